Context: an optimization exercise on an open-source flow, tuned for small area, a short achievable clock period and few clock cycles. The choices shown serve that exercise and are no tape-out recipe.
RTL that was checked went through simulation tests only; none was proved equivalent to the original.
The runs stand in the order in which they began. Some may have run side by side, so a run need not build on the results above it, and the first need not be the original design.
Some runs may be left out. An edit can pass the tests and still lose a function that they never use.
For runs 1 and 3, only the layout was checked, not whether the RTL still works.
No activity file was given, so power comes from the tool's default toggle rates.

==> design.v <==
module morse_keyer (
    input  wire        clk,
    input  wire        rst,           
    input  wire        cmd_valid,
    input  wire [7:0]  cmd_data,
    output wire        cmd_ready,
    output reg         rsp_valid,
    output reg  [7:0]  rsp_code,
    output reg  [31:0] rsp_value,
    output wire        tx_out,
    output wire        ind_out,
    output wire        transmit,
    output wire        busy,
    output wire [3:0]  key_state
);
    localparam [7:0] OP_TICK      = 8'h01;
    localparam [7:0] OP_CONFIGURE = 8'h02;
    localparam [7:0] OP_SEND      = 8'h03;
    localparam [7:0] OP_RESET     = 8'h04;
    localparam [7:0] OP_SET_PRE   = 8'h05;
    localparam [7:0] OP_SET_DUAL  = 8'h06;
    localparam [7:0] OP_SET_TXEN  = 8'h07;
    localparam [7:0] OP_SET_REP   = 8'h08;
    localparam [7:0] OP_READ      = 8'h09;
    localparam [7:0] OP_LOOKUP    = 8'h0A;
    localparam [7:0] RC_OK          = 8'd0;
    localparam [7:0] RC_TOO_LONG    = 8'd1;
    localparam [7:0] RC_BAD_SPEED   = 8'd2;
    localparam [7:0] RC_NOT_ENC     = 8'd3;
    localparam [7:0] RC_BAD_OPERAND = 8'd4;
    localparam [7:0] RC_ILLEGAL_OP  = 8'd5;
    localparam [3:0] S_IDLE     = 4'd0;
    localparam [3:0] S_PREAMBLE = 4'd1;
    localparam [3:0] S_DIT      = 4'd2;
    localparam [3:0] S_DAH      = 4'd3;
    localparam [3:0] S_DITDLY   = 4'd4;
    localparam [3:0] S_DAHDLY   = 4'd5;
    localparam [3:0] S_CHARGAP  = 4'd6;
    localparam [3:0] S_WORDGAP  = 4'd7;
    localparam [3:0] S_REPEAT   = 4'd8;
    localparam [3:0] S_EOM      = 4'd9;
    localparam [7:0] EOC       = 8'h7F;
    localparam [7:0] WORDSPACE = 8'hFF;
    localparam integer MSG_CAP = 255;
    localparam [20:0] MINUTE_TICKS = 21'd60000;
    localparam [2:0] R_OP   = 3'd0;    
    localparam [2:0] R_ARG  = 3'd1;    
    localparam [2:0] R_TEXT = 3'd2;    
    localparam [2:0] R_SKIP = 3'd3;    
    localparam [2:0] R_EXEC = 3'd4;    
    localparam [2:0] R_DIV  = 3'd5;    
    function [7:0] rom_byte;
        input [5:0] idx;
        begin
            case (idx)
                6'd0:  rom_byte = 8'hFF;  
                6'd1:  rom_byte = 8'hAD;  
                6'd2:  rom_byte = 8'h49;  
                6'd3:  rom_byte = 8'h7F;  
                6'd4:  rom_byte = 8'h12;  
                6'd5:  rom_byte = 8'h7F;  
                6'd6:  rom_byte = 8'h43;  
                6'd7:  rom_byte = 8'h79;  
                6'd8:  rom_byte = 8'hB3;  
                6'd9:  rom_byte = 8'hB5;  
                6'd10: rom_byte = 8'h7F;  
                6'd11: rom_byte = 8'h53;  
                6'd12: rom_byte = 8'hCD;  
                6'd13: rom_byte = 8'h85;  
                6'd14: rom_byte = 8'h55;  
                6'd15: rom_byte = 8'h93;  
                6'd16: rom_byte = 8'hFB;  
                6'd17: rom_byte = 8'h7B;  
                6'd18: rom_byte = 8'h3B;  
                6'd19: rom_byte = 8'h1B;  
                6'd20: rom_byte = 8'h0B;  
                6'd21: rom_byte = 8'h03;  
                6'd22: rom_byte = 8'h83;  
                6'd23: rom_byte = 8'hC3;  
                6'd24: rom_byte = 8'hE3;  
                6'd25: rom_byte = 8'hF3;  
                6'd26: rom_byte = 8'hE1;  
                6'd27: rom_byte = 8'hA9;  
                6'd28: rom_byte = 8'h7F;  
                6'd29: rom_byte = 8'h8B;  
                6'd30: rom_byte = 8'h7F;  
                6'd31: rom_byte = 8'h31;  
                6'd32: rom_byte = 8'h69;  
                6'd33: rom_byte = 8'h5F;  
                6'd34: rom_byte = 8'h87;  
                6'd35: rom_byte = 8'hA7;  
                6'd36: rom_byte = 8'h8F;  
                6'd37: rom_byte = 8'h3F;  
                6'd38: rom_byte = 8'h27;  
                6'd39: rom_byte = 8'hCF;  
                6'd40: rom_byte = 8'h07;  
                6'd41: rom_byte = 8'h1F;  
                6'd42: rom_byte = 8'h77;  
                6'd43: rom_byte = 8'hAF;  
                6'd44: rom_byte = 8'h47;  
                6'd45: rom_byte = 8'hDF;  
                6'd46: rom_byte = 8'h9F;  
                6'd47: rom_byte = 8'hEF;  
                6'd48: rom_byte = 8'h67;  
                6'd49: rom_byte = 8'hD7;  
                6'd50: rom_byte = 8'h4F;  
                6'd51: rom_byte = 8'h0F;  
                6'd52: rom_byte = 8'hBF;  
                6'd53: rom_byte = 8'h2F;  
                6'd54: rom_byte = 8'h17;  
                6'd55: rom_byte = 8'h6F;  
                6'd56: rom_byte = 8'h97;  
                6'd57: rom_byte = 8'hB7;  
                6'd58: rom_byte = 8'hC7;  
                6'd59: rom_byte = 8'h7F;  
                6'd60: rom_byte = 8'h7F;  
                6'd61: rom_byte = 8'h7F;  
                6'd62: rom_byte = 8'h7F;  
                default: rom_byte = 8'h35;  
            endcase
        end
    endfunction
    function [7:0] lookup;
        input [7:0] c;
        begin
            if (c < 8'd32 || c > 8'd95)
                lookup = EOC;
            else
                lookup = rom_byte(c[5:0] - 6'd32);
        end
    endfunction
    reg [31:0] tick_q;
    reg [31:0] end_tick_q;
    reg [15:0] unit_q;
    reg [31:0] wpm_q;
    reg [3:0]  state_q;
    reg [7:0]  msg_len_q;
    reg [7:0]  cursor_q;
    reg [7:0]  chars_q;
    reg [7:0]  stream_q;
    reg        started_q;
    reg        busy_q;
    reg        pre_en_q;
    reg        dual_q;
    reg        txen_q;
    reg [7:0]  repeat_q;
    reg [7:0]  msg_buf [0:MSG_CAP-1];
    wire key_down = (state_q == S_PREAMBLE) || (state_q == S_DIT) || (state_q == S_DAH);
    assign transmit  = key_down & txen_q;
    assign tx_out    = dual_q ? (busy_q & txen_q & (state_q != S_REPEAT)) : transmit;
    assign ind_out   = dual_q ? busy_q : transmit;
    assign busy      = busy_q;
    assign key_state = state_q;
    reg [2:0]  rx_q;
    reg [7:0]  op_q;
    reg [31:0] arg_q;         
    reg [2:0]  arg_cnt_q;     
    reg [15:0] text_cnt_q;    
    reg [7:0]  text_idx_q;    
    reg        text_nul_q;    
    reg        too_long_q;
    assign cmd_ready = (rx_q == R_OP) || (rx_q == R_ARG) ||
                       (rx_q == R_TEXT) || (rx_q == R_SKIP);
    wire       byte_in = cmd_valid & cmd_ready;
    wire       text_wr = byte_in && (rx_q == R_TEXT) && !text_nul_q && (cmd_data != 8'd0);
    function [2:0] arg_len;
        input [7:0] op;
        begin
            case (op)
                OP_CONFIGURE: arg_len = 3'd4;
                OP_SEND:      arg_len = 3'd2;
                OP_SET_PRE, OP_SET_DUAL, OP_SET_TXEN,
                OP_SET_REP, OP_READ, OP_LOOKUP: arg_len = 3'd1;
                default:      arg_len = 3'd0;
            endcase
        end
    endfunction
    wire [31:0] arg_full = {cmd_data, arg_q[31:8]};   
    wire [7:0]  arg_b    = arg_q[31:24];              
    wire [15:0] send_n   = arg_full[31:16];           
    wire        f_sign = arg_q[31];
    wire [7:0]  f_exp  = arg_q[30:23];
    wire [22:0] f_frac = arg_q[22:0];
    wire [23:0] f_mant = (f_exp == 8'd0) ? {1'b0, f_frac} : {1'b1, f_frac};
    wire [8:0]  f_k    = (f_exp == 8'd0) ? 9'd149 : (9'd150 - {1'b0, f_exp});
    wire        f_invalid = ((f_exp == 8'hFF) && (f_frac != 23'd0)) || f_sign ||
                            ((f_exp == 8'd0) && (f_frac == 23'd0));
    wire        f_zero_q  = (f_exp >= 8'd150);        
    wire        f_sat     = (f_k >= 9'd31);           
    reg [40:0] div_q;         
    reg [23:0] div_rem_q;
    reg [23:0] div_d_q;
    reg [5:0]  div_cnt_q;
    wire [24:0] div_trial = {div_rem_q, div_q[40]};
    wire        div_ge    = div_trial >= {1'b0, div_d_q};
    wire [24:0] div_diff  = div_trial - {1'b0, div_d_q};
    wire [18:0] u1 = {3'd0, unit_q};
    wire [18:0] u3 = {2'd0, unit_q, 1'b0} + {3'd0, unit_q};
    wire [18:0] u7 = {unit_q, 3'b000} - {3'd0, unit_q};
    wire [4:0]  rep_m   = (repeat_q > 8'd30) ? 5'd30 : repeat_q[4:0];
    wire [20:0] rep_ticks = rep_m * MINUTE_TICKS;
    wire [20:0] rep_dur = (rep_ticks > {2'd0, u7}) ? rep_ticks : {2'd0, u7};
    wire [31:0] tick_inc = tick_q + 32'd1;
    wire [31:0] delta    = tick_inc - end_tick_q;
    wire        expired  = (delta != 32'd0) && !delta[31];
    wire [8:0]  rd_addr = ((state_q == S_DIT) || (state_q == S_DAH)) ? ({1'b0, cursor_q} + 9'd1) :
                          (state_q == S_REPEAT) ? 9'd0 : {1'b0, cursor_q};
    wire [7:0]  rd_char = (rd_addr < 9'd255) ? msg_buf[rd_addr[7:0]] : 8'd0;
    wire [7:0]  rd_code = lookup(rd_char);
    reg [3:0]  n_state;
    reg [7:0]  n_cursor;
    reg [7:0]  n_chars;
    reg [7:0]  n_stream;
    reg        n_started;
    reg        n_busy;
    reg        n_pre_en;
    reg [7:0]  n_msg_len;
    reg [31:0] n_end_tick;
    reg [20:0] n_dur;
    reg        n_enter;
    reg        do_decide;
    reg        do_fetch;
    reg        do_element;
    always @* begin
        n_state    = state_q;
        n_cursor   = cursor_q;
        n_chars    = chars_q;
        n_stream   = stream_q;
        n_started  = started_q;
        n_busy     = busy_q;
        n_pre_en   = pre_en_q;
        n_msg_len  = msg_len_q;
        n_dur      = 21'd1;
        n_enter    = 1'b0;
        do_decide  = 1'b0;
        do_fetch   = 1'b0;
        do_element = 1'b0;
        if (state_q == S_IDLE) begin
            do_decide = busy_q & txen_q;
        end else if (expired) begin
            case (state_q)
                S_PREAMBLE: begin
                    n_pre_en  = 1'b0;
                    do_decide = txen_q;
                    if (!txen_q) n_state = S_IDLE;
                end
                S_DIT, S_DAH: begin
                    if (stream_q != EOC) begin
                        n_state = (state_q == S_DIT) ? S_DITDLY : S_DAHDLY;
                        n_dur   = {2'd0, u1};
                        n_enter = 1'b1;
                    end else begin
                        n_chars = chars_q + 8'd1;
                        if (rd_addr == {1'b0, msg_len_q}) begin
                            n_cursor = cursor_q + 8'd1;
                            if (repeat_q == 8'd0) begin
                                n_state = S_EOM;
                                n_dur   = {2'd0, u7};
                            end else begin
                                n_state = S_REPEAT;
                                n_dur   = rep_dur;
                            end
                            n_enter = 1'b1;
                        end else if (rd_code == WORDSPACE) begin
                            n_cursor = cursor_q + 8'd2;
                            n_state  = S_WORDGAP;
                            n_dur    = {2'd0, u7};
                            n_enter  = 1'b1;
                        end else begin
                            n_cursor = cursor_q + 8'd1;
                            n_state  = S_CHARGAP;
                            n_dur    = {2'd0, u3};
                            n_enter  = 1'b1;
                        end
                    end
                end
                S_DITDLY, S_DAHDLY, S_CHARGAP, S_WORDGAP: begin
                    do_decide = txen_q;
                    if (!txen_q) n_state = S_IDLE;
                end
                S_EOM: begin
                    n_msg_len = 8'd0;
                    n_cursor  = 8'd0;
                    n_chars   = 8'd0;
                    n_stream  = EOC;
                    n_started = 1'b0;
                    n_busy    = 1'b0;
                    n_state   = S_IDLE;
                end
                S_REPEAT: begin
                    n_cursor  = 8'd0;
                    n_chars   = 8'd0;
                    n_stream  = EOC;
                    n_started = 1'b0;
                    do_decide = txen_q;
                    if (!txen_q) n_state = S_IDLE;
                end
                default: ;
            endcase
        end
        if (do_decide) begin
            if (!n_started) begin
                n_started = 1'b1;
                if (n_pre_en) begin
                    n_state = S_PREAMBLE;
                    n_dur   = {2'd0, u7};
                    n_enter = 1'b1;
                end else begin
                    do_fetch = 1'b1;
                end
            end else if (n_stream == EOC) begin
                do_fetch = 1'b1;
            end else begin
                do_element = 1'b1;
            end
        end
        if (do_fetch) begin
            if (n_cursor == n_msg_len) begin
                if (repeat_q == 8'd0) begin
                    n_state = S_EOM;
                    n_dur   = {2'd0, u7};
                end else begin
                    n_state = S_REPEAT;
                    n_dur   = rep_dur;
                end
                n_enter = 1'b1;
            end else if (rd_code == WORDSPACE) begin
                n_cursor = n_cursor + 8'd1;
                n_stream = EOC;
                n_state  = S_WORDGAP;
                n_dur    = {2'd0, u7};
                n_enter  = 1'b1;
            end else if (rd_code == EOC) begin
                n_cursor = n_cursor + 8'd1;
                n_stream = EOC;
                n_state  = S_IDLE;
            end else begin
                n_stream   = rd_code;
                do_element = 1'b1;
            end
        end
        if (do_element) begin
            n_state  = n_stream[7] ? S_DAH : S_DIT;
            n_dur    = n_stream[7] ? {2'd0, u3} : {2'd0, u1};
            n_enter  = 1'b1;
            n_stream = {n_stream[6:0], 1'b1};
        end
        n_end_tick = n_enter ? (tick_inc + {11'd0, n_dur} - 32'd1) : end_tick_q;
    end
    wire [31:0] status_word = {20'd0, state_q, 1'b0, txen_q, dual_q, pre_en_q,
                               tx_out, ind_out, transmit, busy_q};
    reg  [31:0] read_val;
    always @* begin
        case (arg_b[3:0])
            4'd0: read_val = status_word;
            4'd1: read_val = tick_q;
            4'd2: read_val = {24'd0, chars_q};
            4'd3: read_val = {16'd0, unit_q};
            4'd4: read_val = wpm_q;
            4'd5: read_val = {24'd0, repeat_q};
            4'd6: read_val = {24'd0, cursor_q};
            4'd7: read_val = {24'd0, msg_len_q};
            4'd8: read_val = end_tick_q;
            default: read_val = {23'd0, started_q, stream_q};
        endcase
    end
    wire [7:0] lookup_b = lookup(arg_b);
    always @(posedge clk) begin
        if (text_wr)
            msg_buf[text_idx_q] <= cmd_data;
    end
    always @(posedge clk) begin
        if (rst) begin
            rx_q       <= R_OP;
            op_q       <= 8'd0;
            arg_q      <= 32'd0;
            arg_cnt_q  <= 3'd0;
            text_cnt_q <= 16'd0;
            text_idx_q <= 8'd0;
            text_nul_q <= 1'b0;
            too_long_q <= 1'b0;
            div_q      <= 41'd0;
            div_rem_q  <= 24'd0;
            div_d_q    <= 24'd0;
            div_cnt_q  <= 6'd0;
            rsp_valid  <= 1'b0;
            rsp_code   <= 8'd0;
            rsp_value  <= 32'd0;
            tick_q     <= 32'd0;
            end_tick_q <= 32'd0;
            unit_q     <= 16'd60;
            wpm_q      <= 32'h41A00000;
            state_q    <= S_IDLE;
            msg_len_q  <= 8'd0;
            cursor_q   <= 8'd0;
            chars_q    <= 8'd0;
            stream_q   <= EOC;
            started_q  <= 1'b0;
            busy_q     <= 1'b0;
            pre_en_q   <= 1'b0;
            dual_q     <= 1'b0;
            txen_q     <= 1'b1;
            repeat_q   <= 8'd0;
        end else begin
            rsp_valid <= 1'b0;
            case (rx_q)
                R_OP: if (byte_in) begin
                    op_q      <= cmd_data;
                    arg_cnt_q <= arg_len(cmd_data);
                    rx_q      <= (arg_len(cmd_data) == 3'd0) ? R_EXEC : R_ARG;
                end
                R_ARG: if (byte_in) begin
                    arg_q     <= arg_full;
                    arg_cnt_q <= arg_cnt_q - 3'd1;
                    if (arg_cnt_q == 3'd1) begin
                        if (op_q == OP_SEND) begin
                            text_cnt_q <= send_n;
                            text_idx_q <= 8'd0;
                            text_nul_q <= 1'b0;
                            too_long_q <= (send_n > 16'd255);
                            if (send_n == 16'd0)
                                rx_q <= R_EXEC;
                            else if (send_n > 16'd255)
                                rx_q <= R_SKIP;
                            else
                                rx_q <= R_TEXT;
                        end else begin
                            rx_q <= R_EXEC;
                        end
                    end
                end
                R_TEXT: if (byte_in) begin
                    if (text_wr)
                        text_idx_q <= text_idx_q + 8'd1;
                    if (cmd_data == 8'd0)
                        text_nul_q <= 1'b1;
                    text_cnt_q <= text_cnt_q - 16'd1;
                    if (text_cnt_q == 16'd1)
                        rx_q <= R_EXEC;
                end
                R_SKIP: if (byte_in) begin
                    text_cnt_q <= text_cnt_q - 16'd1;
                    if (text_cnt_q == 16'd1)
                        rx_q <= R_EXEC;
                end
                R_EXEC: begin
                    rx_q      <= R_OP;
                    rsp_valid <= 1'b1;
                    rsp_code  <= RC_OK;
                    rsp_value <= 32'd0;
                    case (op_q)
                        OP_TICK: begin
                            tick_q     <= tick_inc;
                            state_q    <= n_state;
                            cursor_q   <= n_cursor;
                            chars_q    <= n_chars;
                            stream_q   <= n_stream;
                            started_q  <= n_started;
                            busy_q     <= n_busy;
                            pre_en_q   <= n_pre_en;
                            msg_len_q  <= n_msg_len;
                            end_tick_q <= n_end_tick;
                        end
                        OP_CONFIGURE: begin
                            if (f_invalid) begin
                                rsp_code <= RC_BAD_SPEED;
                            end else if (f_zero_q) begin
                                unit_q <= 16'd1;
                                wpm_q  <= arg_q;
                            end else if (f_sat) begin
                                unit_q <= 16'hFFFF;
                                wpm_q  <= arg_q;
                            end else begin
                                rx_q      <= R_DIV;
                                rsp_valid <= 1'b0;
                                div_q     <= {30'd0, 11'd1200} << f_k[4:0];
                                div_rem_q <= 24'd0;
                                div_d_q   <= f_mant;
                                div_cnt_q <= 6'd41;
                            end
                        end
                        OP_SEND: begin
                            if (too_long_q) begin
                                rsp_code <= RC_TOO_LONG;
                            end else begin
                                msg_len_q <= text_idx_q;
                                cursor_q  <= 8'd0;
                                chars_q   <= 8'd0;
                                stream_q  <= EOC;
                                started_q <= 1'b0;
                                state_q   <= S_IDLE;
                                busy_q    <= 1'b1;
                            end
                        end
                        OP_RESET: begin
                            msg_len_q <= 8'd0;
                            cursor_q  <= 8'd0;
                            chars_q   <= 8'd0;
                            stream_q  <= EOC;
                            started_q <= 1'b0;
                            state_q   <= S_IDLE;
                            busy_q    <= 1'b0;
                        end
                        OP_SET_PRE, OP_SET_DUAL, OP_SET_TXEN: begin
                            if (arg_b > 8'd1) begin
                                rsp_code <= RC_BAD_OPERAND;
                            end else begin
                                if (op_q == OP_SET_PRE)  pre_en_q <= arg_b[0];
                                if (op_q == OP_SET_DUAL) dual_q   <= arg_b[0];
                                if (op_q == OP_SET_TXEN) txen_q   <= arg_b[0];
                            end
                        end
                        OP_SET_REP: begin
                            repeat_q <= arg_b;
                        end
                        OP_READ: begin
                            if (arg_b > 8'd9)
                                rsp_code <= RC_BAD_OPERAND;
                            else
                                rsp_value <= read_val;
                        end
                        OP_LOOKUP: begin
                            if (lookup_b == EOC)
                                rsp_code <= RC_NOT_ENC;
                            else
                                rsp_value <= {24'd0, lookup_b};
                        end
                        default: begin
                            rsp_code <= RC_ILLEGAL_OP;
                        end
                    endcase
                end
                R_DIV: begin
                    div_rem_q <= div_ge ? div_diff[23:0] : div_trial[23:0];
                    div_q     <= {div_q[39:0], div_ge};
                    div_cnt_q <= div_cnt_q - 6'd1;
                    if (div_cnt_q == 6'd1) begin
                        rx_q      <= R_OP;
                        rsp_valid <= 1'b1;
                        rsp_code  <= RC_OK;
                        rsp_value <= 32'd0;
                        wpm_q     <= arg_q;
                        if (div_q[39:15] != 25'd0)
                            unit_q <= 16'hFFFF;
                        else if ({div_q[14:0], div_ge} == 16'd0)
                            unit_q <= 16'd1;
                        else
                            unit_q <= {div_q[14:0], div_ge};
                    end
                end
                default: rx_q <= R_OP;
            endcase
        end
    end
endmodule
==> run.sh <==
#!/bin/bash
# synth_recipe.tcl (not shown) runs the flow's synth.tcl, then flattens the netlist and writes it again
# the make line also repeats each setting of config.mk as NAME=value (left out here)
make -C /OpenROAD-flow-scripts/flow DESIGN_CONFIG=/design/flow/config.mk WORK_HOME=/design/flow/orfs CLKGATE_MAP_FILE= SYNTH_SCRIPT=/design/flow/synth_recipe.tcl finish
==> config.mk <==
export PLATFORM = sky130hd
export DESIGN_NAME = morse_keyer
export DESIGN_NICKNAME = morse_keyer
export VERILOG_FILES = /design/flow/design.v
export SDC_FILE = /design/flow/constraint.sdc
export NUM_CORES = 4
export LEC_CHECK = 0
export CAP_MARGIN = 20
export CORE_MARGIN = 2
export CORE_UTILIZATION = 30
export SLEW_MARGIN = 20
==> constraint.sdc <==
create_clock -name core_clock -period 15.0 [get_ports {clk}]
set_input_delay 3.0000 -clock core_clock [delete_from_list [all_inputs] [get_ports {clk}]]
set_output_delay 3.0000 -clock core_clock [all_outputs]
set_load 0.01 [all_outputs]
==> reports/metrics.csv, run 1 <==
metric,value,unit
status,no timing/DRC/antenna violations,
Via density,5.482,
FF-to-FF setup slack,610,ps
H-tree levels,4,
Crit path arrival time,15180,ps
yosys warns,1,
post-synthesis sequential area ratio,0.6155,
asr flop ratio synth,0,
Worst EP required,15790,ps
main area contributors after synthesis,"edfxtp_1 (55%), dfxtp_1 (6.5%), mux2i_1 (4.9%), nand2_1 (4.8%), nor2_1 (2.6%)",
GR Overflow Total,0,
First-pass DRT Iterations,10,
CP Max Fanout,23,
CTS buffer count,244,
hold crit path type,register to register,
clk_skew,146.4,ps
"flops & latches, synth",2404,
fmax,69.47,MHz
Synth Flop Type,edfxtp_1,
DIE HEIGHT,613.3,µm
post-route cell area,126800,µm²
kind of critical path,register to register,
Hold Path Depth,2,
maxcap violations,0,
cell taking the most area after synthesis,edfxtp_1,
share of cells above drive strength 1,0.09779,
DIE WIDTH,613.3,µm
Root Driver,clkbuf_16,
routed vias,80250,
FF-to-FF End,end_tick_q[30],
antenna-violating nets left,0,
"slowest stage delay, CP",670,ps
post-layout min period,14390,ps
core area,369100,µm²
max_slew headroom,0.1500,
1st-iter DRT viols,10300,
Worst Hold End,div_d_q[7],
worst vdd ir,110.4,µV
Critical R2R Launch,state_q[2],
DRT Wirelength,374900,µm
number of remaining DRC errors,0,
initial core utilization,0.3017,
DPL Wire Length,243900,µm
CTS max path bufs,4,
detailed-route wire length per cell,25.62,µm
die area,376100,µm²
Least-Margin Pin Slew,1272,ps
hold_sp,div_d_q[7],
FF-to-FF path depth,55,
leakage power,41.37,nW
row count,223,
vias in the first global route,74480,
endpoints failing hold,0,
largest net degree at the start of global routing,176,
initial antenna violation count,18,
fin util,0.3434,
Yosys top cell area share,0.5500,
Worst setup EP type,register,
quantity of hold-fixing buffers added after cts,0,
PwrDens,113.1,nW/µm²
Final #Nets,9728,
final worst-path cycle share,0.9597,
post-synthesis cell type count,117,
Synth Instances,9422,
CTS tree,built,
first-pass GRT wire length,537400,µm
total I/O pin count,61,
synth-to-layout area growth,13.83,%
"CTS clk-pin slew, worst paths",60,ps
most frequent cell after synthesis,edfxtp_1,
Hold WS,453.0,ps
max-slew violations,0,
Fillers,36270,
slowest CP cell,or4_4,
synth cell count leaders,"edfxtp_1 (2040), nand2_1 (1430), nor2_1 (778)",
Setup-failing EPs final,0,
IO Port Bufs,55,
Tot GR Track Use,0.1925,
synthesized area,111400,µm²
clk sink count,2404,
Startpoint Class,register,
Syn Area/Cell,11.82,µm²
Placer Congestion,0.9520,
placed instance area,118900,µm²
Worst-Skew Late Latency,970,ps
"EDFF count, synth",2040,
sequential cells by signal, indices dropped and copies added (netlist names), 16 cells and up:
register	flops
end_tick_q	32
div_rem_q	24
wpm_q	32
arg_q	32
rsp_value	32
msg_buf	2040
unit_q	16
text_cnt_q	16
div_q	41
div_d_q	24
tick_q	32
how the worst max path moves through the flow:
| stage | start | cells after the start | end | slack, ps |
|---|---|---|---|---|
| 4_1_cts | state_q[2] | 54 | end_tick_q[30] | 200 |
| 2_1_floorplan | tick_q[0] | 63 | end_tick_q[31] | 2810 |
| 3_3_place_gp | state_q[2] | 54 | end_tick_q[30] | 160 |
| 3_5_place_dp | state_q[2] | 54 | end_tick_q[30] | 290 |
| 6_report | state_q[2] | 55 | end_tick_q[30] | 610 |
| 5_1_grt | tick_q[2] | 62 | end_tick_q[31] | -10 |
final cells by class:
class / count / area [µm²] / area share
multi-input cells: 6146 / 39350 / 0.3104
clock buffers: 315 / 6494 / 0.05122
flip-flops and latches: 2404 / 68550 / 0.5407
repair buffers: 429 / 4044 / 0.03190
diodes: 3 / 7.507 / 0.00005922
inverters: 263 / 987.2 / 0.007787
clock inverters: 127 / 1156 / 0.009119
well taps: 4950 / 6193 / 0.04885
logic make-up after synthesis:
group | after synthesis | synth area share
flops | 2404 | 0.6155
buf+inv | 876 | 0.03440
fa+ha+maj | 229 | 0.02620
mux | 653 | 0.06541
simple gates | 3225 | 0.1264
other cells | 1 | 0.00003367
compound gates | 1841 | 0.1170
xor+xnor | 193 | 0.01518
layer usage:
layer	vias up	GRT usage	wire length (µm)
met5	-	0.001808	188
met4	16	0.07989	17510
met3	812	0.03907	37420
met2	4193	0.2947	165300
met1	39790	0.2645	154500
li1	35440	-	-
cell usage in the layout (no fill, tap or decap), types with 58 or more instances in the layout:
cell type,count
edfxtp_1,2040
nand2_1,1418
nor2_1,762
mux2i_1,544
nand3_1,486
a21oi_1,388
dfxtp_1,362
buf_4,321
inv_1,260
clkbuf_16,245
o21ai_0,229
ha_1,222
a211oi_1,208
o31a_1,123
xnor2_1,118
nor3_1,116
a311oi_1,100
a31oi_1,88
nand4_1,78
xor2_1,75
a22oi_1,75
a32oi_1,63
o22ai_1,61
clkbuf_1,60
and3_1,58
worst max-delay path: cells and delay by family (launching register included):
family | cells | cell delay [ps]
buf+inv | 7 | 1570
simple gates | 12 | 3550
mux | 6 | 1250
fa+ha+maj | 2 | 590
compound gates | 27 | 6790
flops | 1 | 390
xor+xnor | 1 | 130
where the power goes:
group          switching [mW]  total, mW  internal (mW)
clock network            2.66       6.00           3.34
registers              0.0619       7.35           7.28
logic                   0.706      0.994          0.288
timing repair:
item | 4_1_cts | 5_1_grt
setup buffers | 0 | 11
endpoints found under the setup margin | 0 | 14
hold endpoints to repair | 0 | 0
resized for setup | 0 | 17
through the flow:
stage | TNS, ps | worst slack [ps] | instances | total power, mW
CTS | 0 | 195.3 | 14620 | 14.37
floorplan | 0 | 2810 | 9426 | 8.068
global placement | 0 | 163.3 | 14180 | 8.454
finish | 0 | 605.2 | 14640 | 14.34
global route | -9.759 | -9.759 | 14630 | 14.74
detailed placement | 0 | 290.0 | 14180 | 8.457
==> inputs of run 2 (changes only) <==
==> design.v (replaced) <==
module morse_keyer (
    input  wire        clk,
    input  wire        rst,           
    input  wire        cmd_valid,
    input  wire [7:0]  cmd_data,
    output wire        cmd_ready,
    output reg         rsp_valid,
    output reg  [7:0]  rsp_code,
    output reg  [31:0] rsp_value,
    output wire        tx_out,
    output wire        ind_out,
    output wire        transmit,
    output wire        busy,
    output wire [3:0]  key_state
);
    localparam [7:0] OP_TICK      = 8'h01;
    localparam [7:0] OP_CONFIGURE = 8'h02;
    localparam [7:0] OP_SEND      = 8'h03;
    localparam [7:0] OP_RESET     = 8'h04;
    localparam [7:0] OP_SET_PRE   = 8'h05;
    localparam [7:0] OP_SET_DUAL  = 8'h06;
    localparam [7:0] OP_SET_TXEN  = 8'h07;
    localparam [7:0] OP_SET_REP   = 8'h08;
    localparam [7:0] OP_READ      = 8'h09;
    localparam [7:0] OP_LOOKUP    = 8'h0A;
    localparam [7:0] RC_OK          = 8'd0;
    localparam [7:0] RC_TOO_LONG    = 8'd1;
    localparam [7:0] RC_BAD_SPEED   = 8'd2;
    localparam [7:0] RC_NOT_ENC     = 8'd3;
    localparam [7:0] RC_BAD_OPERAND = 8'd4;
    localparam [7:0] RC_ILLEGAL_OP  = 8'd5;
    localparam [3:0] S_IDLE     = 4'd0;
    localparam [3:0] S_PREAMBLE = 4'd1;
    localparam [3:0] S_DIT      = 4'd2;
    localparam [3:0] S_DAH      = 4'd3;
    localparam [3:0] S_DITDLY   = 4'd4;
    localparam [3:0] S_DAHDLY   = 4'd5;
    localparam [3:0] S_CHARGAP  = 4'd6;
    localparam [3:0] S_WORDGAP  = 4'd7;
    localparam [3:0] S_REPEAT   = 4'd8;
    localparam [3:0] S_EOM      = 4'd9;
    localparam [7:0] EOC       = 8'h7F;
    localparam [7:0] WORDSPACE = 8'hFF;
    localparam integer TS = 17;
    localparam integer TN = 15;
    localparam integer WK = 4;           
    function [7:0] rom_byte;
        input [5:0] idx;
        begin
            case (idx)
                6'd0:  rom_byte = 8'hFF;  
                6'd1:  rom_byte = 8'hAD;  
                6'd2:  rom_byte = 8'h49;  
                6'd3:  rom_byte = 8'h7F;  
                6'd4:  rom_byte = 8'h12;  
                6'd5:  rom_byte = 8'h7F;  
                6'd6:  rom_byte = 8'h43;  
                6'd7:  rom_byte = 8'h79;  
                6'd8:  rom_byte = 8'hB3;  
                6'd9:  rom_byte = 8'hB5;  
                6'd10: rom_byte = 8'h7F;  
                6'd11: rom_byte = 8'h53;  
                6'd12: rom_byte = 8'hCD;  
                6'd13: rom_byte = 8'h85;  
                6'd14: rom_byte = 8'h55;  
                6'd15: rom_byte = 8'h93;  
                6'd16: rom_byte = 8'hFB;  
                6'd17: rom_byte = 8'h7B;  
                6'd18: rom_byte = 8'h3B;  
                6'd19: rom_byte = 8'h1B;  
                6'd20: rom_byte = 8'h0B;  
                6'd21: rom_byte = 8'h03;  
                6'd22: rom_byte = 8'h83;  
                6'd23: rom_byte = 8'hC3;  
                6'd24: rom_byte = 8'hE3;  
                6'd25: rom_byte = 8'hF3;  
                6'd26: rom_byte = 8'hE1;  
                6'd27: rom_byte = 8'hA9;  
                6'd28: rom_byte = 8'h7F;  
                6'd29: rom_byte = 8'h8B;  
                6'd30: rom_byte = 8'h7F;  
                6'd31: rom_byte = 8'h31;  
                6'd32: rom_byte = 8'h69;  
                6'd33: rom_byte = 8'h5F;  
                6'd34: rom_byte = 8'h87;  
                6'd35: rom_byte = 8'hA7;  
                6'd36: rom_byte = 8'h8F;  
                6'd37: rom_byte = 8'h3F;  
                6'd38: rom_byte = 8'h27;  
                6'd39: rom_byte = 8'hCF;  
                6'd40: rom_byte = 8'h07;  
                6'd41: rom_byte = 8'h1F;  
                6'd42: rom_byte = 8'h77;  
                6'd43: rom_byte = 8'hAF;  
                6'd44: rom_byte = 8'h47;  
                6'd45: rom_byte = 8'hDF;  
                6'd46: rom_byte = 8'h9F;  
                6'd47: rom_byte = 8'hEF;  
                6'd48: rom_byte = 8'h67;  
                6'd49: rom_byte = 8'hD7;  
                6'd50: rom_byte = 8'h4F;  
                6'd51: rom_byte = 8'h0F;  
                6'd52: rom_byte = 8'hBF;  
                6'd53: rom_byte = 8'h2F;  
                6'd54: rom_byte = 8'h17;  
                6'd55: rom_byte = 8'h6F;  
                6'd56: rom_byte = 8'h97;  
                6'd57: rom_byte = 8'hB7;  
                6'd58: rom_byte = 8'hC7;  
                6'd59: rom_byte = 8'h7F;  
                6'd60: rom_byte = 8'h7F;  
                6'd61: rom_byte = 8'h7F;  
                6'd62: rom_byte = 8'h7F;  
                default: rom_byte = 8'h35;  
            endcase
        end
    endfunction
    function [5:0] char_idx;
        input [7:0] c;
        begin
            if (!c[7] && (c[6] != c[5]))
                char_idx = {c[6], c[4:0]};
            else
                char_idx = 6'd3;
        end
    endfunction
    reg [31:0] tick_q;
    reg [31:0] rem_q;         
    reg [15:0] unit_q;
    reg [31:0] wpm_q;
    reg [3:0]  state_q;
    reg [7:0]  msg_len_q;
    reg [7:0]  cursor_q;
    reg [7:0]  chars_q;
    reg [7:0]  stream_q;
    reg        started_q;
    reg        busy_q;
    reg        pre_en_q;
    reg        dual_q;
    reg        txen_q;
    reg [7:0]  repeat_q;
    wire key_down = (state_q == S_PREAMBLE) || (state_q == S_DIT) || (state_q == S_DAH);
    assign transmit  = key_down & txen_q;
    assign tx_out    = dual_q ? (busy_q & txen_q & (state_q != S_REPEAT)) : transmit;
    assign ind_out   = dual_q ? busy_q : transmit;
    assign busy      = busy_q;
    assign key_state = state_q;
    reg  [7:0] b0_q, b1_q;
    reg        v0_q, v1_q;
    wire       stall;
    wire       take = v0_q & ~stall;       
    wire       byte_in = cmd_valid & ~v1_q;
    assign cmd_ready = ~v1_q;
    always @(posedge clk) begin
        if (rst) begin
            v0_q <= 1'b0;
            v1_q <= 1'b0;
        end else if (!v0_q || take) begin
            if (v1_q) begin
                b0_q <= b1_q;
                v0_q <= 1'b1;
                v1_q <= 1'b0;
            end else begin
                b0_q <= cmd_data;
                v0_q <= byte_in;
            end
        end else if (!v1_q) begin
            b1_q <= cmd_data;
            v1_q <= byte_in;
        end
    end
    localparam [1:0] R_OP   = 2'd0;
    localparam [1:0] R_ARG  = 2'd1;
    localparam [1:0] R_TEXT = 2'd2;
    localparam [1:0] R_SKIP = 2'd3;
    reg [1:0]  rx_q;
    reg [7:0]  op_q;
    reg [1:0]  acnt_q;        
    reg [23:0] abuf_q;        
    reg [15:0] tcnt_q;        
    reg [7:0]  tidx_q;        
    reg        tnul_q;        
    function [2:0] arg_len;
        input [7:0] op;
        begin
            case (op)
                OP_CONFIGURE: arg_len = 3'd4;
                OP_SEND:      arg_len = 3'd2;
                OP_SET_PRE, OP_SET_DUAL, OP_SET_TXEN,
                OP_SET_REP, OP_READ, OP_LOOKUP: arg_len = 3'd1;
                default:      arg_len = 3'd0;
            endcase
        end
    endfunction
    wire        at_op    = (rx_q == R_OP);
    wire        last_arg = (rx_q == R_ARG) && (acnt_q == 2'd0);
    wire [15:0] send_n   = {b0_q, abuf_q[23:16]};
    wire        last_txt = ((rx_q == R_TEXT) || (rx_q == R_SKIP)) && (tcnt_q == 16'd1);
    wire ex_op   = at_op && (arg_len(b0_q) == 3'd0);
    wire ex_arg  = last_arg && ((op_q != OP_SEND) || (send_n == 16'd0));
    wire ex_any  = ex_op || ex_arg || last_txt;
    wire [7:0] ex_code = at_op ? b0_q : op_q;
    wire is_tick = at_op && (b0_q == OP_TICK);
    wire is_conf = last_arg && (op_q == OP_CONFIGURE);
    wire is_read = last_arg && (op_q == OP_READ);
    wire txt_byte = (rx_q == R_TEXT);
    wire text_wr  = txt_byte && !tnul_q && (b0_q != 8'd0);
    reg [6*255-1:0] ring_q;
    reg [3:0] d0_hi;
    reg [4:0] d0_lo;
    reg [3:0] dw_hi;  reg [4:0] dw_lo;
    reg [3:0] df_hi;  reg [4:0] df_lo;
    reg       wfirst_q;       
    wire      d0_lo_z = (d0_lo == 5'd0);
    wire      dw_lo_z = (dw_lo == 5'd0);
    wire      df_lo_z = (df_lo == 5'd0);
    wire [3:0] d0_hi_dec = (d0_hi == 4'd0) ? TN[3:0] - 4'd1 : d0_hi - 4'd1;
    wire [3:0] dw_hi_dec = (dw_hi == 4'd0) ? TN[3:0] - 4'd1 : dw_hi - 4'd1;
    wire [3:0] df_hi_dec = (df_hi == 4'd0) ? TN[3:0] - 4'd1 : df_hi - 4'd1;
    wire [3:0] d0_hi_nx = d0_lo_z ? d0_hi_dec : d0_hi;
    wire [4:0] d0_lo_nx = d0_lo_z ? TS[4:0] - 5'd1 : d0_lo - 5'd1;
    reg [8*WK-1:0] win_q;      
    reg [2:0]      wval_q;     
    reg [7:0]      wf_q;       
    wire       w_complete = (wf_q == msg_len_q);
    wire [7:0] c0 = win_q[7:0];
    wire [7:0] c1 = win_q[15:8];
    wire       ae0 = w_complete && (wval_q == 3'd0);
    wire       ae1 = w_complete && (wval_q == 3'd1);
    wire       w_ok = w_complete || (wval_q >= 3'd2);
    reg [5:0] tap_idx;
    integer ti;
    always @* begin
        tap_idx = 6'd0;
        for (ti = 0; ti < TN; ti = ti + 1)
            if (df_hi == ti[3:0])
                tap_idx = ring_q[6*TS*ti +: 6];
    end
    wire [7:0] tap_code = rom_byte(tap_idx);
    reg loading_q;            
    wire [18:0] u1 = {3'd0, unit_q};
    wire [18:0] u3 = {2'd0, unit_q, 1'b0} + {3'd0, unit_q};
    wire [18:0] u7 = {unit_q, 3'b000} - {3'd0, unit_q};
    wire [4:0]  rep_m     = (repeat_q > 8'd30) ? 5'd30 : repeat_q[4:0];
    wire [20:0] rep_ticks = rep_m * 21'd60000;
    wire [20:0] rep_dur   = (rep_ticks > {2'd0, u7}) ? rep_ticks : {2'd0, u7};
    wire        rep_zero  = (repeat_q == 8'd0);
    wire        expired = (rem_q == 32'd1);
    reg [3:0]  n_state;
    reg [7:0]  n_stream;
    reg        n_started;
    reg        n_busy;
    reg        n_pre_en;
    reg        n_len_clr;
    reg        n_cur_clr;
    reg [1:0]  n_cur_inc;
    reg        n_chars_inc;
    reg        n_chars_clr;
    reg [1:0]  n_dsel;        
    reg        n_enter;
    reg        n_rewind;      
    reg        n_wclr;
    reg        do_decide;
    reg        do_fetch;
    reg        do_element;
    always @* begin
        n_state     = state_q;
        n_stream    = stream_q;
        n_started   = started_q;
        n_busy      = busy_q;
        n_pre_en    = pre_en_q;
        n_len_clr   = 1'b0;
        n_cur_clr   = 1'b0;
        n_cur_inc   = 2'd0;
        n_chars_inc = 1'b0;
        n_chars_clr = 1'b0;
        n_dsel      = 2'd0;
        n_enter     = 1'b0;
        n_rewind    = 1'b0;
        n_wclr      = 1'b0;
        do_decide   = 1'b0;
        do_fetch    = 1'b0;
        do_element  = 1'b0;
        if (state_q == S_IDLE) begin
            do_decide = busy_q & txen_q;
        end else if (expired) begin
            case (state_q)
                S_PREAMBLE: begin
                    n_pre_en  = 1'b0;
                    do_decide = txen_q;
                    if (!txen_q) n_state = S_IDLE;
                end
                S_DIT, S_DAH: begin
                    if (stream_q != EOC) begin
                        n_state = (state_q == S_DIT) ? S_DITDLY : S_DAHDLY;
                        n_dsel  = 2'd0;
                        n_enter = 1'b1;
                    end else begin
                        n_chars_inc = 1'b1;
                        if (ae1) begin
                            n_cur_inc = 2'd1;
                            if (rep_zero) begin
                                n_state = S_EOM;
                                n_dsel  = 2'd2;
                            end else begin
                                n_state  = S_REPEAT;
                                n_dsel   = 2'd3;
                                n_rewind = 1'b1;
                            end
                            n_enter = 1'b1;
                        end else if (c1 == WORDSPACE) begin
                            n_cur_inc = 2'd2;
                            n_state   = S_WORDGAP;
                            n_dsel    = 2'd2;
                            n_enter   = 1'b1;
                        end else begin
                            n_cur_inc = 2'd1;
                            n_state   = S_CHARGAP;
                            n_dsel    = 2'd1;
                            n_enter   = 1'b1;
                        end
                    end
                end
                S_DITDLY, S_DAHDLY, S_CHARGAP, S_WORDGAP: begin
                    do_decide = txen_q;
                    if (!txen_q) n_state = S_IDLE;
                end
                S_EOM: begin
                    n_len_clr   = 1'b1;
                    n_cur_clr   = 1'b1;
                    n_chars_clr = 1'b1;
                    n_stream    = EOC;
                    n_started   = 1'b0;
                    n_busy      = 1'b0;
                    n_state     = S_IDLE;
                    n_wclr      = 1'b1;
                end
                S_REPEAT: begin
                    n_cur_clr   = 1'b1;
                    n_chars_clr = 1'b1;
                    n_stream    = EOC;
                    n_started   = 1'b0;
                    do_decide   = txen_q;
                    if (!txen_q) n_state = S_IDLE;
                end
                default: ;
            endcase
        end
        if (do_decide) begin
            if (!n_started) begin
                n_started = 1'b1;
                if (n_pre_en) begin
                    n_state = S_PREAMBLE;
                    n_dsel  = 2'd2;
                    n_enter = 1'b1;
                end else begin
                    do_fetch = 1'b1;
                end
            end else if (n_stream == EOC) begin
                do_fetch = 1'b1;
            end else begin
                do_element = 1'b1;
            end
        end
        if (do_fetch) begin
            if (ae0) begin
                if (rep_zero) begin
                    n_state = S_EOM;
                    n_dsel  = 2'd2;
                end else begin
                    n_state  = S_REPEAT;
                    n_dsel   = 2'd3;
                    n_rewind = 1'b1;
                end
                n_enter = 1'b1;
            end else if (c0 == WORDSPACE) begin
                n_cur_inc = 2'd1;
                n_stream  = EOC;
                n_state   = S_WORDGAP;
                n_dsel    = 2'd2;
                n_enter   = 1'b1;
            end else if (c0 == EOC) begin
                n_cur_inc = 2'd1;
                n_stream  = EOC;
                n_state   = S_IDLE;
            end else begin
                n_stream   = c0;
                do_element = 1'b1;
            end
        end
        if (do_element) begin
            n_state  = n_stream[7] ? S_DAH : S_DIT;
            n_dsel   = n_stream[7] ? 2'd1 : 2'd0;
            n_enter  = 1'b1;
            n_stream = {n_stream[6:0], 1'b1};
        end
    end
    reg [20:0] n_dur;
    always @* begin
        case (n_dsel)
            2'd0: n_dur = {2'd0, u1};
            2'd1: n_dur = {2'd0, u3};
            2'd2: n_dur = {2'd0, u7};
            default: n_dur = rep_dur;
        endcase
    end
    wire tick_needs_win = (state_q == S_IDLE) || expired;
    wire [31:0] cw      = {b0_q, abuf_q};
    wire        f_sign  = cw[31];
    wire [7:0]  f_exp   = cw[30:23];
    wire [22:0] f_frac  = cw[22:0];
    wire        f_invalid = ((f_exp == 8'hFF) && (f_frac != 23'd0)) || f_sign ||
                            ((f_exp == 8'd0) && (f_frac == 23'd0));
    wire        f_zero_q  = (f_exp >= 8'd150);
    wire        f_sat     = (f_exp <= 8'd119);
    wire [4:0]  f_k       = 8'd150 - f_exp;             
    wire [40:0] f_num     = 41'd1200 << f_k;
    reg         div_busy_q;
    reg         div_first_q;      
    reg [4:0]   div_cnt_q;
    reg [24:0]  div_r_q;
    reg [15:0]  div_n_q;          
    wire [23:0] div_m    = {1'b1, wpm_q[22:0]};
    wire [24:0] div_t    = div_first_q ? div_r_q : {div_r_q[23:0], div_n_q[15]};
    wire        div_ge   = div_t >= {1'b0, div_m};
    wire [24:0] div_diff = div_t - {1'b0, div_m};
    wire [15:0] div_quo  = {div_n_q[14:0], div_ge};
    wire text_slot_ok = wfirst_q || (dw_hi == 4'd0 && dw_lo_z);
    assign stall = (is_tick && (div_busy_q || (tick_needs_win && !w_ok))) ||
                   ((is_conf || is_read) && div_busy_q) ||
                   (text_wr && !text_slot_ok);
    wire do_tick = take && is_tick;
    wire do_ex   = take && ex_any;
    wire [31:0] end_tick = tick_q + rem_q - 32'd1;
    wire [31:0] status_word = {20'd0, state_q, 1'b0, txen_q, dual_q, pre_en_q,
                               tx_out, ind_out, transmit, busy_q};
    reg  [31:0] read_val;
    always @* begin
        case (b0_q[3:0])
            4'd0: read_val = status_word;
            4'd1: read_val = tick_q;
            4'd2: read_val = {24'd0, chars_q};
            4'd3: read_val = {16'd0, unit_q};
            4'd4: read_val = wpm_q;
            4'd5: read_val = {24'd0, repeat_q};
            4'd6: read_val = {24'd0, cursor_q};
            4'd7: read_val = {24'd0, msg_len_q};
            4'd8: read_val = end_tick;
            default: read_val = {23'd0, started_q, stream_q};
        endcase
    end
    wire [7:0] lookup_b = (b0_q < 8'd32 || b0_q > 8'd95) ? EOC : rom_byte(b0_q[5:0] - 6'd32);
    wire        wr_char  = take && text_wr;
    wire [5:0]  wr_idx   = char_idx(b0_q);
    wire [7:0]  wr_code  = rom_byte(wr_idx);
    wire [1:0]  w_shift  = do_tick ? n_cur_inc : 2'd0;
    wire [2:0]  wval_sh  = wval_q - {1'b0, w_shift};
    wire        tap_cap  = !loading_q && df_lo_z && !w_complete && (wval_q < WK);
    reg  [8*WK-1:0] win_sh;
    always @* begin
        case (w_shift)
            2'd1:    win_sh = win_q >> 8;
            2'd2:    win_sh = win_q >> 16;
            default: win_sh = win_q;
        endcase
    end
    always @(posedge clk) begin
        ring_q <= {(wr_char ? wr_idx : ring_q[5:0]), ring_q[6*255-1:6]};
    end
    integer wi;
    always @(posedge clk) begin
        if (rst) begin
            rx_q       <= R_OP;
            op_q       <= 8'd0;
            acnt_q     <= 2'd0;
            tcnt_q     <= 16'd0;
            tidx_q     <= 8'd0;
            tnul_q     <= 1'b0;
            loading_q  <= 1'b0;
            wfirst_q   <= 1'b1;
            d0_hi      <= 4'd0;
            d0_lo      <= 5'd0;
            dw_hi      <= 4'd0;
            dw_lo      <= 5'd0;
            df_hi      <= 4'd0;
            df_lo      <= 5'd0;
            wval_q     <= 3'd0;
            wf_q       <= 8'd0;
            div_busy_q <= 1'b0;
            div_first_q <= 1'b0;
            div_cnt_q  <= 5'd0;
            rsp_valid  <= 1'b0;
            rsp_code   <= 8'd0;
            rsp_value  <= 32'd0;
            tick_q     <= 32'd0;
            rem_q      <= 32'd1;
            unit_q     <= 16'd60;
            wpm_q      <= 32'h41A00000;
            state_q    <= S_IDLE;
            msg_len_q  <= 8'd0;
            cursor_q   <= 8'd0;
            chars_q    <= 8'd0;
            stream_q   <= EOC;
            started_q  <= 1'b0;
            busy_q     <= 1'b0;
            pre_en_q   <= 1'b0;
            dual_q     <= 1'b0;
            txen_q     <= 1'b1;
            repeat_q   <= 8'd0;
        end else begin
            d0_lo <= d0_lo_nx;
            d0_hi <= d0_hi_nx;
            dw_lo <= dw_lo_z ? TS[4:0] - 5'd1 : dw_lo - 5'd1;
            if (dw_lo_z) dw_hi <= dw_hi_dec;
            win_q  <= win_sh;
            wval_q <= wval_sh;
            if (df_lo_z) df_hi <= df_hi_dec;
            df_lo <= df_lo_z ? TS[4:0] - 5'd1 : df_lo - 5'd1;
            if (tap_cap) begin
                for (wi = 0; wi < WK; wi = wi + 1)
                    if (wval_sh == wi[2:0]) win_q[8*wi +: 8] <= tap_code;
                wval_q <= wval_sh + 3'd1;
                wf_q   <= wf_q + 8'd1;
                df_hi  <= df_hi;
                df_lo  <= df_lo;
            end
            rsp_valid <= 1'b0;
            if (div_busy_q) begin
                div_first_q <= 1'b0;
                if (div_first_q) begin
                    if (div_ge) begin
                        unit_q     <= 16'hFFFF;
                        div_busy_q <= 1'b0;
                    end
                end else begin
                    div_r_q   <= div_ge ? div_diff : div_t;
                    div_n_q   <= div_quo;
                    div_cnt_q <= div_cnt_q - 5'd1;
                    if (div_cnt_q == 5'd1) begin
                        div_busy_q <= 1'b0;
                        unit_q     <= (div_quo == 16'd0) ? 16'd1 : div_quo;
                    end
                end
            end
            if (take) begin
                case (rx_q)
                    R_OP: begin
                        op_q   <= b0_q;
                        acnt_q <= arg_len(b0_q) - 3'd1;
                        if (arg_len(b0_q) != 3'd0) rx_q <= R_ARG;
                    end
                    R_ARG: begin
                        abuf_q <= {b0_q, abuf_q[23:8]};
                        acnt_q <= acnt_q - 2'd1;
                        if (acnt_q == 2'd0) begin
                            rx_q <= R_OP;
                            if (op_q == OP_SEND) begin
                                tcnt_q <= send_n;
                                tidx_q <= 8'd0;
                                tnul_q <= 1'b0;
                                if (send_n > 16'd255) begin
                                    rx_q <= R_SKIP;
                                end else if (send_n != 16'd0) begin
                                    rx_q      <= R_TEXT;
                                    loading_q <= 1'b1;
                                    wfirst_q  <= 1'b1;
                                    wval_q    <= 3'd0;
                                    wf_q      <= 8'd0;
                                end
                            end
                        end
                    end
                    default: begin    
                        tcnt_q <= tcnt_q - 16'd1;
                        if (tcnt_q == 16'd1) rx_q <= R_OP;
                        if (b0_q == 8'd0) tnul_q <= 1'b1;
                        if (text_wr) begin
                            tidx_q   <= tidx_q + 8'd1;
                            wfirst_q <= 1'b0;
                            dw_hi    <= 4'd0;
                            dw_lo    <= 5'd0;
                            if (wfirst_q) begin
                                d0_hi <= TN[3:0] - 4'd1;
                                d0_lo <= TS[4:0] - 5'd1;
                            end
                            if (tidx_q < WK) begin
                                win_q[8*tidx_q[1:0] +: 8] <= wr_code;
                                wval_q <= tidx_q[2:0] + 3'd1;
                                wf_q   <= tidx_q + 8'd1;
                                df_hi  <= 4'd0;
                                df_lo  <= 5'd0;
                            end
                        end
                    end
                endcase
            end
            if (do_ex) begin
                rsp_valid <= 1'b1;
                rsp_code  <= RC_OK;
                rsp_value <= 32'd0;
                case (ex_code)
                    OP_TICK: begin
                        tick_q    <= tick_q + 32'd1;
                        state_q   <= n_state;
                        stream_q  <= n_stream;
                        started_q <= n_started;
                        busy_q    <= n_busy;
                        pre_en_q  <= n_pre_en;
                        cursor_q  <= (n_cur_clr ? 8'd0 : cursor_q) + {6'd0, n_cur_inc};
                        if (n_chars_clr)      chars_q <= 8'd0;
                        else if (n_chars_inc) chars_q <= chars_q + 8'd1;
                        if (n_len_clr) msg_len_q <= 8'd0;
                        rem_q <= n_enter ? {11'd0, n_dur} : rem_q - 32'd1;
                        if (n_wclr) begin
                            wval_q <= 3'd0;
                            wf_q   <= 8'd0;
                        end
                        if (n_rewind) begin
                            wval_q <= 3'd0;
                            wf_q   <= 8'd0;
                            df_hi  <= d0_hi_nx;
                            df_lo  <= d0_lo_nx;
                        end
                    end
                    OP_CONFIGURE: begin
                        if (f_invalid) begin
                            rsp_code <= RC_BAD_SPEED;
                        end else begin
                            wpm_q <= cw;
                            if (f_zero_q) begin
                                unit_q <= 16'd1;
                            end else if (f_sat) begin
                                unit_q <= 16'hFFFF;
                            end else begin
                                div_busy_q  <= 1'b1;
                                div_first_q <= 1'b1;
                                div_cnt_q   <= 5'd16;
                                div_r_q     <= f_num[40:16];
                                div_n_q     <= f_num[15:0];
                            end
                        end
                    end
                    OP_SEND: begin
                        loading_q <= 1'b0;
                        if (rx_q == R_SKIP) begin
                            rsp_code <= RC_TOO_LONG;
                        end else begin
                            msg_len_q <= (rx_q == R_TEXT) ? tidx_q + {7'd0, text_wr} : 8'd0;
                            cursor_q  <= 8'd0;
                            chars_q   <= 8'd0;
                            stream_q  <= EOC;
                            started_q <= 1'b0;
                            state_q   <= S_IDLE;
                            busy_q    <= 1'b1;
                            if (rx_q != R_TEXT) begin
                                wval_q <= 3'd0;
                                wf_q   <= 8'd0;
                            end
                        end
                    end
                    OP_RESET: begin
                        msg_len_q <= 8'd0;
                        cursor_q  <= 8'd0;
                        chars_q   <= 8'd0;
                        stream_q  <= EOC;
                        started_q <= 1'b0;
                        state_q   <= S_IDLE;
                        busy_q    <= 1'b0;
                        wval_q    <= 3'd0;
                        wf_q      <= 8'd0;
                    end
                    OP_SET_PRE, OP_SET_DUAL, OP_SET_TXEN: begin
                        if (b0_q > 8'd1) begin
                            rsp_code <= RC_BAD_OPERAND;
                        end else begin
                            if (op_q == OP_SET_PRE)  pre_en_q <= b0_q[0];
                            if (op_q == OP_SET_DUAL) dual_q   <= b0_q[0];
                            if (op_q == OP_SET_TXEN) txen_q   <= b0_q[0];
                        end
                    end
                    OP_SET_REP: begin
                        repeat_q <= b0_q;
                    end
                    OP_READ: begin
                        if (b0_q > 8'd9)
                            rsp_code <= RC_BAD_OPERAND;
                        else
                            rsp_value <= read_val;
                    end
                    OP_LOOKUP: begin
                        if (lookup_b == EOC)
                            rsp_code <= RC_NOT_ENC;
                        else
                            rsp_value <= {24'd0, lookup_b};
                    end
                    default: begin
                        rsp_code <= RC_ILLEGAL_OP;
                    end
                endcase
            end
        end
    end
endmodule
==> run 2 against run 1 <==
  * Worst hold slack got worse by 180 ps
  * Flip-flop and latch count decreased by 475
  * Global-route usage decreased by 5.2 points
  * Wire length decreased by 59%
==> reports/metrics.csv, run 2 <==
metric,value,unit,change
setup TNS,0,ps,unchanged
max_slew headroom,0.2117,,+0.06168
WL met2,65820,µm,-60%
routed vias,42370,,-47%
max-slew violations,0,,unchanged
simple-gate share of the synthesized area,0.1114,,-0.01497
status,no timing/DRC/antenna violations,,
adder-cell area share of the yosys netlist,0.04997,,+0.02377
fin util,0.3486,,+0.005145
IO Port Bufs,55,,unchanged
post-layout min period,7167,ps,-7227 ps
CTS max path bufs,3,,-1
DIE HEIGHT,462.5,µm,-25%
total I/O pin count,61,,unchanged
main area contributors after synthesis,"dfxtp_1 (58%), edfxtp_1 (5.4%), ha_1 (4.6%), a21oi_1 (3.4%), nor2_1 (2.8%)",,
synthesized area,63050,µm²,-43%
Yosys top cell area share,0.5766,,+0.02654
hold crit path type,register to register,,
Crit path arrival time,7920,ps,-7260 ps
most frequent cell after synthesis,dfxtp_1,,
Compound-Gate Fraction of Synth Area,0.1339,,+0.01695
clk_skew,69.68,ps,-76.77 ps
Comb power frac,0.114,,+0.045
Net Switching,2.876,mW,-16%
"EDFF count, synth",113,,-94%
Synth Instances,5760,,-39%
M1 WL,72620,µm,-53%
PwrDens,153.1,nW/µm²,+35%
Syn Area/Cell,10.95,µm²,-7.4%
worst vdd ir,124.0,µV,+12%
Worst setup EP type,register,,
initial core utilization,0.3015,,about the same
clk sink count,1929,,-20%
Tot GR Track Use,0.1407,,-0.05182
"CTS clk-pin slew, worst paths",60,ps,about the same
GR Overflow Total,0,,unchanged
Least-Margin Pin Slew,1174,ps,-97.86 ps
xor/xnor cell area share of the yosys netlist,0.02320,,+0.008020
number of remaining DRC errors,0,,unchanged
Worst EP required,15760,ps,-30 ps
detailed-route wire length per cell,17.68,µm,-31%
largest reg by FF count,ring_q,,
Via density,4.832,,-12%
CP Max Fanout,17,,-26%
largest net degree at the start of global routing,139,,-21%
maxcap violations,0,,unchanged
Placer Congestion,0.9079,,-4.6%
post-synthesis sequential area ratio,0.6304,,+0.01493
Sequential Power Share,0.471,,-0.041
"commonest non-fill, non-tap cell in the layout",dfxtp_1,,
yosys warns,1,,unchanged
final worst-path cycle share,0.4778,,-0.4818
most frequent cells in the layout,"dfxtp_1 (1816), nor2_1 (464), a21oi_1 (429)",,
Root Driver,clkbuf_16,,
leakage power,27.87,nW,-33%
endpoints failing hold,0,,unchanged
routed wl met3,11070,µm,-70%
antenna-violating nets left,0,,unchanged
DPL Wire Length,105900,µm,-57%
synth-to-layout area growth,15.63,%,
fmax,139.5,MHz,+100%
main combinational cell family by area after synthesis,compound AO/OA/AOI/OAI gates,,
quantity of hold-fixing buffers added after cts,0,,unchanged
Clk pwr share,0.415,,-0.003
kind of critical path,register to register,,
Fillers,20570,,-43%
CTS buffer count,184,,-25%
DIE WIDTH,462.5,µm,-25%
Setup-failing EPs final,0,,unchanged
mux cell area share after synthesis,0.01796,,-0.04745
H-tree levels,4,,unchanged
Final #Nets,6070,,-38%
post-synthesis cell type count,103,,-12%
Pwr Total,11.17,mW,-22%
die area,213900,µm²,-43%
post-CTS resize count,0,,unchanged
Largest register FFs,1530,,-25%
cell taking the most area after synthesis,dfxtp_1,,
initial antenna violation count,1,,-17
Top Metal Used,met4,,
Final Non-Filler Cells,8769,,-40%
First-pass DRT Iterations,6,,-4
vias in the first global route,40130,,-46%
Synth Flop Type,dfxtp_1,,
Startpoint Class,register,,
share of cells above drive strength 1,0.07734,,-0.02045
1st-iter DRT viols,3748,,-64%
cell internal pwr,8.289,mW,-24%
row count,168,,-25%
Worst-Skew Late Latency,830,ps,-140 ps
asr flop ratio synth,0,,unchanged
core area,209200,µm²,-43%
first-pass GRT wire length,239000,µm,-56%
RSZ-0062 raised after global routing,false,,
Cells after DPL,8435,,-41%
number of setup buffers added after CTS,0,,unchanged
DRT Wirelength,155100,µm,-59%
synth cell count leaders,"dfxtp_1 (1816), nor2_1 (465), a21oi_1 (431)",,
CTS tree,built,,
"flops & latches, synth",1929,,-20%
sw frac,0.2576,,+0.01827
## run 2: cell count changes after synthesis, sizes merged, moves of 48 or more
cell / delta
clkbuf: -117
nand3: -372
mux2i: -475
a311oi: -82
a32oi: -62
dfxtp: +1452
nand2: -1081
edfxtp: -1927
nor2: -313
buf: -245
a211oi: -147
a31oi: -48
o31a: -111
## run 2: final timing paths
check / from / to / slack (ps) / cells past startpoint
worst max-delay path: repeat_q[5] / rem_q[11] / 7830 / 23
worst min-delay path: ring_q[762] / ring_q[756] / 280 / 0
worst max register to register: repeat_q[5] / rem_q[11] / 7830 / 23
worst min register to register: ring_q[762] / ring_q[756] / 280 / 0
## run 2: worst max-delay path, cell delays in order, from the launching register on
cell and delay (ps):
dfxtp_1 340, or3_1 400, nor2_1 420, inv_1 180
ha_1 270, ha_1 200, nor2_1 130, fa_1 430
inv_1 70, ha_1 250, nor3_1 80, a211oi_1 480
xor2_1 200, ha_1 370, nand4_1 100, nor3_1 190
or4b_2 650, o311ai_0 490, a41oi_1 210, o21a_1 240
a21oi_2 830, a211oi_1 230, a211oi_2 270, o21bai_1 140
## run 2: power by group through the flow
stage | clock (mW) | sequential, mW | combinational, mW
after floorplan | 0 | 5.36 | 0.853
after global placement | 0 | 5.37 | 1.25
after detailed placement | 0 | 5.37 | 1.25
after CTS | 4.75 | 5.26 | 1.26
after global routing | 4.97 | 5.26 | 1.38
final | 4.63 | 5.26 | 1.27
## run 2: through the flow
stage	worst slack (ps)	area, µm²	hold WS (ps)
finish	7833	72910	277.3
floorplan	8960	63070	309.6
global route	7229	72900	278.4
CTS	7802	72890	278.7
global placement	8012	66660	309.7
detailed placement	7771	66670	312.1
## run 2: metal layers
metal	track usage	up-vias
li1	-	20220
met1	0.1971	20340
met2	0.2106	1517
met3	0.02935	288
met4	0.05565	0
met5	0	-
## run 2: cell families (layout without fill, tap and decap cells)
kind of cell,Yosys count,after routing
flops,1929,1929
simple gates,1470,1470
compound gates,1304,1304
buf+inv,538,735
fa+ha+maj,245,245
xor+xnor,167,167
mux,106,106
other cells,1,8
## run 2: cell type report
| class | instances | area, µm² | share of cell area |
|---|---|---|---|
| Sequential cell | 1929 | 39750 | 0.5452 |
| Multi-Input combinational cell | 3297 | 21300 | 0.2922 |
| Clock buffer | 262 | 5293 | 0.07259 |
| Tap cell | 2805 | 3510 | 0.04814 |
| Inverter | 287 | 1080 | 0.01481 |
| Timing Repair Buffer | 117 | 1030 | 0.01412 |
| Clock inverter | 69 | 934.6 | 0.01282 |
| Antenna cell | 3 | 7.507 | 0.0001030 |
Testbench counts for the RTL of run 2, summed over its fixed seeds: cycles 144,335.
==> inputs of run 3 (changes only) <==
--- a/design.v
+++ b/design.v
@@ -141,8 +141,10 @@
     reg [7:0]  repeat_q;
-    wire key_down = (state_q == S_PREAMBLE) || (state_q == S_DIT) || (state_q == S_DAH);
-    assign transmit  = key_down & txen_q;
-    assign tx_out    = dual_q ? (busy_q & txen_q & (state_q != S_REPEAT)) : transmit;
-    assign ind_out   = dual_q ? busy_q : transmit;
+    reg transmit_q, tx_out_q, ind_out_q;
+    assign transmit  = transmit_q;
+    assign tx_out    = tx_out_q;
+    assign ind_out   = ind_out_q;
     assign busy      = busy_q;
     assign key_state = state_q;
+    reg rst_q;
+    always @(posedge clk) rst_q <= rst;
     reg  [7:0] b0_q, b1_q;
@@ -151,6 +153,6 @@
     wire       take = v0_q & ~stall;       
-    wire       byte_in = cmd_valid & ~v1_q;
-    assign cmd_ready = ~v1_q;
+    wire       byte_in = cmd_valid & ~v1_q & ~rst_q;
+    assign cmd_ready = ~v1_q & ~rst_q;
     always @(posedge clk) begin
-        if (rst) begin
+        if (rst_q) begin
             v0_q <= 1'b0;
@@ -244,6 +246,43 @@
     wire [4:0]  rep_m     = (repeat_q > 8'd30) ? 5'd30 : repeat_q[4:0];
-    wire [20:0] rep_ticks = rep_m * 21'd60000;
-    wire [20:0] rep_dur   = (rep_ticks > {2'd0, u7}) ? rep_ticks : {2'd0, u7};
+    reg  [20:0] rep_ticks;
+    always @* begin
+        case (rep_m)
+            5'd0:  rep_ticks = 21'd0;
+            5'd1:  rep_ticks = 21'd60000;
+            5'd2:  rep_ticks = 21'd120000;
+            5'd3:  rep_ticks = 21'd180000;
+            5'd4:  rep_ticks = 21'd240000;
+            5'd5:  rep_ticks = 21'd300000;
+            5'd6:  rep_ticks = 21'd360000;
+            5'd7:  rep_ticks = 21'd420000;
+            5'd8:  rep_ticks = 21'd480000;
+            5'd9:  rep_ticks = 21'd540000;
+            5'd10: rep_ticks = 21'd600000;
+            5'd11: rep_ticks = 21'd660000;
+            5'd12: rep_ticks = 21'd720000;
+            5'd13: rep_ticks = 21'd780000;
+            5'd14: rep_ticks = 21'd840000;
+            5'd15: rep_ticks = 21'd900000;
+            5'd16: rep_ticks = 21'd960000;
+            5'd17: rep_ticks = 21'd1020000;
+            5'd18: rep_ticks = 21'd1080000;
+            5'd19: rep_ticks = 21'd1140000;
+            5'd20: rep_ticks = 21'd1200000;
+            5'd21: rep_ticks = 21'd1260000;
+            5'd22: rep_ticks = 21'd1320000;
+            5'd23: rep_ticks = 21'd1380000;
+            5'd24: rep_ticks = 21'd1440000;
+            5'd25: rep_ticks = 21'd1500000;
+            5'd26: rep_ticks = 21'd1560000;
+            5'd27: rep_ticks = 21'd1620000;
+            5'd28: rep_ticks = 21'd1680000;
+            default: rep_ticks = 21'd1740000;    
+        endcase
+        if (repeat_q >= 8'd30) rep_ticks = 21'd1800000;
+    end
+    reg         rep_ge_q;
+    reg         pstale_q;
+    wire [20:0] rep_dur   = rep_ge_q ? rep_ticks : {2'd0, u7};
     wire        rep_zero  = (repeat_q == 8'd0);
-    wire        expired = (rem_q == 32'd1);
+    reg         exp_q;        
     reg [3:0]  n_state;
@@ -285,3 +324,3 @@
             do_decide = busy_q & txen_q;
-        end else if (expired) begin
+        end else if (exp_q) begin
             case (state_q)
@@ -406,3 +445,3 @@
     end
-    wire tick_needs_win = (state_q == S_IDLE) || expired;
+    wire tick_needs_win = (state_q == S_IDLE) || exp_q;
     wire [31:0] cw      = {b0_q, abuf_q};
@@ -428,3 +467,3 @@
     wire text_slot_ok = wfirst_q || (dw_hi == 4'd0 && dw_lo_z);
-    assign stall = (is_tick && (div_busy_q || (tick_needs_win && !w_ok))) ||
+    assign stall = (is_tick && (div_busy_q || pstale_q || (tick_needs_win && !w_ok))) ||
                    ((is_conf || is_read) && div_busy_q) ||
@@ -466,2 +505,12 @@
     end
+    wire ex_send  = do_ex && (ex_code == OP_SEND) && (rx_q != R_SKIP);
+    wire ex_reset = do_ex && (ex_code == OP_RESET);
+    wire ex_txen  = do_ex && (ex_code == OP_SET_TXEN) && (b0_q <= 8'd1);
+    wire ex_dual  = do_ex && (ex_code == OP_SET_DUAL) && (b0_q <= 8'd1);
+    wire [3:0] state_d = do_tick ? n_state : (ex_send || ex_reset) ? S_IDLE : state_q;
+    wire       busy_d  = do_tick ? n_busy : ex_send ? 1'b1 : ex_reset ? 1'b0 : busy_q;
+    wire       txen_d  = ex_txen ? b0_q[0] : txen_q;
+    wire       dual_d  = ex_dual ? b0_q[0] : dual_q;
+    wire       kdown_d = (state_d == S_PREAMBLE) || (state_d == S_DIT) || (state_d == S_DAH);
+    wire       trans_d = kdown_d & txen_d;
     always @(posedge clk) begin
@@ -471,3 +520,8 @@
     always @(posedge clk) begin
-        if (rst) begin
+        if (rst_q) begin
+            transmit_q <= 1'b0;
+            tx_out_q   <= 1'b0;
+            ind_out_q  <= 1'b0;
+            exp_q      <= 1'b1;
+            pstale_q   <= 1'b1;
             rx_q       <= R_OP;
@@ -510,2 +564,13 @@
         end else begin
+            state_q    <= state_d;
+            busy_q     <= busy_d;
+            txen_q     <= txen_d;
+            dual_q     <= dual_d;
+            transmit_q <= trans_d;
+            tx_out_q   <= dual_d ? (busy_d & txen_d & (state_d != S_REPEAT)) : trans_d;
+            ind_out_q  <= dual_d ? busy_d : trans_d;
+            rep_ge_q   <= rep_ticks > {2'd0, u7};
+            pstale_q   <= 1'b0;
+            if (do_tick)
+                exp_q <= n_enter ? ((n_dsel == 2'd0) && (unit_q == 16'd1)) : (rem_q == 32'd2);
             d0_lo <= d0_lo_nx;
@@ -533,2 +598,3 @@
                         div_busy_q <= 1'b0;
+                        pstale_q   <= 1'b1;
                     end
@@ -540,2 +606,3 @@
                         div_busy_q <= 1'b0;
+                        pstale_q   <= 1'b1;
                         unit_q     <= (div_quo == 16'd0) ? 16'd1 : div_quo;
@@ -597,3 +664,3 @@
             if (do_ex) begin
-                rsp_valid <= 1'b1;
+                rsp_valid <= !rst;
                 rsp_code  <= RC_OK;
@@ -603,6 +670,4 @@
                         tick_q    <= tick_q + 32'd1;
-                        state_q   <= n_state;
                         stream_q  <= n_stream;
                         started_q <= n_started;
-                        busy_q    <= n_busy;
                         pre_en_q  <= n_pre_en;
@@ -628,3 +693,4 @@
                         end else begin
-                            wpm_q <= cw;
+                            wpm_q    <= cw;
+                            pstale_q <= 1'b1;
                             if (f_zero_q) begin
@@ -652,4 +718,2 @@
                             started_q <= 1'b0;
-                            state_q   <= S_IDLE;
-                            busy_q    <= 1'b1;
                             if (rx_q != R_TEXT) begin
@@ -666,4 +730,2 @@
                         started_q <= 1'b0;
-                        state_q   <= S_IDLE;
-                        busy_q    <= 1'b0;
                         wval_q    <= 3'd0;
@@ -676,4 +738,2 @@
                             if (op_q == OP_SET_PRE)  pre_en_q <= b0_q[0];
-                            if (op_q == OP_SET_DUAL) dual_q   <= b0_q[0];
-                            if (op_q == OP_SET_TXEN) txen_q   <= b0_q[0];
                         end
@@ -682,2 +742,3 @@
                         repeat_q <= b0_q;
+                        pstale_q <= 1'b1;
                     end
==> run 3 against run 2 <==
  * Via count is 0.62% higher
  * Global-route usage is 0.51 points higher
  * Non-clock buffer count is 3 higher
  * Wire length is 2.2% higher
  * Die area is 0.46% lower
  * Clock power is 2% higher
  * Clock-buffer cell count is 6 lower
==> reports/metrics.csv, run 3 <==
metric,value,unit,change
placed instance area,66340,µm²,-0.49%
post-route cell area,72720,µm²,-0.25%
largest reg by FF count,ring_q,,
synth-to-layout area growth,15.87,%,
hold crit path type,register to register,,
post-synthesis sequential area ratio,0.6357,,+0.005320
Setup-failing EPs final,0,,unchanged
RSZ-0062 raised after global routing,false,,
number of setup buffers added after CTS,0,,unchanged
"EDFF count, synth",114,,+0.88%
GR Overflow Total,0,,unchanged
Worst-Skew Late Latency,820,ps,about the same
Via density,4.881,,+1.0%
vias in the first global route,40200,,+0.18%
Cells after DPL,8394,,-0.49%
post-layout min period,5894,ps,-1274 ps
routed vias,42630,,+0.62%
Root Driver,clkbuf_16,,
area of the multi-input gates,20950,µm²,-1.7%
asr flop ratio synth,0,,unchanged
DPL Wire Length,110300,µm,+4.2%
post-synthesis cell type count,97,,-5.8%
CTS tree,built,,
Tot GR Track Use,0.1458,,+0.005075
share of cells above drive strength 1,0.08225,,+0.004918
maxcap violations,0,,unchanged
clk sink count,1936,,+0.36%
Final Non-Filler Cells,8734,,-0.40%
CTS max path bufs,3,,unchanged
synth cell count leaders,"dfxtp_1 (1822), nand2_1 (469), nor2_1 (407)",,
setup TNS,0,ps,unchanged
largest net degree at the start of global routing,62,,-55%
most frequent cells in the layout,"dfxtp_1 (1821), nand2_1 (469), nor2_1 (404)",,
leakage power,27.65,nW,-0.82%
Least-Margin Pin Slew,1046,ps,-128.9 ps
Register Area,39900,µm²,+0.39%
Worst EP required,15630,ps,-130 ps
max-slew violations,0,,unchanged
PwrDens,156.4,nW/µm²,+2.1%
number of remaining DRC errors,0,,unchanged
Crit path arrival time,6530,ps,-1390 ps
most frequent cell after synthesis,dfxtp_1,,
yosys warns,1,,unchanged
DRT Wirelength,158500,µm,+2.2%
CP Max Fanout,25,,+8
Placer Congestion,0.9240,,+1.8%
detailed-route wire length per cell,18.15,µm,+2.7%
First-pass DRT Iterations,6,,unchanged
die area,212900,µm²,-0.46%
Syn Area/Cell,10.92,µm²,-0.24%
Yosys top cell area share,0.5812,,+0.004592
Largest register FFs,1530,,unchanged
fmax,169.7,MHz,+22%
kind of critical path,register to register,,
1st-iter DRT viols,3971,,+5.9%
Fillers,20400,,-0.82%
main area contributors after synthesis,"dfxtp_1 (58%), edfxtp_1 (5.5%), ha_1 (4.3%), a21oi_1 (2.9%), nand2_1 (2.8%)",,
IO Port Bufs,55,,unchanged
Synth Instances,5747,,-0.23%
initial antenna violation count,3,,+2
Final #Nets,6024,,-0.76%
fin util,0.3505,,+0.001919
DIE WIDTH,461.4,µm,-0.23%
"commonest non-fill, non-tap cell in the layout",dfxtp_1,,
clk_skew,42.74,ps,-26.94 ps
CTS buffer count,185,,+0.54%
worst vdd ir,162.5,µV,+31%
Worst setup EP type,register,,
cell taking the most area after synthesis,dfxtp_1,,
endpoints failing hold,0,,unchanged
Startpoint Class,register,,
status,no timing/DRC/antenna violations,,
antenna-violating nets left,0,,unchanged
post-CTS resize count,0,,unchanged
core area,207500,µm²,-0.80%
synthesized area,62760,µm²,-0.46%
first-pass GRT wire length,242100,µm,+1.3%
H-tree levels,4,,unchanged
Synth Flop Type,dfxtp_1,,
max_slew headroom,0.3004,,+0.08868
final worst-path cycle share,0.3929,,-0.08491
"flops & latches, synth",1936,,+0.36%
total I/O pin count,61,,unchanged
quantity of hold-fixing buffers added after cts,0,,unchanged
row count,167,,-0.60%
initial core utilization,0.3025,,+0.001011
"CTS clk-pin slew, worst paths",60,ps,about the same
DIE HEIGHT,461.4,µm,-0.23%
-- run 3: cell count changes after synthesis, moves of 24 or more --
cell / delta
nor2_1: -58
nor3_1: -24
nand2_1: +118
o21ai_0: +61
a21oi_1: -66
inv_1: -31
-- run 3: path summary, 6_finish.rpt --
check	from	endpoint	cells past startpoint	slack, ps
min reg2reg	ring_q[858]	ring_q[852]	0	300
max	b0_q[1]	win_q[23]	18	9110
max reg2reg	b0_q[1]	win_q[23]	18	9110
min	ring_q[858]	ring_q[852]	0	300
-- run 3: layout make-up --
cell class | count | area share
flip-flops and latches | 1936 | 0.5487
clock inverters | 82 | 0.01548
repair buffers | 120 | 0.01428
inverters | 258 | 0.01335
clock buffers | 256 | 0.07216
diodes | 1 | 0.00003441
well taps | 2788 | 0.04797
multi-input cells | 3293 | 0.2881
-- run 3: critical path: stages (launching register included) --
cell      delay, ps
edfxtp_1        360
buf_4           250
inv_1           220
ha_1            600
nor3b_2         900
nand2_4         140
nand2_4         130
inv_2            60
a22oi_1         210
o211a_1         550
nand2_1         160
inv_1           100
ha_1            140
inv_1            50
fa_1            380
xor2_1          360
and3_1          530
mux2_2          390
o22ai_1         150
-- run 3: through the flow --
stage / worst slack (ps) / power, mW / hold slack, ps
2_1_floorplan: 10410 / 6.319 / 309.6
3_3_place_gp: 9305 / 6.729 / 309.6
3_5_place_dp: 9156 / 6.721 / 312.1
4_1_cts: 9183 / 11.47 / 294.4
5_1_grt: 8689 / 11.83 / 300.8
6_report: 9106 / 11.37 / 295.7
-- run 3: cell families after synthesis --
kind of cell	after synthesis	share of synthesized area
muxes	88	0.01521
AOI/OAI and AO/OA	1344	0.1398
and+or+nand+nor	1489	0.1121
buffers and inverters	522	0.03216
DFF	1936	0.6357
xor gates and xnor gates	147	0.02051
other	1	0.00005975
adders and majority gates	220	0.04442
-- run 3: layer usage --
metal,share of wire,track usage
met5,0,0
met4,0.033,0.05518
met2,0.44,0.2214
met3,0.067,0.02798
met1,0.46,0.2036
-- run 3: power breakdown --
| part | switching, mW | internal (mW) | leakage [nW] |
|---|---|---|---|
| Clock | 2.00 | 2.74 | 3.09 |
| Sequential | 0.0500 | 5.24 | 15.8 |
| Combinational | 0.889 | 0.455 | 8.79 |
| Total | 2.94 | 8.43 | 27.6 |
==> inputs of run 4 (changes only) <==
--- a/design.v
+++ b/design.v
@@ -46,2 +46,6 @@
     localparam integer WK = 4;           
+    localparam integer LW = 5;            
+    localparam integer HW = 4;            
+    localparam [LW-1:0] LO_TOP = TS - 1;
+    localparam [HW-1:0] HI_TOP = TN - 1;
     function [7:0] rom_byte;
@@ -180,3 +184,2 @@
     reg [1:0]  acnt_q;        
-    reg [23:0] abuf_q;        
     reg [15:0] tcnt_q;        
@@ -198,3 +201,3 @@
     wire        last_arg = (rx_q == R_ARG) && (acnt_q == 2'd0);
-    wire [15:0] send_n   = {b0_q, abuf_q[23:16]};
+    wire [15:0] send_n   = {b0_q, tcnt_q[7:0]};    
     wire        last_txt = ((rx_q == R_TEXT) || (rx_q == R_SKIP)) && (tcnt_q == 16'd1);
@@ -205,3 +208,3 @@
     wire is_tick = at_op && (b0_q == OP_TICK);
-    wire is_conf = last_arg && (op_q == OP_CONFIGURE);
+    wire is_conf = at_op && (b0_q == OP_CONFIGURE);
     wire is_read = last_arg && (op_q == OP_READ);
@@ -210,17 +213,18 @@
     reg [6*255-1:0] ring_q;
-    reg [3:0] d0_hi;
-    reg [4:0] d0_lo;
-    reg [3:0] dw_hi;  reg [4:0] dw_lo;
-    reg [3:0] df_hi;  reg [4:0] df_lo;
+    reg [HW-1:0] d0_hi;
+    reg [LW-1:0] d0_lo;
+    reg [HW-1:0] df_hi;  reg [LW-1:0] df_lo;
     reg       wfirst_q;       
-    wire      d0_lo_z = (d0_lo == 5'd0);
-    wire      dw_lo_z = (dw_lo == 5'd0);
-    wire      df_lo_z = (df_lo == 5'd0);
-    wire [3:0] d0_hi_dec = (d0_hi == 4'd0) ? TN[3:0] - 4'd1 : d0_hi - 4'd1;
-    wire [3:0] dw_hi_dec = (dw_hi == 4'd0) ? TN[3:0] - 4'd1 : dw_hi - 4'd1;
-    wire [3:0] df_hi_dec = (df_hi == 4'd0) ? TN[3:0] - 4'd1 : df_hi - 4'd1;
-    wire [3:0] d0_hi_nx = d0_lo_z ? d0_hi_dec : d0_hi;
-    wire [4:0] d0_lo_nx = d0_lo_z ? TS[4:0] - 5'd1 : d0_lo - 5'd1;
+    wire      d0_lo_z = (d0_lo == {LW{1'b0}});
+    wire      df_lo_z = (df_lo == {LW{1'b0}});
+    wire [HW-1:0] d0_hi_dec = (d0_hi == {HW{1'b0}}) ? HI_TOP : d0_hi - 1'b1;
+    wire [HW-1:0] df_hi_dec = (df_hi == {HW{1'b0}}) ? HI_TOP : df_hi - 1'b1;
+    wire [HW-1:0] d0_hi_nx = d0_lo_z ? d0_hi_dec : d0_hi;
+    wire [LW-1:0] d0_lo_nx = d0_lo_z ? LO_TOP : d0_lo - 1'b1;
+    wire [LW:0]   dk_lo_s  = {1'b0, d0_lo_nx} + WK;
+    wire          dk_wrap  = (dk_lo_s >= TS);
+    wire [LW-1:0] dk_lo    = dk_wrap ? dk_lo_s - TS : dk_lo_s[LW-1:0];
+    wire [HW-1:0] dk_hi    = !dk_wrap ? d0_hi_nx : (d0_hi_nx == HI_TOP) ? {HW{1'b0}} : d0_hi_nx + 1'b1;
     reg [8*WK-1:0] win_q;      
-    reg [2:0]      wval_q;     
+    reg [WK-1:0]   wval_q;     
     reg [7:0]      wf_q;       
@@ -229,5 +233,5 @@
     wire [7:0] c1 = win_q[15:8];
-    wire       ae0 = w_complete && (wval_q == 3'd0);
-    wire       ae1 = w_complete && (wval_q == 3'd1);
-    wire       w_ok = w_complete || (wval_q >= 3'd2);
+    wire       ae0 = w_complete && !wval_q[0];
+    wire       ae1 = w_complete && wval_q[0] && !wval_q[1];
+    wire       w_ok = w_complete || wval_q[1];
     reg [5:0] tap_idx;
@@ -237,3 +241,3 @@
         for (ti = 0; ti < TN; ti = ti + 1)
-            if (df_hi == ti[3:0])
+            if (df_hi == ti[HW-1:0])
                 tap_idx = ring_q[6*TS*ti +: 6];
@@ -242,5 +246,5 @@
     reg loading_q;            
-    wire [18:0] u1 = {3'd0, unit_q};
-    wire [18:0] u3 = {2'd0, unit_q, 1'b0} + {3'd0, unit_q};
-    wire [18:0] u7 = {unit_q, 3'b000} - {3'd0, unit_q};
+    wire [18:0] u1 = {3'd0, unit_q - 16'd1};
+    wire [18:0] u3 = {1'b0, unit_q, 2'b00} + ~{3'd0, unit_q};
+    wire [18:0] u7 = {unit_q, 3'b000} + ~{3'd0, unit_q};
     wire [4:0]  rep_m     = (repeat_q > 8'd30) ? 5'd30 : repeat_q[4:0];
@@ -250,33 +254,33 @@
             5'd0:  rep_ticks = 21'd0;
-            5'd1:  rep_ticks = 21'd60000;
-            5'd2:  rep_ticks = 21'd120000;
-            5'd3:  rep_ticks = 21'd180000;
-            5'd4:  rep_ticks = 21'd240000;
-            5'd5:  rep_ticks = 21'd300000;
-            5'd6:  rep_ticks = 21'd360000;
-            5'd7:  rep_ticks = 21'd420000;
-            5'd8:  rep_ticks = 21'd480000;
-            5'd9:  rep_ticks = 21'd540000;
-            5'd10: rep_ticks = 21'd600000;
-            5'd11: rep_ticks = 21'd660000;
-            5'd12: rep_ticks = 21'd720000;
-            5'd13: rep_ticks = 21'd780000;
-            5'd14: rep_ticks = 21'd840000;
-            5'd15: rep_ticks = 21'd900000;
-            5'd16: rep_ticks = 21'd960000;
-            5'd17: rep_ticks = 21'd1020000;
-            5'd18: rep_ticks = 21'd1080000;
-            5'd19: rep_ticks = 21'd1140000;
-            5'd20: rep_ticks = 21'd1200000;
-            5'd21: rep_ticks = 21'd1260000;
-            5'd22: rep_ticks = 21'd1320000;
-            5'd23: rep_ticks = 21'd1380000;
-            5'd24: rep_ticks = 21'd1440000;
-            5'd25: rep_ticks = 21'd1500000;
-            5'd26: rep_ticks = 21'd1560000;
-            5'd27: rep_ticks = 21'd1620000;
-            5'd28: rep_ticks = 21'd1680000;
-            default: rep_ticks = 21'd1740000;    
+            5'd1:  rep_ticks = 21'd59999;
+            5'd2:  rep_ticks = 21'd119999;
+            5'd3:  rep_ticks = 21'd179999;
+            5'd4:  rep_ticks = 21'd239999;
+            5'd5:  rep_ticks = 21'd299999;
+            5'd6:  rep_ticks = 21'd359999;
+            5'd7:  rep_ticks = 21'd419999;
+            5'd8:  rep_ticks = 21'd479999;
+            5'd9:  rep_ticks = 21'd539999;
+            5'd10: rep_ticks = 21'd599999;
+            5'd11: rep_ticks = 21'd659999;
+            5'd12: rep_ticks = 21'd719999;
+            5'd13: rep_ticks = 21'd779999;
+            5'd14: rep_ticks = 21'd839999;
+            5'd15: rep_ticks = 21'd899999;
+            5'd16: rep_ticks = 21'd959999;
+            5'd17: rep_ticks = 21'd1019999;
+            5'd18: rep_ticks = 21'd1079999;
+            5'd19: rep_ticks = 21'd1139999;
+            5'd20: rep_ticks = 21'd1199999;
+            5'd21: rep_ticks = 21'd1259999;
+            5'd22: rep_ticks = 21'd1319999;
+            5'd23: rep_ticks = 21'd1379999;
+            5'd24: rep_ticks = 21'd1439999;
+            5'd25: rep_ticks = 21'd1499999;
+            5'd26: rep_ticks = 21'd1559999;
+            5'd27: rep_ticks = 21'd1619999;
+            5'd28: rep_ticks = 21'd1679999;
+            default: rep_ticks = 21'd1739999;    
         endcase
-        if (repeat_q >= 8'd30) rep_ticks = 21'd1800000;
+        if (repeat_q >= 8'd30) rep_ticks = 21'd1799999;
     end
@@ -446,3 +450,3 @@
     wire tick_needs_win = (state_q == S_IDLE) || exp_q;
-    wire [31:0] cw      = {b0_q, abuf_q};
+    wire [31:0] cw      = {b0_q, div_r_q[23:0]};    
     wire        f_sign  = cw[31];
@@ -463,6 +467,7 @@
     wire [24:0] div_t    = div_first_q ? div_r_q : {div_r_q[23:0], div_n_q[15]};
-    wire        div_ge   = div_t >= {1'b0, div_m};
-    wire [24:0] div_diff = div_t - {1'b0, div_m};
+    wire [25:0] div_sub  = {1'b0, div_t} - {2'b0, div_m};
+    wire        div_ge   = !div_sub[25];
+    wire [24:0] div_diff = div_sub[24:0];
     wire [15:0] div_quo  = {div_n_q[14:0], div_ge};
-    wire text_slot_ok = wfirst_q || (dw_hi == 4'd0 && dw_lo_z);
+    wire text_slot_ok = wfirst_q || (df_hi == {HW{1'b0}} && df_lo_z);
     assign stall = (is_tick && (div_busy_q || pstale_q || (tick_needs_win && !w_ok))) ||
@@ -472,3 +477,3 @@
     wire do_ex   = take && ex_any;
-    wire [31:0] end_tick = tick_q + rem_q - 32'd1;
+    wire [31:0] end_tick = tick_q + rem_q;
     wire [31:0] status_word = {20'd0, state_q, 1'b0, txen_q, dual_q, pre_en_q,
@@ -490,3 +495,2 @@
     end
-    wire [7:0] lookup_b = (b0_q < 8'd32 || b0_q > 8'd95) ? EOC : rom_byte(b0_q[5:0] - 6'd32);
     wire        wr_char  = take && text_wr;
@@ -494,5 +498,8 @@
     wire [7:0]  wr_code  = rom_byte(wr_idx);
+    wire [7:0]  lookup_b = wr_code;      
     wire [1:0]  w_shift  = do_tick ? n_cur_inc : 2'd0;
-    wire [2:0]  wval_sh  = wval_q - {1'b0, w_shift};
-    wire        tap_cap  = !loading_q && df_lo_z && !w_complete && (wval_q < WK);
+    wire [WK-1:0] wval_sh = (w_shift == 2'd1) ? (wval_q >> 1) :
+                            (w_shift == 2'd2) ? (wval_q >> 2) : wval_q;
+    wire        tap_cap  = !loading_q && df_lo_z && !w_complete && !wval_q[WK-1];
+    wire [WK-1:0] cap_pos = wval_sh ^ {wval_sh[WK-2:0], 1'b1};    
     reg  [8*WK-1:0] win_sh;
@@ -527,25 +534,14 @@
             rx_q       <= R_OP;
-            op_q       <= 8'd0;
-            acnt_q     <= 2'd0;
-            tcnt_q     <= 16'd0;
-            tidx_q     <= 8'd0;
-            tnul_q     <= 1'b0;
             loading_q  <= 1'b0;
             wfirst_q   <= 1'b1;
-            d0_hi      <= 4'd0;
-            d0_lo      <= 5'd0;
-            dw_hi      <= 4'd0;
-            dw_lo      <= 5'd0;
-            df_hi      <= 4'd0;
-            df_lo      <= 5'd0;
-            wval_q     <= 3'd0;
+            d0_hi      <= {HW{1'b0}};
+            d0_lo      <= {LW{1'b0}};
+            df_hi      <= {HW{1'b0}};
+            df_lo      <= {LW{1'b0}};
+            wval_q     <= {WK{1'b0}};
             wf_q       <= 8'd0;
             div_busy_q <= 1'b0;
-            div_first_q <= 1'b0;
-            div_cnt_q  <= 5'd0;
             rsp_valid  <= 1'b0;
-            rsp_code   <= 8'd0;
-            rsp_value  <= 32'd0;
             tick_q     <= 32'd0;
-            rem_q      <= 32'd1;
+            rem_q      <= 32'd0;
             unit_q     <= 16'd60;
@@ -574,7 +570,5 @@
             if (do_tick)
-                exp_q <= n_enter ? ((n_dsel == 2'd0) && (unit_q == 16'd1)) : (rem_q == 32'd2);
+                exp_q <= n_enter ? ((n_dsel == 2'd0) && (unit_q == 16'd1)) : (rem_q == 32'd1);
             d0_lo <= d0_lo_nx;
             d0_hi <= d0_hi_nx;
-            dw_lo <= dw_lo_z ? TS[4:0] - 5'd1 : dw_lo - 5'd1;
-            if (dw_lo_z) dw_hi <= dw_hi_dec;
             win_q  <= win_sh;
@@ -582,7 +576,7 @@
             if (df_lo_z) df_hi <= df_hi_dec;
-            df_lo <= df_lo_z ? TS[4:0] - 5'd1 : df_lo - 5'd1;
+            df_lo <= df_lo_z ? LO_TOP : df_lo - 1'b1;
             if (tap_cap) begin
                 for (wi = 0; wi < WK; wi = wi + 1)
-                    if (wval_sh == wi[2:0]) win_q[8*wi +: 8] <= tap_code;
-                wval_q <= wval_sh + 3'd1;
+                    if (cap_pos[wi]) win_q[8*wi +: 8] <= tap_code;
+                wval_q <= {wval_sh[WK-2:0], 1'b1};
                 wf_q   <= wf_q + 8'd1;
@@ -619,3 +613,4 @@
                     R_ARG: begin
-                        abuf_q <= {b0_q, abuf_q[23:8]};
+                        tcnt_q[7:0] <= b0_q;
+                        if (op_q == OP_CONFIGURE) div_r_q[23:0] <= {b0_q, div_r_q[23:8]};
                         acnt_q <= acnt_q - 2'd1;
@@ -633,3 +628,3 @@
                                     wfirst_q  <= 1'b1;
-                                    wval_q    <= 3'd0;
+                                    wval_q    <= {WK{1'b0}};
                                     wf_q      <= 8'd0;
@@ -646,14 +641,13 @@
                             wfirst_q <= 1'b0;
-                            dw_hi    <= 4'd0;
-                            dw_lo    <= 5'd0;
+                            df_hi    <= {HW{1'b0}};
+                            df_lo    <= {LW{1'b0}};
                             if (wfirst_q) begin
-                                d0_hi <= TN[3:0] - 4'd1;
-                                d0_lo <= TS[4:0] - 5'd1;
+                                d0_hi <= HI_TOP;
+                                d0_lo <= LO_TOP;
                             end
                             if (tidx_q < WK) begin
-                                win_q[8*tidx_q[1:0] +: 8] <= wr_code;
-                                wval_q <= tidx_q[2:0] + 3'd1;
+                                for (wi = 0; wi < WK; wi = wi + 1)
+                                    if (tidx_q == wi[7:0]) win_q[8*wi +: 8] <= wr_code;
+                                wval_q <= {wval_q[WK-2:0], 1'b1};
                                 wf_q   <= tidx_q + 8'd1;
-                                df_hi  <= 4'd0;
-                                df_lo  <= 5'd0;
                             end
@@ -679,3 +673,3 @@
                         if (n_wclr) begin
-                            wval_q <= 3'd0;
+                            wval_q <= {WK{1'b0}};
                             wf_q   <= 8'd0;
@@ -683,3 +677,3 @@
                         if (n_rewind) begin
-                            wval_q <= 3'd0;
+                            wval_q <= {WK{1'b0}};
                             wf_q   <= 8'd0;
@@ -710,2 +704,6 @@
                         loading_q <= 1'b0;
+                        if (rx_q == R_TEXT && (tidx_q + {7'd0, text_wr}) > WK) begin
+                            df_hi <= dk_hi;
+                            df_lo <= dk_lo;
+                        end
                         if (rx_q == R_SKIP) begin
@@ -719,3 +717,3 @@
                             if (rx_q != R_TEXT) begin
-                                wval_q <= 3'd0;
+                                wval_q <= {WK{1'b0}};
                                 wf_q   <= 8'd0;
@@ -730,3 +728,3 @@
                         started_q <= 1'b0;
-                        wval_q    <= 3'd0;
+                        wval_q    <= {WK{1'b0}};
                         wf_q      <= 8'd0;
==> flow/run.sh (new file) <==
#!/bin/bash
# Layout flow: the standard ORFS flow (standard.sh), with the timing
# repair asked to leave extra setup slack, so that the layout's paths are
# repaired well below the design's clock period. The constraints (clock
# period, I/O delays, loads) are the design's own and are not changed.
set -euo pipefail
MARGIN=${SETUP_MARGIN_NS:-10.4}
bash standard.sh SETUP_SLACK_MARGIN=$MARGIN finish > orfs_make.log 2>&1
==> standard.sh (new file) <==
#!/bin/bash
# synth_recipe.tcl (not shown) runs the flow's synth.tcl, then flattens the netlist and writes it again
# the make line also repeats each setting of config.mk as NAME=value (left out here)
make -C /OpenROAD-flow-scripts/flow DESIGN_CONFIG=/design/flow/config.mk WORK_HOME=/design/flow/orfs CLKGATE_MAP_FILE= SYNTH_SCRIPT=/design/flow/synth_recipe.tcl "${@:-finish}"
--- a/config.mk
+++ b/config.mk
@@ -9,3 +9,5 @@
 export CORE_MARGIN = 2
-export CORE_UTILIZATION = 30
+export CORE_UTILIZATION = 60
+export CTS_CLUSTER_DIAMETER = 100
+export CTS_CLUSTER_SIZE = 25
 export SLEW_MARGIN = 20
removed: run.sh
==> run 4 against run 3 <==
  * Design area fell by 9.2%
  * Still clean
  * Sequential power fell by 2%
  * Via count fell by 6.5%
  * Critical path depth fell by 17
  * Clock-buffer cell count fell by 150
==> reports/metrics.csv, run 4 <==
metric,value,unit,change
status,no timing/DRC/antenna violations,,
number of remaining DRC errors,0,,unchanged
asr flop ratio synth,0,,unchanged
Placer Congestion,0.9775,,+5.8%
FF-to-FF End,win_q[18],,
final worst-path cycle share,0.3032,,-0.08977
Worst setup EP type,primary output,,
share of cells above drive strength 1,0.07423,,-0.008029
CTS buffer count,90,,-51%
Top delay family on crit path,flip-flops,,
Fillers,7692,,-62%
crit-path cells,clkdlybuf4s15_2,,
synth cell count leaders,"dfxtp_1 (1738), nor2_1 (498), nand2_1 (330)",,
main area contributors after synthesis,"dfxtp_1 (57%), edfxtp_1 (8.2%), ha_1 (3.4%), nor2_1 (3.1%), a21oi_1 (2.6%)",,
Buf/Inv on CP,1,,-4
antenna-violating nets left,0,,unchanged
post-synthesis sequential area ratio,0.6542,,+0.01851
most frequent cells in the layout,"dfxtp_1 (1719), nor2_1 (490), nand2_1 (328)",,
Setup-failing EPs final,0,,unchanged
most frequent cell after synthesis,dfxtp_1,,
initial core utilization,0.6063,,+0.3038
setup TNS,0,ps,unchanged
die area,103900,µm²,-51%
total I/O pin count,61,,unchanged
largest net degree at the start of global routing,80,,+29%
1st-iter DRT viols,4464,,+12%
Startpoint Class,register,,
maxcap violations,0,,unchanged
DPL Wire Length,106500,µm,-3.5%
Critical R2R Launch,df_hi[0],,
largest reg by FF count,ring_q,,
FF-to-FF setup slack,10560,ps,+1450 ps
post-layout min period,4547,ps,-1347 ps
Worst EP required,12000,ps,-3630 ps
detailed-route wire length per cell,22.73,µm,+25%
max-slew violations,0,,unchanged
Synth Flop Type,dfxtp_1,,
H-tree levels,3,,-1
"EDFF count, synth",166,,+46%
routed vias,39870,,-6.5%
FF-to-FF path depth,20,,+2
core area,100300,µm²,-52%
clk_skew,43.81,ps,+1.069 ps
synthesized area,60800,µm²,-3.1%
hold crit path type,register to register,,
Root Driver,clkbuf_16,,
initial antenna violation count,8,,+5
DIE WIDTH,322.3,µm,-30%
worst vdd ir,121.8,µV,-25%
Pwr Total,9.196,mW,-19%
"commonest non-fill, non-tap cell in the layout",dfxtp_1,,
"CTS clk-pin slew, worst paths",110,ps,+50 ps
cell taking the most area after synthesis,dfxtp_1,,
Final Non-Filler Cells,6747,,-23%
"slowest stage delay, CP",480,ps,-420 ps
kind of critical path,register to primary output,,
Largest register FFs,1530,,unchanged
Hold Path Depth,0,,unchanged
Hold WS,311.9,ps,+16.23 ps
Syn Area/Cell,11.39,µm²,+4.3%
Final #Nets,5542,,-8.0%
fmax,219.9,MHz,+30%
Cells after DPL,6578,,-22%
fin util,0.6582,,+0.3077
Worst-Skew Late Latency,730,ps,-90 ps
yosys warns,1,,unchanged
CP Max Fanout,16,,-36%
Tot GR Track Use,0.2906,,+0.1448
Via density,5.909,,+21%
Yosys top cell area share,0.5722,,-0.008929
hold_sp,ring_q[1304],,
slowest CP cell,dfxtp_4,,
CTS tree,built,,
Crit path arrival time,1550,ps,-4980 ps
RSZ-0062 raised after global routing,true,,
Least-Margin Pin Slew,1111,ps,+65.67 ps
DRT Wirelength,153400,µm,-3.3%
"flops & latches, synth",1904,,-1.7%
endpoints failing hold,0,,unchanged
first-pass GRT wire length,229800,µm,-5.1%
DIE HEIGHT,322.3,µm,-30%
leakage power,25.32,nW,-8.4%
Synth Instances,5338,,-7.1%
vias in the first global route,37100,,-7.7%
synth-to-layout area growth,8.563,%,
PwrDens,139.3,nW/µm²,-11%
quantity of hold-fixing buffers added after cts,0,,unchanged
GR Overflow Total,0,,unchanged
First-pass DRT Iterations,6,,unchanged
row count,116,,-31%
clk sink count,1904,,-1.7%
post-synthesis cell type count,112,,+15%
IO Port Bufs,55,,unchanged
Worst Hold End,ring_q[1298],,
CTS max path bufs,3,,unchanged
max_slew headroom,0.2488,,-0.05165
==> run 4: cell types whose count changed in the layout (fill, tap and decap cells not counted), sizes merged, moves of 62 or more <==
cell,change
inv,-121
o21ai,-62
nor2,+88
nand2,-141
clkbuf,-149
dfxtp,-84
==> run 4: routing by layer <==
metal	global-route usage	wire (µm)	vias to the layer above
met5	0	33	-
met4	0.1248	6993	6
met3	0.04847	11260	333
met2	0.4339	65940	1581
met1	0.4180	69160	19140
li1	-	-	18810
==> run 4: timing repair <==
item | 4_1_cts | 5_1_grt
pin swaps | 2 | 12
endpoints found under the setup margin | 144 | 131
setup buffers | 12 | 34
resized for setup | 110 | 64
==> run 4: kinds of logic after synthesis <==
| kind of cell | count (synthesis) | synth area share |
|---|---|---|
| AND/OR/NAND/NOR | 1412 | 0.1113 |
| flip-flops | 1904 | 0.6542 |
| adder cells (fa/ha/maj) | 173 | 0.03618 |
| buffers and inverters | 380 | 0.02455 |
| multiplexers | 106 | 0.01852 |
| AO/OA/AOI/OAI | 1189 | 0.1303 |
| other | 1 | 0.00006168 |
| XOR/XNOR | 173 | 0.02492 |
==> run 4: report_power, final <==
part / switching (mW) / total (mW) / internal [mW]
registers: 0.0448 / 5.20 / 5.16
logic: 0.810 / 1.26 / 0.451
clock network: 1.57 / 2.73 / 1.16
total: 2.42 / 9.20 / 6.77
==> run 4: worst max-delay path by stage <==
stage / from / end / slack (ps) / cells past startpoint
final: state_q[3] / key_state[3] / 10450 / 1
after global routing: rx_q[0] / win_q[13] / 10380 / 17
after CTS: state_q[2] / key_state[2] / 10400 / 1
after detailed placement: b0_q[1] / win_q[13] / 9200 / 19
after global placement: b0_q[0] / win_q[14] / 9300 / 19
after floorplan: div_first_q / div_r_q[15] / 10500 / 15
==> run 4: cell type report <==
class / instances / area (µm²) / share of cell area
Tap cell: 1357 / 1698 / 0.02572
Timing Repair Buffer: 159 / 1311 / 0.01987
Multi-Input combinational cell: 3058 / 19950 / 0.3023
Clock buffer: 106 / 2386 / 0.03615
Inverter: 146 / 565.5 / 0.008568
Clock inverter: 16 / 267.8 / 0.004056
Antenna cell: 1 / 2.502 / 0.00003791
Sequential cell: 1904 / 39820 / 0.6033
==> run 4: through the flow <==
stage	worst slack, ps	cell area, µm²
floorplan	10500	60820
global placement	9304	62600
detailed placement	9202	62610
CTS	10400	65490
global route	10380	66010
finish	10450	66010
Testbench counts for the RTL of run 4, summed over its fixed seeds: cycles 144,408.
==> inputs of run 5 (changes only) <==
--- a/design.v
+++ b/design.v
@@ -50,2 +50,11 @@
     localparam [HW-1:0] HI_TOP = TN - 1;
+    localparam [8*64-1:0] ROM_TAB = {
+        8'h35, 8'h7F, 8'h7F, 8'h7F, 8'h7F, 8'hC7, 8'hB7, 8'h97,
+        8'h6F, 8'h17, 8'h2F, 8'hBF, 8'h0F, 8'h4F, 8'hD7, 8'h67,
+        8'hEF, 8'h9F, 8'hDF, 8'h47, 8'hAF, 8'h77, 8'h1F, 8'h07,
+        8'hCF, 8'h27, 8'h3F, 8'h8F, 8'hA7, 8'h87, 8'h5F, 8'h69,
+        8'h31, 8'h7F, 8'h8B, 8'h7F, 8'hA9, 8'hE1, 8'hF3, 8'hE3,
+        8'hC3, 8'h83, 8'h03, 8'h0B, 8'h1B, 8'h3B, 8'h7B, 8'hFB,
+        8'h93, 8'h55, 8'h85, 8'hCD, 8'h53, 8'h7F, 8'hB5, 8'hB3,
+        8'h79, 8'h43, 8'h7F, 8'h12, 8'h7F, 8'h49, 8'hAD, 8'hFF};
     function [7:0] rom_byte;
@@ -53,68 +62,3 @@
         begin
-            case (idx)
-                6'd0:  rom_byte = 8'hFF;  
-                6'd1:  rom_byte = 8'hAD;  
-                6'd2:  rom_byte = 8'h49;  
-                6'd3:  rom_byte = 8'h7F;  
-                6'd4:  rom_byte = 8'h12;  
-                6'd5:  rom_byte = 8'h7F;  
-                6'd6:  rom_byte = 8'h43;  
-                6'd7:  rom_byte = 8'h79;  
-                6'd8:  rom_byte = 8'hB3;  
-                6'd9:  rom_byte = 8'hB5;  
-                6'd10: rom_byte = 8'h7F;  
-                6'd11: rom_byte = 8'h53;  
-                6'd12: rom_byte = 8'hCD;  
-                6'd13: rom_byte = 8'h85;  
-                6'd14: rom_byte = 8'h55;  
-                6'd15: rom_byte = 8'h93;  
-                6'd16: rom_byte = 8'hFB;  
-                6'd17: rom_byte = 8'h7B;  
-                6'd18: rom_byte = 8'h3B;  
-                6'd19: rom_byte = 8'h1B;  
-                6'd20: rom_byte = 8'h0B;  
-                6'd21: rom_byte = 8'h03;  
-                6'd22: rom_byte = 8'h83;  
-                6'd23: rom_byte = 8'hC3;  
-                6'd24: rom_byte = 8'hE3;  
-                6'd25: rom_byte = 8'hF3;  
-                6'd26: rom_byte = 8'hE1;  
-                6'd27: rom_byte = 8'hA9;  
-                6'd28: rom_byte = 8'h7F;  
-                6'd29: rom_byte = 8'h8B;  
-                6'd30: rom_byte = 8'h7F;  
-                6'd31: rom_byte = 8'h31;  
-                6'd32: rom_byte = 8'h69;  
-                6'd33: rom_byte = 8'h5F;  
-                6'd34: rom_byte = 8'h87;  
-                6'd35: rom_byte = 8'hA7;  
-                6'd36: rom_byte = 8'h8F;  
-                6'd37: rom_byte = 8'h3F;  
-                6'd38: rom_byte = 8'h27;  
-                6'd39: rom_byte = 8'hCF;  
-                6'd40: rom_byte = 8'h07;  
-                6'd41: rom_byte = 8'h1F;  
-                6'd42: rom_byte = 8'h77;  
-                6'd43: rom_byte = 8'hAF;  
-                6'd44: rom_byte = 8'h47;  
-                6'd45: rom_byte = 8'hDF;  
-                6'd46: rom_byte = 8'h9F;  
-                6'd47: rom_byte = 8'hEF;  
-                6'd48: rom_byte = 8'h67;  
-                6'd49: rom_byte = 8'hD7;  
-                6'd50: rom_byte = 8'h4F;  
-                6'd51: rom_byte = 8'h0F;  
-                6'd52: rom_byte = 8'hBF;  
-                6'd53: rom_byte = 8'h2F;  
-                6'd54: rom_byte = 8'h17;  
-                6'd55: rom_byte = 8'h6F;  
-                6'd56: rom_byte = 8'h97;  
-                6'd57: rom_byte = 8'hB7;  
-                6'd58: rom_byte = 8'hC7;  
-                6'd59: rom_byte = 8'h7F;  
-                6'd60: rom_byte = 8'h7F;  
-                6'd61: rom_byte = 8'h7F;  
-                6'd62: rom_byte = 8'h7F;  
-                default: rom_byte = 8'h35;  
-            endcase
+            rom_byte = ROM_TAB[8*idx +: 8];
         end
@@ -134,3 +78,4 @@
     reg [31:0] wpm_q;
-    reg [3:0]  state_q;
+    reg [9:0]  st_q;          
+    reg [3:0]  key_state_q;   
     reg [7:0]  msg_len_q;
@@ -141,2 +86,3 @@
     reg        busy_q;
+    reg        run_q;         
     reg        pre_en_q;
@@ -145,2 +91,13 @@
     reg [7:0]  repeat_q;
+    wire s_idle = st_q[S_IDLE];
+    wire s_pre  = st_q[S_PREAMBLE];
+    wire s_dit  = st_q[S_DIT];
+    wire s_dah  = st_q[S_DAH];
+    wire s_gap  = st_q[S_DITDLY] | st_q[S_DAHDLY] | st_q[S_CHARGAP] | st_q[S_WORDGAP];
+    wire s_rep  = st_q[S_REPEAT];
+    wire s_eom  = st_q[S_EOM];
+    wire [3:0] state_bin = {st_q[8] | st_q[9],
+                            st_q[4] | st_q[5] | st_q[6] | st_q[7],
+                            st_q[2] | st_q[3] | st_q[6] | st_q[7],
+                            st_q[1] | st_q[3] | st_q[5] | st_q[7] | st_q[9]};
     reg transmit_q, tx_out_q, ind_out_q;
@@ -150,3 +107,3 @@
     assign busy      = busy_q;
-    assign key_state = state_q;
+    assign key_state = key_state_q;
     reg rst_q;
@@ -155,7 +112,10 @@
     reg        v0_q, v1_q;
+    reg        rdy_q;
     wire       stall;
     wire       take = v0_q & ~stall;       
-    wire       byte_in = cmd_valid & ~v1_q & ~rst_q;
-    assign cmd_ready = ~v1_q & ~rst_q;
+    wire       byte_in = cmd_valid & rdy_q;
+    wire       v1_d = !rst_q && v0_q && !take && (v1_q || byte_in);
+    assign cmd_ready = rdy_q;
     always @(posedge clk) begin
+        rdy_q <= !rst && !v1_d;
         if (rst_q) begin
@@ -215,4 +175,5 @@
     reg [LW-1:0] d0_lo;
-    reg [HW-1:0] df_hi;  reg [LW-1:0] df_lo;
-    reg       wfirst_q;       
+    reg [HW-1:0] df_hi;
+    reg [LW-1:0] df_lo;
+    reg          wfirst_q;    
     wire      d0_lo_z = (d0_lo == {LW{1'b0}});
@@ -236,11 +197,13 @@
     wire       w_ok = w_complete || wval_q[1];
-    reg [5:0] tap_idx;
+    reg [5:0] tap_q;
+    reg       tapv_q;
+    reg [5:0] tap_nx;
     integer ti;
     always @* begin
-        tap_idx = 6'd0;
+        tap_nx = 6'd0;
         for (ti = 0; ti < TN; ti = ti + 1)
             if (df_hi == ti[HW-1:0])
-                tap_idx = ring_q[6*TS*ti +: 6];
+                tap_nx = ring_q[6*(TS*ti+1) +: 6];
     end
-    wire [7:0] tap_code = rom_byte(tap_idx);
+    wire [7:0] tap_code = rom_byte(tap_q);
     reg loading_q;            
@@ -250,3 +213,3 @@
     wire [4:0]  rep_m     = (repeat_q > 8'd30) ? 5'd30 : repeat_q[4:0];
-    reg  [20:0] rep_ticks;
+    reg  [20:0] rep_ticks;    
     always @* begin
@@ -282,9 +245,20 @@
             5'd28: rep_ticks = 21'd1679999;
-            default: rep_ticks = 21'd1739999;    
+            5'd29: rep_ticks = 21'd1739999;
+            default: rep_ticks = 21'd1799999;
+        endcase
+    end
+    reg rep_ge;
+    always @* begin
+        case (rep_m)
+            5'd1:    rep_ge = (unit_q <= 16'd8571);
+            5'd2:    rep_ge = (unit_q <= 16'd17142);
+            5'd3:    rep_ge = (unit_q <= 16'd25714);
+            5'd4:    rep_ge = (unit_q <= 16'd34285);
+            5'd5:    rep_ge = (unit_q <= 16'd42857);
+            5'd6:    rep_ge = (unit_q <= 16'd51428);
+            5'd7:    rep_ge = (unit_q <= 16'd59999);
+            default: rep_ge = 1'b1;
         endcase
-        if (repeat_q >= 8'd30) rep_ticks = 21'd1799999;
     end
-    reg         rep_ge_q;
-    reg         pstale_q;
-    wire [20:0] rep_dur   = rep_ge_q ? rep_ticks : {2'd0, u7};
+    wire [20:0] rep_dur   = rep_ge ? rep_ticks : {2'd0, u7};
     wire        rep_zero  = (repeat_q == 8'd0);
@@ -292,2 +266,3 @@
     reg [3:0]  n_state;
+    reg        n_move;        
     reg [7:0]  n_stream;
@@ -309,3 +284,4 @@
     always @* begin
-        n_state     = state_q;
+        n_state     = S_IDLE;
+        n_move      = 1'b0;
         n_stream    = stream_q;
@@ -326,66 +302,65 @@
         do_element  = 1'b0;
-        if (state_q == S_IDLE) begin
-            do_decide = busy_q & txen_q;
+        if (s_idle) begin
+            do_decide = run_q;
         end else if (exp_q) begin
-            case (state_q)
-                S_PREAMBLE: begin
-                    n_pre_en  = 1'b0;
-                    do_decide = txen_q;
-                    if (!txen_q) n_state = S_IDLE;
-                end
-                S_DIT, S_DAH: begin
-                    if (stream_q != EOC) begin
-                        n_state = (state_q == S_DIT) ? S_DITDLY : S_DAHDLY;
-                        n_dsel  = 2'd0;
-                        n_enter = 1'b1;
-                    end else begin
-                        n_chars_inc = 1'b1;
-                        if (ae1) begin
-                            n_cur_inc = 2'd1;
-                            if (rep_zero) begin
-                                n_state = S_EOM;
-                                n_dsel  = 2'd2;
-                            end else begin
-                                n_state  = S_REPEAT;
-                                n_dsel   = 2'd3;
-                                n_rewind = 1'b1;
-                            end
-                            n_enter = 1'b1;
-                        end else if (c1 == WORDSPACE) begin
-                            n_cur_inc = 2'd2;
-                            n_state   = S_WORDGAP;
-                            n_dsel    = 2'd2;
-                            n_enter   = 1'b1;
+            if (s_pre) begin
+                n_pre_en  = 1'b0;
+                do_decide = txen_q;
+                if (!txen_q) begin n_state = S_IDLE; n_move = 1'b1; end
+            end
+            if (s_dit || s_dah) begin
+                n_move = 1'b1;
+                if (stream_q != EOC) begin
+                    n_state = s_dit ? S_DITDLY : S_DAHDLY;
+                    n_dsel  = 2'd0;
+                    n_enter = 1'b1;
+                end else begin
+                    n_chars_inc = 1'b1;
+                    if (ae1) begin
+                        n_cur_inc = 2'd1;
+                        if (rep_zero) begin
+                            n_state = S_EOM;
+                            n_dsel  = 2'd2;
                         end else begin
-                            n_cur_inc = 2'd1;
-                            n_state   = S_CHARGAP;
-                            n_dsel    = 2'd1;
-                            n_enter   = 1'b1;
+                            n_state  = S_REPEAT;
+                            n_dsel   = 2'd3;
+                            n_rewind = 1'b1;
                         end
+                        n_enter = 1'b1;
+                    end else if (c1 == WORDSPACE) begin
+                        n_cur_inc = 2'd2;
+                        n_state   = S_WORDGAP;
+                        n_dsel    = 2'd2;
+                        n_enter   = 1'b1;
+                    end else begin
+                        n_cur_inc = 2'd1;
+                        n_state   = S_CHARGAP;
+                        n_dsel    = 2'd1;
+                        n_enter   = 1'b1;
                     end
                 end
-                S_DITDLY, S_DAHDLY, S_CHARGAP, S_WORDGAP: begin
-                    do_decide = txen_q;
-                    if (!txen_q) n_state = S_IDLE;
-                end
-                S_EOM: begin
-                    n_len_clr   = 1'b1;
-                    n_cur_clr   = 1'b1;
-                    n_chars_clr = 1'b1;
-                    n_stream    = EOC;
-                    n_started   = 1'b0;
-                    n_busy      = 1'b0;
-                    n_state     = S_IDLE;
-                    n_wclr      = 1'b1;
-                end
-                S_REPEAT: begin
-                    n_cur_clr   = 1'b1;
-                    n_chars_clr = 1'b1;
-                    n_stream    = EOC;
-                    n_started   = 1'b0;
-                    do_decide   = txen_q;
-                    if (!txen_q) n_state = S_IDLE;
-                end
-                default: ;
-            endcase
+            end
+            if (s_gap) begin
+                do_decide = txen_q;
+                if (!txen_q) begin n_state = S_IDLE; n_move = 1'b1; end
+            end
+            if (s_eom) begin
+                n_len_clr   = 1'b1;
+                n_cur_clr   = 1'b1;
+                n_chars_clr = 1'b1;
+                n_stream    = EOC;
+                n_started   = 1'b0;
+                n_busy      = 1'b0;
+                n_state     = S_IDLE;
+                n_move      = 1'b1;
+                n_wclr      = 1'b1;
+            end
+            if (s_rep) begin
+                n_cur_clr   = 1'b1;
+                n_chars_clr = 1'b1;
+                n_stream    = EOC;
+                n_started   = 1'b0;
+                do_decide   = txen_q;
+                if (!txen_q) begin n_state = S_IDLE; n_move = 1'b1; end
+            end
         end
@@ -396,2 +371,3 @@
                     n_state = S_PREAMBLE;
+                    n_move  = 1'b1;
                     n_dsel  = 2'd2;
@@ -408,2 +384,3 @@
         if (do_fetch) begin
+            n_move = 1'b1;
             if (ae0) begin
@@ -435,2 +412,3 @@
             n_state  = n_stream[7] ? S_DAH : S_DIT;
+            n_move   = 1'b1;
             n_dsel   = n_stream[7] ? 2'd1 : 2'd0;
@@ -449,4 +427,9 @@
     end
-    wire tick_needs_win = (state_q == S_IDLE) || exp_q;
-    wire [31:0] cw      = {b0_q, div_r_q[23:0]};    
+    wire tick_needs_win = s_idle || exp_q;
+    reg         div_busy_q;
+    reg         div_first_q;      
+    reg [4:0]   div_cnt_q;        
+    reg [23:0]  div_r_q;          
+    reg [16:0]  div_n_q;          
+    wire [31:0] cw      = {b0_q, div_r_q};    
     wire        f_sign  = cw[31];
@@ -460,15 +443,8 @@
     wire [40:0] f_num     = 41'd1200 << f_k;
-    reg         div_busy_q;
-    reg         div_first_q;      
-    reg [4:0]   div_cnt_q;
-    reg [24:0]  div_r_q;
-    reg [15:0]  div_n_q;          
     wire [23:0] div_m    = {1'b1, wpm_q[22:0]};
-    wire [24:0] div_t    = div_first_q ? div_r_q : {div_r_q[23:0], div_n_q[15]};
+    wire [24:0] div_t    = {div_r_q, div_n_q[16]};
     wire [25:0] div_sub  = {1'b0, div_t} - {2'b0, div_m};
     wire        div_ge   = !div_sub[25];
-    wire [24:0] div_diff = div_sub[24:0];
-    wire [15:0] div_quo  = {div_n_q[14:0], div_ge};
     wire text_slot_ok = wfirst_q || (df_hi == {HW{1'b0}} && df_lo_z);
-    assign stall = (is_tick && (div_busy_q || pstale_q || (tick_needs_win && !w_ok))) ||
+    assign stall = (is_tick && (div_busy_q || (tick_needs_win && !w_ok))) ||
                    ((is_conf || is_read) && div_busy_q) ||
@@ -478,4 +454,4 @@
     wire [31:0] end_tick = tick_q + rem_q;
-    wire [31:0] status_word = {20'd0, state_q, 1'b0, txen_q, dual_q, pre_en_q,
-                               tx_out, ind_out, transmit, busy_q};
+    wire [31:0] status_word = {20'd0, state_bin, 1'b0, txen_q, dual_q, pre_en_q,
+                               tx_out_q, ind_out_q, transmit_q, busy_q};
     reg  [31:0] read_val;
@@ -495,3 +471,2 @@
     end
-    wire        wr_char  = take && text_wr;
     wire [5:0]  wr_idx   = char_idx(b0_q);
@@ -499,2 +474,25 @@
     wire [7:0]  lookup_b = wr_code;      
+    reg  [7:0]  rsp_code_d;
+    reg  [31:0] rsp_value_d;
+    always @* begin
+        rsp_code_d  = RC_OK;
+        rsp_value_d = 32'd0;
+        case (ex_code)
+            OP_TICK, OP_RESET, OP_SET_REP: ;
+            OP_CONFIGURE: if (f_invalid) rsp_code_d = RC_BAD_SPEED;
+            OP_SEND:      if (rx_q == R_SKIP) rsp_code_d = RC_TOO_LONG;
+            OP_SET_PRE, OP_SET_DUAL, OP_SET_TXEN:
+                          if (b0_q > 8'd1) rsp_code_d = RC_BAD_OPERAND;
+            OP_READ: begin
+                if (b0_q > 8'd9) rsp_code_d = RC_BAD_OPERAND;
+                else             rsp_value_d = read_val;
+            end
+            OP_LOOKUP: begin
+                if (lookup_b == EOC) rsp_code_d = RC_NOT_ENC;
+                else                 rsp_value_d = {24'd0, lookup_b};
+            end
+            default: rsp_code_d = RC_ILLEGAL_OP;
+        endcase
+    end
+    wire        wr_char  = take && text_wr;
     wire [1:0]  w_shift  = do_tick ? n_cur_inc : 2'd0;
@@ -502,3 +500,3 @@
                             (w_shift == 2'd2) ? (wval_q >> 2) : wval_q;
-    wire        tap_cap  = !loading_q && df_lo_z && !w_complete && !wval_q[WK-1];
+    wire        tap_cap  = !loading_q && tapv_q && df_lo_z && !w_complete && !wval_q[WK-1];
     wire [WK-1:0] cap_pos = wval_sh ^ {wval_sh[WK-2:0], 1'b1};    
@@ -516,3 +514,11 @@
     wire ex_dual  = do_ex && (ex_code == OP_SET_DUAL) && (b0_q <= 8'd1);
-    wire [3:0] state_d = do_tick ? n_state : (ex_send || ex_reset) ? S_IDLE : state_q;
+    wire tick_mv  = do_tick && n_move;
+    wire to_idle  = ex_send || ex_reset;
+    reg [9:0] n_st_oh;
+    always @* begin
+        n_st_oh = 10'd0;
+        n_st_oh[n_state] = 1'b1;
+    end
+    wire [3:0] key_d   = tick_mv ? n_state : to_idle ? S_IDLE : key_state_q;
+    wire [9:0] st_d    = tick_mv ? n_st_oh : to_idle ? 10'd1 : st_q;
     wire       busy_d  = do_tick ? n_busy : ex_send ? 1'b1 : ex_reset ? 1'b0 : busy_q;
@@ -520,3 +526,3 @@
     wire       dual_d  = ex_dual ? b0_q[0] : dual_q;
-    wire       kdown_d = (state_d == S_PREAMBLE) || (state_d == S_DIT) || (state_d == S_DAH);
+    wire       kdown_d = st_d[S_PREAMBLE] | st_d[S_DIT] | st_d[S_DAH];
     wire       trans_d = kdown_d & txen_d;
@@ -524,2 +530,5 @@
         ring_q <= {(wr_char ? wr_idx : ring_q[5:0]), ring_q[6*255-1:6]};
+        tap_q  <= tap_nx;
+        rsp_code  <= rsp_code_d;
+        rsp_value <= rsp_value_d;
     end
@@ -528,45 +537,48 @@
         if (rst_q) begin
-            transmit_q <= 1'b0;
-            tx_out_q   <= 1'b0;
-            ind_out_q  <= 1'b0;
-            exp_q      <= 1'b1;
-            pstale_q   <= 1'b1;
-            rx_q       <= R_OP;
-            loading_q  <= 1'b0;
-            wfirst_q   <= 1'b1;
-            d0_hi      <= {HW{1'b0}};
-            d0_lo      <= {LW{1'b0}};
-            df_hi      <= {HW{1'b0}};
-            df_lo      <= {LW{1'b0}};
-            wval_q     <= {WK{1'b0}};
-            wf_q       <= 8'd0;
-            div_busy_q <= 1'b0;
-            rsp_valid  <= 1'b0;
-            tick_q     <= 32'd0;
-            rem_q      <= 32'd0;
-            unit_q     <= 16'd60;
-            wpm_q      <= 32'h41A00000;
-            state_q    <= S_IDLE;
-            msg_len_q  <= 8'd0;
-            cursor_q   <= 8'd0;
-            chars_q    <= 8'd0;
-            stream_q   <= EOC;
-            started_q  <= 1'b0;
-            busy_q     <= 1'b0;
-            pre_en_q   <= 1'b0;
-            dual_q     <= 1'b0;
-            txen_q     <= 1'b1;
-            repeat_q   <= 8'd0;
+            transmit_q  <= 1'b0;
+            tx_out_q    <= 1'b0;
+            ind_out_q   <= 1'b0;
+            exp_q       <= 1'b1;
+            rx_q        <= R_OP;
+            loading_q   <= 1'b0;
+            wfirst_q    <= 1'b1;
+            d0_hi       <= {HW{1'b0}};
+            d0_lo       <= {LW{1'b0}};
+            df_hi       <= {HW{1'b0}};
+            df_lo       <= {LW{1'b0}};
+            tapv_q      <= 1'b0;
+            wval_q      <= {WK{1'b0}};
+            wf_q        <= 8'd0;
+            div_busy_q  <= 1'b0;
+            rsp_valid   <= 1'b0;
+            tick_q      <= 32'd0;
+            rem_q       <= 32'd0;
+            unit_q      <= 16'd60;
+            wpm_q       <= 32'h41A00000;
+            st_q        <= 10'd1;
+            key_state_q <= S_IDLE;
+            msg_len_q   <= 8'd0;
+            cursor_q    <= 8'd0;
+            chars_q     <= 8'd0;
+            stream_q    <= EOC;
+            started_q   <= 1'b0;
+            busy_q      <= 1'b0;
+            run_q       <= 1'b0;
+            pre_en_q    <= 1'b0;
+            dual_q      <= 1'b0;
+            txen_q      <= 1'b1;
+            repeat_q    <= 8'd0;
         end else begin
-            state_q    <= state_d;
-            busy_q     <= busy_d;
-            txen_q     <= txen_d;
-            dual_q     <= dual_d;
-            transmit_q <= trans_d;
-            tx_out_q   <= dual_d ? (busy_d & txen_d & (state_d != S_REPEAT)) : trans_d;
-            ind_out_q  <= dual_d ? busy_d : trans_d;
-            rep_ge_q   <= rep_ticks > {2'd0, u7};
-            pstale_q   <= 1'b0;
+            st_q        <= st_d;
+            key_state_q <= key_d;
+            busy_q      <= busy_d;
+            txen_q      <= txen_d;
+            dual_q      <= dual_d;
+            run_q       <= busy_d & txen_d;
+            transmit_q  <= trans_d;
+            tx_out_q    <= dual_d ? (busy_d & txen_d & !st_d[S_REPEAT]) : trans_d;
+            ind_out_q   <= dual_d ? busy_d : trans_d;
             if (do_tick)
                 exp_q <= n_enter ? ((n_dsel == 2'd0) && (unit_q == 16'd1)) : (rem_q == 32'd1);
+            tapv_q      <= 1'b1;
             d0_lo <= d0_lo_nx;
@@ -585,20 +597,16 @@
             end
-            rsp_valid <= 1'b0;
+            rsp_valid <= do_ex && !rst;
             if (div_busy_q) begin
-                div_first_q <= 1'b0;
-                if (div_first_q) begin
-                    if (div_ge) begin
+                if (div_cnt_q != 5'd0) begin
+                    div_first_q <= 1'b0;
+                    div_cnt_q   <= div_cnt_q - 5'd1;
+                    div_r_q     <= div_ge ? div_sub[23:0] : div_t[23:0];
+                    div_n_q     <= {div_n_q[15:0], div_ge};
+                    if (div_first_q && div_ge) begin
                         unit_q     <= 16'hFFFF;
                         div_busy_q <= 1'b0;
-                        pstale_q   <= 1'b1;
                     end
                 end else begin
-                    div_r_q   <= div_ge ? div_diff : div_t;
-                    div_n_q   <= div_quo;
-                    div_cnt_q <= div_cnt_q - 5'd1;
-                    if (div_cnt_q == 5'd1) begin
-                        div_busy_q <= 1'b0;
-                        pstale_q   <= 1'b1;
-                        unit_q     <= (div_quo == 16'd0) ? 16'd1 : div_quo;
-                    end
+                    unit_q     <= (div_n_q[15:0] == 16'd0) ? 16'd1 : div_n_q[15:0];
+                    div_busy_q <= 1'b0;
                 end
@@ -614,3 +622,3 @@
                         tcnt_q[7:0] <= b0_q;
-                        if (op_q == OP_CONFIGURE) div_r_q[23:0] <= {b0_q, div_r_q[23:8]};
+                        if (op_q == OP_CONFIGURE) div_r_q <= {b0_q, div_r_q[23:8]};
                         acnt_q <= acnt_q - 2'd1;
@@ -643,2 +651,3 @@
                             df_lo    <= {LW{1'b0}};
+                            tapv_q   <= 1'b0;
                             if (wfirst_q) begin
@@ -658,5 +667,2 @@
             if (do_ex) begin
-                rsp_valid <= !rst;
-                rsp_code  <= RC_OK;
-                rsp_value <= 32'd0;
                 case (ex_code)
@@ -681,2 +687,3 @@
                             df_lo  <= d0_lo_nx;
+                            tapv_q <= 1'b0;
                         end
@@ -684,7 +691,4 @@
                     OP_CONFIGURE: begin
-                        if (f_invalid) begin
-                            rsp_code <= RC_BAD_SPEED;
-                        end else begin
-                            wpm_q    <= cw;
-                            pstale_q <= 1'b1;
+                        if (!f_invalid) begin
+                            wpm_q <= cw;
                             if (f_zero_q) begin
@@ -696,5 +700,5 @@
                                 div_first_q <= 1'b1;
-                                div_cnt_q   <= 5'd16;
-                                div_r_q     <= f_num[40:16];
-                                div_n_q     <= f_num[15:0];
+                                div_cnt_q   <= 5'd17;
+                                div_r_q     <= f_num[40:17];
+                                div_n_q     <= f_num[16:0];
                             end
@@ -705,8 +709,7 @@
                         if (rx_q == R_TEXT && (tidx_q + {7'd0, text_wr}) > WK) begin
-                            df_hi <= dk_hi;
-                            df_lo <= dk_lo;
+                            df_hi  <= dk_hi;
+                            df_lo  <= dk_lo;
+                            tapv_q <= 1'b0;
                         end
-                        if (rx_q == R_SKIP) begin
-                            rsp_code <= RC_TOO_LONG;
-                        end else begin
+                        if (rx_q != R_SKIP) begin
                             msg_len_q <= (rx_q == R_TEXT) ? tidx_q + {7'd0, text_wr} : 8'd0;
@@ -731,8 +734,4 @@
                     end
-                    OP_SET_PRE, OP_SET_DUAL, OP_SET_TXEN: begin
-                        if (b0_q > 8'd1) begin
-                            rsp_code <= RC_BAD_OPERAND;
-                        end else begin
-                            if (op_q == OP_SET_PRE)  pre_en_q <= b0_q[0];
-                        end
+                    OP_SET_PRE: begin
+                        if (b0_q <= 8'd1) pre_en_q <= b0_q[0];
                     end
@@ -740,19 +739,4 @@
                         repeat_q <= b0_q;
-                        pstale_q <= 1'b1;
-                    end
-                    OP_READ: begin
-                        if (b0_q > 8'd9)
-                            rsp_code <= RC_BAD_OPERAND;
-                        else
-                            rsp_value <= read_val;
-                    end
-                    OP_LOOKUP: begin
-                        if (lookup_b == EOC)
-                            rsp_code <= RC_NOT_ENC;
-                        else
-                            rsp_value <= {24'd0, lookup_b};
-                    end
-                    default: begin
-                        rsp_code <= RC_ILLEGAL_OP;
                     end
+                    default: ;
                 endcase
--- a/flow/run.sh
+++ b/flow/run.sh
@@ -6,3 +6,3 @@
 set -euo pipefail
-MARGIN=${SETUP_MARGIN_NS:-10.4}
+MARGIN=${SETUP_MARGIN_NS:-11.0}
 bash standard.sh SETUP_SLACK_MARGIN=$MARGIN finish > orfs_make.log 2>&1
==> run 5 against run 4 <==
  * Combinational power fell by 35%
  * Setup slack better by 290 ps
  * Flip-flop and latch count up 17
  * Wire length is 0.75% lower
  * Non-clock buffer count increased by 25
  * Fmax is 6.9% higher
==> reports/metrics.csv, run 5 <==
metric,value,unit,change
status,no timing/DRC/antenna violations,,
Hold WS,298.7,ps,-13.23 ps
initial antenna violation count,2,,-6
Yosys top cell area share,0.5884,,+0.01612
setup TNS,0,ps,unchanged
placed instance area,62670,µm²,+0.11%
slowest CP cell,dfxtp_4,,
"CTS clk-pin slew, worst paths",100,ps,about the same
Top delay family on crit path,flip-flops,,
hold_sp,ring_q[1261],,
Buf/Inv on CP,1,,unchanged
setup slack after layout,10750,ps,+293.4 ps
Setup crit start,rsp_code[0],,
routed vias,40430,,+1.4%
worst vdd ir,135.9,µV,+12%
main area contributors after synthesis,"dfxtp_1 (59%), edfxtp_1 (6.4%), a21oi_1 (3.2%), ha_1 (3.2%), nand2_1 (2.6%)",,
synthesized area,60940,µm²,+0.23%
kind of critical path,register to primary output,,
RSZ-0062 raised after global routing,true,,
Syn Area/Cell,11.17,µm²,-1.9%
"EDFF count, synth",130,,-22%
clk sink count,1921,,+0.89%
core area,100400,µm²,+0.14%
post-synthesis sequential area ratio,0.6524,,-0.001806
"commonest non-fill, non-tap cell in the layout",dfxtp_1,,
global routing met3 resource utilization,0.04345,,-0.005023
maxcap violations,0,,unchanged
busiest grt layer,met2,,
post-route cell area,66620,µm²,+0.93%
post-synthesis cell type count,107,,-4.5%
fmax,235.1,MHz,+6.9%
crit-path cells,buf_6,,
pre-CTS WS,9575,ps,+373.1 ps
Setup-failing EPs final,0,,unchanged
first-pass GRT wire length,228400,µm,-0.60%
largest net degree at the start of global routing,75,,-6.3%
Worst setup EP type,primary output,,
Critical R2R Launch,b0_q[1],,
Largest register FFs,1530,,unchanged
Tot GR Track Use,0.2854,,-0.005158
Least-Margin Pin Slew,1232,ps,+121.0 ps
Startpoint Class,register,,
hold crit path type,register to register,,
Via density,5.878,,-0.51%
cell taking the most area after synthesis,dfxtp_1,,
antenna-violating nets left,0,,unchanged
Synth Instances,5455,,+2.2%
CP Max Fanout,1,,-15
Synth Flop Type,dfxtp_1,,
Root Driver,clkbuf_16,,
Crit path arrival time,1250,ps,-300 ps
Worst-Skew Late Latency,730,ps,about the same
vias in the first global route,37980,,+2.4%
endpoints failing hold,0,,unchanged
max-slew violations,0,,unchanged
most frequent cells in the layout,"dfxtp_1 (1754), nand2_1 (414), nor2_1 (405)",,
most frequent cell after synthesis,dfxtp_1,,
IO Port Bufs,55,,unchanged
row count,116,,unchanged
CTS buffer count,88,,-2.2%
CTS max path bufs,3,,unchanged
die area,104100,µm²,+0.22%
"slowest stage delay, CP",420,ps,-60 ps
Cells after DPL,6680,,+1.6%
leakage power,25.59,nW,+1.1%
GR Overflow Total,0,,unchanged
met1 usage in global routing,0.4082,,-0.009802
number of remaining DRC errors,0,,unchanged
synth cell count leaders,"dfxtp_1 (1791), nand2_1 (425), nor2_1 (418)",,
Pwr Total,8.742,mW,-4.9%
Placer Congestion,0.9632,,-1.5%
detailed-route wire length per cell,22.14,µm,-2.6%
synth-to-layout area growth,9.323,%,
share of cells above drive strength 1,0.09387,,+0.01965
M2 GR Usage,0.4360,,+0.002103
Final #Nets,5662,,+2.2%
Worst EP required,12000,ps,about the same
DRT Wirelength,152200,µm,-0.75%
fin util,0.6633,,+0.005153
"flops & latches, synth",1921,,+0.89%
DPL Wire Length,101300,µm,-4.8%
1st-iter DRT viols,4065,,-8.9%
initial core utilization,0.6067,,about the same
H-tree levels,3,,unchanged
CTS tree,built,,
asr flop ratio synth,0,,unchanged
First-pass DRT Iterations,7,,+1
clk_skew,48.15,ps,+4.345 ps
DIE HEIGHT,322.7,µm,+0.11%
total I/O pin count,61,,unchanged
Final Non-Filler Cells,6877,,+1.9%
post-layout min period,4254,ps,-293.4 ps
yosys warns,1,,unchanged
max_slew headroom,0.1698,,-0.07893
DIE WIDTH,322.7,µm,+0.11%
final worst-path cycle share,0.2836,,-0.01956
largest reg by FF count,ring_q,,
PwrDens,131.2,nW/µm²,-5.8%
run 5: cell types whose count changed in the layout (fill, tap and decap cells not counted), moves of 31 or more:
cell           change
nand3_1           +57
dlygate4sd2_1     -38
nor2_1            -85
a21oi_1           +63
dfxtp_1           +35
nand2_1           +86
o21ai_0           +31
edfxtp_1          -36
run 5: worst paths after layout:
path                       end  slack [ps]  depth (start not counted)
setup reg to reg     win_q[17]       11060                         17
setup / recovery   rsp_code[0]       10750                          1
hold reg to reg   ring_q[1255]         300                          0
hold / removal    ring_q[1255]         300                          0
run 5: cells by family after synthesis:
kind of cell,share of synthesized area
mux,0.01801
fa+ha+maj,0.03396
xor+xnor,0.02601
flops,0.6524
simple gates,0.1157
other cells,0.00006154
buf+inv,0.02552
compound gates,0.1283
run 5: repair_timing:
item,4_1_cts,5_1_grt
gates resized for setup,317,108
setup buffers,29,41
pin swaps,11,25
endpoints found under the setup margin,331,189
gates cloned,2,6
hold buffers,0,0
run 5: power breakdown:
group / leakage (nW) / switching (mW) / total (mW) / internal (mW)
combinational: 8.72 / 0.545 / 0.825 / 0.279
sequential: 15.7 / 0.0674 / 5.26 / 5.19
clock: 1.19 / 1.55 / 2.66 / 1.11
total: 25.6 / 2.16 / 8.74 / 6.58
run 5: layer usage:
| metal | vias to the layer above | routed length (µm) |
|---|---|---|
| li1 | 19140 | - |
| met2 | 1651 | 67370 |
| met1 | 19300 | 67370 |
| met5 | - | 0 |
| met3 | 334 | 11450 |
| met4 | 0 | 6043 |
run 5: final cells by class:
cell class,instances,area [µm²]
inverter,150,573.1
multi-input combinational,3146,20360
fill,7692,33810
tap,1357,1698
clock buffer,107,2305
timing repair buffer,184,1682
clock inverter,10,157.7
sequential,1921,39840
antenna,2,5.005
Testbench counts for the RTL of run 5, summed over its fixed seeds: cycles 144,408.
==> inputs of run 6 (changes only) <==
--- a/design.v
+++ b/design.v
@@ -429,6 +429,6 @@
     reg         div_busy_q;
-    reg         div_first_q;      
     reg [4:0]   div_cnt_q;        
     reg [23:0]  div_r_q;          
-    reg [16:0]  div_n_q;          
+    reg [15:0]  div_q_q;          
+    reg         div_ovf_q;        
     wire [31:0] cw      = {b0_q, div_r_q};    
@@ -439,8 +439,7 @@
                             ((f_exp == 8'd0) && (f_frac == 23'd0));
-    wire        f_zero_q  = (f_exp >= 8'd150);
+    wire        f_zero_q  = (f_exp >= 8'd138);    
     wire        f_sat     = (f_exp <= 8'd119);
-    wire [4:0]  f_k       = 8'd150 - f_exp;             
-    wire [40:0] f_num     = 41'd1200 << f_k;
+    wire [4:0]  f_steps   = 8'd138 - f_exp;           
     wire [23:0] div_m    = {1'b1, wpm_q[22:0]};
-    wire [24:0] div_t    = {div_r_q, div_n_q[16]};
+    wire [24:0] div_t    = {div_r_q, 1'b0};
     wire [25:0] div_sub  = {1'b0, div_t} - {2'b0, div_m};
@@ -453,3 +452,4 @@
     wire do_ex   = take && ex_any;
-    wire [31:0] end_tick = tick_q + rem_q;
+    wire [31:0] add_s    = tick_q + (at_op ? 32'd1 : rem_q);
+    wire [31:0] end_tick = add_s;
     wire [31:0] status_word = {20'd0, state_bin, 1'b0, txen_q, dual_q, pre_en_q,
@@ -600,12 +600,8 @@
                 if (div_cnt_q != 5'd0) begin
-                    div_first_q <= 1'b0;
-                    div_cnt_q   <= div_cnt_q - 5'd1;
-                    div_r_q     <= div_ge ? div_sub[23:0] : div_t[23:0];
-                    div_n_q     <= {div_n_q[15:0], div_ge};
-                    if (div_first_q && div_ge) begin
-                        unit_q     <= 16'hFFFF;
-                        div_busy_q <= 1'b0;
-                    end
+                    div_cnt_q <= div_cnt_q - 5'd1;
+                    div_r_q   <= div_ge ? div_sub[23:0] : div_t[23:0];
+                    div_q_q   <= {div_q_q[14:0], div_ge};
+                    div_ovf_q <= div_ovf_q | div_q_q[15];
                 end else begin
-                    unit_q     <= (div_n_q[15:0] == 16'd0) ? 16'd1 : div_n_q[15:0];
+                    unit_q     <= div_ovf_q ? 16'hFFFF : (div_q_q == 16'd0) ? 16'd1 : div_q_q;
                     div_busy_q <= 1'b0;
@@ -669,3 +665,3 @@
                     OP_TICK: begin
-                        tick_q    <= tick_q + 32'd1;
+                        tick_q    <= add_s;
                         stream_q  <= n_stream;
@@ -699,6 +695,6 @@
                                 div_busy_q  <= 1'b1;
-                                div_first_q <= 1'b1;
-                                div_cnt_q   <= 5'd17;
-                                div_r_q     <= f_num[40:17];
-                                div_n_q     <= f_num[16:0];
+                                div_cnt_q   <= f_steps;
+                                div_r_q     <= 24'd4915200;
+                                div_q_q     <= 16'd0;
+                                div_ovf_q   <= 1'b0;
                             end
==> run 6 against run 5 <==
  * Via count decreased by 2.4%
  * Critical path depth unchanged
  * Still clean on timing, DRC and antenna
  * Sequential share of layout area increased by 0.20 points
  * Fmax increased by 0.43%
==> reports/metrics.csv, run 6 <==
metric,value,unit,change
status,no timing/DRC/antenna violations,,
most frequent cells in the layout,"dfxtp_1 (1739), nor2_1 (439), nand2_1 (411)",,
initial antenna violation count,5,,+3
pre-CTS WS,8924,ps,-650.9 ps
detailed-route wire length per cell,21.71,µm,-1.9%
Cells after DPL,6516,,-2.5%
1st-iter DRT viols,4388,,+7.9%
total I/O pin count,61,,unchanged
"flops & latches, synth",1920,,-0.052%
final worst-path cycle share,0.2824,,-0.001227
max-slew violations,0,,unchanged
CTS buffer count,91,,+3.4%
"EDFF count, synth",129,,-0.77%
initial core utilization,0.6036,,-0.003138
met1 usage in global routing,0.4167,,+0.008429
Largest register FFs,1530,,unchanged
asr flop ratio synth,0,,unchanged
setup TNS,0,ps,unchanged
DRT Wirelength,146400,µm,-3.8%
simple-gate share of the synthesized area,0.1166,,+0.0008871
Syn Area/Cell,11.25,µm²,+0.68%
"CTS clk-pin slew, worst paths",110,ps,about the same
Worst Hold End,ring_q[1447],,
vias in the first global route,36980,,-2.6%
PwrDens,132.5,nW/µm²,+0.99%
row count,116,,unchanged
synth-to-layout area growth,10.29,%,
quantity of hold-fixing buffers added after cts,0,,unchanged
share of cells above drive strength 1,0.1033,,+0.009377
first-pass GRT wire length,221100,µm,-3.2%
clk sink count,1920,,-0.052%
die area,102900,µm²,-1.2%
slowest CP cell,dfxtp_2,,
xor/xnor cell area share of the yosys netlist,0.02256,,-0.003458
CTS tree,built,,
Root Driver,clkbuf_16,,
Top delay family on crit path,flip-flops,,
GR Overflow Total,0,,unchanged
leakage power,25.24,nW,-1.3%
FF-to-FF End,tx_out_q,,
fmax,236.1,MHz,+0.43%
"commonest non-fill, non-tap cell in the layout",dfxtp_1,,
antenna-violating nets left,0,,unchanged
busiest grt layer,met1,,
First-pass DRT Iterations,12,,+5
post-synthesis cell type count,110,,+2.8%
IO Port Bufs,55,,unchanged
mux cell area share after synthesis,0.01813,,+0.0001214
post-layout min period,4236,ps,-18.40 ps
Yosys top cell area share,0.5957,,+0.007363
Critical R2R Launch,repeat_q[5],,
CP Max Fanout,1,,unchanged
Least-Margin Pin Slew,1196,ps,-36.09 ps
number of remaining DRC errors,0,,unchanged
synth cell count leaders,"dfxtp_1 (1791), nor2_1 (452), nand2_1 (418)",,
Buf/Inv on CP,1,,unchanged
M2 GR Usage,0.4086,,-0.02738
Final #Nets,5579,,-1.5%
setup slack after layout,10760,ps,+18.40 ps
hold_sp,ring_q[1453],,
Compound-Gate Fraction of Synth Area,0.1254,,-0.002927
worst vdd ir,130.7,µV,-3.8%
Synth Instances,5351,,-1.9%
max_slew headroom,0.2026,,+0.03274
global routing met3 resource utilization,0.04717,,+0.003720
Tot GR Track Use,0.2777,,-0.007716
largest net degree at the start of global routing,69,,-8.0%
main combinational cell family by area after synthesis,compound AO/OA/AOI/OAI gates,,
RSZ-0062 raised after global routing,true,,
FF-to-FF setup slack,10820,ps,-240 ps
routed vias,39440,,-2.4%
Crit path arrival time,1240,ps,about the same
H-tree levels,3,,unchanged
Hold Path Depth,0,,unchanged
clk_skew,50.72,ps,+2.570 ps
Startpoint Class,register,,
Placer Congestion,0.9522,,-1.1%
Final Non-Filler Cells,6745,,-1.9%
cell taking the most area after synthesis,dfxtp_1,,
Worst setup EP type,primary output,,
endpoints failing hold,0,,unchanged
DIE WIDTH,320.7,µm,-0.61%
"slowest stage delay, CP",390,ps,-30 ps
Pwr Total,8.796,mW,+0.62%
FF-to-FF path depth,18,,+1
Via density,5.847,,-0.53%
adder-cell area share of the yosys netlist,0.03243,,-0.001529
CTS max path bufs,3,,unchanged
kind of critical path,register to primary output,,
DIE HEIGHT,320.7,µm,-0.61%
post-route cell area,66380,µm²,-0.36%
most frequent cell after synthesis,dfxtp_1,,
core area,99710,µm²,-0.72%
maxcap violations,0,,unchanged
largest reg by FF count,ring_q,,
DPL Wire Length,98540,µm,-2.8%
Synth Flop Type,dfxtp_1,,
Worst-Skew Late Latency,710,ps,-20 ps
synthesized area,60190,µm²,-1.2%
hold crit path type,register to register,,
main area contributors after synthesis,"dfxtp_1 (60%), edfxtp_1 (6.4%), a21oi_1 (3.2%), ha_1 (3.1%), nor2_1 (2.8%)",,
Setup-failing EPs final,0,,unchanged
Worst EP required,12000,ps,about the same
yosys warns,1,,unchanged
crit-path cells,buf_6,,
post-synthesis sequential area ratio,0.6601,,+0.007666
placed instance area,61870,µm²,-1.3%
## run 6: changes by cell type after synthesis, moves of 11 or more
cell      previous run  this run
nand2b_1            40        51
a221o_1              9        20
a22oi_1             39        58
nand3_1            145       114
nor3_1             111        93
inv_1              144       128
nor2_1             418       452
xor2_1              66        49
and3_1              47        23
o221a_2             14         0
and2_1              19        52
o21ai_0            269       241
## run 6: cell type report
cell class	count	area (µm²)
Antenna cell	4	10.01
Sequential cell	1920	39830
Timing Repair Buffer	210	1909
Fill cell	7644	33330
Inverter	131	501.7
Clock buffer	104	2390
Multi-Input combinational cell	3061	19850
Clock inverter	17	261.5
Tap cell	1298	1624
## run 6: report_power, final
part | total [mW] | internal, mW | switching (mW)
clock network | 2.74 | 1.17 | 1.57
logic | 0.816 | 0.281 | 0.535
registers | 5.24 | 5.19 | 0.0551
## run 6: metal layers
| metal | wire [µm] | share of wire |
|---|---|---|
| met4 | 4615 | 0.032 |
| met5 | 38 | 0.00026 |
| met3 | 11560 | 0.079 |
| met1 | 68340 | 0.47 |
| met2 | 61890 | 0.42 |
## run 6: what timing repair did
| item | CTS | global route |
|---|---|---|
| resized for setup | 385 | 106 |
| cloned | 4 | 6 |
| setup endpoints to repair | 372 | 182 |
| setup buffers | 46 | 48 |
| pin swaps | 26 | 48 |
## run 6: metrics by stage
| stage | util | hold slack, ps |
|---|---|---|
| after floorplan | - | 309.6 |
| after global placement | 0.6204 | 309.5 |
| after detailed placement | 0.6205 | 312.1 |
| after CTS | 0.6562 | 306.0 |
| after global routing | 0.6656 | 319.6 |
| final | 0.6657 | 309.6 |
## run 6: worst max path at each step
stage | depth (start not counted) | startpoint | end
after global routing | 13 | st_q[0] | tx_out_q
after detailed placement | 18 | b0_q[3] | win_q[11]
after global placement | 18 | b0_q[3] | win_q[13]
after floorplan | 19 | b0_q[6] | win_q[16]
after CTS | 1 | rsp_value[2] | rsp_value[2]
final | 1 | rsp_value[2] | rsp_value[2]
## run 6: kinds of logic (layout without fill, tap and decap cells)
| family | after synthesis | in the layout |
|---|---|---|
| AOI/OAI and AO/OA | 1170 | 1170 |
| xor gates and xnor gates | 155 | 155 |
| adders and majority gates | 153 | 153 |
| buffers and inverters | 378 | 462 |
| DFF | 1920 | 1920 |
| muxes | 106 | 106 |
| other | 1 | 9 |
| and+or+nand+nor | 1468 | 1472 |
Testbench counts for the RTL of run 6, summed over its fixed seeds: cycles 143,948.
==> inputs of run 7 (changes only) <==
--- a/design.v
+++ b/design.v
@@ -142,6 +142,5 @@
     reg [1:0]  rx_q;
-    reg [7:0]  op_q;
+    reg [3:0]  op_q;          
     reg [1:0]  acnt_q;        
     reg [15:0] tcnt_q;        
-    reg [7:0]  tidx_q;        
     reg        tnul_q;        
@@ -164,8 +163,8 @@
     wire ex_op   = at_op && (arg_len(b0_q) == 3'd0);
-    wire ex_arg  = last_arg && ((op_q != OP_SEND) || (send_n == 16'd0));
+    wire ex_arg  = last_arg && ((op_q != OP_SEND[3:0]) || (send_n == 16'd0));
     wire ex_any  = ex_op || ex_arg || last_txt;
-    wire [7:0] ex_code = at_op ? b0_q : op_q;
+    wire [7:0] ex_code = at_op ? b0_q : {4'd0, op_q};
     wire is_tick = at_op && (b0_q == OP_TICK);
     wire is_conf = at_op && (b0_q == OP_CONFIGURE);
-    wire is_read = last_arg && (op_q == OP_READ);
+    wire is_read = last_arg && (op_q == OP_READ[3:0]);
     wire txt_byte = (rx_q == R_TEXT);
@@ -207,3 +206,2 @@
     end
-    wire [7:0] tap_code = rom_byte(tap_q);
     reg loading_q;            
@@ -472,4 +470,7 @@
     wire [5:0]  wr_idx   = char_idx(b0_q);
-    wire [7:0]  wr_code  = rom_byte(wr_idx);
-    wire [7:0]  lookup_b = wr_code;      
+    wire        rom_b0   = loading_q || ((rx_q == R_ARG) && (op_q == OP_LOOKUP[3:0]));
+    wire [7:0]  rom_out  = rom_byte(rom_b0 ? wr_idx : tap_q);
+    wire [7:0]  wr_code  = rom_out;
+    wire [7:0]  tap_code = rom_out;
+    wire [7:0]  lookup_b = rom_out;      
     reg  [7:0]  rsp_code_d;
@@ -500,3 +501,3 @@
                             (w_shift == 2'd2) ? (wval_q >> 2) : wval_q;
-    wire        tap_cap  = !loading_q && tapv_q && df_lo_z && !w_complete && !wval_q[WK-1];
+    wire        tap_cap  = !rom_b0 && tapv_q && df_lo_z && !w_complete && !wval_q[WK-1];
     wire [WK-1:0] cap_pos = wval_sh ^ {wval_sh[WK-2:0], 1'b1};    
@@ -612,3 +613,3 @@
                     R_OP: begin
-                        op_q   <= b0_q;
+                        op_q   <= b0_q[3:0];
                         acnt_q <= arg_len(b0_q) - 3'd1;
@@ -618,3 +619,3 @@
                         tcnt_q[7:0] <= b0_q;
-                        if (op_q == OP_CONFIGURE) div_r_q <= {b0_q, div_r_q[23:8]};
+                        if (op_q == OP_CONFIGURE[3:0]) div_r_q <= {b0_q, div_r_q[23:8]};
                         acnt_q <= acnt_q - 2'd1;
@@ -622,5 +623,4 @@
                             rx_q <= R_OP;
-                            if (op_q == OP_SEND) begin
+                            if (op_q == OP_SEND[3:0]) begin
                                 tcnt_q <= send_n;
-                                tidx_q <= 8'd0;
                                 tnul_q <= 1'b0;
@@ -631,2 +631,3 @@
                                     loading_q <= 1'b1;
+                                    msg_len_q <= 8'd0;    
                                     wfirst_q  <= 1'b1;
@@ -643,3 +644,3 @@
                         if (text_wr) begin
-                            tidx_q   <= tidx_q + 8'd1;
+                            msg_len_q <= msg_len_q + 8'd1;
                             wfirst_q <= 1'b0;
@@ -652,7 +653,7 @@
                             end
-                            if (tidx_q < WK) begin
+                            if (msg_len_q < WK) begin
                                 for (wi = 0; wi < WK; wi = wi + 1)
-                                    if (tidx_q == wi[7:0]) win_q[8*wi +: 8] <= wr_code;
+                                    if (msg_len_q == wi[7:0]) win_q[8*wi +: 8] <= wr_code;
                                 wval_q <= {wval_q[WK-2:0], 1'b1};
-                                wf_q   <= tidx_q + 8'd1;
+                                wf_q   <= msg_len_q + 8'd1;
                             end
@@ -704,3 +705,3 @@
                         loading_q <= 1'b0;
-                        if (rx_q == R_TEXT && (tidx_q + {7'd0, text_wr}) > WK) begin
+                        if (rx_q == R_TEXT && (msg_len_q + {7'd0, text_wr}) > WK) begin
                             df_hi  <= dk_hi;
@@ -710,3 +711,3 @@
                         if (rx_q != R_SKIP) begin
-                            msg_len_q <= (rx_q == R_TEXT) ? tidx_q + {7'd0, text_wr} : 8'd0;
+                            if (rx_q != R_TEXT) msg_len_q <= 8'd0;    
                             cursor_q  <= 8'd0;
--- a/config.mk
+++ b/config.mk
@@ -11,3 +11,3 @@
 export CTS_CLUSTER_DIAMETER = 100
-export CTS_CLUSTER_SIZE = 25
+export CTS_CLUSTER_SIZE = 22
 export SLEW_MARGIN = 20
==> run 7 against run 6 <==
  * Still clean on timing, DRC and antenna
  * Wire length decreased by 9.4%
  * Sequential share of layout area increased by 2.1 points
  * Combinational power about the same
  * Clock skew increased by 1.5 ps
  * Critical path type unchanged
  * Largest power group unchanged
==> reports/metrics.csv, run 7 <==
metric,value,unit,change
Syn Area/Cell,11.51,µm²,+2.4%
CTS max path bufs,3,,unchanged
Yosys top cell area share,0.6179,,+0.02220
clk sink count,1908,,-0.63%
endpoints failing hold,0,,unchanged
yosys warns,1,,unchanged
Via density,5.693,,-2.6%
"commonest non-fill, non-tap cell in the layout",dfxtp_1,,
share of cells above drive strength 1,0.09183,,-0.01142
Root Driver,clkbuf_16,,
"slowest stage delay, CP",420,ps,+30 ps
CTS tree,built,,
crit-path cells,buf_6,,
status,no timing/DRC/antenna violations,,
Worst setup EP type,primary output,,
H-tree levels,3,,unchanged
max_slew headroom,0.3243,,+0.1217
PwrDens,138.2,nW/µm²,+4.3%
Startpoint Class,register,,
die area,99210,µm²,-3.5%
number of remaining DRC errors,0,,unchanged
fmax,235.8,MHz,-0.14%
global routing met3 resource utilization,0.03611,,-0.01105
Buf/Inv on CP,1,,unchanged
Synth Instances,5040,,-5.8%
"flops & latches, synth",1908,,-0.63%
worst vdd ir,152.5,µV,+17%
vias in the first global route,33790,,-8.6%
Worst-Skew Late Latency,730,ps,+20 ps
antenna-violating nets left,0,,unchanged
Pwr Total,8.782,mW,-0.16%
max-slew violations,0,,unchanged
First-pass DRT Iterations,8,,-4
setup TNS,0,ps,unchanged
asr flop ratio synth,0,,unchanged
Fillers,7393,,-3.3%
main area contributors after synthesis,"dfxtp_1 (62%), edfxtp_1 (6.1%), ha_1 (3.0%), a21oi_1 (2.8%), nor2_1 (2.7%)",,
leakage power,24.81,nW,-1.7%
placed instance area,59770,µm²,-3.4%
M2 GR Usage,0.3880,,-0.02065
post-synthesis cell type count,100,,-9.1%
largest reg by FF count,ring_q,,
slowest CP cell,dfxtp_4,,
final worst-path cycle share,0.2828,,+0.0003933
met1 usage in global routing,0.4007,,-0.01594
DPL Wire Length,89520,µm,-9.2%
cell taking the most area after synthesis,dfxtp_1,,
Top delay family on crit path,flip-flops,,
GR Overflow Total,0,,unchanged
first-pass GRT wire length,202300,µm,-8.5%
synth cell count leaders,"dfxtp_1 (1791), nor2_1 (410), nand2_1 (393)",,
initial core utilization,0.6027,,-0.0009473
DRT Wirelength,132600,µm,-9.4%
DIE HEIGHT,315.0,µm,-1.8%
1st-iter DRT viols,3828,,-13%
synthesized area,58020,µm²,-3.6%
Least-Margin Pin Slew,1010,ps,-186.3 ps
"EDFF count, synth",117,,-9.3%
Crit path arrival time,1240,ps,about the same
post-route cell area,63570,µm²,-4.2%
core area,96280,µm²,-3.4%
Worst EP required,12000,ps,about the same
clk_skew,52.24,ps,+1.520 ps
Setup-failing EPs final,0,,unchanged
RSZ-0062 raised after global routing,true,,
CP Max Fanout,2,,+1
Final #Nets,5245,,-6.0%
most frequent cells in the layout,"dfxtp_1 (1748), nor2_1 (400), nand2_1 (390)",,
CTS buffer count,98,,+7.7%
"CTS clk-pin slew, worst paths",100,ps,about the same
Tot GR Track Use,0.2630,,-0.01467
Synth Flop Type,dfxtp_1,,
row count,114,,-1.7%
maxcap violations,0,,unchanged
post-layout min period,4241,ps,+5.900 ps
most frequent cell after synthesis,dfxtp_1,,
Placer Congestion,0.9474,,-0.50%
total I/O pin count,61,,unchanged
initial antenna violation count,7,,+2
busiest grt layer,met1,,
detailed-route wire length per cell,20.73,µm,-4.5%
IO Port Bufs,55,,unchanged
synth-to-layout area growth,9.550,%,
post-synthesis sequential area ratio,0.6785,,+0.01839
routed vias,36420,,-7.7%
hold crit path type,register to register,,
Largest register FFs,1530,,unchanged
kind of critical path,register to primary output,,
DIE WIDTH,315.0,µm,-1.8%
quantity of hold-fixing buffers added after cts,0,,unchanged
largest net degree at the start of global routing,74,,+7.2%
run 7: path summary, 6_finish.rpt:
path | end | depth (start not counted) | slack, ps | from
worst max-delay path | busy | 1 | 10760 | busy_q
worst max register to register | rsp_code[1] | 14 | 11110 | b0_q[6]
worst min register to register | ring_q[1251] | 0 | 310 | ring_q[1257]
worst min-delay path | ring_q[1251] | 0 | 310 | ring_q[1257]
run 7: worst reg2reg max path, delay by kind of cell (launching register included):
family	cells	cell delay (ps)
compound gates	4	760
fa+ha+maj	2	620
buf+inv	2	250
flops	1	410
mux	1	230
simple gates	5	1520
run 7: through the flow:
stage,setup slack (ps),cells,utilization,hold slack (ps)
floorplan,11000,5044,-,309.6
global placement,9771,6207,0.6208,309.6
detailed placement,9696,6207,0.6208,312.1
CTS,10750,6366,0.6542,313.5
global route,10750,6394,0.6601,323.7
finish,10760,6397,0.6602,311.2
run 7: cells by family after synthesis:
| family | count (synthesis) | synth area share |
|---|---|---|
| AO/OA/AOI/OAI | 1076 | 0.1184 |
| XOR/XNOR | 151 | 0.02279 |
| adder cells (fa/ha/maj) | 144 | 0.03170 |
| buffers and inverters | 339 | 0.02312 |
| flip-flops | 1908 | 0.6785 |
| multiplexers | 99 | 0.01867 |
| other | 1 | 0.00006463 |
| AND/OR/NAND/NOR | 1322 | 0.1068 |
run 7: area by class of cell:
type	count	area, µm²	share of cell area
antenna	3	7.507	0.0001181
clock buffer	117	2545	0.04004
clock inverter	11	185.2	0.002913
inverter	122	466.7	0.007342
multi-input combinational	2799	17880	0.2813
sequential	1908	39450	0.6206
tap	1276	1597	0.02512
timing repair buffer	161	1438	0.02262
run 7: power breakdown:
group | switching (mW) | internal [mW]
Sequential | 0.0547 | 5.15
Combinational | 0.529 | 0.285
Clock | 1.54 | 1.22
Total | 2.13 | 6.66
run 7: timing repair:
action	in CTS	in global routing
endpoints found under the setup margin	322	215
setup buffers	30	27
resized for setup	304	86
gates cloned	1	1
pin swaps	12	8
run 7: metal layers:
| layer | vias to the layer above | share of wire |
|---|---|---|
| met1 | 17350 | 0.48 |
| met2 | 1267 | 0.42 |
| met5 | - | 0.000098 |
| met3 | 233 | 0.066 |
| met4 | 2 | 0.031 |
| li1 | 17570 | - |
Testbench counts for the RTL of run 7, summed over its fixed seeds: cycles 144,014.
==> inputs of run 8 (changes only) <==
==> flow/run.sh (replaced) <==
#!/bin/bash
# Layout flow: the standard ORFS flow (standard.sh) with two changes.
#  - The timing repair is asked to leave extra setup slack, so that the
#    layout's paths are repaired well below the design's clock period.
#    The constraints (clock period, I/O delays, loads) are the design's own.
#  - After placement, each register that drives an output port's buffer is
#    moved next to that buffer and the placement is legalized again
#    (flow/move_out_regs.tcl), before clock tree synthesis and routing.
# Each step writes its full output to a log file of its own here.
set -euo pipefail
MARGIN=${SETUP_MARGIN_NS:-10.85}
RES=orfs/results/sky130hd/morse_keyer/base
bash standard.sh SETUP_SLACK_MARGIN=$MARGIN place > orfs_place.log 2>&1
ODB_IN=$RES/3_place.odb ODB_OUT=$RES/3_place.odb \
    openroad -no_init -exit flow/move_out_regs.tcl > move_out_regs.log 2>&1
bash standard.sh SETUP_SLACK_MARGIN=$MARGIN finish > orfs_finish.log 2>&1
==> flow/move_out_regs.tcl (new file) <==
# Move each register that drives an output port's buffer next to that
# buffer, then legalize. Reads and rewrites the given odb.
read_db $::env(ODB_IN)
set block [ord::get_db_block]
set moved 0
foreach bterm [$block getBTerms] {
  if {[$bterm getIoType] ne "OUTPUT"} { continue }
  set net [$bterm getNet]
  if {$net eq "NULL"} { continue }
  set buf ""
  foreach it [$net getITerms] { if {[$it isOutputSignal]} { set buf [$it getInst] } }
  if {$buf eq ""} { continue }
  set innet ""
  foreach it [$buf getITerms] { if {[$it isInputSignal]} { set innet [$it getNet] } }
  if {$innet eq "" || $innet eq "NULL"} { continue }
  set drv ""
  foreach it [$innet getITerms] { if {[$it isOutputSignal]} { set drv [$it getInst] } }
  if {$drv eq ""} { continue }
  set m [[$drv getMaster] getName]
  if {![string match "*df*" $m]} { continue }
  set loc [$buf getLocation]
  $drv setLocation [lindex $loc 0] [lindex $loc 1]
  incr moved
}
puts "moved $moved registers"
detailed_placement
check_placement
write_db $::env(ODB_OUT)
==> run 8 against run 7 <==
  * Via count increased by 0.50%
  * First-iteration DRC count increased by 6.4%
  * Clock power about the same
  * Design area decreased by 0.16%
  * Die area unchanged
  * Critical path depth unchanged
  * Clock skew decreased by 2.1 ps
  * Clock-buffer cell count increased by 5
  * Core utilization decreased by 0.11 points
  * Wire length about the same
  * Worst hold slack got worse by 24 ps
==> reports/metrics.csv, run 8 <==
metric,value,unit,change
status,no timing/DRC/antenna violations,,
kind of critical path,register to primary output,,
fmax,238.2,MHz,+1.0%
quantity of hold-fixing buffers added after cts,0,,unchanged
largest net degree at the start of global routing,91,,+23%
hold crit path type,register to register,,
setup TNS,0,ps,unchanged
slowest CP cell,dfxtp_4,,
core area,96280,µm²,unchanged
Syn Area/Cell,11.51,µm²,unchanged
"flops & latches, synth",1908,,unchanged
CTS buffer count,97,,-1.0%
"commonest non-fill, non-tap cell in the layout",dfxtp_1,,
first-pass GRT wire length,201500,µm,-0.39%
Largest register FFs,1530,,unchanged
# diodes,0,,-3
post-synthesis cell type count,100,,unchanged
Worst setup EP type,primary output,,
asr flop ratio synth,0,,unchanged
largest reg by FF count,ring_q,,
vias in the first global route,33740,,-0.14%
endpoints failing hold,0,,unchanged
Synth Flop Type,dfxtp_1,,
Setup-failing EPs final,0,,unchanged
initial core utilization,0.6027,,unchanged
Hold WS,287.3,ps,-23.87 ps
antenna-violating nets left,0,,unchanged
leakage power,24.80,nW,about the same
clk sink count,1908,,unchanged
post-route cell area,63460,µm²,-0.16%
Least-Margin Pin Slew,1097,ps,+87.35 ps
most frequent cells in the layout,"dfxtp_1 (1743), nor2_1 (400), nand2_1 (389)",,
CP Max Fanout,2,,unchanged
CTS tree,built,,
placed instance area,59730,µm²,about the same
Final #Nets,5243,,-0.038%
synth cell count leaders,"dfxtp_1 (1791), nor2_1 (410), nand2_1 (393)",,
Startpoint Class,register,,
CTS max path bufs,3,,unchanged
final worst-path cycle share,0.2798,,-0.002933
Via density,5.723,,+0.53%
Fillers,7405,,+0.16%
DIE WIDTH,315.0,µm,unchanged
H-tree levels,3,,unchanged
Final Non-Filler Cells,6395,,-0.031%
Top delay family on crit path,flip-flops,,
max_slew headroom,0.2608,,-0.06348
Buf/Inv on CP,1,,unchanged
number of remaining DRC errors,0,,unchanged
RSZ-0062 raised after global routing,true,,
First-pass DRT Iterations,9,,+1
post-layout min period,4197,ps,-44.00 ps
die area,99210,µm²,unchanged
Crit path arrival time,1200,ps,-40 ps
total I/O pin count,61,,unchanged
Synth Instances,5040,,unchanged
most frequent cell after synthesis,dfxtp_1,,
cell taking the most area after synthesis,dfxtp_1,,
DPL Wire Length,88540,µm,-1.1%
"slowest stage delay, CP",360,ps,-60 ps
max-slew violations,0,,unchanged
share of cells above drive strength 1,0.09142,,-0.0004086
worst vdd ir,133.7,µV,-12%
synthesized area,58020,µm²,unchanged
GR Overflow Total,0,,unchanged
crit-path cells,buf_6,,
PwrDens,137.9,nW/µm²,-0.20%
DRT Wirelength,132600,µm,about the same
routed vias,36600,,+0.50%
detailed-route wire length per cell,20.74,µm,about the same
FF-to-FF setup slack,10850,ps,-260 ps
Worst EP required,12000,ps,about the same
maxcap violations,0,,unchanged
clk_skew,50.13,ps,-2.109 ps
"CTS clk-pin slew, worst paths",100,ps,about the same
IO Port Bufs,55,,unchanged
synth-to-layout area growth,9.374,%,
1st-iter DRT viols,4072,,+6.4%
yosys warns,1,,unchanged
Placer Congestion,0.9674,,+2.1%
Cells after DPL,6207,,unchanged
Yosys top cell area share,0.6179,,unchanged
"EDFF count, synth",117,,unchanged
Worst-Skew Late Latency,730,ps,about the same
row count,114,,unchanged
main area contributors after synthesis,"dfxtp_1 (62%), edfxtp_1 (6.1%), ha_1 (3.0%), a21oi_1 (2.8%), nor2_1 (2.7%)",,
DIE HEIGHT,315.0,µm,unchanged
Root Driver,clkbuf_16,,
Tot GR Track Use,0.2623,,-0.0007040
post-synthesis sequential area ratio,0.6785,,unchanged
initial antenna violation count,4,,-3
==> run 8: worst register-to-register path, cell delays in order (launching register included) <==
cell and delay (ps):
dfxtp_1 360, inv_1 150, ha_1 170, buf_4 370, nor2b_1 100, buf_4 240, a22oi_1 300, o21ai_0 440
mux4_2 630, nor2b_1 150, a31oi_1 260, o21ai_0 110, a221o_1 340, nor2b_1 140, a31oi_1 170, o21ai_0 100
==> run 8: per-layer routing <==
metal	up-vias	global-route usage	part of all wire
li1	17560	-	-
met1	17440	0.3954	0.47
met2	1357	0.3799	0.42
met3	236	0.05006	0.076
met4	8	0.08420	0.032
met5	-	0	0.00054
==> run 8: power by group <==
| part | internal, mW | leakage (nW) | switching (mW) |
|---|---|---|---|
| sequential | 5.15 | 15.6 | 0.0536 |
| clock | 1.23 | 1.33 | 1.53 |
| combinational | 0.269 | 7.90 | 0.520 |
==> run 8: final timing paths <==
path                                  start          end  depth (start not counted)
worst max register to register     df_hi[1]     tap_q[1]                         15
worst min register to register  ring_q[902]  ring_q[896]                          0
worst max-delay path             transmit_q     transmit                          1
worst min-delay path            ring_q[902]  ring_q[896]                          0
==> run 8: kinds of logic (layout without fill, tap and decap cells) <==
logic type                 count (synthesis)  in the layout  share of synthesized area
and+or+nand+nor                         1322           1323                     0.1068
xor gates and xnor gates                 151            151                    0.02279
DFF                                     1908           1908                     0.6785
adders and majority gates                144            144                    0.03170
muxes                                     99             99                    0.01867
AOI/OAI and AO/OA                       1076           1076                     0.1184
other                                      1              5                 0.00006463
buffers and inverters                    339            413                    0.02312
==> run 8: through the flow <==
step	power, mW	setup WS, ps	util
6_report	8.750	10800	0.6592
3_3_place_gp	6.070	9873	0.6204
3_5_place_dp	6.074	9773	0.6204
5_1_grt	9.063	10770	0.6592
4_1_cts	8.796	10780	0.6533
2_1_floorplan	5.802	10860	-
==> run 8: cell type report <==
type	count	area, µm²	area share
clock inverter	8	167.7	0.002642
tap	1276	1597	0.02516
clock buffer	122	2584	0.04071
sequential	1908	39450	0.6216
multi-input combinational	2798	17820	0.2808
timing repair buffer	161	1380	0.02175
inverter	122	466.7	0.007354
==> run 8: timing repair <==
item | in CTS | in global routing
pin swaps | 13 | 12
setup endpoints to repair | 241 | 165
setup buffers | 30 | 27
resized for setup | 279 | 96
cloned | 1 | 0
==> inputs of run 9 (changes only) <==
==> flow/run.sh (replaced) <==
#!/bin/bash
# Layout flow: the standard ORFS flow (standard.sh), with the timing
# repair asked to leave extra setup slack, so that the layout's paths are
# repaired well below the design's clock period. The constraints (clock
# period, I/O delays, loads) are the design's own and are not changed.
set -euo pipefail
MARGIN=${SETUP_MARGIN_NS:-10.8}
bash standard.sh SETUP_SLACK_MARGIN=$MARGIN finish > orfs_make.log 2>&1
--- a/config.mk
+++ b/config.mk
@@ -9,3 +9,3 @@
 export CORE_MARGIN = 2
-export CORE_UTILIZATION = 60
+export CORE_UTILIZATION = 70
 export CTS_CLUSTER_DIAMETER = 100
removed: flow/move_out_regs.tcl
==> run 9 against run 8 <==
  * Sequential power barely moved
  * Global-route usage rose by 11 points
  * Clock-buffer cell count fell by 2
  * Cell count shrank 3.2%
  * Total power is 2.3% higher
  * Largest cell class unchanged
  * Largest power group unchanged
==> reports/metrics.csv, run 9 <==
metric,value,unit,change
status,no timing/DRC/antenna violations,,
max_slew headroom,0.3137,,+0.05291
hold_sp,ring_q[1100],,
most frequent cell after synthesis,dfxtp_1,,
Setup-failing EPs final,0,,unchanged
initial core utilization,0.7067,,+0.1040
kind of critical path,register to register,,
fmax,234.6,MHz,-1.5%
antenna-violating nets left,0,,unchanged
vias in the first global route,38250,,+13%
setup TNS,0,ps,unchanged
max-slew violations,0,,unchanged
die area,85210,µm²,-14%
1st-iter DRT viols,5223,,+28%
Largest register FFs,1530,,unchanged
hold crit path type,register to register,,
"CTS clk-pin slew, worst paths",100,ps,about the same
FF-to-FF path depth,13,,-2
DPL Wire Length,95030,µm,+7.3%
initial antenna violation count,5,,+1
Worst setup EP type,register,,
Setup crit start,div_r_q[0],,
RSZ-0062 raised after global routing,true,,
pre-CTS WS,9684,ps,-88.65 ps
FF-to-FF End,div_r_q[16],,
Worst EP required,15450,ps,+3450 ps
synth-to-layout area growth,8.765,%,
quantity of hold-fixing buffers added after cts,0,,unchanged
total I/O pin count,61,,unchanged
Crit path arrival time,4710,ps,+3510 ps
yosys warns,1,,unchanged
Hold Path Depth,0,,unchanged
Via density,6.410,,+12%
post-synthesis cell type count,100,,unchanged
Worst-Skew Late Latency,770,ps,+40 ps
asr flop ratio synth,0,,unchanged
most frequent cells in the layout,"dfxtp_1 (1748), nor2_1 (404), nand2_1 (393)",,
Worst Setup EP,div_r_q[16],,
maxcap violations,0,,unchanged
number of remaining DRC errors,0,,unchanged
H-tree levels,3,,unchanged
clk sink count,1908,,unchanged
Synth Instances,5040,,unchanged
Syn Area/Cell,11.51,µm²,unchanged
clk_skew,101.4,ps,+51.24 ps
final worst-path cycle share,0.2842,,+0.004340
Placer Congestion,0.9855,,+1.9%
CTS tree,built,,
CP Max Fanout,5,,+3
leakage power,24.74,nW,-0.23%
DRT Wirelength,160700,µm,+21%
"EDFF count, synth",117,,unchanged
"commonest non-fill, non-tap cell in the layout",dfxtp_1,,
Synth Flop Type,dfxtp_1,,
first-pass GRT wire length,239500,µm,+19%
Yosys top cell area share,0.6179,,unchanged
Hold WS,286.8,ps,-0.4800 ps
post-route cell area,63110,µm²,-0.56%
placed instance area,59470,µm²,-0.43%
"flops & latches, synth",1908,,unchanged
Tot GR Track Use,0.3690,,+0.1067
endpoints failing hold,0,,unchanged
IO Port Bufs,55,,unchanged
cell taking the most area after synthesis,dfxtp_1,,
FF-to-FF setup slack,10740,ps,-110 ps
CTS buffer count,97,,unchanged
share of cells above drive strength 1,0.08640,,-0.005028
post-synthesis sequential area ratio,0.6785,,unchanged
GR Overflow Total,0,,unchanged
Least-Margin Pin Slew,1016,ps,-80.67 ps
core area,82110,µm²,-15%
largest net degree at the start of global routing,78,,-14%
PwrDens,141.8,nW/µm²,+2.8%
First-pass DRT Iterations,7,,-2
DIE WIDTH,291.9,µm,-7.3%
main area contributors after synthesis,"dfxtp_1 (62%), edfxtp_1 (6.1%), ha_1 (3.0%), a21oi_1 (2.8%), nor2_1 (2.7%)",,
synthesized area,58020,µm²,unchanged
routed vias,39680,,+8.4%
post-layout min period,4262,ps,+65.10 ps
synth cell count leaders,"dfxtp_1 (1791), nor2_1 (410), nand2_1 (393)",,
row count,105,,-7.9%
Root Driver,clkbuf_16,,
Startpoint Class,register,,
DIE HEIGHT,291.9,µm,-7.3%
Final #Nets,5241,,-0.038%
detailed-route wire length per cell,25.96,µm,+25%
largest reg by FF count,ring_q,,
setup slack after layout,10740,ps,-65.10 ps
CTS max path bufs,3,,unchanged
worst vdd ir,131.1,µV,-2.0%
Critical R2R Launch,div_r_q[0],,
## run 9: cell counts after synthesis
No cell type changed its count.
## run 9: timing repair
action	in CTS	in global routing
setup endpoints to repair	237	208
setup buffers	21	31
pin swaps	5	8
hold endpoints to repair	0	0
gates cloned	1	3
resized for setup	271	71
## run 9: how the worst min path moves through the flow
stage               slack [ps]            to
floorplan                  310  ring_q[1000]
global placement           310   ring_q[471]
detailed placement         310  ring_q[1189]
CTS                        260   ring_q[947]
global route               280  ring_q[1134]
finish                     290  ring_q[1094]
## run 9: final cells by class
type,count,area (µm²)
sequential,1908,39440
fill,4802,19000
multi-input combinational,2801,17740
clock buffer,120,2566
tap,1070,1339
timing repair buffer,156,1320
inverter,122,471.7
clock inverter,9,225.2
antenna,4,10.01
## run 9: metal layers
| layer | GRT usage | vias to the layer above | routed length (µm) |
|---|---|---|---|
| li1 | - | 17560 | - |
| met1 | 0.4955 | 18870 | 63010 |
| met2 | 0.5721 | 2579 | 71550 |
| met3 | 0.09081 | 653 | 17380 |
| met4 | 0.1621 | 10 | 8698 |
| met5 | 0 | - | 74 |
## run 9: metrics by stage
step | util | instances | total power [mW]
after floorplan | - | 5044 | 5.802
after global placement | 0.7243 | 6001 | 6.048
after detailed placement | 0.7243 | 6001 | 6.083
after CTS | 0.7620 | 6152 | 8.899
after global routing | 0.7685 | 6186 | 9.165
final | 0.7686 | 6190 | 8.948
## run 9: power by group
part,internal [mW],leakage [nW],switching (mW)
combinational,0.268,7.84,0.575
sequential,5.15,15.6,0.0596
clock,1.23,1.34,1.66
total,6.65,24.7,2.30
## run 9: kinds of logic after synthesis
group / count (synthesis) / synth area share
AOI/OAI and AO/OA: 1076 / 0.1184
other: 1 / 0.00006463
xor gates and xnor gates: 151 / 0.02279
muxes: 99 / 0.01867
and+or+nand+nor: 1322 / 0.1068
adders and majority gates: 144 / 0.03170
buffers and inverters: 339 / 0.02312
DFF: 1908 / 0.6785
## run 9: worst max-delay path, stage by stage (launching register included)
cell	delay, ps
edfxtp_1	500
inv_1	170
fa_1	550
nor2b_1	160
o21ai_0	230
a21boi_2	300
o211ai_1	180
and3_1	230
o31a_1	380
or3_1	460
a21oi_2	240
xor2_1	120
mux2i_2	290
o21ai_0	170
==> inputs of run 10 (changes only) <==
==> run.sh (new file) <==
#!/bin/bash
# synth_recipe.tcl (not shown) runs the flow's synth.tcl, then flattens the netlist and writes it again
# the make line also repeats each setting of config.mk as NAME=value (left out here)
make -C /OpenROAD-flow-scripts/flow DESIGN_CONFIG=/design/flow/config.mk WORK_HOME=/design/flow/orfs CLKGATE_MAP_FILE= SYNTH_SCRIPT=/design/flow/synth_recipe.tcl finish
--- a/config.mk
+++ b/config.mk
@@ -9,3 +9,3 @@
 export CORE_MARGIN = 2
-export CORE_UTILIZATION = 70
+export CORE_UTILIZATION = 60
 export CTS_CLUSTER_DIAMETER = 100
removed: flow/run.sh
removed: standard.sh
==> run 10 against run 9 <==
  * Still clean on timing, DRC and antenna
  * Clock skew fell by 52 ps
  * First-iteration DRC count fell by 30%
  * Combinational power decreased by about 10%
  * Fmax is 21% lower
  * Total power down 2.8%
  * Synthesized cell count stayed put
  * Area after synthesis did not move
  * Flip-flop and latch count unchanged
  * Via count shrank 9.0%
  * Design area fell by 1.1%
  * Clock power decreased by 6%
  * Highest routed layer unchanged
==> reports/metrics.csv, run 10 <==
metric,value,unit,change
H-tree levels,3,,unchanged
detailed-route wire length per cell,20.47,µm,-21%
RSZ-0062 raised after global routing,false,,
1st-iter DRT viols,3665,,-30%
Top delay family on crit path,simple AND/OR/NAND/NOR gates,,
Critical Path Most Common Cell,buf_4,,
Worst path depth,13,,unchanged
Worst EP required,15640,ps,+190 ps
Hold WS,293.2,ps,+6.380 ps
DRT Wirelength,129700,µm,-19%
Largest register FFs,1530,,unchanged
cell taking the most area after synthesis,dfxtp_1,,
slowest CP cell,nor2b_1,,
Fillers,7478,,+56%
sw frac,0.2405,,-0.01615
First-pass DRT Iterations,7,,unchanged
worst vdd ir,136.1,µV,+3.9%
endpoints failing hold,0,,unchanged
area of the multi-input gates,17380,µm²,-2.0%
largest net degree at the start of global routing,91,,+17%
asr flop ratio synth,0,,unchanged
Syn Area/Cell,11.51,µm²,unchanged
yosys warns,1,,unchanged
fin util,0.6486,,-0.1200
"flops & latches, synth",1908,,unchanged
Via density,5.700,,-11%
share of cells above drive strength 1,0.04903,,-0.03736
Synth Instances,5040,,unchanged
final worst-path cycle share,0.3580,,+0.07384
Comb power frac,0.087,,-0.007
core area,96280,µm²,+17%
post-synthesis sequential area ratio,0.6785,,unchanged
DIE WIDTH,315.0,µm,+7.9%
Final #Nets,5185,,-1.1%
max-slew violations,0,,unchanged
initial antenna violation count,4,,-1
Placer Congestion,0.9674,,-1.8%
synth-to-layout area growth,7.616,%,
Pwr Total,8.698,mW,-2.8%
post-layout min period,5370,ps,+1108 ps
total I/O pin count,61,,unchanged
Crit path arrival time,6010,ps,+1300 ps
Synth Flop Type,dfxtp_1,,
Worst setup EP type,register,,
Least-Margin Pin Slew,1165,ps,+148.2 ps
first-pass GRT wire length,198800,µm,-17%
cell internal pwr,6.606,mW,-0.68%
Worst-Skew Late Latency,720,ps,-50 ps
number of remaining DRC errors,0,,unchanged
hold crit path type,register to register,,
Worst Hold End,ring_q[320],,
post-synthesis cell type count,100,,unchanged
synthesized area,58020,µm²,unchanged
Sequential Power Share,0.599,,+0.016
Hold Path Depth,0,,unchanged
vias in the first global route,33430,,-13%
fmax,186.2,MHz,-21%
CTS tree,built,,
clk sink count,1908,,unchanged
largest reg by FF count,ring_q,,
synth cell count leaders,"dfxtp_1 (1791), nor2_1 (410), nand2_1 (393)",,
die area,99210,µm²,+16%
PwrDens,139.3,nW/µm²,-1.8%
CTS max path bufs,3,,unchanged
status,no timing/DRC/antenna violations,,
antenna-violating nets left,0,,unchanged
main area contributors after synthesis,"dfxtp_1 (62%), edfxtp_1 (6.1%), ha_1 (3.0%), a21oi_1 (2.8%), nor2_1 (2.7%)",,
CP Max Fanout,13,,+8
"EDFF count, synth",117,,unchanged
setup TNS,0,ps,unchanged
Critical R2R Launch,b0_q[4],,
crit-path cells,nor4_2 -> a211oi_1 -> a211oi_2 -> o311ai_1 -> buf_4 -> a21oi_2 -> o21ai_1 -> nor2b_1 -> o31ai_1 -> buf_4 -> nor2_1 -> nand3b_1 -> a21oi_1,,
Yosys top cell area share,0.6179,,unchanged
Root Driver,clkbuf_16,,
CTS buffer count,97,,unchanged
number of setup buffers added after CTS,0,,-100%
DPL Wire Length,88540,µm,-6.8%
Clk pwr share,0.314,,-0.009
GR Overflow Total,0,,unchanged
leakage power,24.23,nW,-2.1%
kind of critical path,register to register,,
most frequent cells in the layout,"dfxtp_1 (1790), nor2_1 (408), nand2_1 (393)",,
Tot GR Track Use,0.2582,,-0.1108
maxcap violations,0,,unchanged
"slowest stage delay, CP",960,ps,+410 ps
clk_skew,49.09,ps,-52.28 ps
most frequent cell after synthesis,dfxtp_1,,
post-CTS resize count,0,,-100%
Startpoint Class,register,,
DIE HEIGHT,315.0,µm,+7.9%
FF-to-FF End,chars_q[5],,
Net Switching,2.092,mW,-8.9%
initial core utilization,0.6027,,-0.1040
max_slew headroom,0.2219,,-0.09180
Setup-failing EPs final,0,,unchanged
IO Port Bufs,55,,unchanged
row count,114,,+8.6%
quantity of hold-fixing buffers added after cts,0,,unchanged
"CTS clk-pin slew, worst paths",90,ps,about the same
FF-to-FF path depth,13,,unchanged
routed vias,36120,,-9.0%
FF-to-FF setup slack,9630,ps,-1110 ps
Register Area,39370,µm²,-0.17%
hold_sp,ring_q[326],,
"commonest non-fill, non-tap cell in the layout",dfxtp_1,,
Buf/Inv on CP,2,,+1
run 10: cell count changes in the layout (fill, tap and decap cells not counted), moves of 6 or more:
cell and change:
a21oi_1 +6, buf_2 -19, buf_4 -43, buf_6 -29, clkdlybuf4s50_1 +45, dfxtp_1 +42, dfxtp_2 -36, dfxtp_4 -6
inv_1 +7
run 10: metal layers:
metal | part of all wire | vias up | wire [µm] | track usage
li1 | - | 17430 | - | -
met5 | 0.00026 | - | 34 | 0
met2 | 0.42 | 1244 | 53850 | 0.3717
met3 | 0.075 | 202 | 9775 | 0.05019
met1 | 0.48 | 17230 | 62150 | 0.3917
met4 | 0.030 | 4 | 3852 | 0.08052
run 10: kinds of logic after synthesis:
group | Yosys count | share of synthesized area
DFF | 1908 | 0.6785
and+or+nand+nor | 1322 | 0.1068
AOI/OAI and AO/OA | 1076 | 0.1184
buffers and inverters | 339 | 0.02312
xor gates and xnor gates | 151 | 0.02279
adders and majority gates | 144 | 0.03170
muxes | 99 | 0.01867
other | 1 | 0.00006463
run 10: power by group through the flow:
stage / logic [mW] / clock network [mW] / registers [mW]
2_1_floorplan: 0.501 / 0 / 5.30
3_3_place_gp: 0.747 / 0 / 5.32
3_5_place_dp: 0.750 / 0 / 5.32
4_1_cts: 0.754 / 2.81 / 5.20
5_1_grt: 0.825 / 2.98 / 5.21
6_report: 0.758 / 2.73 / 5.21
run 10: cell type report:
type	count	share of cell area
diodes	2	0.00008015
clock buffers	117	0.04042
clock inverters	10	0.002945
inverters	122	0.007374
multi-input cells	2797	0.2784
flip-flops and latches	1908	0.6305
well taps	1276	0.02557
repair buffers	104	0.01471
run 10: worst max path at each step:
stage	slack [ps]	end	startpoint
global placement	9870	win_q[21]	b0_q[4]
floorplan	10860	rsp_value[0]	b0_q[6]
finish	9630	chars_q[5]	b0_q[4]
detailed placement	9770	win_q[23]	b0_q[4]
CTS	9730	win_q[23]	b0_q[4]
global route	9140	win_q[13]	b0_q[4]
run 10: per-stage QoR:
| step | cell area (µm²) | setup WS [ps] | cells |
|---|---|---|---|
| global route | 62440 | 9143 | 6334 |
| floorplan | 58040 | 10860 | 5044 |
| CTS | 62440 | 9732 | 6334 |
| detailed placement | 59730 | 9773 | 6207 |
| finish | 62440 | 9630 | 6336 |
| global placement | 59730 | 9873 | 6207 |
==> inputs of run 11 (changes only) <==
--- a/design.v
+++ b/design.v
@@ -85,3 +85,4 @@
     reg        started_q;
-    reg        busy_q;
+    reg        busy_q;        
+    reg        nbusy_q;       
     reg        run_q;         
@@ -112,6 +113,7 @@
     reg        v0_q, v1_q;
-    reg        rdy_q;
+    reg        rdy_q;          
+    reg        nrdy_q;         
     wire       stall;
     wire       take = v0_q & ~stall;       
-    wire       byte_in = cmd_valid & rdy_q;
+    wire       byte_in = cmd_valid & ~nrdy_q;
     wire       v1_d = !rst_q && v0_q && !take && (v1_q || byte_in);
@@ -119,3 +121,4 @@
     always @(posedge clk) begin
-        rdy_q <= !rst && !v1_d;
+        rdy_q  <= !rst && !v1_d;
+        nrdy_q <= rst || v1_d;
         if (rst_q) begin
@@ -286,3 +289,3 @@
         n_started   = started_q;
-        n_busy      = busy_q;
+        n_busy      = !nbusy_q;
         n_pre_en    = pre_en_q;
@@ -452,4 +455,7 @@
     wire [31:0] end_tick = add_s;
+    wire        st_transmit = (s_pre | s_dit | s_dah) & txen_q;
+    wire        st_tx_out   = dual_q ? (!nbusy_q & txen_q & !s_rep) : st_transmit;
+    wire        st_ind_out  = dual_q ? !nbusy_q : st_transmit;
     wire [31:0] status_word = {20'd0, state_bin, 1'b0, txen_q, dual_q, pre_en_q,
-                               tx_out_q, ind_out_q, transmit_q, busy_q};
+                               st_tx_out, st_ind_out, st_transmit, !nbusy_q};
     reg  [31:0] read_val;
@@ -522,5 +528,5 @@
     end
-    wire [3:0] key_d   = tick_mv ? n_state : to_idle ? S_IDLE : key_state_q;
+    wire [3:0] key_d   = tick_mv ? n_state : to_idle ? S_IDLE : state_bin;
     wire [9:0] st_d    = tick_mv ? n_st_oh : to_idle ? 10'd1 : st_q;
-    wire       busy_d  = do_tick ? n_busy : ex_send ? 1'b1 : ex_reset ? 1'b0 : busy_q;
+    wire       busy_d  = do_tick ? n_busy : ex_send ? 1'b1 : ex_reset ? 1'b0 : !nbusy_q;
     wire       txen_d  = ex_txen ? b0_q[0] : txen_q;
@@ -566,2 +572,3 @@
             busy_q      <= 1'b0;
+            nbusy_q     <= 1'b1;
             run_q       <= 1'b0;
@@ -575,2 +582,3 @@
             busy_q      <= busy_d;
+            nbusy_q     <= !busy_d;
             txen_q      <= txen_d;
==> flow/run.sh (new file) <==
#!/bin/bash
# Layout flow: the standard ORFS flow (standard.sh), with the timing
# repair asked to leave extra setup slack, so that the layout's paths are
# repaired well below the design's clock period. The constraints (clock
# period, I/O delays, loads) are the design's own and are not changed.
set -euo pipefail
MARGIN=${SETUP_MARGIN_NS:-11.0}
bash standard.sh SETUP_SLACK_MARGIN=$MARGIN finish > orfs_make.log 2>&1
==> standard.sh (new file) <==
#!/bin/bash
# synth_recipe.tcl (not shown) runs the flow's synth.tcl, then flattens the netlist and writes it again
# the make line also repeats each setting of config.mk as NAME=value (left out here)
make -C /OpenROAD-flow-scripts/flow DESIGN_CONFIG=/design/flow/config.mk WORK_HOME=/design/flow/orfs CLKGATE_MAP_FILE= SYNTH_SCRIPT=/design/flow/synth_recipe.tcl "${@:-finish}"
removed: run.sh
==> run 11 against run 10 <==
  * Still clean on timing, DRC and antenna
  * First-iteration DRC count rose by 7.9%
  * Area after synthesis up 0.72%
  * Global-route usage is 0.81 points higher
  * Via count is 3.1% higher
  * Worst hold slack gained 22 ps
  * Setup slack gained 1200 ps
  * Sequential share of layout area shrank 1.8 points
  * Total power up 3.6%
  * Combinational power up 36%
  * Sequential power about the same
  * Fmax rose by 28%
  * Non-clock buffer count up 96
  * Largest cell class unchanged
  * Highest routed layer unchanged
==> reports/metrics.csv, run 11 <==
metric,value,unit,change
Tot GR Track Use,0.2663,,+0.008112
yosys warns,1,,unchanged
Final Non-Filler Cells,6458,,+1.9%
CTS max path bufs,3,,unchanged
First-pass DRT Iterations,7,,unchanged
"flops & latches, synth",1910,,+0.10%
worst vdd ir,131.6,µV,-3.3%
Buf/Inv on CP,1,,-1
detailed-route wire length per cell,21.09,µm,+3.0%
Top delay family on crit path,flip-flops,,
post-synthesis cell type count,104,,+4.0%
initial core utilization,0.6052,,+0.002573
FF-to-FF path depth,18,,+5
vias in the first global route,34340,,+2.7%
post-synthesis sequential area ratio,0.6743,,-0.004195
final worst-path cycle share,0.2805,,-0.07756
max-slew violations,0,,unchanged
fin util,0.6676,,+0.01900
share of cells above drive strength 1,0.1027,,+0.05369
maxcap violations,0,,unchanged
Hold Path Depth,0,,unchanged
synth cell count leaders,"dfxtp_1 (1793), nand2_1 (372), nor2_1 (365)",,
most frequent cell after synthesis,dfxtp_1,,
Largest register FFs,1530,,unchanged
Root Driver,clkbuf_16,,
Worst-Skew Late Latency,710,ps,about the same
Synth Instances,5070,,+0.60%
H-tree levels,3,,unchanged
hold crit path type,register to register,,
post-layout min period,4207,ps,-1163 ps
kind of critical path,register to primary output,,
DPL Wire Length,90580,µm,+2.3%
largest net degree at the start of global routing,78,,-14%
Startpoint Class,register,,
Fillers,7313,,-2.2%
placed instance area,60210,µm²,+0.80%
cell taking the most area after synthesis,dfxtp_1,,
status,no timing/DRC/antenna violations,,
fmax,237.7,MHz,+28%
DRT Wirelength,136200,µm,+5.0%
routed vias,37240,,+3.1%
row count,114,,unchanged
total I/O pin count,61,,unchanged
Synth Flop Type,dfxtp_1,,
first-pass GRT wire length,205800,µm,+3.5%
setup TNS,0,ps,unchanged
crit-path cells,buf_6,,
core area,96570,µm²,+0.30%
number of remaining DRC errors,0,,unchanged
PwrDens,139.8,nW/µm²,+0.39%
Worst path depth,1,,-12
IO Port Bufs,55,,unchanged
Hold WS,314.7,ps,+21.54 ps
Syn Area/Cell,11.53,µm²,+0.13%
1st-iter DRT viols,3954,,+7.9%
Cells after DPL,6236,,+0.47%
synth-to-layout area growth,10.30,%,
RSZ-0062 raised after global routing,true,,
"slowest stage delay, CP",380,ps,-580 ps
endpoints failing hold,0,,unchanged
CP Max Fanout,1,,-12
Final #Nets,5311,,+2.4%
largest reg by FF count,ring_q,,
Crit path arrival time,1210,ps,-4800 ps
die area,99920,µm²,+0.71%
clk sink count,1910,,+0.10%
Least-Margin Pin Slew,1123,ps,-41.45 ps
"CTS clk-pin slew, worst paths",90,ps,about the same
clk_skew,34.47,ps,-14.61 ps
synthesized area,58440,µm²,+0.72%
Placer Congestion,0.9304,,-3.8%
post-route cell area,64460,µm²,+3.2%
DIE WIDTH,316.1,µm,+0.36%
Yosys top cell area share,0.6142,,-0.003760
max_slew headroom,0.2484,,+0.02646
CTS buffer count,98,,+1.0%
Worst setup EP type,primary output,,
DIE HEIGHT,316.1,µm,+0.36%
Worst EP required,12000,ps,-3640 ps
"commonest non-fill, non-tap cell in the layout",dfxtp_1,,
most frequent cells in the layout,"dfxtp_1 (1749), nand2_1 (367), nor2_1 (359)",,
initial antenna violation count,5,,+1
slowest CP cell,dfxtp_4,,
Setup-failing EPs final,0,,unchanged
CTS tree,built,,
GR Overflow Total,0,,unchanged
main area contributors after synthesis,"dfxtp_1 (61%), edfxtp_1 (6.0%), ha_1 (3.0%), a21oi_1 (2.9%), nand2_1 (2.4%)",,
"EDFF count, synth",117,,unchanged
antenna-violating nets left,0,,unchanged
leakage power,24.84,nW,+2.5%
Via density,5.766,,+1.2%
asr flop ratio synth,0,,unchanged
-- run 11: changes by cell type after synthesis, sizes merged, moves of 10 or more --
cell    before  now
a211oi      44   60
a21o        35   45
a22oi       57   47
a31oi       74   40
clkbuf     163  180
mux2i       73   91
nand2      395  373
nand3       78   97
nor2       413  366
o211ai      36   55
o21ai      243  277
o22ai       38   21
o41ai       10    0
-- run 11: stage by stage --
stage | power [mW] | worst slack, ps
4_1_cts | 9.010 | 10750
3_3_place_gp | 6.252 | 9222
6_report | 9.014 | 10790
2_1_floorplan | 5.950 | 11060
3_5_place_dp | 6.265 | 9158
5_1_grt | 9.364 | 10750
-- run 11: path summary, 6_finish.rpt --
check / from / to / slack [ps]
worst max register to register: b0_q[6] / win_q[13] / 11050
worst min register to register: ring_q[1367] / ring_q[1361] / 310
worst min-delay path: ring_q[1367] / ring_q[1361] / 310
worst max-delay path: tx_out_q / tx_out / 10790
-- run 11: kinds of logic (layout without fill, tap and decap cells) --
logic type	count (synthesis)	after routing	synth area share
buffers and inverters	339	438	0.02278
xor gates and xnor gates	153	153	0.02293
and+or+nand+nor	1302	1307	0.1070
adders and majority gates	145	145	0.03164
muxes	110	111	0.01997
other	1	8	0.00006416
AOI/OAI and AO/OA	1110	1110	0.1213
DFF	1910	1910	0.6743
-- run 11: final cells by class --
class,instances,area [µm²],share of cell area
diodes,3,7.507,0.0001165
clock buffers,111,2532,0.03928
clock inverters,12,200.2,0.003106
inverters,114,440.4,0.006832
multi-input cells,2831,18420,0.2857
flip-flops and latches,1910,39480,0.6124
well taps,1276,1597,0.02477
repair buffers,200,1784,0.02768
repair inverters,1,5.005,0.00007764
-- run 11: timing repair --
action,CTS,global route
hold buffers,0,0
gates cloned,5,4
resized for setup,313,112
setup buffers,26,61
pin swaps,13,28
setup endpoints to repair,343,140
-- run 11: where the power goes --
group | switching, mW | internal (mW) | leakage, nW
Combinational | 0.666 | 0.363 | 7.92
Sequential | 0.0558 | 5.16 | 15.6
Clock | 1.55 | 1.22 | 1.33
-- run 11: routing by layer --
metal	up-vias	global-route usage	part of all wire
met2	1319	0.3829	0.42
li1	17790	-	-
met3	189	0.04388	0.076
met5	-	0	0.00048
met4	6	0.06290	0.020
met1	17940	0.4178	0.49
Testbench counts for the RTL of run 11, summed over its fixed seeds: cycles 144,014.
==> inputs of run 12 (changes only) <==
--- a/design.v
+++ b/design.v
@@ -85,4 +85,3 @@
     reg        started_q;
-    reg        busy_q;        
-    reg        nbusy_q;       
+    reg        busy_q;
     reg        run_q;         
@@ -113,7 +112,6 @@
     reg        v0_q, v1_q;
-    reg        rdy_q;          
-    reg        nrdy_q;         
+    reg        rdy_q;
     wire       stall;
     wire       take = v0_q & ~stall;       
-    wire       byte_in = cmd_valid & ~nrdy_q;
+    wire       byte_in = cmd_valid & rdy_q;
     wire       v1_d = !rst_q && v0_q && !take && (v1_q || byte_in);
@@ -121,4 +119,3 @@
     always @(posedge clk) begin
-        rdy_q  <= !rst && !v1_d;
-        nrdy_q <= rst || v1_d;
+        rdy_q <= !rst && !v1_d;
         if (rst_q) begin
@@ -289,3 +286,3 @@
         n_started   = started_q;
-        n_busy      = !nbusy_q;
+        n_busy      = busy_q;
         n_pre_en    = pre_en_q;
@@ -455,7 +452,4 @@
     wire [31:0] end_tick = add_s;
-    wire        st_transmit = (s_pre | s_dit | s_dah) & txen_q;
-    wire        st_tx_out   = dual_q ? (!nbusy_q & txen_q & !s_rep) : st_transmit;
-    wire        st_ind_out  = dual_q ? !nbusy_q : st_transmit;
     wire [31:0] status_word = {20'd0, state_bin, 1'b0, txen_q, dual_q, pre_en_q,
-                               st_tx_out, st_ind_out, st_transmit, !nbusy_q};
+                               tx_out_q, ind_out_q, transmit_q, busy_q};
     reg  [31:0] read_val;
@@ -528,5 +522,5 @@
     end
-    wire [3:0] key_d   = tick_mv ? n_state : to_idle ? S_IDLE : state_bin;
+    wire [3:0] key_d   = tick_mv ? n_state : to_idle ? S_IDLE : key_state_q;
     wire [9:0] st_d    = tick_mv ? n_st_oh : to_idle ? 10'd1 : st_q;
-    wire       busy_d  = do_tick ? n_busy : ex_send ? 1'b1 : ex_reset ? 1'b0 : !nbusy_q;
+    wire       busy_d  = do_tick ? n_busy : ex_send ? 1'b1 : ex_reset ? 1'b0 : busy_q;
     wire       txen_d  = ex_txen ? b0_q[0] : txen_q;
@@ -572,3 +566,2 @@
             busy_q      <= 1'b0;
-            nbusy_q     <= 1'b1;
             run_q       <= 1'b0;
@@ -582,3 +575,2 @@
             busy_q      <= busy_d;
-            nbusy_q     <= !busy_d;
             txen_q      <= txen_d;
==> flow/run.sh (replaced) <==
#!/bin/bash
# Layout flow: the standard ORFS flow (standard.sh) with two changes.
#  - The timing repair is asked to leave extra setup slack, so that the
#    layout's paths are repaired well below the design's clock period.
#    The constraints (clock period, I/O delays, loads) are the design's own.
#  - After placement, each register that drives an output port's buffer is
#    moved next to that buffer and the placement is legalized again
#    (flow/move_out_regs.tcl), before clock tree synthesis and routing.
# Each step writes its full output to a log file of its own here.
set -euo pipefail
MARGIN=${SETUP_MARGIN_NS:-11.0}
RES=orfs/results/sky130hd/morse_keyer/base
bash standard.sh SETUP_SLACK_MARGIN=$MARGIN place > orfs_place.log 2>&1
ODB_IN=$RES/3_place.odb ODB_OUT=$RES/3_place.odb \
    openroad -no_init -exit flow/move_out_regs.tcl > move_out_regs.log 2>&1
bash standard.sh SETUP_SLACK_MARGIN=$MARGIN finish > orfs_finish.log 2>&1
==> flow/move_out_regs.tcl (new file) <==
# Move each register that drives an output port's buffer next to that
# buffer, then legalize. Reads and rewrites the given odb.
read_db $::env(ODB_IN)
set block [ord::get_db_block]
set moved 0
foreach bterm [$block getBTerms] {
  if {[$bterm getIoType] ne "OUTPUT"} { continue }
  set net [$bterm getNet]
  if {$net eq "NULL"} { continue }
  set buf ""
  foreach it [$net getITerms] { if {[$it isOutputSignal]} { set buf [$it getInst] } }
  if {$buf eq ""} { continue }
  set innet ""
  foreach it [$buf getITerms] { if {[$it isInputSignal]} { set innet [$it getNet] } }
  if {$innet eq "" || $innet eq "NULL"} { continue }
  set drv ""
  foreach it [$innet getITerms] { if {[$it isOutputSignal]} { set drv [$it getInst] } }
  if {$drv eq ""} { continue }
  set m [[$drv getMaster] getName]
  if {![string match "*df*" $m]} { continue }
  set loc [$buf getLocation]
  $drv setLocation [lindex $loc 0] [lindex $loc 1]
  incr moved
}
puts "moved $moved registers"
detailed_placement
check_placement
write_db $::env(ODB_OUT)
==> run 12 against run 11 <==
  * Critical endpoint unchanged
  * Clock skew increased by 15 ps
  * Synthesized cell count decreased by 0.59%
  * Critical path depth unchanged
  * Die area decreased by 0.71%
  * Non-clock buffer count decreased by 18
  * Via count decreased by 1.6%
  * Sequential power about the same
  * Still clean
  * Sequential share of layout area increased by 0.55 points
==> reports/metrics.csv, run 12 <==
metric,value,unit,change
leakage power,24.94,nW,+0.42%
IO Port Bufs,55,,unchanged
PwrDens,137.5,nW/µm²,-1.7%
mux cell area share after synthesis,0.01867,,-0.001300
DIE WIDTH,315.0,µm,-0.35%
FF-to-FF path depth,12,,-6
status,no timing/DRC/antenna violations,,
clk_skew,49.69,ps,+15.22 ps
Hold Path Depth,0,,unchanged
routed wl met3,9540,µm,-7.5%
max-slew violations,0,,unchanged
core area,96280,µm²,-0.30%
main area contributors after synthesis,"dfxtp_1 (62%), edfxtp_1 (6.1%), ha_1 (3.0%), a21oi_1 (2.8%), nor2_1 (2.7%)",,
FF-to-FF setup slack,11030,ps,-20 ps
CTS tree,built,,
asr flop ratio synth,0,,unchanged
Largest register FFs,1530,,unchanged
Least-Margin Pin Slew,966.2,ps,-157.1 ps
Root Driver,clkbuf_16,,
DRT Wirelength,134500,µm,-1.2%
Worst EP required,12000,ps,about the same
post-layout min period,4165,ps,-41.50 ps
row count,114,,unchanged
detailed-route wire length per cell,20.96,µm,-0.62%
endpoints failing hold,0,,unchanged
RSZ-0062 raised after global routing,true,,
xor/xnor cell area share of the yosys netlist,0.02279,,-0.0001358
adder-cell area share of the yosys netlist,0.03170,,+0.00005674
post-synthesis cell type count,100,,-3.8%
DIE HEIGHT,315.0,µm,-0.35%
initial antenna violation count,7,,+2
clk sink count,1908,,-0.10%
synth cell count leaders,"dfxtp_1 (1791), nor2_1 (410), nand2_1 (393)",,
crit-path cells,buf_6,,
yosys warns,1,,unchanged
FF-to-FF End,rem_q[10],,
M1 WL,63220,µm,-4.6%
Syn Area/Cell,11.51,µm²,-0.13%
hold crit path type,register to register,,
Compound-Gate Fraction of Synth Area,0.1184,,-0.002916
vias in the first global route,34150,,-0.53%
Critical R2R Launch,b0_q[1],,
setup TNS,0,ps,unchanged
max_slew headroom,0.3524,,+0.1040
Yosys top cell area share,0.6179,,+0.003760
CTS max path bufs,3,,unchanged
number of remaining DRC errors,0,,unchanged
worst vdd ir,176.4,µV,+34%
CTS buffer count,98,,unchanged
1st-iter DRT viols,3735,,-5.5%
"flops & latches, synth",1908,,-0.10%
Top Metal Used,met4,,
"CTS clk-pin slew, worst paths",90,ps,about the same
first-pass GRT wire length,204100,µm,-0.84%
WL met2,57500,µm,+1.3%
synth-to-layout area growth,10.04,%,
maxcap violations,0,,unchanged
Placer Congestion,0.9474,,+1.8%
largest net degree at the start of global routing,74,,-5.1%
Startpoint Class,register,,
Synth Instances,5040,,-0.59%
Buf/Inv on CP,1,,unchanged
cell taking the most area after synthesis,dfxtp_1,,
most frequent cell after synthesis,dfxtp_1,,
post-route cell area,63850,µm²,-0.95%
final worst-path cycle share,0.2777,,-0.002767
fmax,240.1,MHz,+1.0%
Final #Nets,5267,,-0.83%
DPL Wire Length,89520,µm,-1.2%
Crit path arrival time,1170,ps,-40 ps
First-pass DRT Iterations,7,,unchanged
H-tree levels,3,,unchanged
total I/O pin count,61,,unchanged
"commonest non-fill, non-tap cell in the layout",dfxtp_1,,
share of cells above drive strength 1,0.09899,,-0.003734
Worst setup EP type,primary output,,
slowest CP cell,dfxtp_4,,
simple-gate share of the synthesized area,0.1068,,-0.0002379
die area,99210,µm²,-0.71%
Synth Flop Type,dfxtp_1,,
Setup-failing EPs final,0,,unchanged
Worst-Skew Late Latency,730,ps,+20 ps
most frequent cells in the layout,"dfxtp_1 (1743), nor2_1 (399), nand2_1 (389)",,
kind of critical path,register to primary output,,
Top delay family on crit path,flip-flops,,
Via density,5.706,,-1.0%
routed vias,36630,,-1.6%
largest reg by FF count,ring_q,,
placed instance area,59770,µm²,-0.74%
hold_sp,ring_q[94],,
Worst Hold End,ring_q[88],,
post-synthesis sequential area ratio,0.6785,,+0.004195
initial core utilization,0.6027,,-0.002573
"slowest stage delay, CP",360,ps,-20 ps
Tot GR Track Use,0.2658,,-0.0005808
synthesized area,58020,µm²,-0.72%
"EDFF count, synth",117,,unchanged
main combinational cell family by area after synthesis,compound AO/OA/AOI/OAI gates,,
antenna-violating nets left,0,,unchanged
CP Max Fanout,2,,+1
GR Overflow Total,0,,unchanged
[run 12: cell count changes after synthesis, sizes merged, moves of 18 or more]
cell    change
a31oi      +34
mux2i      -18
nand2      +22
nand3      -19
nor2       +47
o211ai     -19
o21ai      -34
[run 12: per-layer routing]
metal / vias to the layer above / GRT usage
li1: 17620 / -
met1: 17460 / 0.3991
met2: 1301 / 0.3966
met3: 251 / 0.03993
met4: 0 / 0.08084
met5: - / 0
[run 12: worst max-delay path by stage]
| stage | startpoint | to | cells past startpoint |
|---|---|---|---|
| after detailed placement | b0_q[1] | win_q[23] | 15 |
| after floorplan | b0_q[6] | rsp_value[0] | 16 |
| after CTS | rsp_value[19] | rsp_value[19] | 1 |
| after global routing | key_state_q[0] | key_state[0] | 1 |
| after global placement | b0_q[1] | win_q[16] | 15 |
| final | tx_out_q | tx_out | 1 |
[run 12: cell families (layout without fill, tap and decap cells)]
family	count (synthesis)	count (layout)
xor gates and xnor gates	151	151
AOI/OAI and AO/OA	1076	1077
adders and majority gates	144	144
muxes	99	99
DFF	1908	1908
buffers and inverters	339	434
other	1	6
and+or+nand+nor	1322	1324
[run 12: layout make-up]
| cell class | instances | area, µm² |
|---|---|---|
| clock buffer | 117 | 2524 |
| timing repair buffer | 182 | 1590 |
| tap | 1276 | 1597 |
| antenna | 1 | 2.502 |
| clock inverter | 13 | 231.5 |
| multi-input combinational | 2800 | 17980 |
| sequential | 1908 | 39460 |
| fill | 7313 | 32430 |
| inverter | 122 | 466.7 |
[run 12: power breakdown]
group	total [mW]	switching [mW]	internal, mW
clock	2.76	1.55	1.21
sequential	5.21	0.0543	5.15
combinational	0.816	0.529	0.286
total	8.78	2.13	6.65
[run 12: per-stage QoR]
step | utilization | worst slack, ps | hold WS (ps) | cells | power (mW)
2_1_floorplan | - | 11000 | 309.6 | 5044 | 5.804
3_3_place_gp | 0.6208 | 9771 | 309.6 | 6207 | 6.083
3_5_place_dp | 0.6208 | 9696 | 312.1 | 6207 | 6.086
4_1_cts | 0.6558 | 10800 | 312.5 | 6380 | 8.809
5_1_grt | 0.6632 | 10790 | 321.2 | 6418 | 9.103
6_report | 0.6632 | 10830 | 307.4 | 6419 | 8.777
[run 12: timing repair]
item                                    in CTS  in global routing
pin swaps                                   15                 21
endpoints found under the setup margin     331                164
gates cloned                                 1                  2
setup buffers                               42                 36
resized for setup                          314                 97
hold buffers                                 0                  0
Testbench counts for the RTL of run 12, summed over its fixed seeds: cycles 144,014.
==> inputs of run 13 (changes only) <==
--- a/flow/run.sh
+++ b/flow/run.sh
@@ -10,3 +10,3 @@
 set -euo pipefail
-MARGIN=${SETUP_MARGIN_NS:-11.0}
+MARGIN=${SETUP_MARGIN_NS:-10.92}
 RES=orfs/results/sky130hd/morse_keyer/base
==> run 13 against run 12 <==
  * Via count stayed put
  * Synthesized cell count stayed put
  * Sequential power hardly changed
  * Core utilization hardly changed
  * Critical path depth stayed put
  * Wire length is 0.27% lower
  * Clock-buffer cell count is 1 lower
  * Critical endpoint is now busy
  * Largest cell class unchanged
  * Largest power group unchanged
==> reports/metrics.csv, run 13 <==
metric,value,unit,change
Root Driver,clkbuf_16,,
asr flop ratio synth,0,,unchanged
Final #Nets,5264,,-0.057%
CTS tree,built,,
Setup-failing EPs final,0,,unchanged
Crit path arrival time,1170,ps,about the same
hold crit path type,register to register,,
Pwr Total,8.843,mW,+0.74%
yosys warns,1,,unchanged
Compound-Gate Fraction of Synth Area,0.1184,,unchanged
fin util,0.6628,,about the same
DIE HEIGHT,315.0,µm,unchanged
setup TNS,0,ps,unchanged
Worst-Skew Late Latency,720,ps,about the same
mux cell area share after synthesis,0.01867,,unchanged
endpoints failing hold,0,,unchanged
Least-Margin Pin Slew,1131,ps,+164.9 ps
Cells after DPL,6215,,+0.13%
CTS buffer count,99,,+1.0%
DIE WIDTH,315.0,µm,unchanged
fmax,239.9,MHz,about the same
simple-gate share of the synthesized area,0.1068,,unchanged
synth-to-layout area growth,9.977,%,about the same
max_slew headroom,0.2419,,-0.1105
cell taking the most area after synthesis,dfxtp_1,,
Placer Congestion,0.9591,,+1.2%
slowest CP cell,dfxtp_4,,
DRT Wirelength,134100,µm,-0.27%
number of remaining DRC errors,0,,unchanged
Top delay family on crit path,flip-flops,,
Final Non-Filler Cells,6419,,unchanged
kind of critical path,register to primary output,,
leakage power,24.98,nW,+0.15%
Yosys top cell area share,0.6179,,unchanged
initial antenna violation count,8,,+1
largest net degree at the start of global routing,78,,+5.4%
"EDFF count, synth",117,,unchanged
Via density,5.706,,unchanged
total I/O pin count,61,,unchanged
main combinational cell family by area after synthesis,compound AO/OA/AOI/OAI gates,,
maxcap violations,0,,unchanged
Synth Instances,5040,,unchanged
CP Max Fanout,2,,unchanged
Tot GR Track Use,0.2668,,+0.001036
Startpoint Class,register,,
RSZ-0062 raised after global routing,true,,
Synth Flop Type,dfxtp_1,,
worst vdd ir,150.2,µV,-15%
routed vias,36630,,unchanged
vias in the first global route,34340,,+0.55%
clk_skew,46.48,ps,-3.210 ps
antenna-violating nets left,0,,unchanged
Worst setup EP type,primary output,,
busiest grt layer,met1,,
met1 usage in global routing,0.3973,,-0.001889
Worst EP required,12000,ps,about the same
most frequent cell after synthesis,dfxtp_1,,
setup slack after layout,10830,ps,-2.900 ps
xor/xnor cell area share of the yosys netlist,0.02279,,unchanged
first-pass GRT wire length,204800,µm,+0.36%
CTS max path bufs,3,,unchanged
"commonest non-fill, non-tap cell in the layout",dfxtp_1,,
post-synthesis sequential area ratio,0.6785,,unchanged
post-synthesis cell type count,100,,unchanged
share of cells above drive strength 1,0.09667,,-0.002315
core area,96280,µm²,unchanged
final worst-path cycle share,0.2779,,about the same
die area,99210,µm²,unchanged
M2 GR Usage,0.3945,,-0.002043
"slowest stage delay, CP",350,ps,about the same
1st-iter DRT viols,3514,,-5.9%
Buf/Inv on CP,1,,unchanged
post-route cell area,63810,µm²,about the same
"flops & latches, synth",1908,,unchanged
clk sink count,1908,,unchanged
post-layout min period,4168,ps,+2.900 ps
Largest register FFs,1530,,unchanged
crit-path cells,buf_6,,
quantity of hold-fixing buffers added after cts,0,,unchanged
PwrDens,138.6,nW/µm²,+0.80%
DPL Wire Length,90030,µm,+0.57%
H-tree levels,3,,unchanged
synthesized area,58020,µm²,unchanged
detailed-route wire length per cell,20.90,µm,-0.27%
status,no timing/DRC/antenna violations,,
max-slew violations,0,,unchanged
largest reg by FF count,ring_q,,
synth cell count leaders,"dfxtp_1 (1791), nor2_1 (410), nand2_1 (393)",,
IO Port Bufs,55,,unchanged
Syn Area/Cell,11.51,µm²,unchanged
global routing met3 resource utilization,0.04644,,+0.006512
initial core utilization,0.6027,,unchanged
pre-CTS WS,9922,ps,+226.7 ps
FF-to-FF setup slack,10970,ps,-60 ps
main area contributors after synthesis,"dfxtp_1 (62%), edfxtp_1 (6.1%), ha_1 (3.0%), a21oi_1 (2.8%), nor2_1 (2.7%)",,
First-pass DRT Iterations,6,,-1
Hold WS,302.2,ps,-5.259 ps
"CTS clk-pin slew, worst paths",90,ps,about the same
placed instance area,59800,µm²,about the same
adder-cell area share of the yosys netlist,0.03170,,unchanged
most frequent cells in the layout,"dfxtp_1 (1750), nor2_1 (401), nand2_1 (390)",,
row count,114,,unchanged
GR Overflow Total,0,,unchanged
-- run 13: cell counts after synthesis --
Identical to the previous run, type by type.
-- run 13: repair_timing --
action                                  in CTS  in global routing
gates cloned                                 1                  3
pin swaps                                   12                 10
gates resized for setup                    295                 97
endpoints found under the hold margin        0                  0
setup buffers                               32                 33
endpoints found under the setup margin     243                159
-- run 13: area by class of cell --
| cell class | instances | area (µm²) |
|---|---|---|
| flip-flops and latches | 1908 | 39440 |
| fillers | 7435 | 32470 |
| multi-input cells | 2799 | 17910 |
| clock buffers | 116 | 2551 |
| well taps | 1276 | 1597 |
| repair buffers | 179 | 1514 |
| inverters | 122 | 466.7 |
| clock inverters | 17 | 330.3 |
| diodes | 2 | 5.005 |
-- run 13: final timing paths --
path,cells past startpoint,end,startpoint
worst max register to register,14,rem_q[4],b0_q[6]
worst min register to register,0,ring_q[218],ring_q[224]
worst max-delay path,1,busy,busy_q
worst min-delay path,0,ring_q[218],ring_q[224]
-- run 13: report_power, final --
part           internal (mW)  switching [mW]  total [mW]
registers               5.15          0.0492        5.20
clock network           1.28            1.54        2.82
logic                  0.285           0.538       0.823
total                   6.71            2.13        8.84
-- run 13: kinds of logic after synthesis --
kind of cell             count (synthesis)
multiplexers                            99
AO/OA/AOI/OAI                         1076
other                                    1
flip-flops                            1908
AND/OR/NAND/NOR                       1322
adder cells (fa/ha/maj)                144
buffers and inverters                  339
XOR/XNOR                               151
-- run 13: layer usage --
layer | part of all wire | up-vias
met5 | 0.00016 | -
met1 | 0.47 | 17500
met4 | 0.032 | 4
li1 | - | 17630
met2 | 0.43 | 1269
met3 | 0.072 | 224

[separate check: timing with driven ports]
No port has a modelled driver above. Below, the same layouts with a new extraction and two added sets of constraints. Step 1, drivers: a clkbuf_16 drives clk and a buf_2 each remaining input, both assumed. Step 2 also shifts input and output timing later by t, the mid clock arrival at the registers, as if the neighbouring blocks saw the same clock. Slacks: ideal / step 1 / step 2; pairs: ideal / step 1.
| run | t, ns | setup WS [ns] | hold WS [ns] | clock arrival spread, ns |
|---|---|---|---|---|
| run 1 | 1.001 | 0.605 / 0.605 / 0.605 | 0.453 / 0.453 / 0.453 | 0.147 / 0.146 |
| run 2 | 0.875 | 7.833 / 7.833 / 7.833 | 0.277 / 0.277 / 0.277 | 0.073 / 0.073 |
| run 3 | 0.894 | 9.106 / 9.106 / 9.106 | 0.296 / 0.296 / 0.296 | 0.048 / 0.048 |
| run 4 | 0.783 | 10.453 / 10.373 / 10.511 | 0.312 / 0.312 / 0.312 | 0.053 / 0.052 |
| run 5 | 0.780 | 10.746 / 10.672 / 10.468 | 0.299 / 0.299 / 0.299 | 0.055 / 0.055 |
| run 6 | 0.771 | 10.764 / 10.686 / 10.606 | 0.310 / 0.310 / 0.310 | 0.058 / 0.058 |
| run 7 | 0.777 | 10.759 / 10.683 / 10.527 | 0.311 / 0.311 / 0.311 | 0.052 / 0.052 |
| run 8 | 0.778 | 10.803 / 10.729 / 10.556 | 0.287 / 0.287 / 0.287 | 0.054 / 0.054 |
| run 9 | 0.792 | 10.738 / 10.708 / 10.187 | 0.287 / 0.287 / 0.287 | 0.103 / 0.102 |
| run 10 | 0.769 | 9.630 / 9.630 / 9.630 | 0.293 / 0.293 / 0.293 | 0.058 / 0.058 |
| run 11 | 0.774 | 10.793 / 10.719 / 10.582 | 0.315 / 0.315 / 0.315 | 0.043 / 0.043 |
| run 12 | 0.782 | 10.835 / 10.759 / 10.508 | 0.307 / 0.307 / 0.307 | 0.051 / 0.050 |
| run 13 | 0.768 | 10.832 / 10.762 / 10.566 | 0.302 / 0.302 / 0.302 | 0.048 / 0.048 |
After both steps every run listed still meets setup and hold. For run 9, which loses most, drivers alone change the setup slack by -0.030 ns; drivers and shift together by -0.551 ns.
